This is an optimization exercise on Yosys and OpenROAD, whose aim is small area, a short achievable clock period and few clock cycles, not a production implementation.
RTL that was checked went through simulation tests only; none was proved equivalent to the original.
The runs stand in the order in which they began. Some may have run side by side, so a run need not build on the results above it, and the first need not be the original design.
The series may have gaps, and a smaller design here may also do less where the tests do not look.
For run 2, only the layout was checked, not whether the RTL still works.
Power figures rest on the tool's default switching activity, not on a simulated workload.

[flow/config.mk]
export PLATFORM = sky130hd
export DESIGN_NAME = fpc_compress
export DESIGN_NICKNAME = fpc_compress
export VERILOG_FILES = /design/flow/design.v
export SDC_FILE = /design/flow/constraint.sdc
export NUM_CORES = 4
export LEC_CHECK = 0
export CAP_MARGIN = 20
export CORE_MARGIN = 2
export CORE_UTILIZATION = 40
export PLACE_DENSITY = 0.6
export SLEW_MARGIN = 20
[flow/constraint.sdc]
create_clock -name core_clock -period 11.0 [get_ports {clk}]
set_input_delay 2.2000 -clock core_clock [delete_from_list [all_inputs] [get_ports {clk}]]
set_output_delay 2.2000 -clock core_clock [all_outputs]
set_load 0.01 [all_outputs]
[flow/design.v]
module fpc_compress (
    input  wire        clk,
    input  wire        rst,           
    input  wire        start,
    input  wire        cfg_w8,        
    output wire        start_ready,
    input  wire        in_valid,
    output wire        in_ready,
    input  wire [63:0] in_data,
    input  wire        in_last,
    output reg         out_valid,
    input  wire        out_ready,
    output reg  [63:0] out_data,
    output reg  [3:0]  out_bytes,
    output reg         out_last
);
    localparam [7:0] LEVEL = 8'd4;
    localparam [7:0] BYTE_ORDER = 8'd0;
    localparam NENT = 16;
    localparam [2:0] S_IDLE  = 3'd0,
                     S_HDR   = 3'd1,
                     S_E1    = 3'd2,
                     S_E2    = 3'd3,
                     S_EMIT  = 3'd4,
                     S_DRAIN = 3'd5;
    reg [2:0] state;
    reg       w8;
    reg [63:0] fcm_t  [0:NENT-1];
    reg [63:0] dfcm_t [0:NENT-1];
    reg [3:0]  fcm_h;
    reg [3:0]  dfcm_h;
    reg [63:0] dfcm_prev;
    reg        last_seen;     
    wire       pad = (state == S_E2) && last_seen;
    wire [63:0] raw_v = pad ? 64'd0 : in_data;
    wire [63:0] v = w8 ? raw_v : {32'd0, raw_v[31:0]};
    wire [63:0] pf     = fcm_t[fcm_h];
    wire [63:0] pd_sum = dfcm_t[dfcm_h] + dfcm_prev;
    wire [63:0] pd     = w8 ? pd_sum : {32'd0, pd_sum[31:0]};
    wire [63:0] xf     = pf ^ v;
    wire [63:0] xd     = pd ^ v;
    wire [63:0] d_sum  = v - dfcm_prev;
    wire [63:0] delta  = w8 ? d_sum : {32'd0, d_sum[31:0]};
    wire [3:0] fcm_h_nx  = w8 ? v[51:48] : ({fcm_h[2:0], 1'b0} ^ v[25:22]);
    wire [3:0] dfcm_h_nx = w8 ? ({dfcm_h[1:0], 2'b00} ^ delta[43:40]) : delta[26:23];
    function [3:0] lzb;
        input [63:0] x;
        input        is8;
        integer i;
        reg     stop;
        begin
            lzb  = 4'd0;
            stop = 1'b0;
            if (is8) begin
                for (i = 7; i >= 0; i = i - 1)
                    if (!stop) begin
                        if (x[8*i +: 8] == 8'd0) lzb = lzb + 4'd1;
                        else stop = 1'b1;
                    end
            end else begin
                for (i = 3; i >= 0; i = i - 1)
                    if (!stop) begin
                        if (x[8*i +: 8] == 8'd0) lzb = lzb + 4'd1;
                        else stop = 1'b1;
                    end
            end
        end
    endfunction
    wire [3:0] cf = lzb(xf, w8);
    wire [3:0] cd = lzb(xd, w8);
    wire        sel_d = (cd > cf);
    wire [3:0]  cnt   = sel_d ? cd : cf;
    wire [63:0] res   = sel_d ? xd : xf;
    wire [2:0]  code  = (w8 && cnt >= 4'd4) ? cnt[2:0] - 3'd1 : cnt[2:0];
    wire [3:0]  tlen  = w8 ? ((cnt == 4'd4) ? 4'd5 : 4'd8 - cnt) : 4'd4 - cnt;
    reg  [55:0] acc;
    reg  [2:0]  acc_cnt;
    wire        out_free = !out_valid || out_ready;
    reg         push;
    reg  [7:0]  push_byte;
    reg         push_final;
    reg        f1, f2;
    reg [2:0]  c1, c2;
    reg [63:0] x1, x2;
    reg [3:0]  t1, t2;
    reg        final_rec;
    reg [1:0]  emit_sel;      
    reg [3:0]  emit_idx;
    reg [1:0]  hdr_idx;
    assign start_ready = (state == S_IDLE);
    assign in_ready    = (state == S_E1) || ((state == S_E2) && !last_seen);
    wire take_e1 = (state == S_E1) && in_valid;
    wire take_e2 = (state == S_E2) && (last_seen || in_valid);
    wire enc_go  = take_e1 || take_e2;
    wire rec_last_byte = ((emit_sel == 2'd0) && t1 == 4'd0 && t2 == 4'd0) ||
                         ((emit_sel == 2'd1) && emit_idx == t1 - 4'd1 && t2 == 4'd0) ||
                         ((emit_sel == 2'd2) && emit_idx == t2 - 4'd1);
    always @(*) begin
        push       = 1'b0;
        push_byte  = 8'd0;
        push_final = 1'b0;
        if (state == S_HDR) begin
            push = 1'b1;
            case (hdr_idx)
                2'd0:    push_byte = w8 ? 8'd8 : 8'd4;
                2'd1:    push_byte = LEVEL;
                default: push_byte = BYTE_ORDER;
            endcase
        end else if (state == S_EMIT) begin
            push = 1'b1;
            case (emit_sel)
                2'd0:    push_byte = {f1, c1, f2, c2};
                2'd1:    push_byte = x1[8*emit_idx +: 8];
                default: push_byte = x2[8*emit_idx +: 8];
            endcase
            push_final = final_rec && rec_last_byte;
        end
    end
    wire push_go = push && out_free;
    integer k;
    always @(posedge clk) begin
        if (rst) begin
            state     <= S_IDLE;
            out_valid <= 1'b0;
            acc_cnt   <= 3'd0;
            last_seen <= 1'b0;
            final_rec <= 1'b0;
        end else begin
            if (out_valid && out_ready)
                out_valid <= 1'b0;
            if (push_go) begin
                if (acc_cnt == 3'd7 || push_final) begin
                    out_valid <= 1'b1;
                    out_data  <= ({8'd0, acc} & ~({64{1'b1}} << (8 * acc_cnt))) |
                                 ({56'd0, push_byte} << (8 * acc_cnt));
                    out_bytes <= {1'b0, acc_cnt} + 4'd1;
                    out_last  <= push_final;
                    acc_cnt   <= 3'd0;
                end else begin
                    acc[8*acc_cnt +: 8] <= push_byte;
                    acc_cnt <= acc_cnt + 3'd1;
                end
            end
            if (enc_go) begin
                fcm_t[fcm_h]   <= v;
                dfcm_t[dfcm_h] <= delta;
                fcm_h          <= fcm_h_nx;
                dfcm_h         <= dfcm_h_nx;
                dfcm_prev      <= v;
            end
            case (state)
                S_IDLE: begin
                    if (start) begin
                        w8        <= cfg_w8;
                        fcm_h     <= 4'd0;
                        dfcm_h    <= 4'd0;
                        dfcm_prev <= 64'd0;
                        for (k = 0; k < NENT; k = k + 1) begin
                            fcm_t[k]  <= 64'd0;
                            dfcm_t[k] <= 64'd0;
                        end
                        hdr_idx <= 2'd0;
                        state   <= S_HDR;
                    end
                end
                S_HDR: begin
                    if (push_go) begin
                        hdr_idx <= hdr_idx + 2'd1;
                        if (hdr_idx == 2'd2)
                            state <= S_E1;
                    end
                end
                S_E1: begin
                    if (take_e1) begin
                        f1        <= sel_d;
                        c1        <= code;
                        x1        <= res;
                        t1        <= tlen;
                        last_seen <= in_last;
                        state     <= S_E2;
                    end
                end
                S_E2: begin
                    if (take_e2) begin
                        f2        <= sel_d;
                        c2        <= code;
                        x2        <= res;
                        t2        <= tlen;
                        final_rec <= last_seen || in_last;
                        last_seen <= 1'b0;
                        emit_sel  <= 2'd0;
                        emit_idx  <= 4'd0;
                        state     <= S_EMIT;
                    end
                end
                S_EMIT: begin
                    if (push_go) begin
                        if (rec_last_byte) begin
                            state <= final_rec ? S_DRAIN : S_E1;
                        end else if (emit_sel == 2'd0) begin
                            emit_sel <= (t1 != 4'd0) ? 2'd1 : 2'd2;
                            emit_idx <= 4'd0;
                        end else if (emit_sel == 2'd1 && emit_idx == t1 - 4'd1) begin
                            emit_sel <= 2'd2;
                            emit_idx <= 4'd0;
                        end else begin
                            emit_idx <= emit_idx + 4'd1;
                        end
                    end
                end
                S_DRAIN: begin
                    if (out_valid && out_ready)
                        state <= S_IDLE;
                end
                default: state <= S_IDLE;
            endcase
        end
    end
endmodule
[flow/run.sh]
#!/bin/bash
# synth_recipe.tcl (not shown) runs the flow's synth.tcl, then flattens the netlist and writes it again
# the make line also repeats each setting of config.mk as NAME=value (left out here)
make -C /OpenROAD-flow-scripts/flow DESIGN_CONFIG=/design/flow/config.mk WORK_HOME=/design/flow/orfs CLKGATE_MAP_FILE= SYNTH_SCRIPT=/design/flow/synth_recipe.tcl finish
==> results of run 1 <==
==> through the flow <==
stage	hold WS (ns)	area, um2
after CTS	0.449	128000
final	0.449	128000
after detailed placement	0.441	119000
after global placement	0.435	119000
after floorplan	0.427	113000
after global routing	0.463	128000
==> synthesized netlist by cell type, types with 9 or more instances <==
cell	count
a211oi_1	70
a21boi_0	10
a21o_1	67
a21oi_1	2046
a22o_1	27
a22oi_1	18
a31oi_1	23
and2_1	28
and3_1	36
and4_1	13
buf_1	90
buf_2	36
buf_4	24
buf_6	17
clkbuf_1	930
dfxtp_1	2065
edfxtp_1	350
ha_1	158
inv_1	202
mux2i_1	112
mux4_2	648
nand2_1	1793
nand2b_1	29
nand3_1	294
nand4_1	54
nor2_1	2582
nor2b_1	25
nor3_1	63
nor3b_1	11
nor4_1	23
o211ai_1	22
o21a_1	23
o21ai_0	383
o21ai_1	9
o21bai_1	20
o22ai_1	13
o2bb2ai_1	12
o31ai_1	29
or2_2	16
or3_1	20
xnor2_1	206
xor2_1	52
==> state kept, by name (all words and copies together) (netlist names), 2 cells and up, named ones only <==
name and flops:
t2 4, hdr_idx 2, x2 64, t1 4, dfcm_t 1024, x1 64
fcm_t 1024, emit_sel 2, acc 56, dfcm_h 4, out_bytes 4, dfcm_prev 64
emit_idx 4, state 3, c1 3, c2 3, out_data 64, fcm_h 4
acc_cnt 3
==> logic make-up (layout without fill, tap and decap cells) <==
kind of cell,after synthesis,after routing,synth area share [%]
other,0,3,0
xor gates and xnor gates,267,267,2.15
AOI/OAI and AO/OA,2868,2868,13.8
muxes,771,771,14.1
buffers and inverters,1303,1223,4.55
adders and majority gates,160,160,1.78
DFF,2415,2415,45.8
and+or+nand+nor,5034,5034,17.9
==> timing repair <==
action / in CTS / in global routing
setup endpoints to repair: 0 / 108
gates resized for setup: 0 / 52
setup buffers: 0 / 7
==> final cells by class <==
class	count	area, um2
Fill cell	26900	154000
Multi-Input combinational cell	9100	57000
Sequential cell	2415	51900
Clock buffer	395	8060
Timing Repair Buffer	536	4860
Tap cell	3743	4680
Clock inverter	86	817
Inverter	206	783
Antenna cell	3	7.51
==> routing by layer <==
metal / up-vias / part of all wire [%]
li1: 43700 / -
met1: 45800 / 43
met2: 3799 / 46
met3: 658 / 7.5
met4: 2 / 3.8
met5: - / 0.0033
==> report_power, final <==
| group | leakage [nW] | internal, W | total [W] | switching (W) |
|---|---|---|---|---|
| Sequential | 20.0 | 0.00943 | 0.00979 | 0.000365 |
| Combinational | 24.1 | 0.00221 | 0.00668 | 0.00447 |
| Clock | 4.38 | 0.00536 | 0.00915 | 0.00378 |
==> final timing paths <==
kind | endpoint | slack (ns) | depth (start not counted)
setup / recovery | c1[1]$_DFFE_PP_ | 0.49 | 46
hold / removal | dfcm_t[2][42]$_SDFFE_PP0P_ | 0.45 | 2
setup reg to reg | c1[1]$_DFFE_PP_ | 0.49 | 46
hold reg to reg | dfcm_t[2][42]$_SDFFE_PP0P_ | 0.45 | 2
==> worst reg2reg max path: cells and delay by family (launching register included) <==
| kind | cells | cell delay, ns |
|---|---|---|
| fa+ha+maj | 5 | 1.40 |
| xor+xnor | 1 | 0.16 |
| compound gates | 17 | 3.35 |
| flops | 1 | 0.50 |
| mux | 4 | 1.63 |
| simple gates | 11 | 2.01 |
| buf+inv | 8 | 1.34 |
==> impl_metrics.tcl, run 1 <==
set metrics [dict create \
    ir_drop_v 0.000135 \
    grt.total_usage_pct 26.6 \
    drv_cap 0 \
    critPathTopFamily "compound AO/OA/AOI/OAI gates" \
    ys_ff_latch 2415 \
    slowest_delay_ns 0.53 \
    slowest_stage "mux4_2" \
    ys_seq_area_share_pct 45.8 \
    syn-num-nets 13000 \
    place_ws_ns 0.164 \
    synth_area_um2 113000 \
    syn_to_final_growth_pct 13.1 \
    cp_max_fo 16 \
    final_cells 16500 \
    nets 12800 \
    grt_busiest_layer "met2" \
    crit_path_end_kind "flop" \
    die_height_um 536 \
    final.setup_skew_ns 0.0871 \
    startpoint_type "flop" \
    power_density_nw_per_um2 200 \
    hp-class "flop to flop" \
    routedWlPerCell_um 23.8 \
    cts_buffers 282 \
    finalCritPeriodShare_pct 95.5 \
    drt_iter0_markers 10600 \
    use_met3_pct 3.78 \
    fmax_mhz 95.1 \
    fin_tns_setup_ns 0 \
    wirelength_mm 393 \
    cts_tree "built" \
    io_buffers 142 \
    drive_gt1_share_pct 12.9 \
    relSlewSlack_pct 15.3 \
    path_common_cell "ha_1" \
    cts.sinks 2415 \
    grt_setup_unrepaired "no" \
    syn_inst 12800 \
    synth_enable_flop_cells 350 \
    async_reset_ff_share_pct 0 \
    grtUsageMet2_pct 42.8 \
    viasPerCell 5.70 \
    place_hpwl_mm 248 \
    required_ns 11.77 \
    vias 93900 \
    first_global_vias 88000 \
    grt_max_degree 191 \
    antenna_found_initial 9 \
    cts_hold_buf 0 \
    status "no timing/DRC/antenna violations" \
    ys_warn_count 1 \
    htree_levels 5 \
    dp.cells 16000 \
    grt_first_pass_wirelength_mm 582 \
    synth_top_area_share_pct 36.5 \
    initial_core_util_pct 40.2 \
    slew_violations 0 \
    yosysUniqueCellTypes 105 \
    path_class "flop to flop" \
    setup_ws_ns 0.490 \
    ys_top_cells_by_area "dfxtp_1 36%, mux4_2 13%, edfxtp_1 9.3%, a21oi_1 9.0%, nor2_1 8.6%" \
    period_needed_ns 10.51 \
    drtAntennaViolNets 0 \
    placementRows 195 \
    utilization_pct 45.4 \
    avgSynthCellArea_um2 8.84 \
    final_common_cell "nor2_1" \
    boundaryPins 143 \
    grt_util_met1_pct 36.4 \
    critPathBufInv 8 \
    synth_ff_type "dfxtp_1" \
    drtPass1Iterations 6 \
    mostFrequentLayoutCells "2,559 x nor2_1, 2,057 x dfxtp_1, 2,041 x a21oi_1, 1,770 x nand2_1, 648 x mux4_2" \
    power.total_w 0.0256 \
    tightestPinTransition_ns 1.26 \
    path_clk_slew_ns 0.06 \
    gp_routability_congestion 1.00 \
    die-area_um2 287000 \
    core_area_um2 282000 \
    clock_latency_ns 0.98 \
    root_buffer "clkbuf_16" \
    hold_viol_final 0 \
    gr-total-overflow 0 \
    leakage_nw 48.5 \
    cp.arrival_ns 11.28 \
    clk_path_buf_depth 4 \
    drcViolationCount 0 \
    die_x_um 536 \
    hp-start "dfcm_t[2][42]$_SDFFE_PP0P_" \
    setup_viol 0 \
    synth_top_area_cell "dfxtp_1" \
]
Testbench counts, summed over its fixed seeds: cycles 36,224.
==> run 2: changes to the inputs <==
==> flow/design.v (replaced) <==
module fpc_compress (
    input  wire        clk,
    input  wire        rst,           
    input  wire        start,
    input  wire        cfg_w8,        
    output wire        start_ready,
    input  wire        in_valid,
    output wire        in_ready,
    input  wire [63:0] in_data,
    input  wire        in_last,
    output reg         out_valid,
    input  wire        out_ready,
    output reg  [63:0] out_data,
    output reg  [3:0]  out_bytes,
    output reg         out_last
);
    localparam [7:0] LEVEL = 8'd4;
    localparam [7:0] BYTE_ORDER = 8'd0;
    reg stall_r;
    wire run = !stall_r;
    wire stall_nx;
    reg        act;           
    reg        w8_cur;
    reg        par;           
    reg        first_pend;    
    reg        pad_pend;      
    reg        in_rdy_r, st_rdy_r;
    reg        a_vld, a_w8, a_e2, a_first, a_fin;
    reg [63:0] a_v;           
    reg [63:0] a_d;           
    reg [63:0] a_p;           
    reg        lv_fin;        
    assign start_ready = st_rdy_r;
    assign in_ready    = in_rdy_r;
    wire start_go = start && st_rdy_r;
    wire in_go    = in_valid && in_rdy_r;
    wire pad_go   = pad_pend && run;
    wire ld_a     = in_go || pad_go;
    wire [63:0] in_mask = {{32{w8_cur}}, 32'hffffffff};
    wire [63:0] v_in    = pad_go ? 64'd0 : (in_data & in_mask);
    wire [63:0] p_in    = lv_fin ? 64'd0 : a_v;
    wire [63:0] d_in    = (v_in - p_in) & in_mask;
    wire act_nx   = start_go ? 1'b1 : (in_go && in_last) ? 1'b0 : act;
    wire pad_nx   = (in_go && in_last) ? !par : pad_go ? 1'b0 : pad_pend;
    wire a_vld_nx = run ? (in_go || pad_go) : a_vld;
    wire a_fin_nx = run ? (pad_go || (in_go && in_last && par)) : a_fin;
    always @(posedge clk) begin
        if (rst) begin
            act      <= 1'b0;
            pad_pend <= 1'b0;
            a_vld    <= 1'b0;
            lv_fin   <= 1'b1;
            in_rdy_r <= 1'b0;
            st_rdy_r <= 1'b1;
        end else begin
            act      <= act_nx;
            pad_pend <= pad_nx;
            in_rdy_r <= act_nx && !stall_nx && !(a_vld_nx && a_fin_nx);
            st_rdy_r <= !act_nx && !(pad_nx && stall_nx);
            if (start_go) begin
                w8_cur     <= cfg_w8;
                par        <= 1'b0;
                first_pend <= 1'b1;
            end
            if (in_go) begin
                par        <= !par;
                first_pend <= 1'b0;
            end
            a_vld <= a_vld_nx;
            a_fin <= a_fin_nx;
            if (run) begin
                a_w8    <= w8_cur;
                a_e2    <= pad_go || par;
                a_first <= first_pend;
            end
            if (ld_a) begin
                a_v    <= v_in;
                a_d    <= d_in;
                a_p    <= p_in;
                lv_fin <= a_fin_nx;
            end
        end
    end
    reg [63:0] fcm_t  [0:15];
    reg [63:0] dfcm_t [0:15];
    reg [15:0] fcm_ok, dfcm_ok;
    reg [15:0] f_oh, d_oh, f_rd, d_rd;
    reg [3:0]  fcm_h, dfcm_h;
    wire [63:0] wmask = {{32{a_w8}}, 32'hffffffff};
    reg [63:0] pf, dt;
    integer k;
    always @(*) begin
        pf = 64'd0;
        dt = 64'd0;
        for (k = 0; k < 16; k = k + 1) begin
            pf = pf | (fcm_t[k]  & {64{f_rd[k]}});
            dt = dt | (dfcm_t[k] & {64{d_rd[k]}});
        end
    end
    wire [63:0] pd    = (dt + a_p) & wmask;
    wire [63:0] delta = a_d;
    wire [3:0] fcm_h_nx  = a_w8 ? a_v[51:48] : ({fcm_h[2:0], 1'b0} ^ a_v[25:22]);
    wire [3:0] dfcm_h_nx = a_w8 ? ({dfcm_h[1:0], 2'b00} ^ delta[43:40]) : delta[26:23];
    wire [15:0] fcm_ok_nx  = fcm_ok  | f_oh;
    wire [15:0] dfcm_ok_nx = dfcm_ok | d_oh;
    wire [15:0] f_oh_nx = 16'd1 << fcm_h_nx;
    wire [15:0] d_oh_nx = 16'd1 << dfcm_h_nx;
    wire b_go = a_vld && run;
    reg        b_vld, b_w8, b_e2, b_first, b_fin;
    reg [63:0] b_xf, b_xd;
    always @(posedge clk) begin
        for (k = 0; k < 16; k = k + 1)
            if (b_go && f_oh[k]) fcm_t[k] <= a_v;
        for (k = 0; k < 16; k = k + 1)
            if (b_go && d_oh[k]) dfcm_t[k] <= delta;
    end
    always @(posedge clk) begin
        if (rst) begin
            fcm_ok  <= 16'd0;
            dfcm_ok <= 16'd0;
            f_oh    <= 16'd1;
            d_oh    <= 16'd1;
            f_rd    <= 16'd0;
            d_rd    <= 16'd0;
            fcm_h   <= 4'd0;
            dfcm_h  <= 4'd0;
            b_vld   <= 1'b0;
        end else if (run) begin
            b_vld <= a_vld;
            if (a_vld) begin
                if (a_fin) begin
                    fcm_ok  <= 16'd0;
                    dfcm_ok <= 16'd0;
                    f_oh    <= 16'd1;
                    d_oh    <= 16'd1;
                    f_rd    <= 16'd0;
                    d_rd    <= 16'd0;
                    fcm_h   <= 4'd0;
                    dfcm_h  <= 4'd0;
                end else begin
                    fcm_ok  <= fcm_ok_nx;
                    dfcm_ok <= dfcm_ok_nx;
                    f_oh    <= f_oh_nx;
                    d_oh    <= d_oh_nx;
                    f_rd    <= f_oh_nx & fcm_ok_nx;
                    d_rd    <= d_oh_nx & dfcm_ok_nx;
                    fcm_h   <= fcm_h_nx;
                    dfcm_h  <= dfcm_h_nx;
                end
            end
            b_w8    <= a_w8;
            b_e2    <= a_e2;
            b_first <= a_first;
            b_fin   <= a_fin;
            b_xf    <= pf ^ a_v;
            b_xd    <= pd ^ a_v;
        end
    end
    function [7:0] topz;
        input [63:0] x;
        integer i;
        reg     all;
        begin
            all = 1'b1;
            for (i = 7; i >= 0; i = i - 1) begin
                all = all & (x[8*i +: 8] == 8'd0);
                topz[7 - i] = all;
            end
        end
    endfunction
    wire [7:0]  tzf   = topz(b_xf);
    wire [7:0]  tzd   = topz(b_xd);
    wire        sel_d = |(tzd & ~tzf);         
    wire [7:0]  tzn   = tzd | tzf;             
    wire [63:0] res   = sel_d ? b_xd : b_xf;
    reg [2:0] code;
    reg [3:0] tl;
    always @(*) begin
        casez ({b_w8, tzn})
            9'b1_0000_0000: begin code = 3'd0; tl = 4'd8; end
            9'b1_0000_0001: begin code = 3'd1; tl = 4'd7; end
            9'b1_0000_0011: begin code = 3'd2; tl = 4'd6; end
            9'b1_0000_0111: begin code = 3'd3; tl = 4'd5; end
            9'b1_0000_1111: begin code = 3'd3; tl = 4'd5; end
            9'b1_0001_1111: begin code = 3'd4; tl = 4'd3; end
            9'b1_0011_1111: begin code = 3'd5; tl = 4'd2; end
            9'b1_0111_1111: begin code = 3'd6; tl = 4'd1; end
            9'b1_1111_1111: begin code = 3'd7; tl = 4'd0; end
            9'b0_???0_????: begin code = 3'd0; tl = 4'd4; end
            9'b0_??01_????: begin code = 3'd1; tl = 4'd3; end
            9'b0_?011_????: begin code = 3'd2; tl = 4'd2; end
            9'b0_0111_????: begin code = 3'd3; tl = 4'd1; end
            9'b0_1111_????: begin code = 3'd4; tl = 4'd0; end
            default:        begin code = 3'd0; tl = 4'd8; end
        endcase
    end
    reg        s_f, s_fin;
    reg [2:0]  s_code;
    reg [3:0]  s_tl;
    reg [63:0] s_x;
    always @(posedge clk) begin
        if (run && b_vld) begin
            s_f    <= sel_d;
            s_fin  <= b_fin;
            s_code <= code;
            s_tl   <= tl;
            s_x    <= res;
        end
    end
    reg b_pend;
    integer j;
    wire hdr_go = run && b_vld && b_first;
    wire a_go   = run && b_vld && b_e2;
    wire bb_go  = run && b_pend && (s_tl != 4'd0);
    wire ch_go  = hdr_go || a_go || bb_go;
    reg [71:0] ch;
    reg [3:0]  ch_len;
    reg        ch_fin;
    always @(*) begin
        if (b_pend) begin
            ch     = {8'd0, s_x};
            ch_len = s_tl;
            ch_fin = s_fin;
        end else if (b_e2) begin
            ch     = {s_x, 8'd0};    
            ch_len = s_tl + 4'd1;
            ch_fin = b_fin && (tzf[7] || tzd[7]);
        end else begin
            ch     = {48'd0, BYTE_ORDER, LEVEL, b_w8 ? 8'd8 : 8'd4};
            ch_len = 4'd3;
            ch_fin = 1'b0;
        end
    end
    reg [63:0] wd [0:2];
    reg [2:0]  full, lastf;
    reg [3:0]  nb [0:2];
    reg [1:0]  tw;
    reg [2:0]  tb;
    always @(*) begin
        out_valid = full[0];
        out_data  = wd[0];
        out_bytes = nb[0];
        out_last  = lastf[0];
    end
    wire         emit = full[0] && out_ready;
    wire [4:0]   sum  = {2'b00, tb} + {1'b0, ch_len};
    wire [7:0]   tb_oh = 8'd1 << tb;
    wire [7:0]   hbyte = {s_f, s_code, sel_d, code};
    wire         h_ins = !b_pend && b_e2;
    reg  [127:0] win;
    always @(*) begin
        win = {56'd0, ch} << {tb, 3'b000};
        for (j = 0; j < 8; j = j + 1)
            if (h_ins && tb_oh[j]) win[8*j +: 8] = win[8*j +: 8] | hbyte;
    end
    reg [1:0] adv;
    reg       lo_full, hi_full, lo_last, hi_last;
    reg [3:0] lo_nb, hi_nb;
    reg [2:0] tb_nx;
    always @(*) begin
        adv = 2'd0; lo_full = 1'b0; hi_full = 1'b0; lo_last = 1'b0; hi_last = 1'b0;
        lo_nb = 4'd8; hi_nb = 4'd8; tb_nx = tb;
        if (ch_go) begin
            if (ch_fin) begin
                tb_nx   = 3'd0;
                lo_full = 1'b1;
                if (sum > 5'd8) begin
                    adv     = 2'd2;
                    hi_full = 1'b1;
                    hi_last = 1'b1;
                    hi_nb   = sum[3:0] - 4'd8;
                end else begin
                    adv     = 2'd1;
                    lo_last = 1'b1;
                    lo_nb   = sum[3:0];
                end
            end else begin
                tb_nx = sum[2:0];
                if (sum[4]) begin
                    adv = 2'd2; lo_full = 1'b1; hi_full = 1'b1;
                end else if (sum[3]) begin
                    adv = 2'd1; lo_full = 1'b1;
                end
            end
        end
    end
    reg [63:0] x0 [0:2];
    reg [63:0] x1 [0:2];
    reg [3:0]  nb0 [0:2];
    reg [3:0]  nb1 [0:2];
    reg [2:0]  lf0, lf1;
    always @(*) begin
        for (k = 0; k < 3; k = k + 1) begin
            x0[k]  = wd[k];
            nb0[k] = nb[k];
            lf0[k] = lastf[k];
            if (ch_go && tw == k) begin
                for (j = 0; j < 8; j = j + 1)
                    if (j >= tb) x0[k][8*j +: 8] = win[8*j +: 8];
                if (lo_full) begin nb0[k] = lo_nb; lf0[k] = lo_last; end
            end
            if (ch_go && tw + 2'd1 == k) begin
                x0[k] = win[127:64];
                if (hi_full) begin nb0[k] = hi_nb; lf0[k] = hi_last; end
            end
            x1[k]  = (k < 2) ? wd[k + 1] : wd[k];
            nb1[k] = (k < 2) ? nb[k + 1] : nb[k];
            lf1[k] = (k < 2) ? lastf[k + 1] : lastf[k];
            if (ch_go && tw == k + 1) begin
                for (j = 0; j < 8; j = j + 1)
                    if (j >= tb) x1[k][8*j +: 8] = win[8*j +: 8];
                if (lo_full) begin nb1[k] = lo_nb; lf1[k] = lo_last; end
            end
            if (ch_go && tw == k) begin
                x1[k] = win[127:64];
                if (hi_full) begin nb1[k] = hi_nb; lf1[k] = hi_last; end
            end
        end
    end
    wire [1:0] tw_nx0 = tw + adv;
    wire [1:0] tw_nx1 = tw + adv - 2'd1;
    wire [1:0] tw_nx  = emit ? tw_nx1 : tw_nx0;
    assign stall_nx = tw_nx[1];
    always @(posedge clk) begin
        for (k = 0; k < 3; k = k + 1) begin
            wd[k]    <= emit ? x1[k]  : x0[k];
            nb[k]    <= emit ? nb1[k] : nb0[k];
            lastf[k] <= emit ? lf1[k] : lf0[k];
        end
    end
    always @(posedge clk) begin
        if (rst) begin
            full    <= 3'b000;
            tw      <= 2'd0;
            tb      <= 3'd0;
            stall_r <= 1'b0;
            b_pend  <= 1'b0;
        end else begin
            tw      <= tw_nx;
            tb      <= tb_nx;
            stall_r <= stall_nx;
            if (run)
                b_pend <= a_go;
            full[0] <= (tw_nx != 2'd0);
            full[1] <= tw_nx[1];
            full[2] <= (tw_nx == 2'd3);
        end
    end
endmodule
--- a/flow/config.mk
+++ b/flow/config.mk
@@ -10,3 +10,4 @@
 export CORE_UTILIZATION = 40
 export PLACE_DENSITY = 0.6
+export SETUP_SLACK_MARGIN = 5
 export SLEW_MARGIN = 20
==> run 2 against run 1 <==
Compared with the run above: critical endpoint is now a_d[55]$_DFFE_PP_; register-to-register slack better by 4.6 ns; maximum frequency is 76% higher; final area is 0.84% higher; clock-buffer cell count is 32 lower; first-iteration DRC count is 0.20% higher; non-clock buffer count is 265 lower; still clean; core utilization is 0.050 points lower.
==> impl_metrics.tcl, run 2 <==
set metrics [dict create \
    ys_top_cells_by_area "edfxtp_1 68%, a22o_1 4.2%, a221oi_1 4.1%, dfxtp_1 3.4%, a21oi_1 1.8%" \
    cp.arrival_ns 6.56 \
    cts.sinks 2774 \
    ys_seq_area_share_pct 71.1 \
    dp.cells 11300 \
    setup_ws_ns 5.04 \
    synth_ff_type "edfxtp_1" \
    syn_inst 7766 \
    cts_buffers 291 \
    drive_gt1_share_pct 9.81 \
    gp_routability_congestion 0.959 \
    mostFrequentLayoutCells "2,580 x edfxtp_1, 543 x a22o_1, 533 x a221oi_1, 445 x nor2_1, 401 x nand2_1" \
    grt_max_degree 151 \
    fill_cells 24700 \
    boundaryPins 143 \
    root_buffer "clkbuf_16" \
    ys_top_cells_by_count "2,580 x edfxtp_1, 543 x a22o_1, 533 x a221oi_1" \
    ir_drop_v 0.000122 \
    top_regs "dfcm_t (1024), fcm_t (1024), wd (192)" \
    cts_setup_buffers 0 \
    antenna_found_initial 17 \
    hold_viol_final 0 \
    path_class "input port to flop" \
    final_common_cell "edfxtp_1" \
    final.setup_skew_ns 0.0793 \
    syn_to_final_growth_pct 12.9 \
    cts_tree "built" \
    routedWlPerCell_um 31.1 \
    crit_path_end_kind "flop" \
    die_height_um 539 \
    first_global_vias 70500 \
    avgSynthCellArea_um2 14.7 \
    vias 74600 \
    drtAntennaViolNets 0 \
    synth.most_common_cell "edfxtp_1" \
    drt_iter0_markers 10600 \
    synth_enable_flop_cells 2580 \
    postPlaceCellArea_um2 120000 \
    fmax_mhz 168 \
    nets 8075 \
    yosysUniqueCellTypes 94 \
    gr-total-overflow 0 \
    die-area_um2 290000 \
    viasPerCell 6.29 \
    required_ns 11.60 \
    grt_first_pass_wirelength_mm 521 \
    clk_path_buf_depth 4 \
    final_area_um2 129000 \
    syn-num-nets 7987 \
    path_clk_slew_ns 0.06 \
    clock_latency_ns 0.88 \
    relSlewSlack_pct 19.7 \
    final_cells 11900 \
    finalCritPeriodShare_pct 54.2 \
    wirelength_mm 369 \
    status "no timing/DRC/antenna violations" \
    slew_violations 0 \
    hp-class "flop to flop" \
    die_x_um 539 \
    htree_levels 5 \
    leakage_nw 42.9 \
    place_hpwl_mm 215 \
    ys_warn_count 9 \
    grt_setup_unrepaired "no" \
    placementRows 196 \
    place_ws_ns 4.11 \
    synth_area_um2 114000 \
    drcViolationCount 0 \
    async_reset_ff_share_pct 0 \
    power_density_nw_per_um2 189 \
    io_buffers 142 \
    drv_cap 0 \
    core_area_um2 285000 \
    fin_tns_setup_ns 0 \
    initial_core_util_pct 40.2 \
    tightestPinTransition_ns 1.20 \
    grt.total_usage_pct 24.5 \
    startpoint_type "input port" \
    cp_max_fo 4 \
    setup_viol 0 \
    synth_top_area_cell "edfxtp_1" \
    period_needed_ns 5.96 \
    synth_top_area_share_pct 67.8 \
    drtPass1Iterations 7 \
    ys_ff_latch 2774 \
]
==> run 2: cell types whose count changed after synthesis, sizes merged, moves of 127 or more <==
cell / change
a21oi: -1645
a221oi: +528
a22o: +517
clkbuf: -578
dfxtp: -1871
edfxtp: +2230
mux2: +127
mux4: -654
nand2: -1391
nand3: -237
nor2: -2138
o21ai: -154
==> run 2: metal layers <==
metal	part of all wire, %	vias up	track usage (%)
met5	0.0071	-	0
met4	3.2	4	7.40
met3	9.7	586	3.92
met2	45	4350	37.9
met1	42	38300	35.6
li1	-	31400	-
==> run 2: worst paths after layout <==
| check | start | to | slack, ns | depth (start not counted) |
|---|---|---|---|---|
| setup reg to reg | d_rd[0]$_SDFFE_PP0P_ | b_xd[62]$_DFFE_PP_ | 5.12 | 16 |
| hold reg to reg | a_e2$_DFFE_PP_ | b_e2$_DFFE_PP_ | 0.42 | 0 |
| hold / removal | a_e2$_DFFE_PP_ | b_e2$_DFFE_PP_ | 0.42 | 0 |
| setup / recovery | in_data[1] | a_d[55]$_DFFE_PP_ | 5.04 | 15 |
==> run 2: kinds of logic after synthesis <==
kind of cell / share of synthesized area [%]
muxes: 1.89
xor gates and xnor gates: 1.85
DFF: 71.1
buffers and inverters: 1.95
AOI/OAI and AO/OA: 15.0
and+or+nand+nor: 6.54
adders and majority gates: 1.66
==> run 2: worst max-delay path, cell delays in order <==
cell	delay [ns]
clkdlybuf4s50_1	0.46
nand2_1	0.10
inv_1	0.14
ha_1	0.23
nor2b_1	0.13
o21a_1	0.17
o21ai_0	0.31
a21oi_1	0.26
o21ai_0	0.79
a21oi_1	0.30
nor3_1	0.64
o21ba_2	0.35
o31ai_1	0.11
xor2_1	0.16
and2_1	0.18
==> run 2: area by class of cell <==
| cell class | instances | area [um2] | area share (%) |
|---|---|---|---|
| clock inverters | 157 | 1430 | 1.10 |
| flip-flops and latches | 2774 | 81500 | 63.1 |
| repair buffers | 271 | 2430 | 1.88 |
| clock buffers | 363 | 7710 | 5.97 |
| diodes | 10 | 25.0 | 0.0194 |
| well taps | 3762 | 4710 | 3.64 |
| inverters | 112 | 428 | 0.331 |
| multi-input cells | 4404 | 30900 | 24.0 |
==> run 2: what timing repair did <==
item / 4_1_cts / 5_1_grt
hold buffers: 0 / 0
gates resized for setup: 1 / 3
endpoints found under the hold margin: 0 / 0
pin swaps: 0 / 1
setup endpoints to repair: 1 / 5
==> run 2: through the flow <==
stage	util (%)	total power [W]	hold WS [ns]
after floorplan	-	0.0141	0.400
after global placement	42.1	0.0150	0.404
after detailed placement	42.1	0.0150	0.409
after CTS	45.3	0.0245	0.427
after global routing	45.4	0.0252	0.436
final	45.4	0.0245	0.423
==> run 2: report_power, final <==
group / switching, W / internal (W)
Clock: 0.00410 / 0.00547
Combinational: 0.00150 / 0.000848
Sequential: 0.000383 / 0.0122
==> run 3: changes to the inputs <==
--- a/flow/design.v
+++ b/flow/design.v
@@ -26,9 +26,6 @@
     reg        pad_pend;      
     reg        in_rdy_r, st_rdy_r;
-    reg        a_vld, a_w8, a_e2, a_first, a_fin;
-    reg [63:0] a_v;           
-    reg [63:0] a_d;           
-    reg [63:0] a_p;           
-    reg        lv_fin;        
+    reg        i_vld, i_w8, i_e2, i_first, i_fin;
+    reg [63:0] i_v;
     assign start_ready = st_rdy_r;
     assign in_ready    = in_rdy_r;
@@ -36,19 +33,13 @@
     wire in_go    = in_valid && in_rdy_r;
     wire pad_go   = pad_pend && run;
-    wire ld_a     = in_go || pad_go;
-    wire [63:0] in_mask = {{32{w8_cur}}, 32'hffffffff};
-    wire [63:0] v_in    = pad_go ? 64'd0 : (in_data & in_mask);
-    wire [63:0] p_in    = lv_fin ? 64'd0 : a_v;
-    wire [63:0] d_in    = (v_in - p_in) & in_mask;
     wire act_nx   = start_go ? 1'b1 : (in_go && in_last) ? 1'b0 : act;
     wire pad_nx   = (in_go && in_last) ? !par : pad_go ? 1'b0 : pad_pend;
-    wire a_vld_nx = run ? (in_go || pad_go) : a_vld;
-    wire a_fin_nx = run ? (pad_go || (in_go && in_last && par)) : a_fin;
+    wire i_vld_nx = run ? (in_go || pad_go) : i_vld;
+    wire i_fin_nx = run ? (pad_go || (in_go && in_last && par)) : i_fin;
     always @(posedge clk) begin
         if (rst) begin
             act      <= 1'b0;
             pad_pend <= 1'b0;
-            a_vld    <= 1'b0;
-            lv_fin   <= 1'b1;
+            i_vld    <= 1'b0;
             in_rdy_r <= 1'b0;
             st_rdy_r <= 1'b1;
@@ -56,5 +47,5 @@
             act      <= act_nx;
             pad_pend <= pad_nx;
-            in_rdy_r <= act_nx && !stall_nx && !(a_vld_nx && a_fin_nx);
+            in_rdy_r <= act_nx && !stall_nx && !(i_vld_nx && i_fin_nx);
             st_rdy_r <= !act_nx && !(pad_nx && stall_nx);
             if (start_go) begin
@@ -67,16 +58,39 @@
                 first_pend <= 1'b0;
             end
-            a_vld <= a_vld_nx;
-            a_fin <= a_fin_nx;
+            i_vld <= i_vld_nx;
+            i_fin <= i_fin_nx;
             if (run) begin
-                a_w8    <= w8_cur;
-                a_e2    <= pad_go || par;
-                a_first <= first_pend;
+                i_w8    <= w8_cur;
+                i_e2    <= pad_go || par;
+                i_first <= first_pend;
+                i_v     <= pad_go ? 64'd0 : (in_data & {{32{w8_cur}}, 32'hffffffff});
+            end
+        end
+    end
+    reg        a_vld, a_w8, a_e2, a_first, a_fin;
+    reg [63:0] a_v;           
+    reg [63:0] a_d;           
+    reg [63:0] a_p;           
+    reg        lv_fin;        
+    wire        ld_a = run && i_vld;
+    wire [63:0] p_in = lv_fin ? 64'd0 : a_v;
+    wire [63:0] d_in = (i_v - p_in) & {{32{i_w8}}, 32'hffffffff};
+    always @(posedge clk) begin
+        if (rst) begin
+            a_vld  <= 1'b0;
+            lv_fin <= 1'b1;
+        end else begin
+            if (run) begin
+                a_vld   <= i_vld;
+                a_w8    <= i_w8;
+                a_e2    <= i_e2;
+                a_first <= i_first;
+                a_fin   <= i_fin;
             end
             if (ld_a) begin
-                a_v    <= v_in;
+                a_v    <= i_v;
                 a_d    <= d_in;
                 a_p    <= p_in;
-                lv_fin <= a_fin_nx;
+                lv_fin <= i_fin;
             end
         end
@@ -85,19 +99,10 @@
     reg [63:0] dfcm_t [0:15];
     reg [15:0] fcm_ok, dfcm_ok;
-    reg [15:0] f_oh, d_oh, f_rd, d_rd;
+    reg [15:0] f_oh, d_oh, f_rd;
+    reg [63:0] dt_r;
     reg [3:0]  fcm_h, dfcm_h;
     wire [63:0] wmask = {{32{a_w8}}, 32'hffffffff};
-    reg [63:0] pf, dt;
-    integer k;
-    always @(*) begin
-        pf = 64'd0;
-        dt = 64'd0;
-        for (k = 0; k < 16; k = k + 1) begin
-            pf = pf | (fcm_t[k]  & {64{f_rd[k]}});
-            dt = dt | (dfcm_t[k] & {64{d_rd[k]}});
-        end
-    end
-    wire [63:0] pd    = (dt + a_p) & wmask;
     wire [63:0] delta = a_d;
+    wire [63:0] pd    = (dt_r + a_p) & wmask;
     wire [3:0] fcm_h_nx  = a_w8 ? a_v[51:48] : ({fcm_h[2:0], 1'b0} ^ a_v[25:22]);
     wire [3:0] dfcm_h_nx = a_w8 ? ({dfcm_h[1:0], 2'b00} ^ delta[43:40]) : delta[26:23];
@@ -106,4 +111,15 @@
     wire [15:0] f_oh_nx = 16'd1 << fcm_h_nx;
     wire [15:0] d_oh_nx = 16'd1 << dfcm_h_nx;
+    reg [63:0] pf, dt_rd;
+    integer k;
+    always @(*) begin
+        pf    = 64'd0;
+        dt_rd = 64'd0;
+        for (k = 0; k < 16; k = k + 1) begin
+            pf    = pf    | (fcm_t[k]  & {64{f_rd[k]}});
+            dt_rd = dt_rd | (dfcm_t[k] & {64{d_oh_nx[k] & dfcm_ok[k]}});
+        end
+    end
+    wire [63:0] dt_nx = (dfcm_h_nx == dfcm_h) ? delta : dt_rd;
     wire b_go = a_vld && run;
     reg        b_vld, b_w8, b_e2, b_first, b_fin;
@@ -122,5 +138,5 @@
             d_oh    <= 16'd1;
             f_rd    <= 16'd0;
-            d_rd    <= 16'd0;
+            dt_r    <= 64'd0;
             fcm_h   <= 4'd0;
             dfcm_h  <= 4'd0;
@@ -135,5 +151,5 @@
                     d_oh    <= 16'd1;
                     f_rd    <= 16'd0;
-                    d_rd    <= 16'd0;
+                    dt_r    <= 64'd0;
                     fcm_h   <= 4'd0;
                     dfcm_h  <= 4'd0;
@@ -144,5 +160,5 @@
                     d_oh    <= d_oh_nx;
                     f_rd    <= f_oh_nx & fcm_ok_nx;
-                    d_rd    <= d_oh_nx & dfcm_ok_nx;
+                    dt_r    <= dt_nx;
                     fcm_h   <= fcm_h_nx;
                     dfcm_h  <= dfcm_h_nx;
==> flow/flow/run.sh (new file) <==
#!/bin/bash
set -euo pipefail
bash standard.sh SETUP_SLACK_MARGIN=7 finish > standard.log 2>&1
==> flow/standard.sh (new file) <==
#!/bin/bash
# synth_recipe.tcl (not shown) runs the flow's synth.tcl, then flattens the netlist and writes it again
# the make line also repeats each setting of config.mk as NAME=value (left out here)
make -C /OpenROAD-flow-scripts/flow DESIGN_CONFIG=/design/flow/config.mk WORK_HOME=/design/flow/orfs CLKGATE_MAP_FILE= SYNTH_SCRIPT=/design/flow/synth_recipe.tcl "${@:-finish}"
--- a/flow/config.mk
+++ b/flow/config.mk
@@ -10,4 +10,3 @@
 export CORE_UTILIZATION = 40
 export PLACE_DENSITY = 0.6
-export SETUP_SLACK_MARGIN = 5
 export SLEW_MARGIN = 20
removed: flow/run.sh
==> run 3 against run 2 <==
Compared with the run above: largest cell class unchanged; via count rose by 5.8%; clock-buffer cell count increased by 34; clock power up 3.8%; maximum frequency increased by 51%; worst setup slack improved by 2.0 ns; still clean on timing, DRC and antenna; die area rose by 3.3%; critical path depth is 14 lower; clock skew shrank 0.016 ns; first-iteration DRC count rose by 11%; synthesized area is 3.4% higher; power grew 3.3%; combinational power rose by 2%.
==> impl_metrics.tcl, run 3 <==
set metrics [dict create \
    cp_max_fo 1 \
    viasPerCell 6.29 \
    mostFrequentLayoutCells "2,648 x edfxtp_1, 617 x nand2_1, 495 x a21oi_1, 394 x nor2_1, 379 x a22oi_1" \
    cts_tree "built" \
    boundaryPins 143 \
    ff2ff_path_depth 14 \
    cts_buffers 300 \
    synth_top_area_share_pct 67.3 \
    slew_violations 0 \
    syn-num-nets 8457 \
    drive_gt1_share_pct 10.1 \
    path_cells "clkdlybuf4s50_1" \
    period_needed_ns 3.94 \
    drtPass1Iterations 8 \
    ys_top_cells_by_area "edfxtp_1 67%, dfxtp_1 4.1%, a22o_1 2.7%, a221oi_1 2.6%, a22oi_1 2.4%" \
    die-area_um2 300000 \
    synthSimpleGateAreaFrac_pct 7.19 \
    vias 78900 \
    dp.cells 11900 \
    drt_iter0_markers 11800 \
    cts.sinks 2893 \
    synth.most_common_cell "edfxtp_1" \
    core_area_um2 294000 \
    synth_compound_area_share_pct 15.1 \
    leakage_nw 45.3 \
    crit_cells 1 \
    ir_drop_v 0.000130 \
    grt_setup_unrepaired "yes" \
    path_class "flop to output pin" \
    ys_seq_area_share_pct 71.4 \
    synth_area_um2 118000 \
    syn_to_final_growth_pct 14.0 \
    die_height_um 548 \
    hp-start "first_pend$_SDFFCE_PP0P_" \
    synth_enable_flop_cells 2648 \
    async_reset_ff_share_pct 0 \
    avgSynthCellArea_um2 14.3 \
    grt.total_usage_pct 25.0 \
    clock_latency_ns 0.88 \
    nets 8596 \
    cp.arrival_ns 1.74 \
    routedWlPerCell_um 31.3 \
    drv_cap 0 \
    htree_levels 5 \
    grt_max_degree 175 \
    final_cells 12500 \
    drcViolationCount 0 \
    critPathBufInv 1 \
    io_buffers 142 \
    placementRows 199 \
    startpoint_type "flop" \
    final.setup_skew_ns 0.0638 \
    hp-class "flop to flop" \
    synth_adder_area_share_pct 1.45 \
    min_path_cells 0 \
    path_clk_slew_ns 0.06 \
    drtAntennaViolNets 0 \
    gp_routability_congestion 0.948 \
    synth-xor-area-share_pct 1.79 \
    synth_top_area_cell "edfxtp_1" \
    yosysUniqueCellTypes 93 \
    ys_ff_latch 2893 \
    place_hpwl_mm 221 \
    final_common_cell "edfxtp_1" \
    status "no timing/DRC/antenna violations" \
    rrSetupSlack_ns 7.06 \
    slowest_stage "clkdlybuf4s50_1" \
    syn_inst 8251 \
    die_x_um 548 \
    synthMuxAreaShare_pct 1.04 \
    hold_viol_final 0 \
    power_density_nw_per_um2 188 \
    finalCritPeriodShare_pct 35.8 \
    antenna_found_initial 16 \
    wirelength_mm 393 \
    slowest_delay_ns 0.54 \
    critical_path.startpoint "wd[0][10]$_DFFE_PP_" \
    relSlewSlack_pct 19.3 \
    required_ns 8.80 \
    synth_ff_type "edfxtp_1" \
    clk_path_buf_depth 4 \
    initial_core_util_pct 40.2 \
    top_regs "dfcm_t (1024), fcm_t (1024), wd (192)" \
    root_buffer "clkbuf_16" \
    reg2reg_from "b_xd[19]$_DFFE_PP_" \
    first_global_vias 74400 \
    synth_comb_area_leader "compound AO/OA/AOI/OAI gates" \
    tightestPinTransition_ns 1.21 \
    critPathTopFamily "buffers and inverters" \
    grt_first_pass_wirelength_mm 549 \
    crit_path_end_kind "output pin" \
    ys_top_cells_by_count "2,648 x edfxtp_1, 621 x nand2_1, 505 x a21oi_1" \
    fmax_mhz 254 \
    cts_hold_buf 0 \
    gr-total-overflow 0 \
    fin_tns_setup_ns 0 \
    ys_warn_count 9 \
    setup_viol 0 \
]
[run 3: cell types whose count changed after synthesis, moves of 38 or more]
| cell | change |
|---|---|
| nand2_1 | +219 |
| a21oi_1 | +104 |
| a22o_1 | -185 |
| clkbuf_1 | +78 |
| a22oi_1 | +261 |
| o221ai_1 | +86 |
| mux2_2 | -106 |
| nand3_1 | +68 |
| dfxtp_1 | +51 |
| and3_1 | +38 |
| nor2_1 | -38 |
| edfxtp_1 | +68 |
| a222oi_1 | +64 |
| a221oi_1 | -182 |
[run 3: per-layer routing]
| metal | wire, um | vias to the layer above | track usage [%] |
|---|---|---|---|
| met5 | 13 | - | 0 |
| met4 | 13100 | 2 | 7.40 |
| met3 | 40900 | 708 | 4.25 |
| met2 | 181000 | 4668 | 39.8 |
| met1 | 158000 | 40400 | 35.3 |
| li1 | - | 33200 | - |
[run 3: area by class of cell]
| type | count | area (um2) |
|---|---|---|
| Antenna cell | 4 | 10.0 |
| Clock buffer | 397 | 8290 |
| Clock inverter | 140 | 1110 |
| Fill cell | 25500 | 159000 |
| Inverter | 106 | 418 |
| Multi-Input combinational cell | 4743 | 32300 |
| Sequential cell | 2893 | 84500 |
| Tap cell | 3919 | 4900 |
| Timing Repair Buffer | 346 | 3190 |
[run 3: final timing paths]
path	to
hold reg to reg	i_first$_DFFE_PP_
setup / recovery	out_data[10]
setup reg to reg	full[0]$_SDFF_PP0_
hold / removal	i_first$_DFFE_PP_
[run 3: kinds of logic after synthesis]
| kind of cell | after synthesis |
|---|---|
| flops | 2893 |
| fa+ha+maj | 135 |
| xor+xnor | 241 |
| compound gates | 2444 |
| simple gates | 1790 |
| buf+inv | 628 |
| mux | 120 |
[run 3: power breakdown]
group          internal [W]  switching [W]
combinational      0.000847        0.00154
sequential           0.0126       0.000376
clock               0.00566        0.00428
total                0.0191        0.00619
[run 3: what timing repair did]
action	4_1_cts	5_1_grt
setup buffers	30	34
pin swaps	9	14
endpoints found under the setup margin	363	179
gates resized for setup	118	68
cloned	8	9
[run 3: per-stage QoR]
| stage | worst slack, ns | cell area (um2) | power, W | util, % | hold slack [ns] |
|---|---|---|---|---|---|
| global placement | 5.24 | 124000 | 0.0154 | 42.1 | 0.402 |
| floorplan | 4.94 | 118000 | 0.0145 | - | 0.400 |
| finish | 7.06 | 135000 | 0.0253 | 45.8 | 0.430 |
| global route | 6.94 | 135000 | 0.0260 | 45.8 | 0.435 |
| CTS | 7.00 | 134000 | 0.0252 | 45.5 | 0.431 |
| detailed placement | 5.13 | 124000 | 0.0154 | 42.2 | 0.408 |
Testbench counts for the RTL of run 3, summed over its fixed seeds: cycles 8,162.
==> run 4: changes to the inputs <==
==> flow/flow/run.sh (replaced) <==
#!/bin/bash
set -euo pipefail
bash standard.sh SETUP_SLACK_MARGIN=7.5 finish > standard.log 2>&1
--- a/flow/config.mk
+++ b/flow/config.mk
@@ -8,5 +8,8 @@
 export CAP_MARGIN = 20
 export CORE_MARGIN = 2
-export CORE_UTILIZATION = 40
-export PLACE_DENSITY = 0.6
+export CORE_UTILIZATION = 60
+export CTS_BUF_LIST = sky130_fd_sc_hd__clkbuf_16
+export CTS_CLUSTER_DIAMETER = 50
+export CTS_CLUSTER_SIZE = 25
+export PLACE_DENSITY = 0.75
 export SLEW_MARGIN = 20
==> run 4 against run 3 <==
Compared with the run above: power fell by 3.2%; register-to-register slack got worse by 0.05 ns; synthesized cell count is the same; clock power decreased by 12%; worst setup slack lost 0.048 ns.
==> impl_metrics.tcl, run 4 <==
set metrics [dict create \
    status "no timing/DRC/antenna violations" \
    tightestPinTransition_ns 1.25 \
    async_reset_ff_share_pct 0 \
    path_clk_slew_ns 0.09 \
    final_area_um2 136000 \
    core_area_um2 195000 \
    grt_max_degree 81 \
    synth_enable_flop_cells 2648 \
    htree_levels 4 \
    path_common_cell "xnor2_2" \
    slew_violations 0 \
    relSlewSlack_pct 16.8 \
    required_ns 11.79 \
    drtAntennaViolNets 0 \
    leakage_nw 46.3 \
    wirelength_mm 390 \
    die-area_um2 201000 \
    synth_area_um2 118000 \
    path_class "flop to flop" \
    first_global_vias 77800 \
    ys_seq_area_share_pct 71.4 \
    postPlaceCellArea_um2 122000 \
    synth_top_area_cell "edfxtp_1" \
    yosysUniqueCellTypes 93 \
    cts_tree "built" \
    drt_iter0_markers 13500 \
    die_x_um 448 \
    ys_warn_count 9 \
    avgSynthCellArea_um2 14.3 \
    viasPerCell 7.24 \
    antenna_found_initial 22 \
    gp_routability_congestion 0.989 \
    syn_inst 8251 \
    startpoint_type "flop" \
    final.setup_skew_ns 0.0757 \
    boundaryPins 143 \
    cts_buffers 219 \
    ys_top_cells_by_area "edfxtp_1 67%, dfxtp_1 4.1%, a22o_1 2.7%, a221oi_1 2.6%, a22oi_1 2.4%" \
    hp-class "flop to flop" \
    syn-num-nets 8457 \
    hold_viol_final 0 \
    fill_cells 12400 \
    grt_first_pass_wirelength_mm 547 \
    drive_gt1_share_pct 16.7 \
    cts_hold_buf 0 \
    top_regs "dfcm_t (1024), fcm_t (1024), wd (192)" \
    crit_path_end_kind "flop" \
    cp_max_fo 3 \
    mostFrequentLayoutCells "2,648 x edfxtp_1, 599 x nand2_1, 452 x a21oi_1, 377 x nor2_1, 369 x a22oi_1" \
    finalCritPeriodShare_pct 36.2 \
    drv_cap 0 \
    power_density_nw_per_um2 180 \
    synth.most_common_cell "edfxtp_1" \
    root_buffer "clkbuf_16" \
    io_buffers 142 \
    synth_ff_type "edfxtp_1" \
    syn_to_final_growth_pct 15.2 \
    cts.sinks 2893 \
    fmax_mhz 251 \
    slowest_delay_ns 1.03 \
    ir_drop_v 0.000229 \
    nets 8697 \
    min_path_cells 0 \
    die_height_um 448 \
    setup_ws_ns 7.01 \
    final_common_cell "edfxtp_1" \
    synth_top_area_share_pct 67.3 \
    setup_viol 0 \
    gr-total-overflow 0 \
    drtPass1Iterations 12 \
    place_hpwl_mm 220 \
    period_needed_ns 3.99 \
    place_ws_ns 5.23 \
    grt.total_usage_pct 38.1 \
    placementRows 162 \
    clock_latency_ns 0.92 \
    ys_ff_latch 2893 \
    ff2ff_path_depth 13 \
    fin_tns_setup_ns 0 \
    clk_path_buf_depth 3 \
    drcViolationCount 0 \
    grt_setup_unrepaired "yes" \
    ys_top_cells_by_count "2,648 x edfxtp_1, 621 x nand2_1, 505 x a21oi_1" \
    slowest_stage "nor4_1" \
    cp.arrival_ns 4.77 \
    routedWlPerCell_um 34.4 \
    vias 82000 \
    initial_core_util_pct 60.5 \
    path_cells "nor4_1 > and4_1 > or2_4 > a32oi_4 > buf_8 > o31ai_4 > a211oi_4 > ha_4 > nor2_4 > xnor2_2 > xnor2_2 > and2_4 > or2_1" \
]
-- run 4: layout make-up --
cell class / instances / area (um2) / share of cell area (%)
multi-input cells: 4734 / 34700 / 25.5
clock inverters: 199 / 2540 / 1.87
repair buffers: 534 / 5020 / 3.69
repair inverters: 3 / 26.3 / 0.0193
diodes: 11 / 27.5 / 0.0202
well taps: 2624 / 3280 / 2.41
clock buffers: 220 / 5510 / 4.04
inverters: 106 / 453 / 0.333
flip-flops and latches: 2893 / 84500 / 62.1
-- run 4: worst paths after layout --
check | from | to | slack, ns
hold / removal | i_e2$_DFFE_PP_ | a_e2$_DFFE_PP_ | 0.43
setup reg to reg | b_xf[0]$_DFFE_PP_ | full[0]$_SDFF_PP0_ | 7.01
setup / recovery | b_xf[0]$_DFFE_PP_ | full[0]$_SDFF_PP0_ | 7.01
hold reg to reg | i_e2$_DFFE_PP_ | a_e2$_DFFE_PP_ | 0.43
-- run 4: per-layer routing --
metal | share of wire (%) | vias to the layer above | global-route usage [%]
met5 | 0.072 | - | 0
met4 | 7.9 | 24 | 24.7
met3 | 14 | 1483 | 8.96
met2 | 45 | 7047 | 58.2
met1 | 33 | 40000 | 49.2
li1 | - | 33400 | -
-- run 4: cells by family (layout without fill, tap and decap cells) --
logic type,after synthesis,after routing,synth area share [%]
flops,2893,2893,71.4
buf+inv,628,1062,2.01
fa+ha+maj,135,135,1.45
simple gates,1790,1794,7.19
mux,120,120,1.04
xor+xnor,241,241,1.79
other cells,0,11,0
compound gates,2444,2444,15.1
-- run 4: where the power goes --
part / switching, W / leakage [nW] / total (W) / internal [W]
Sequential: 0.000367 / 26.2 / 0.0129 / 0.0126
Clock: 0.00452 / 3.89 / 0.00876 / 0.00424
Combinational: 0.00169 / 16.3 / 0.00276 / 0.00107
-- run 4: critical path: cells and delay by family, from the launching register on --
kind,cells,cell delay (ns)
DFF,1,0.43
and+or+nand+nor,6,1.96
AOI/OAI and AO/OA,3,0.61
buffers and inverters,1,0.16
adders and majority gates,1,0.33
xor gates and xnor gates,2,0.36
-- run 4: repair_timing --
action,CTS,global route
pin swaps,102,164
setup endpoints to repair,699,310
setup buffers,149,90
resized for setup,723,325
gates cloned,17,2
-- run 4: through the flow --
stage                     hold WS [ns]  power, W  util [%]  std cells
after floorplan                  0.400    0.0145         -       8251
after global placement           0.406    0.0153      62.7      10600
after detailed placement         0.405    0.0154      62.7      10600
after CTS                        0.416    0.0241      68.5      11200
after global routing             0.436    0.0250      69.6      11300
final                            0.427    0.0244      69.7      11300
==> run 5: changes to the inputs <==
==> flow/flow/run.sh (replaced) <==
#!/bin/bash
set -euo pipefail
bash standard.sh SETUP_SLACK_MARGIN=7 finish > standard.log 2>&1
==> run 5 against run 4 <==
Compared with the run above: still clean on timing, DRC and antenna; worst setup slack got worse by 0.062 ns; synthesized cell count unchanged; critical path type unchanged; flip-flop and latch count unchanged; via count decreased by 2.3%; critical path depth decreased by 1.
==> impl_metrics.tcl, run 5 <==
set metrics [dict create \
    tightestPinTransition_ns 1.20 \
    startpoint_type "flop" \
    cts_tree "built" \
    htree_levels 4 \
    path_clk_slew_ns 0.08 \
    synth_adder_area_share_pct 1.45 \
    utilization_pct 67.3 \
    fin_tns_setup_ns 0 \
    antenna_found_initial 20 \
    dp.cells 10600 \
    seq_power_share_pct 54.0 \
    ys_top_cells_by_area "edfxtp_1 67%, dfxtp_1 4.1%, a22o_1 2.7%, a221oi_1 2.6%, a22oi_1 2.4%" \
    setup_viol 0 \
    fill_cells 13100 \
    gr-total-overflow 0 \
    synth-xor-area-share_pct 1.79 \
    synth_compound_area_share_pct 15.1 \
    io_buffers 142 \
    synthMuxAreaShare_pct 1.04 \
    ff_latch_area_um2 84500 \
    power_density_nw_per_um2 182 \
    drcViolationCount 0 \
    cts.sinks 2893 \
    synth_top_area_share_pct 67.3 \
    switchingPower_w 0.00625 \
    synth_ff_type "edfxtp_1" \
    p_clk_share_pct 36.2 \
    drtPass1Iterations 13 \
    ys_seq_area_share_pct 71.4 \
    slew_violations 0 \
    final_common_cell "edfxtp_1" \
    synth.most_common_cell "edfxtp_1" \
    synth_enable_flop_cells 2648 \
    core_area_um2 195000 \
    multi_input_area_um2 32200 \
    mostFrequentLayoutCells "2,648 x edfxtp_1, 619 x nand2_1, 495 x a21oi_1, 393 x nor2_1, 381 x a22oi_1" \
    initial_core_util_pct 60.5 \
    p_int_w 0.0177 \
    ys_top_cells_by_count "2,648 x edfxtp_1, 621 x nand2_1, 505 x a21oi_1" \
    synth_area_um2 118000 \
    drv_cap 0 \
    ys_ff_latch 2893 \
    viasPerCell 7.19 \
    avgSynthCellArea_um2 14.3 \
    top_regs "dfcm_t (1024), fcm_t (1024), wd (192)" \
    ir_drop_v 0.000182 \
    final_cells 11100 \
    grt_first_pass_wirelength_mm 529 \
    leakage_nw 44.5 \
    crit_path_end_kind "flop" \
    path_class "flop to flop" \
    relSlewSlack_pct 20.1 \
    cp.arrival_ns 4.88 \
    placementRows 162 \
    clock_latency_ns 0.93 \
    grt.total_usage_pct 36.7 \
    switching_share_pct 26.1 \
    syn-num-nets 8457 \
    cts_buffers 218 \
    wirelength_mm 374 \
    die-area_um2 201000 \
    die_x_um 448 \
    first_global_vias 75600 \
    grt_setup_unrepaired "yes" \
    grt_max_degree 137 \
    syn_inst 8251 \
    cp_max_fo 38 \
    syn_to_final_growth_pct 11.2 \
    hold_viol_final 0 \
    comb_power_share_pct 9.9 \
    vias 80100 \
    finalCritPeriodShare_pct 36.8 \
    ys_warn_count 9 \
    postPlaceCellArea_um2 122000 \
    root_buffer "clkbuf_16" \
    clk_path_buf_depth 3 \
    gp_routability_congestion 0.997 \
    final_area_um2 131000 \
    final.setup_skew_ns 0.0791 \
    drive_gt1_share_pct 9.94 \
    die_height_um 448 \
    place_hpwl_mm 220 \
    async_reset_ff_share_pct 0 \
    fmax_mhz 247 \
    nets 8514 \
    period_needed_ns 4.05 \
    synthSimpleGateAreaFrac_pct 7.19 \
    drtAntennaViolNets 0 \
    hp-class "flop to flop" \
    required_ns 11.83 \
    synth_comb_area_leader "compound AO/OA/AOI/OAI gates" \
    drt_iter0_markers 13500 \
    yosysUniqueCellTypes 93 \
    routedWlPerCell_um 33.6 \
    status "no timing/DRC/antenna violations" \
    synth_top_area_cell "edfxtp_1" \
    boundaryPins 143 \
]
[run 5: cell count changes in the layout (fill, tap and decap cells not counted), moves of 33 or more]
cell,before,now
buf_2,61,0
a21oi_1,452,495
o21ai_0,173,206
buf_4,296,186
ha_1,67,131
dlygate4sd2_1,1,42
buf_6,54,19
ha_4,42,1
[run 5: logic make-up after synthesis]
group                      after synthesis
adders and majority gates              135
AOI/OAI and AO/OA                     2444
DFF                                   2893
buffers and inverters                  628
and+or+nand+nor                       1790
muxes                                  120
xor gates and xnor gates               241
[run 5: repair_timing]
item,4_1_cts,5_1_grt
setup buffers,36,30
hold buffers,0,0
setup endpoints to repair,366,210
pin swaps,6,24
gates resized for setup,120,88
cloned,1,2
[run 5: power groups by stage]
| stage | logic (W) | registers, W | clock network (W) |
|---|---|---|---|
| 3_5_place_dp | 0.00220 | 0.0132 | 0 |
| 2_1_floorplan | 0.00148 | 0.0130 | 0 |
| 4_1_cts | 0.00224 | 0.0129 | 0.00864 |
| 6_report | 0.00236 | 0.0129 | 0.00864 |
| 3_3_place_gp | 0.00214 | 0.0131 | 0 |
| 5_1_grt | 0.00253 | 0.0129 | 0.00903 |
[run 5: critical path, stage by stage, from the launching register on]
cell	delay, ns
edfxtp_1	0.59
inv_1	0.13
buf_4	0.30
nand2_1	0.13
o22a_1	0.22
nor2_1	0.28
and3_4	0.67
buf_6	0.52
a22o_1	0.23
a221oi_1	0.05
nand4_1	0.17
o221ai_1	0.36
a21oi_1	0.29
[run 5: layer usage]
layer	share of wire (%)	track usage, %	up-vias
li1	-	-	33000
met1	34	48.7	39300
met2	45	56.5	6557
met3	13	7.35	1227
met4	7.2	21.8	18
met5	0.032	0	-
[run 5: area by class of cell]
class	instances	share of cell area [%]
clock buffers	221	4.21
diodes	12	0.0228
repair buffers	356	2.39
clock inverters	193	1.83
well taps	2624	2.50
inverters	106	0.310
multi-input cells	4733	24.5
flip-flops and latches	2893	64.3
[run 5: per-stage QoR]
stage / total power [W] / hold slack [ns] / setup slack, ns
final: 0.0239 / 0.423 / 6.95
after detailed placement: 0.0154 / 0.405 / 5.67
after floorplan: 0.0145 / 0.400 / 4.94
after global placement: 0.0153 / 0.403 / 5.72
after global routing: 0.0245 / 0.428 / 6.87
after CTS: 0.0238 / 0.416 / 6.91
[run 5: final timing paths]
check                               startpoint                     to  slack (ns)  depth (start not counted)
worst max-delay path            a_w8$_DFFE_PP_  dt_r[20]$_SDFFE_PP0P_        6.95                         12
worst max register to register  a_w8$_DFFE_PP_  dt_r[20]$_SDFFE_PP0P_        6.95                         12
worst min-delay path            a_e2$_DFFE_PP_         b_e2$_DFFE_PP_        0.42                          0
worst min register to register  a_e2$_DFFE_PP_         b_e2$_DFFE_PP_        0.42                          0
==> run 6: changes to the inputs <==
--- a/flow/config.mk
+++ b/flow/config.mk
@@ -8,8 +8,8 @@
 export CAP_MARGIN = 20
 export CORE_MARGIN = 2
-export CORE_UTILIZATION = 60
+export CORE_UTILIZATION = 40
 export CTS_BUF_LIST = sky130_fd_sc_hd__clkbuf_16
 export CTS_CLUSTER_DIAMETER = 50
 export CTS_CLUSTER_SIZE = 25
-export PLACE_DENSITY = 0.75
+export PLACE_DENSITY = 0.6
 export SLEW_MARGIN = 20
==> run 6 against run 5 <==
Compared with the run above: still clean on timing, DRC and antenna; first-iteration DRC count decreased by 13%; flip-flop and latch count unchanged; global-route usage decreased by 12 points; synthesized area unchanged; sequential share of layout area decreased by 1.3 points; clock skew increased by 0.050 ns; cell count increased by 12%; combinational power about the same; highest routed layer unchanged.
==> impl_metrics.tcl, run 6 <==
set metrics [dict create \
    syn_inst 8251 \
    grt_setup_unrepaired "yes" \
    drtPass1Iterations 9 \
    crit_path_end "full[0]$_SDFF_PP0_" \
    hp-class "flop to flop" \
    root_buffer "clkbuf_16" \
    cp_max_fo 7 \
    rrSetupSlack_ns 7.00 \
    synth_enable_flop_cells 2648 \
    syn_to_final_growth_pct 13.5 \
    p_int_w 0.0181 \
    startpoint_type "flop" \
    die_height_um 548 \
    synth.most_common_cell "edfxtp_1" \
    fin_tns_setup_ns 0 \
    die_x_um 548 \
    cts_buffers 243 \
    syn-num-nets 8457 \
    drv_cap 0 \
    cts.sinks 2893 \
    comb_power_share_pct 9.7 \
    setup_viol 0 \
    slowest_stage "or4_4" \
    top_regs "dfcm_t (1024), fcm_t (1024), wd (192)" \
    slowest_delay_ns 0.59 \
    htree_levels 4 \
    drtAntennaViolNets 0 \
    drt_iter0_markers 11800 \
    initial_core_util_pct 40.2 \
    relSlewSlack_pct 16.8 \
    hold_viol_final 0 \
    cts_tree "built" \
    final.setup_skew_ns 0.129 \
    synth_top_area_cell "edfxtp_1" \
    required_ns 11.77 \
    grt_max_degree 175 \
    core_area_um2 294000 \
    reg2reg_to "full[0]$_SDFF_PP0_" \
    ys_warn_count 9 \
    p_clk_share_pct 38.0 \
    fill_cells 25500 \
    multi_input_area_um2 32300 \
    yosysUniqueCellTypes 93 \
    switchingPower_w 0.00655 \
    power.total_w 0.0247 \
    gr-total-overflow 0 \
    slew_violations 0 \
    ys_top_cells_by_count "2,648 x edfxtp_1, 621 x nand2_1, 505 x a21oi_1" \
    vias 78400 \
    seq_power_share_pct 52.4 \
    avgSynthCellArea_um2 14.3 \
    path_clk_slew_ns 0.09 \
    async_reset_ff_share_pct 0 \
    final_common_cell "edfxtp_1" \
    routedWlPerCell_um 31.2 \
    switching_share_pct 26.5 \
    synth_ff_type "edfxtp_1" \
    ff2ff_path_depth 14 \
    critPathTopFamily "simple AND/OR/NAND/NOR gates" \
    synth_top_area_share_pct 67.3 \
    io_buffers 142 \
    power_density_nw_per_um2 184 \
    boundaryPins 143 \
    cp.arrival_ns 4.78 \
    mostFrequentLayoutCells "2,648 x edfxtp_1, 618 x nand2_1, 494 x a21oi_1, 395 x nor2_1, 379 x a22oi_1" \
    ys_top_cells_by_area "edfxtp_1 67%, dfxtp_1 4.1%, a22o_1 2.7%, a221oi_1 2.6%, a22oi_1 2.4%" \
    ir_drop_v 0.000139 \
    gp_routability_congestion 0.948 \
    clock_latency_ns 0.96 \
    die-area_um2 300000 \
    grt.total_usage_pct 24.9 \
    status "no timing/DRC/antenna violations" \
    path_class "flop to flop" \
    leakage_nw 45.0 \
    period_needed_ns 4.00 \
    place_hpwl_mm 221 \
    finalCritPeriodShare_pct 36.4 \
    clk_path_buf_depth 4 \
    tightestPinTransition_ns 1.25 \
    critical_path.startpoint "b_xd[30]$_DFFE_PP_" \
    synth_area_um2 118000 \
    nets 8546 \
    ff_latch_area_um2 84500 \
    reg2reg_from "b_xd[30]$_DFFE_PP_" \
    drcViolationCount 0 \
    ys_seq_area_share_pct 71.4 \
    ys_ff_latch 2893 \
    utilization_pct 45.6 \
    critPathBufInv 0 \
    grt_first_pass_wirelength_mm 545 \
    wirelength_mm 390 \
    viasPerCell 6.29 \
    crit_path_end_kind "flop" \
    drive_gt1_share_pct 10.5 \
    fmax_mhz 250 \
    placementRows 199 \
    crit_cells 14 \
    first_global_vias 73900 \
    antenna_found_initial 18 \
    path_cells "or4_4 > nor4_4 > and4_4 > and3_1 > or2_4 > a32oi_4 > o31ai_4 > a211oi_1 > ha_1 > nor2_1 > xnor2_1 > xnor2_2 > and2_4 > or2_1" \
]
==> run 6: cell counts after synthesis <==
Identical to the previous run, type by type.
==> run 6: timing repair <==
item                       in CTS  in global routing
hold buffers                    0                  0
cloned                          6                  8
pin swaps                       9                 18
setup endpoints to repair     384                133
setup buffers                  37                 38
resized for setup             146                 66
==> run 6: layout make-up <==
cell class              instances  share of cell area [%]
flip-flops and latches       2893                    63.0
well taps                    3919                    3.66
inverters                     106                   0.312
clock buffers                 247                    4.61
diodes                          4                 0.00746
multi-input cells            4739                    24.1
clock inverters               205                    1.92
repair buffers                357                    2.43
==> run 6: power groups by stage <==
stage               Combinational, W  Clock (W)  Sequential, W
finish                       0.00239    0.00937         0.0129
detailed placement           0.00222          0         0.0132
global route                 0.00258    0.00985         0.0130
CTS                          0.00227    0.00944         0.0129
global placement             0.00219          0         0.0132
floorplan                    0.00148          0         0.0130
==> run 6: cell families after synthesis <==
| family | count (synthesis) | share of synthesized area (%) |
|---|---|---|
| AND/OR/NAND/NOR | 1790 | 7.19 |
| multiplexers | 120 | 1.04 |
| adder cells (fa/ha/maj) | 135 | 1.45 |
| flip-flops | 2893 | 71.4 |
| XOR/XNOR | 241 | 1.79 |
| AO/OA/AOI/OAI | 2444 | 15.1 |
| buffers and inverters | 628 | 2.01 |
==> run 6: how the worst min path moves through the flow <==
stage | startpoint | end | slack (ns) | depth (start not counted)
floorplan | i_e2$_DFFE_PP_ | a_e2$_DFFE_PP_ | 0.40 | 0
detailed placement | a_e2$_DFFE_PP_ | b_e2$_DFFE_PP_ | 0.41 | 0
finish | a_first$_DFFE_PP_ | b_first$_DFFE_PP_ | 0.44 | 0
CTS | a_first$_DFFE_PP_ | b_first$_DFFE_PP_ | 0.43 | 0
global route | a_first$_DFFE_PP_ | b_first$_DFFE_PP_ | 0.44 | 0
global placement | i_e2$_DFFE_PP_ | a_e2$_DFFE_PP_ | 0.40 | 0
==> run 6: routing by layer <==
| metal | wire [um] | global-route usage [%] |
|---|---|---|
| met1 | 157000 | 35.1 |
| met2 | 180000 | 39.6 |
| met3 | 40000 | 4.11 |
| met4 | 12700 | 7.14 |
| met5 | 54 | 0 |
==> run 6: worst register-to-register path: cells and delay by family, from the launching register on <==
kind,cells,cell delay (ns)
compound gates,3,0.52
xor+xnor,2,0.37
fa+ha+maj,1,0.34
flops,1,0.41
simple gates,8,2.20
==> run 6: per-stage QoR <==
stage          instance area [um2]  cells  hold slack [ns]  worst slack (ns)
6_report                    134000  12500            0.437              7.00
2_1_floorplan               118000   8251            0.400              4.94
3_3_place_gp                124000  11900            0.402              5.24
5_1_grt                     134000  12500            0.436              6.90
4_1_cts                     133000  12400            0.434              6.90
3_5_place_dp                124000  11900            0.408              5.13
==> run 7: changes to the inputs <==
--- a/flow/design.v
+++ b/flow/design.v
@@ -75,5 +75,5 @@
     wire        ld_a = run && i_vld;
     wire [63:0] p_in = lv_fin ? 64'd0 : a_v;
-    wire [63:0] d_in = (i_v - p_in) & {{32{i_w8}}, 32'hffffffff};
+    wire [63:0] d_in = (lv_fin ? i_v : i_v - a_v) & {{32{i_w8}}, 32'hffffffff};
     always @(posedge clk) begin
         if (rst) begin
@@ -253,4 +253,6 @@
     reg [1:0]  tw;
     reg [2:0]  tb;
+    reg [7:0]  tb_oh;         
+    reg [7:0]  tb_ge;         
     always @(*) begin
         out_valid = full[0];
@@ -261,5 +263,4 @@
     wire         emit = full[0] && out_ready;
     wire [4:0]   sum  = {2'b00, tb} + {1'b0, ch_len};
-    wire [7:0]   tb_oh = 8'd1 << tb;
     wire [7:0]   hbyte = {s_f, s_code, sel_d, code};
     wire         h_ins = !b_pend && b_e2;
@@ -270,35 +271,53 @@
             if (h_ins && tb_oh[j]) win[8*j +: 8] = win[8*j +: 8] | hbyte;
     end
-    reg [1:0] adv;
-    reg       lo_full, hi_full, lo_last, hi_last;
-    reg [3:0] lo_nb, hi_nb;
-    reg [2:0] tb_nx;
-    always @(*) begin
-        adv = 2'd0; lo_full = 1'b0; hi_full = 1'b0; lo_last = 1'b0; hi_last = 1'b0;
-        lo_nb = 4'd8; hi_nb = 4'd8; tb_nx = tb;
-        if (ch_go) begin
-            if (ch_fin) begin
-                tb_nx   = 3'd0;
-                lo_full = 1'b1;
-                if (sum > 5'd8) begin
-                    adv     = 2'd2;
-                    hi_full = 1'b1;
-                    hi_last = 1'b1;
-                    hi_nb   = sum[3:0] - 4'd8;
+    function [16:0] pk;
+        input       fin;
+        input       go;
+        input [4:0] sm;
+        input [2:0] tbo;
+        reg [1:0] adv;
+        reg       lo_full, hi_full, lo_last, hi_last;
+        reg [3:0] lo_nb, hi_nb;
+        reg [2:0] tbn;
+        begin
+            adv = 2'd0; lo_full = 1'b0; hi_full = 1'b0; lo_last = 1'b0; hi_last = 1'b0;
+            lo_nb = 4'd8; hi_nb = 4'd8; tbn = tbo;
+            if (go) begin
+                if (fin) begin
+                    tbn     = 3'd0;
+                    lo_full = 1'b1;
+                    if (sm > 5'd8) begin
+                        adv     = 2'd2;
+                        hi_full = 1'b1;
+                        hi_last = 1'b1;
+                        hi_nb   = sm[3:0] - 4'd8;
+                    end else begin
+                        adv     = 2'd1;
+                        lo_last = 1'b1;
+                        lo_nb   = sm[3:0];
+                    end
                 end else begin
-                    adv     = 2'd1;
-                    lo_last = 1'b1;
-                    lo_nb   = sum[3:0];
-                end
-            end else begin
-                tb_nx = sum[2:0];
-                if (sum[4]) begin
-                    adv = 2'd2; lo_full = 1'b1; hi_full = 1'b1;
-                end else if (sum[3]) begin
-                    adv = 2'd1; lo_full = 1'b1;
+                    tbn = sm[2:0];
+                    if (sm[4]) begin
+                        adv = 2'd2; lo_full = 1'b1; hi_full = 1'b1;
+                    end else if (sm[3]) begin
+                        adv = 2'd1; lo_full = 1'b1;
+                    end
                 end
             end
+            pk = {adv, lo_full, hi_full, lo_last, hi_last, lo_nb, hi_nb, tbn};
         end
-    end
+    endfunction
+    wire [16:0] pk0 = pk(1'b0, ch_go, sum, tb);
+    wire [16:0] pk1 = pk(1'b1, ch_go, sum, tb);
+    wire [16:0] pks = ch_fin ? pk1 : pk0;
+    wire [1:0] adv     = pks[16:15];
+    wire       lo_full = pks[14];
+    wire       hi_full = pks[13];
+    wire       lo_last = pks[12];
+    wire       hi_last = pks[11];
+    wire [3:0] lo_nb   = pks[10:7];
+    wire [3:0] hi_nb   = pks[6:3];
+    wire [2:0] tb_nx   = pks[2:0];
     reg [63:0] x0 [0:2];
     reg [63:0] x1 [0:2];
@@ -313,5 +332,5 @@
             if (ch_go && tw == k) begin
                 for (j = 0; j < 8; j = j + 1)
-                    if (j >= tb) x0[k][8*j +: 8] = win[8*j +: 8];
+                    if (tb_ge[j]) x0[k][8*j +: 8] = win[8*j +: 8];
                 if (lo_full) begin nb0[k] = lo_nb; lf0[k] = lo_last; end
             end
@@ -325,5 +344,5 @@
             if (ch_go && tw == k + 1) begin
                 for (j = 0; j < 8; j = j + 1)
-                    if (j >= tb) x1[k][8*j +: 8] = win[8*j +: 8];
+                    if (tb_ge[j]) x1[k][8*j +: 8] = win[8*j +: 8];
                 if (lo_full) begin nb1[k] = lo_nb; lf1[k] = lo_last; end
             end
@@ -334,7 +353,9 @@
         end
     end
-    wire [1:0] tw_nx0 = tw + adv;
-    wire [1:0] tw_nx1 = tw + adv - 2'd1;
-    wire [1:0] tw_nx  = emit ? tw_nx1 : tw_nx0;
+    wire [1:0] tw_00 = tw + pk0[16:15];
+    wire [1:0] tw_01 = tw + pk0[16:15] - 2'd1;
+    wire [1:0] tw_10 = tw + pk1[16:15];
+    wire [1:0] tw_11 = tw + pk1[16:15] - 2'd1;
+    wire [1:0] tw_nx = ch_fin ? (emit ? tw_11 : tw_10) : (emit ? tw_01 : tw_00);
     assign stall_nx = tw_nx[1];
     always @(posedge clk) begin
@@ -350,4 +371,6 @@
             tw      <= 2'd0;
             tb      <= 3'd0;
+            tb_oh   <= 8'd1;
+            tb_ge   <= 8'hff;
             stall_r <= 1'b0;
             b_pend  <= 1'b0;
@@ -355,4 +378,6 @@
             tw      <= tw_nx;
             tb      <= tb_nx;
+            tb_oh   <= 8'd1 << tb_nx;
+            tb_ge   <= 8'hff << tb_nx;
             stall_r <= stall_nx;
             if (run)
--- a/flow/config.mk
+++ b/flow/config.mk
@@ -9,7 +9,4 @@
 export CORE_MARGIN = 2
 export CORE_UTILIZATION = 40
-export CTS_BUF_LIST = sky130_fd_sc_hd__clkbuf_16
-export CTS_CLUSTER_DIAMETER = 50
-export CTS_CLUSTER_SIZE = 25
 export PLACE_DENSITY = 0.6
 export SLEW_MARGIN = 20
==> run 7 against run 6 <==
Compared with the run above: still clean; wire length is 3.5% higher; global-route usage grew 0.85 points; worst hold slack lost 0.024 ns; synthesized cell count increased by 1.3%; critical path depth decreased by 6; largest cell class unchanged; largest power group unchanged.
==> impl_metrics.tcl, run 7 <==
set metrics [dict create \
    status "no timing/DRC/antenna violations" \
    cp_max_fo 9 \
    hp-class "flop to flop" \
    final_common_cell "edfxtp_1" \
    initial_core_util_pct 40.2 \
    crit_path_end_kind "flop" \
    power_density_nw_per_um2 189 \
    routedWlPerCell_um 31.8 \
    ys_ff_latch 2907 \
    path_clk_slew_ns 0.06 \
    ys_seq_area_share_pct 70.8 \
    cts_buffers 311 \
    ys_warn_count 9 \
    place_hpwl_mm 234 \
    hold_viol_final 0 \
    tightestPinTransition_ns 1.18 \
    ys_top_cells_by_area "edfxtp_1 66%, dfxtp_1 4.3%, a22o_1 2.7%, a221oi_1 2.6%, a22oi_1 2.3%" \
    clk_path_buf_depth 4 \
    drtAntennaViolNets 0 \
    avgSynthCellArea_um2 14.3 \
    vias 79600 \
    synth_top_area_cell "edfxtp_1" \
    cp.arrival_ns 4.53 \
    ir_drop_v 0.000130 \
    top_regs "dfcm_t (1024), fcm_t (1024), wd (192)" \
    ys_top_cells_by_count "2,648 x edfxtp_1, 502 x nor2_1, 497 x a21oi_1" \
    yosysUniqueCellTypes 103 \
    synth_top_area_share_pct 66.5 \
    drive_gt1_share_pct 11.4 \
    reg2reg_from "b_xd[29]$_DFFE_PP_" \
    htree_levels 5 \
    drtPass1Iterations 7 \
    die-area_um2 303000 \
    grt_setup_unrepaired "yes" \
    die_x_um 551 \
    clock_latency_ns 0.91 \
    min_path_cells 0 \
    antenna_found_initial 9 \
    path_class "flop to flop" \
    synth_enable_flop_cells 2648 \
    fmax_mhz 252 \
    syn_to_final_growth_pct 14.2 \
    relSlewSlack_pct 21.4 \
    fin_tns_setup_ns 0 \
    startpoint_type "flop" \
    mostFrequentLayoutCells "2,648 x edfxtp_1, 488 x nor2_1, 488 x a21oi_1, 459 x nand2_1, 367 x a22oi_1" \
    drt_iter0_markers 10700 \
    viasPerCell 6.27 \
    synth_ff_type "edfxtp_1" \
    wirelength_mm 403 \
    leakage_nw 45.4 \
    holdPathEnd "a_first$_DFFE_PP_" \
    ff2ff_path_depth 8 \
    gr-total-overflow 0 \
    cts_tree "built" \
    finalCritPeriodShare_pct 36.0 \
    async_reset_ff_share_pct 0 \
    synth.most_common_cell "edfxtp_1" \
    gp_routability_congestion 0.952 \
    hold_ws_ns 0.413 \
    die_height_um 551 \
    drv_cap 0 \
    io_buffers 142 \
    slew_violations 0 \
    setup_viol 0 \
    rrSetupSlack_ns 7.03 \
    syn_inst 8362 \
    fill_cells 26100 \
    final.setup_skew_ns 0.105 \
    core_area_um2 297000 \
    placementRows 200 \
    grt.total_usage_pct 25.7 \
    first_global_vias 75600 \
    drcViolationCount 0 \
    hp-start "i_first$_DFFE_PP_" \
    root_buffer "clkbuf_16" \
    cts_hold_buf 0 \
    grt_max_degree 144 \
    nets 8710 \
    grt_first_pass_wirelength_mm 564 \
    reg2reg_to "wd[0][40]$_DFFE_PP_" \
    utilization_pct 45.9 \
    synth_area_um2 120000 \
    period_needed_ns 3.97 \
    boundaryPins 143 \
    cts.sinks 2907 \
    syn-num-nets 8569 \
    required_ns 11.57 \
]
-- run 7: changes by cell type after synthesis, sizes merged, moves of 26 or more --
cell	change
nand2b	-75
o21a	-28
o211ai	+27
nand2	-160
and2	+26
o221ai	-30
o21ai	+37
buf	+48
nor2	+96
mux2	+94
o22ai	+34
xor2	-65
xnor2	+56
a31oi	+33
-- run 7: through the flow --
step	setup WS [ns]	cell area, um2	cells	power (W)
floorplan	4.94	120000	8362	0.0147
global placement	4.82	125000	12000	0.0156
detailed placement	4.69	125000	12000	0.0156
CTS	6.91	136000	12600	0.0258
global route	6.94	137000	12700	0.0265
finish	7.03	137000	12700	0.0258
-- run 7: logic make-up (layout without fill, tap and decap cells) --
family,count (synthesis),count (layout),share of synthesized area [%]
other,0,5,0
AND/OR/NAND/NOR,1694,1705,6.78
flip-flops,2907,2907,70.8
buffers and inverters,666,1046,2.14
multiplexers,221,221,1.98
XOR/XNOR,232,232,1.70
AO/OA/AOI/OAI,2506,2506,15.1
adder cells (fa/ha/maj),136,136,1.44
-- run 7: worst max-delay path by stage --
stage / start / end / cells past startpoint
2_1_floorplan: rst / a_e2$_DFFE_PP_ / 4
3_3_place_gp: out_ready / wd[0][15]$_DFFE_PP_ / 6
3_5_place_dp: out_ready / wd[0][15]$_DFFE_PP_ / 6
4_1_cts: a_w8$_DFFE_PP_ / dt_r[9]$_SDFFE_PP0P_ / 10
5_1_grt: b_pend$_SDFFE_PP0N_ / st_rdy_r$_SDFF_PP1_ / 17
6_report: b_xd[29]$_DFFE_PP_ / wd[0][40]$_DFFE_PP_ / 8
-- run 7: timing repair --
action / 4_1_cts / 5_1_grt
hold endpoints to repair: 0 / 0
setup buffers: 51 / 40
setup endpoints to repair: 562 / 291
cloned: 9 / 5
gates resized for setup: 108 / 68
pin swaps: 10 / 18
-- run 7: cell type report --
cell class	count	area [um2]	area share (%)
Multi-Input combinational cell	4800	33200	24.3
Inverter	119	459	0.336
Antenna cell	5	12.5	0.00916
Sequential cell	2907	84800	62.1
Tap cell	3939	4930	3.61
Clock inverter	167	1410	1.03
Timing Repair Buffer	364	3350	2.46
Clock buffer	396	8470	6.20
-- run 7: worst max-delay path, cell delays in order (launching register included) --
cell and delay, ns:
edfxtp_1 0.41, nor4_1 0.59, nand2_1 0.24, or3_2 0.50, or3_4 0.42, a32oi_2 0.30, o221ai_4 0.36, a221oi_2 0.59
o22ai_1 0.21
-- run 7: power breakdown --
part	internal, W	switching, W	total (W)
clock network	0.00585	0.00437	0.0102
logic	0.000916	0.00159	0.00250
registers	0.0126	0.000401	0.0130
-- run 7: metal layers --
metal	vias to the layer above	track usage, %	wire length (um)	share of wire, %
met4	2	11.1	19200	4.8
li1	33800	-	-	-
met2	4454	41.1	188000	46
met3	674	3.72	36600	9.1
met5	-	0	13	0.0032
met1	40700	35.1	160000	40
Testbench counts for the RTL of run 7, summed over its fixed seeds: cycles 8,162.
==> run 8: changes to the inputs <==
==> flow/flow/run.sh (replaced) <==
#!/bin/bash
set -euo pipefail
bash standard.sh SETUP_SLACK_MARGIN=7.5 finish > standard.log 2>&1
==> run 8 against run 7 <==
Compared with the run above: still clean; clock-buffer cell count unchanged; synthesized area stayed put; synthesized cell count unchanged; critical endpoint is now out_data[57].
==> impl_metrics.tcl, run 8 <==
set metrics [dict create \
    status "no timing/DRC/antenna violations" \
    hp-class "flop to flop" \
    crit_path_end_kind "output pin" \
    vias 81500 \
    wirelength_mm 414 \
    synth_ff_type "edfxtp_1" \
    grt_setup_unrepaired "yes" \
    placementRows 200 \
    p_int_w 0.0196 \
    antenna_found_initial 17 \
    slew_violations 0 \
    finalCritPeriodShare_pct 34.0 \
    synth_area_um2 120000 \
    period_needed_ns 3.74 \
    drtAntennaViolNets 0 \
    drt_iter0_markers 11500 \
    critPathBufInv 1 \
    tightestPinTransition_ns 1.22 \
    syn_inst 8362 \
    startpoint_type "flop" \
    utilization_pct 46.9 \
    clock_latency_ns 0.88 \
    fmax_mhz 267 \
    drive_gt1_share_pct 16.3 \
    cp_max_fo 1 \
    clk_path_buf_depth 4 \
    cts_buffers 306 \
    io_buffers 142 \
    final.setup_skew_ns 0.0965 \
    path_clk_slew_ns 0.06 \
    synth_top_area_cell "edfxtp_1" \
    ys_ff_latch 2907 \
    hold_viol_final 0 \
    ys_warn_count 9 \
    slowest_delay_ns 0.50 \
    setup_ws_ns 7.26 \
    core_area_um2 297000 \
    synth_top_area_share_pct 66.5 \
    switchingPower_w 0.00639 \
    ys_top_cells_by_count "2,648 x edfxtp_1, 502 x nor2_1, 497 x a21oi_1" \
    syn-num-nets 8569 \
    async_reset_ff_share_pct 0 \
    gp_routability_congestion 0.951 \
    ir_drop_v 0.000111 \
    critPathTopFamily "flip-flops" \
    synth.most_common_cell "edfxtp_1" \
    cts_hold_buf 0 \
    first_global_vias 77200 \
    grt_first_pass_wirelength_mm 576 \
    die_height_um 551 \
    die_x_um 551 \
    switching_share_pct 24.5 \
    mostFrequentLayoutCells "2,648 x edfxtp_1, 477 x nor2_1, 468 x a21oi_1, 440 x nand2_1, 366 x a22oi_1" \
    ys_seq_area_share_pct 70.8 \
    p_clk_share_pct 39.4 \
    avgSynthCellArea_um2 14.3 \
    seq_power_share_pct 50.1 \
    drv_cap 0 \
    nets 8867 \
    cts.sinks 2907 \
    leakage_nw 46.4 \
    fin_tns_setup_ns 0 \
    place_hpwl_mm 236 \
    yosysUniqueCellTypes 103 \
    slowest_stage "edfxtp_1" \
    setup_viol 0 \
    syn_to_final_growth_pct 16.7 \
    drtPass1Iterations 12 \
    htree_levels 5 \
    comb_power_share_pct 10.5 \
    required_ns 8.80 \
    final_common_cell "edfxtp_1" \
    drcViolationCount 0 \
    path_cells "buf_2" \
    synth_enable_flop_cells 2648 \
    grt.total_usage_pct 26.3 \
    cp.arrival_ns 1.54 \
    grt_max_degree 135 \
    power_density_nw_per_um2 187 \
    boundaryPins 143 \
    gr-total-overflow 0 \
    ys_top_cells_by_area "edfxtp_1 66%, dfxtp_1 4.3%, a22o_1 2.7%, a221oi_1 2.6%, a22oi_1 2.3%" \
    relSlewSlack_pct 18.7 \
    cts_tree "built" \
    routedWlPerCell_um 32.2 \
    initial_core_util_pct 40.2 \
    die-area_um2 303000 \
    place_ws_ns 4.85 \
    top_regs "dfcm_t (1024), fcm_t (1024), wd (192)" \
    viasPerCell 6.34 \
    root_buffer "clkbuf_16" \
    path_class "flop to output pin" \
]
==> run 8: cell counts after synthesis <==
Identical to the previous run, type by type.
==> run 8: per-layer routing <==
metal | wire length, um | global-route usage (%) | vias up
met3 | 42300 | 4.63 | 808
met5 | 69 | 0 | -
met1 | 162000 | 35.8 | 41600
met4 | 21700 | 12.3 | 10
met2 | 188000 | 41.1 | 4978
li1 | - | - | 34100
==> run 8: path summary, 6_finish.rpt <==
path                        start           endpoint  slack [ns]  cells past startpoint
max           wd[0][57]$_DFFE_PP_       out_data[57]        7.26                      1
min                a_e2$_DFFE_PP_     b_e2$_DFFE_PP_        0.42                      0
max reg2reg  i_v[3]$_SDFFCE_PP0P_  a_d[61]$_DFFE_PP_        7.33                     13
min reg2reg        a_e2$_DFFE_PP_     b_e2$_DFFE_PP_        0.42                      0
==> run 8: power by group through the flow <==
| stage | Sequential [W] | Clock, W | Combinational, W |
|---|---|---|---|
| global route | 0.0131 | 0.0108 | 0.00294 |
| global placement | 0.0133 | 0 | 0.00229 |
| floorplan | 0.0131 | 0 | 0.00158 |
| finish | 0.0130 | 0.0103 | 0.00274 |
| detailed placement | 0.0133 | 0 | 0.00233 |
| CTS | 0.0130 | 0.0103 | 0.00252 |
==> run 8: final cells by class <==
cell class | instances | area, um2
Antenna cell | 3 | 7.51
Clock buffer | 396 | 8270
Clock inverter | 149 | 1550
Fill cell | 25700 | 158000
Inverter | 119 | 483
Multi-Input combinational cell | 4800 | 34700
Sequential cell | 2907 | 84800
Tap cell | 3939 | 4930
Timing Repair Buffer | 525 | 4800
Timing Repair inverter | 1 | 8.76
==> run 8: kinds of logic (layout without fill, tap and decap cells) <==
family          count (synthesis)  count (layout)  share of synthesized area, %
compound gates               2506            2507                          15.1
buf+inv                       666            1190                          2.14
mux                           221             221                          1.98
xor+xnor                      232             232                          1.70
flops                        2907            2907                          70.8
fa+ha+maj                     136             136                          1.44
simple gates                 1694            1704                          6.78
other cells                     0               3                             0
==> run 8: metrics by stage <==
stage / total power [W] / cell area, um2 / hold WS (ns) / std cells
final: 0.0260 / 140000 / 0.417 / 12800
after global routing: 0.0268 / 140000 / 0.432 / 12800
after CTS: 0.0259 / 138000 / 0.414 / 12700
after detailed placement: 0.0156 / 125000 / 0.410 / 12000
after global placement: 0.0156 / 125000 / 0.419 / 12000
after floorplan: 0.0147 / 120000 / 0.400 / 8362
==> run 8: what timing repair did <==
item	CTS	global route
resized for setup	588	250
gates cloned	17	5
pin swaps	62	127
endpoints found under the setup margin	796	473
setup buffers	145	87
==> run 9: changes to the inputs <==
--- a/flow/design.v
+++ b/flow/design.v
@@ -47,5 +47,5 @@
             act      <= act_nx;
             pad_pend <= pad_nx;
-            in_rdy_r <= act_nx && !stall_nx && !(i_vld_nx && i_fin_nx);
+            in_rdy_r <= act_nx && !stall_nx;
             st_rdy_r <= !act_nx && !(pad_nx && stall_nx);
             if (start_go) begin
@@ -75,5 +75,5 @@
     wire        ld_a = run && i_vld;
     wire [63:0] p_in = lv_fin ? 64'd0 : a_v;
-    wire [63:0] d_in = (lv_fin ? i_v : i_v - a_v) & {{32{i_w8}}, 32'hffffffff};
+    wire [63:0] d_in = (i_v - p_in) & {{32{i_w8}}, 32'hffffffff};
     always @(posedge clk) begin
         if (rst) begin
@@ -228,11 +228,14 @@
     wire hdr_go = run && b_vld && b_first;
     wire a_go   = run && b_vld && b_e2;
-    wire bb_go  = run && b_pend && (s_tl != 4'd0);
+    wire bb_sel = b_pend && (s_tl != 4'd0);
+    wire bb_go  = run && bb_sel;
     wire ch_go  = hdr_go || a_go || bb_go;
+    wire both   = bb_go && s_fin && hdr_go;
+    wire [23:0] hdr3 = {BYTE_ORDER, LEVEL, b_w8 ? 8'd8 : 8'd4};
     reg [71:0] ch;
     reg [3:0]  ch_len;
     reg        ch_fin;
     always @(*) begin
-        if (b_pend) begin
+        if (bb_sel) begin
             ch     = {8'd0, s_x};
             ch_len = s_tl;
@@ -243,5 +246,5 @@
             ch_fin = b_fin && (tzf[7] || tzd[7]);
         end else begin
-            ch     = {48'd0, BYTE_ORDER, LEVEL, b_w8 ? 8'd8 : 8'd4};
+            ch     = {48'd0, hdr3};
             ch_len = 4'd3;
             ch_fin = 1'b0;
@@ -253,6 +256,4 @@
     reg [1:0]  tw;
     reg [2:0]  tb;
-    reg [7:0]  tb_oh;         
-    reg [7:0]  tb_ge;         
     always @(*) begin
         out_valid = full[0];
@@ -263,4 +264,5 @@
     wire         emit = full[0] && out_ready;
     wire [4:0]   sum  = {2'b00, tb} + {1'b0, ch_len};
+    wire [7:0]   tb_oh = 8'd1 << tb;
     wire [7:0]   hbyte = {s_f, s_code, sel_d, code};
     wire         h_ins = !b_pend && b_e2;
@@ -271,53 +273,35 @@
             if (h_ins && tb_oh[j]) win[8*j +: 8] = win[8*j +: 8] | hbyte;
     end
-    function [16:0] pk;
-        input       fin;
-        input       go;
-        input [4:0] sm;
-        input [2:0] tbo;
-        reg [1:0] adv;
-        reg       lo_full, hi_full, lo_last, hi_last;
-        reg [3:0] lo_nb, hi_nb;
-        reg [2:0] tbn;
-        begin
-            adv = 2'd0; lo_full = 1'b0; hi_full = 1'b0; lo_last = 1'b0; hi_last = 1'b0;
-            lo_nb = 4'd8; hi_nb = 4'd8; tbn = tbo;
-            if (go) begin
-                if (fin) begin
-                    tbn     = 3'd0;
-                    lo_full = 1'b1;
-                    if (sm > 5'd8) begin
-                        adv     = 2'd2;
-                        hi_full = 1'b1;
-                        hi_last = 1'b1;
-                        hi_nb   = sm[3:0] - 4'd8;
-                    end else begin
-                        adv     = 2'd1;
-                        lo_last = 1'b1;
-                        lo_nb   = sm[3:0];
-                    end
+    reg [1:0] adv;
+    reg       lo_full, hi_full, lo_last, hi_last;
+    reg [3:0] lo_nb, hi_nb;
+    reg [2:0] tb_nx;
+    always @(*) begin
+        adv = 2'd0; lo_full = 1'b0; hi_full = 1'b0; lo_last = 1'b0; hi_last = 1'b0;
+        lo_nb = 4'd8; hi_nb = 4'd8; tb_nx = tb;
+        if (ch_go) begin
+            if (ch_fin) begin
+                tb_nx   = 3'd0;
+                lo_full = 1'b1;
+                if (sum > 5'd8) begin
+                    adv     = 2'd2;
+                    hi_full = 1'b1;
+                    hi_last = 1'b1;
+                    hi_nb   = sum[3:0] - 4'd8;
                 end else begin
-                    tbn = sm[2:0];
-                    if (sm[4]) begin
-                        adv = 2'd2; lo_full = 1'b1; hi_full = 1'b1;
-                    end else if (sm[3]) begin
-                        adv = 2'd1; lo_full = 1'b1;
-                    end
+                    adv     = 2'd1;
+                    lo_last = 1'b1;
+                    lo_nb   = sum[3:0];
+                end
+            end else begin
+                tb_nx = sum[2:0];
+                if (sum[4]) begin
+                    adv = 2'd2; lo_full = 1'b1; hi_full = 1'b1;
+                end else if (sum[3]) begin
+                    adv = 2'd1; lo_full = 1'b1;
                 end
             end
-            pk = {adv, lo_full, hi_full, lo_last, hi_last, lo_nb, hi_nb, tbn};
         end
-    endfunction
-    wire [16:0] pk0 = pk(1'b0, ch_go, sum, tb);
-    wire [16:0] pk1 = pk(1'b1, ch_go, sum, tb);
-    wire [16:0] pks = ch_fin ? pk1 : pk0;
-    wire [1:0] adv     = pks[16:15];
-    wire       lo_full = pks[14];
-    wire       hi_full = pks[13];
-    wire       lo_last = pks[12];
-    wire       hi_last = pks[11];
-    wire [3:0] lo_nb   = pks[10:7];
-    wire [3:0] hi_nb   = pks[6:3];
-    wire [2:0] tb_nx   = pks[2:0];
+    end
     reg [63:0] x0 [0:2];
     reg [63:0] x1 [0:2];
@@ -332,5 +316,5 @@
             if (ch_go && tw == k) begin
                 for (j = 0; j < 8; j = j + 1)
-                    if (tb_ge[j]) x0[k][8*j +: 8] = win[8*j +: 8];
+                    if (j >= tb) x0[k][8*j +: 8] = win[8*j +: 8];
                 if (lo_full) begin nb0[k] = lo_nb; lf0[k] = lo_last; end
             end
@@ -339,4 +323,6 @@
                 if (hi_full) begin nb0[k] = hi_nb; lf0[k] = hi_last; end
             end
+            if (both && tw + adv == k)
+                x0[k][23:0] = hdr3;
             x1[k]  = (k < 2) ? wd[k + 1] : wd[k];
             nb1[k] = (k < 2) ? nb[k + 1] : nb[k];
@@ -344,5 +330,5 @@
             if (ch_go && tw == k + 1) begin
                 for (j = 0; j < 8; j = j + 1)
-                    if (tb_ge[j]) x1[k][8*j +: 8] = win[8*j +: 8];
+                    if (j >= tb) x1[k][8*j +: 8] = win[8*j +: 8];
                 if (lo_full) begin nb1[k] = lo_nb; lf1[k] = lo_last; end
             end
@@ -351,12 +337,16 @@
                 if (hi_full) begin nb1[k] = hi_nb; lf1[k] = hi_last; end
             end
+            if (both && tw + adv == k + 1)
+                x1[k][23:0] = hdr3;
         end
     end
-    wire [1:0] tw_00 = tw + pk0[16:15];
-    wire [1:0] tw_01 = tw + pk0[16:15] - 2'd1;
-    wire [1:0] tw_10 = tw + pk1[16:15];
-    wire [1:0] tw_11 = tw + pk1[16:15] - 2'd1;
-    wire [1:0] tw_nx = ch_fin ? (emit ? tw_11 : tw_10) : (emit ? tw_01 : tw_00);
-    assign stall_nx = tw_nx[1];
+    wire [1:0] tw_nx0 = tw + adv;
+    wire [1:0] tw_nx1 = tw + adv - 2'd1;
+    wire [1:0] tw_nx  = emit ? tw_nx1 : tw_nx0;
+    wire both_nx = run ? (b_vld && b_e2 && b_fin && a_vld && a_first)
+                       : (b_pend && s_fin && b_vld && b_first);
+    wire [4:0] sum_nx = run ? {2'b00, tb_nx} + {1'b0, tl} : sum;
+    assign stall_nx = tw_nx[1] ||
+                      (both_nx && tw_nx != 2'd0 && !(tw_nx == 2'd1 && sum_nx <= 5'd8));
     always @(posedge clk) begin
         for (k = 0; k < 3; k = k + 1) begin
@@ -371,13 +361,9 @@
             tw      <= 2'd0;
             tb      <= 3'd0;
-            tb_oh   <= 8'd1;
-            tb_ge   <= 8'hff;
             stall_r <= 1'b0;
             b_pend  <= 1'b0;
         end else begin
             tw      <= tw_nx;
-            tb      <= tb_nx;
-            tb_oh   <= 8'd1 << tb_nx;
-            tb_ge   <= 8'hff << tb_nx;
+            tb      <= both ? 3'd3 : tb_nx;
             stall_r <= stall_nx;
             if (run)
==> flow/flow/run.sh (replaced) <==
#!/bin/bash
set -euo pipefail
bash standard.sh SETUP_SLACK_MARGIN=7 finish > standard.log 2>&1
==> run 9 against run 8 <==
Compared with the run above: still clean on timing, DRC and antenna; clock skew fell by 0.016 ns; clock power barely moved; synthesized cell count rose by 1.2%; via count fell by 0.78%; first-iteration DRC count fell by 3.6%; global-route usage fell by 0.90 points; cell count rose by 0.12%; critical path depth rose by 23; flip-flop and latch count fell by 13; largest power group unchanged.
==> impl_metrics.tcl, run 9 <==
set metrics [dict create \
    status "no timing/DRC/antenna violations" \
    first_global_vias 76300 \
    die_height_um 550 \
    clock_latency_ns 0.88 \
    power_density_nw_per_um2 183 \
    startpoint_type "flop" \
    clk_path_buf_depth 4 \
    tightestPinTransition_ns 1.19 \
    antenna_found_initial 23 \
    slew_violations 0 \
    hp-class "flop to flop" \
    finalCritPeriodShare_pct 43.8 \
    die-area_um2 303000 \
    initial_core_util_pct 40.2 \
    ir_drop_v 0.000128 \
    placementRows 200 \
    wirelength_mm 402 \
    cts_buffers 300 \
    synth_top_area_cell "edfxtp_1" \
    ys_warn_count 9 \
    nets 8893 \
    place_ws_ns 5.12 \
    drtAntennaViolNets 0 \
    drtPass1Iterations 8 \
    ys_top_cells_by_area "edfxtp_1 67%, dfxtp_1 4.1%, a221oi_1 2.5%, a22o_1 2.4%, a21oi_1 2.2%" \
    cts.sinks 2894 \
    drive_gt1_share_pct 13.8 \
    relSlewSlack_pct 20.7 \
    path_clk_slew_ns 0.06 \
    root_buffer "clkbuf_16" \
    synth_enable_flop_cells 2648 \
    utilization_pct 46.7 \
    top_regs "dfcm_t (1024), fcm_t (1024), wd (192)" \
    dr_wl_met3_mm 42.1 \
    hold_viol_final 0 \
    viasPerCell 6.29 \
    path_class "flop to flop" \
    drt_iter0_markers 11100 \
    die_x_um 550 \
    core_area_um2 297000 \
    drv_cap 0 \
    avgSynthCellArea_um2 14.1 \
    cts_tree "built" \
    crit_path_end_kind "flop" \
    cp.arrival_ns 5.36 \
    syn_to_final_growth_pct 16.1 \
    syn-num-nets 8674 \
    cp_max_fo 8 \
    drcViolationCount 0 \
    routedWlPerCell_um 31.3 \
    top_layer "met5" \
    grt_setup_unrepaired "yes" \
    gr-total-overflow 0 \
    final_area_um2 139000 \
    final_common_cell "edfxtp_1" \
    synth_area_um2 119000 \
    met2_length_mm 186 \
    async_reset_ff_share_pct 0 \
    setup_ws_ns 6.18 \
    required_ns 11.55 \
    place_hpwl_mm 229 \
    htree_levels 5 \
    final.setup_skew_ns 0.0806 \
    final_cells 12900 \
    synth_ff_type "edfxtp_1" \
    syn_inst 8459 \
    gp_routability_congestion 0.948 \
    synth_top_area_share_pct 66.6 \
    io_buffers 142 \
    dp.cells 12100 \
    setup_viol 0 \
    postPlaceCellArea_um2 126000 \
    yosysUniqueCellTypes 84 \
    ys_ff_latch 2894 \
    period_needed_ns 4.82 \
    vias 80800 \
    synth.most_common_cell "edfxtp_1" \
    fin_tns_setup_ns 0 \
    grt_max_degree 135 \
    ys_seq_area_share_pct 70.7 \
    grt.total_usage_pct 25.4 \
    boundaryPins 143 \
    leakage_nw 46.6 \
    fmax_mhz 208 \
    ys_top_cells_by_count "2,648 x edfxtp_1, 619 x nor2_1, 535 x a21oi_1" \
    grt_first_pass_wirelength_mm 561 \
    mostFrequentLayoutCells "2,648 x edfxtp_1, 593 x nor2_1, 502 x a21oi_1, 439 x nand2_1, 332 x a22o_1" \
    drt-met1-wl_mm 159 \
]
[run 9: cell families after synthesis]
| group | count (synthesis) | synth area share (%) |
|---|---|---|
| multiplexers | 211 | 1.84 |
| adder cells (fa/ha/maj) | 144 | 1.54 |
| flip-flops | 2894 | 70.7 |
| AND/OR/NAND/NOR | 1809 | 7.09 |
| XOR/XNOR | 257 | 1.88 |
| buffers and inverters | 676 | 2.13 |
| AO/OA/AOI/OAI | 2468 | 14.8 |
[run 9: worst max-delay path: stages (launching register included)]
cell and delay, ns:
edfxtp_1 0.42, inv_2 0.10, ha_4 0.13, inv_4 0.03
o31ai_4 0.30, buf_12 0.15, nor2_4 0.03, a21oi_2 0.11
ha_2 0.20, inv_2 0.04, fa_2 0.53, inv_2 0.03
o31a_1 0.29, a21oi_2 0.16, o211a_1 0.22, ha_2 0.19
inv_2 0.04, fa_2 0.59, buf_4 0.15, ha_4 0.13
and3_4 0.21, nor2_4 0.05, buf_12 0.19, nand2_4 0.12
o22ai_1 0.11
[run 9: final timing paths]
check                           slack [ns]                  end  cells past startpoint              start
worst max register to register        6.18  wd[0][14]$_DFFE_PP_                     24  s_tl[1]$_DFFE_PP_
worst min register to register        0.42       b_e2$_DFFE_PP_                      0     a_e2$_DFFE_PP_
worst min-delay path                  0.42       b_e2$_DFFE_PP_                      0     a_e2$_DFFE_PP_
worst max-delay path                  6.18  wd[0][14]$_DFFE_PP_                     24  s_tl[1]$_DFFE_PP_
[run 9: through the flow]
stage | power (W) | hold WS (ns)
3_5_place_dp | 0.0152 | 0.405
3_3_place_gp | 0.0151 | 0.417
6_report | 0.0254 | 0.420
5_1_grt | 0.0261 | 0.427
4_1_cts | 0.0252 | 0.420
2_1_floorplan | 0.0144 | 0.400
[run 9: what timing repair did]
item                       in CTS  in global routing
hold buffers                    0                  0
setup buffers                 107                 51
cloned                          6                 12
pin swaps                      43                 73
resized for setup             231                224
setup endpoints to repair     526                305
[run 9: cell type report]
class,instances,area (um2)
clock inverters,158,1470
well taps,3939,4930
repair buffers,452,4240
multi-input cells,4901,34900
clock buffers,378,8120
fillers,25500,158000
inverters,129,489
diodes,4,10.0
flip-flops and latches,2894,84500
[run 9: routing by layer]
metal	GRT usage (%)	vias up
li1	-	34100
met1	35.3	41200
met2	40.8	4848
met3	4.54	744
met4	7.47	2
met5	0	-
[run 9: power by group]
group | internal, W | total, W | switching, W
combinational | 0.000927 | 0.00238 | 0.00145
clock | 0.00579 | 0.0101 | 0.00433
sequential | 0.0125 | 0.0129 | 0.000338
Testbench counts for the RTL of run 9, summed over its fixed seeds: cycles 8,120.
==> run 10: changes to the inputs <==
--- a/flow/design.v
+++ b/flow/design.v
@@ -75,5 +75,5 @@
     wire        ld_a = run && i_vld;
     wire [63:0] p_in = lv_fin ? 64'd0 : a_v;
-    wire [63:0] d_in = (i_v - p_in) & {{32{i_w8}}, 32'hffffffff};
+    wire [63:0] d_in = (lv_fin ? i_v : i_v - a_v) & {{32{i_w8}}, 32'hffffffff};
     always @(posedge clk) begin
         if (rst) begin
@@ -232,4 +232,5 @@
     wire ch_go  = hdr_go || a_go || bb_go;
     wire both   = bb_go && s_fin && hdr_go;
+    wire b_gt8  = ({2'b00, tb} + {1'b0, s_tl}) > 5'd8;
     wire [23:0] hdr3 = {BYTE_ORDER, LEVEL, b_w8 ? 8'd8 : 8'd4};
     reg [71:0] ch;
@@ -252,11 +253,14 @@
     end
     reg [63:0] wd [0:2];
+    reg [63:0] od;            
     reg [2:0]  full, lastf;
     reg [3:0]  nb [0:2];
     reg [1:0]  tw;
     reg [2:0]  tb;
+    reg [7:0]  tb_oh;         
+    reg [7:0]  tb_ge;         
     always @(*) begin
         out_valid = full[0];
-        out_data  = wd[0];
+        out_data  = od;
         out_bytes = nb[0];
         out_last  = lastf[0];
@@ -264,5 +268,4 @@
     wire         emit = full[0] && out_ready;
     wire [4:0]   sum  = {2'b00, tb} + {1'b0, ch_len};
-    wire [7:0]   tb_oh = 8'd1 << tb;
     wire [7:0]   hbyte = {s_f, s_code, sel_d, code};
     wire         h_ins = !b_pend && b_e2;
@@ -273,35 +276,53 @@
             if (h_ins && tb_oh[j]) win[8*j +: 8] = win[8*j +: 8] | hbyte;
     end
-    reg [1:0] adv;
-    reg       lo_full, hi_full, lo_last, hi_last;
-    reg [3:0] lo_nb, hi_nb;
-    reg [2:0] tb_nx;
-    always @(*) begin
-        adv = 2'd0; lo_full = 1'b0; hi_full = 1'b0; lo_last = 1'b0; hi_last = 1'b0;
-        lo_nb = 4'd8; hi_nb = 4'd8; tb_nx = tb;
-        if (ch_go) begin
-            if (ch_fin) begin
-                tb_nx   = 3'd0;
-                lo_full = 1'b1;
-                if (sum > 5'd8) begin
-                    adv     = 2'd2;
-                    hi_full = 1'b1;
-                    hi_last = 1'b1;
-                    hi_nb   = sum[3:0] - 4'd8;
+    function [16:0] pk;
+        input       fin;
+        input       go;
+        input [4:0] sm;
+        input [2:0] tbo;
+        reg [1:0] adv;
+        reg       lo_full, hi_full, lo_last, hi_last;
+        reg [3:0] lo_nb, hi_nb;
+        reg [2:0] tbn;
+        begin
+            adv = 2'd0; lo_full = 1'b0; hi_full = 1'b0; lo_last = 1'b0; hi_last = 1'b0;
+            lo_nb = 4'd8; hi_nb = 4'd8; tbn = tbo;
+            if (go) begin
+                if (fin) begin
+                    tbn     = 3'd0;
+                    lo_full = 1'b1;
+                    if (sm > 5'd8) begin
+                        adv     = 2'd2;
+                        hi_full = 1'b1;
+                        hi_last = 1'b1;
+                        hi_nb   = sm[3:0] - 4'd8;
+                    end else begin
+                        adv     = 2'd1;
+                        lo_last = 1'b1;
+                        lo_nb   = sm[3:0];
+                    end
                 end else begin
-                    adv     = 2'd1;
-                    lo_last = 1'b1;
-                    lo_nb   = sum[3:0];
-                end
-            end else begin
-                tb_nx = sum[2:0];
-                if (sum[4]) begin
-                    adv = 2'd2; lo_full = 1'b1; hi_full = 1'b1;
-                end else if (sum[3]) begin
-                    adv = 2'd1; lo_full = 1'b1;
+                    tbn = sm[2:0];
+                    if (sm[4]) begin
+                        adv = 2'd2; lo_full = 1'b1; hi_full = 1'b1;
+                    end else if (sm[3]) begin
+                        adv = 2'd1; lo_full = 1'b1;
+                    end
                 end
             end
+            pk = {adv, lo_full, hi_full, lo_last, hi_last, lo_nb, hi_nb, tbn};
         end
-    end
+    endfunction
+    wire [16:0] pk0 = pk(1'b0, ch_go, sum, tb);
+    wire [16:0] pk1 = pk(1'b1, ch_go, sum, tb);
+    wire [16:0] pks = ch_fin ? pk1 : pk0;
+    wire [1:0] adv     = pks[16:15];
+    wire       lo_full = pks[14];
+    wire       hi_full = pks[13];
+    wire       lo_last = pks[12];
+    wire       hi_last = pks[11];
+    wire [3:0] lo_nb   = pks[10:7];
+    wire [3:0] hi_nb   = pks[6:3];
+    wire [2:0] tb_nx   = pks[2:0];
     reg [63:0] x0 [0:2];
     reg [63:0] x1 [0:2];
@@ -316,5 +337,5 @@
             if (ch_go && tw == k) begin
                 for (j = 0; j < 8; j = j + 1)
-                    if (j >= tb) x0[k][8*j +: 8] = win[8*j +: 8];
+                    if (tb_ge[j]) x0[k][8*j +: 8] = win[8*j +: 8];
                 if (lo_full) begin nb0[k] = lo_nb; lf0[k] = lo_last; end
             end
@@ -323,5 +344,5 @@
                 if (hi_full) begin nb0[k] = hi_nb; lf0[k] = hi_last; end
             end
-            if (both && tw + adv == k)
+            if (both && (b_gt8 ? tw + 2'd2 == k : tw + 2'd1 == k))
                 x0[k][23:0] = hdr3;
             x1[k]  = (k < 2) ? wd[k + 1] : wd[k];
@@ -330,5 +351,5 @@
             if (ch_go && tw == k + 1) begin
                 for (j = 0; j < 8; j = j + 1)
-                    if (j >= tb) x1[k][8*j +: 8] = win[8*j +: 8];
+                    if (tb_ge[j]) x1[k][8*j +: 8] = win[8*j +: 8];
                 if (lo_full) begin nb1[k] = lo_nb; lf1[k] = lo_last; end
             end
@@ -337,16 +358,20 @@
                 if (hi_full) begin nb1[k] = hi_nb; lf1[k] = hi_last; end
             end
-            if (both && tw + adv == k + 1)
+            if (both && (b_gt8 ? tw + 2'd1 == k : tw == k))
                 x1[k][23:0] = hdr3;
         end
     end
-    wire [1:0] tw_nx0 = tw + adv;
-    wire [1:0] tw_nx1 = tw + adv - 2'd1;
-    wire [1:0] tw_nx  = emit ? tw_nx1 : tw_nx0;
+    wire [1:0] tw_00 = tw + pk0[16:15];
+    wire [1:0] tw_01 = tw + pk0[16:15] - 2'd1;
+    wire [1:0] tw_10 = tw + pk1[16:15];
+    wire [1:0] tw_11 = tw + pk1[16:15] - 2'd1;
+    wire [1:0] tw_nx = ch_fin ? (emit ? tw_11 : tw_10) : (emit ? tw_01 : tw_00);
     wire both_nx = run ? (b_vld && b_e2 && b_fin && a_vld && a_first)
                        : (b_pend && s_fin && b_vld && b_first);
-    wire [4:0] sum_nx = run ? {2'b00, tb_nx} + {1'b0, tl} : sum;
+    wire [2:0] tb_a   = tb + 3'd1 + s_tl[2:0];
+    wire [3:0] room_a = 4'd8 - {1'b0, tb_a};
+    wire       b_fits = run ? (tl <= room_a) : !b_gt8;
     assign stall_nx = tw_nx[1] ||
-                      (both_nx && tw_nx != 2'd0 && !(tw_nx == 2'd1 && sum_nx <= 5'd8));
+                      (both_nx && tw_nx != 2'd0 && !(tw_nx == 2'd1 && b_fits));
     always @(posedge clk) begin
         for (k = 0; k < 3; k = k + 1) begin
@@ -356,4 +381,6 @@
         end
     end
+    always @(posedge clk)
+        od <= (tw_nx != 2'd0) ? (emit ? x1[0] : x0[0]) : 64'd0;
     always @(posedge clk) begin
         if (rst) begin
@@ -361,4 +388,6 @@
             tw      <= 2'd0;
             tb      <= 3'd0;
+            tb_oh   <= 8'd1;
+            tb_ge   <= 8'hff;
             stall_r <= 1'b0;
             b_pend  <= 1'b0;
@@ -366,4 +395,6 @@
             tw      <= tw_nx;
             tb      <= both ? 3'd3 : tb_nx;
+            tb_oh   <= both ? 8'h08 : 8'd1 << tb_nx;
+            tb_ge   <= both ? 8'hf8 : 8'hff << tb_nx;
             stall_r <= stall_nx;
             if (run)
==> flow/flow/run.sh (replaced) <==
#!/bin/bash
set -euo pipefail
bash standard.sh SETUP_SLACK_MARGIN=7.5 finish > standard.log 2>&1
==> run 10 against run 9 <==
Compared with the run above: sequential share of layout area down 3.1 points; clock power about the same; worst hold slack worse by 0.00087 ns; maximum frequency up 6.6%; synthesized cell count up 5.2%; worst setup slack better by 0.30 ns; final area up 6.6%; critical endpoint is now od[3]$_SDFF_PN0_; first-iteration DRC count up 11%; sequential power up 3%; die area up 2.3%; via count up 6.2%; clock skew up 0.023 ns.
==> impl_metrics.tcl, run 10 <==
set metrics [dict create \
    path_clk_slew_ns 0.06 \
    path_common_cell "inv_2" \
    wirelength_mm 431 \
    syn_to_final_growth_pct 21.0 \
    hp-class "flop to flop" \
    grt.total_usage_pct 26.5 \
    drive_gt1_share_pct 22.1 \
    drcViolationCount 0 \
    routedWlPerCell_um 31.6 \
    root_buffer "clkbuf_16" \
    cp.arrival_ns 5.23 \
    startpoint_type "flop" \
    synth_ff_type "edfxtp_1" \
    crit_path_end_kind "flop" \
    setup_ws_ns 6.48 \
    ys_warn_count 9 \
    hold_ws_ns 0.419 \
    power.total_w 0.0270 \
    boundaryPins 143 \
    drtPass1Iterations 7 \
    synth_area_um2 122000 \
    vias 85800 \
    drv_cap 0 \
    slew_violations 0 \
    cp_max_fo 10 \
    yosysUniqueCellTypes 92 \
    nets 9630 \
    synth_top_area_share_pct 63.5 \
    hold_viol_final 0 \
    placementRows 202 \
    avgSynthCellArea_um2 13.7 \
    mostFrequentLayoutCells "2,584 x edfxtp_1, 649 x nand2_1, 567 x nor2_1, 454 x buf_4, 437 x a21oi_1" \
    status "no timing/DRC/antenna violations" \
    ys_top_cells_by_count "2,584 x edfxtp_1, 696 x nand2_1, 622 x nor2_1" \
    gp_routability_congestion 0.959 \
    slowest_delay_ns 0.56 \
    cts_buffers 312 \
    fmax_mhz 221 \
    clk_path_buf_depth 4 \
    syn_inst 8896 \
    ys_ff_latch 2972 \
    die_height_um 557 \
    tightestPinTransition_ns 1.32 \
    critPathBufInv 6 \
    grt_max_degree 142 \
    critPathTopFamily "simple AND/OR/NAND/NOR gates" \
    place_hpwl_mm 242 \
    finalCritPeriodShare_pct 41.1 \
    path_cells "inv_2 > ha_4 > or3b_4 > and2_4 > buf_6 > a21boi_4 > inv_2 > fa_2 > inv_2 > o31a_1 > or2_4 > nor2_4 > ha_4 > xor2_4 > xnor2_2 > a31oi_1 > a21oi_2 > a21oi_4 > buf_12 > nand2b_4 > buf_12 > and2_1" \
    slowest_stage "fa_2" \
    place_ws_ns 5.08 \
    drtAntennaViolNets 0 \
    drt_iter0_markers 12300 \
    final_common_cell "edfxtp_1" \
    ir_drop_v 0.000114 \
    final.setup_skew_ns 0.103 \
    async_reset_ff_share_pct 0 \
    fill_cells 25700 \
    ys_top_cells_by_area "edfxtp_1 64%, dfxtp_1 6.4%, a22o_1 2.5%, a221oi_1 2.4%, a21oi_1 2.3%" \
    fin_tns_setup_ns 0 \
    ys_seq_area_share_pct 69.9 \
    synth_enable_flop_cells 2584 \
    relSlewSlack_pct 12.1 \
    die-area_um2 310000 \
    io_buffers 142 \
    clock_latency_ns 0.91 \
    gr-total-overflow 0 \
    grt_setup_unrepaired "yes" \
    top_regs "dfcm_t (1024), fcm_t (1024), wd (192)" \
    cts_tree "built" \
    period_needed_ns 4.52 \
    core_area_um2 303000 \
    synth.most_common_cell "edfxtp_1" \
    setup_viol 0 \
    power_density_nw_per_um2 183 \
    first_global_vias 80500 \
    leakage_nw 50.1 \
    synth_top_area_cell "edfxtp_1" \
    syn-num-nets 9114 \
    initial_core_util_pct 40.3 \
    viasPerCell 6.29 \
    die_x_um 557 \
    cts.sinks 2972 \
    htree_levels 5 \
    path_class "flop to flop" \
    antenna_found_initial 17 \
    required_ns 11.72 \
    grt_first_pass_wirelength_mm 596 \
]
## run 10: cell types whose count changed after synthesis, moves of 25 or more
cell	before	now
and2_1	82	187
mux2_2	71	42
o211ai_1	36	61
edfxtp_1	2648	2584
xnor2_1	142	204
dfxtp_1	246	388
nand2_1	456	696
a22oi_1	313	359
xor2_1	115	58
o22ai_1	104	26
buf_2	2	40
a21o_1	124	94
nand2b_1	97	30
a211oi_1	50	87
## run 10: cells by family after synthesis
group	count (synthesis)	synth area share, %
adder cells (fa/ha/maj)	147	1.54
multiplexers	187	1.58
buffers and inverters	712	2.26
AND/OR/NAND/NOR	2088	7.98
AO/OA/AOI/OAI	2528	14.9
XOR/XNOR	262	1.88
flip-flops	2972	69.9
## run 10: stage by stage
step / area [um2] / std cells / utilization (%)
floorplan: 122000 / 8896 / -
global placement: 128000 / 12600 / 42.1
detailed placement: 128000 / 12600 / 42.1
CTS: 143000 / 13400 / 47.2
global route: 148000 / 13600 / 48.7
finish: 148000 / 13600 / 48.7
## run 10: metal layers
layer,up-vias,global-route usage (%),share of wire (%)
li1,36000,-,-
met1,43800,36.4,39
met2,5193,41.8,46
met3,917,4.34,10
met4,2,11.3,4.9
met5,-,0,0.0030
## run 10: path summary, 6_finish.rpt
path / from / end / slack, ns / cells after the start
hold / removal: i_e2$_DFFE_PP_ / a_e2$_DFFE_PP_ / 0.42 / 0
hold reg to reg: i_e2$_DFFE_PP_ / a_e2$_DFFE_PP_ / 0.42 / 0
setup reg to reg: s_tl[1]$_DFFE_PP_ / od[3]$_SDFF_PN0_ / 6.48 / 22
setup / recovery: s_tl[1]$_DFFE_PP_ / od[3]$_SDFF_PN0_ / 6.48 / 22
## run 10: report_power, final
group | switching [W] | internal, W
clock network | 0.00444 | 0.00592
logic | 0.00190 | 0.00150
registers | 0.000353 | 0.0129
## run 10: repair_timing
item	CTS	global route
hold buffers	0	0
setup buffers	293	173
pin swaps	174	281
setup endpoints to repair	939	544
gates cloned	33	14
gates resized for setup	1004	708
## run 10: final cells by class
cell class                 instances  area (um2)  area share (%)
inverter                         123         513           0.347
multi-input combinational       5235       39400            26.7
clock buffer                     407        8430            5.70
antenna                           20        50.0          0.0339
tap                             3978        4980            3.37
timing repair inverter             2        17.5          0.0119
clock inverter                   146        1430           0.967
sequential                      2972       85500            57.8
timing repair buffer             766        7460            5.04
Testbench counts for the RTL of run 10, summed over its fixed seeds: cycles 8,120.
==> run 11: changes to the inputs <==
==> flow/flow/run.sh (replaced) <==
#!/bin/bash
set -euo pipefail
bash standard.sh SETUP_SLACK_MARGIN=7.75 finish > standard.log 2>&1
==> run 11 against run 10 <==
Compared with the run above: largest cell class unchanged; critical path depth unchanged; still clean on timing, DRC and antenna; die area unchanged; highest routed layer unchanged; clock power increased by 4%; clock skew increased by 0.010 ns; combinational power increased by 4%; critical path type unchanged; final area increased by 2.2%; core utilization increased by 1.1 points.
==> impl_metrics.tcl, run 11 <==
set metrics [dict create \
    drv_cap 0 \
    final.setup_skew_ns 0.114 \
    critPathBufInv 5 \
    mostFrequentLayoutCells "2,584 x edfxtp_1, 604 x nand2_1, 553 x nor2_1, 519 x buf_4, 411 x a21oi_1" \
    setup_viol 0 \
    ys_top_cells_by_count "2,584 x edfxtp_1, 696 x nand2_1, 622 x nor2_1" \
    utilization_pct 49.8 \
    viasPerCell 6.26 \
    grt_setup_unrepaired "yes" \
    ys_ff_latch 2972 \
    grt_busiest_layer "met2" \
    yosysUniqueCellTypes 92 \
    grt_first_pass_wirelength_mm 601 \
    multi_input_area_um2 40900 \
    ys_top_cells_by_area "edfxtp_1 64%, dfxtp_1 6.4%, a22o_1 2.5%, a221oi_1 2.4%, a21oi_1 2.3%" \
    hold_viol_final 0 \
    async_reset_ff_share_pct 0 \
    drive_gt1_share_pct 25.4 \
    cts_buffers 317 \
    grt_max_degree 86 \
    synth_top_area_share_pct 63.5 \
    final_common_cell "edfxtp_1" \
    place_hpwl_mm 235 \
    startpoint_type "flop" \
    synth_top_area_cell "edfxtp_1" \
    first_global_vias 82400 \
    ys_warn_count 9 \
    finalCritPeriodShare_pct 41.0 \
    drcViolationCount 0 \
    avgSynthCellArea_um2 13.7 \
    die-area_um2 310000 \
    use_met3_pct 4.44 \
    cts.sinks 2972 \
    gr-total-overflow 0 \
    path_cells "inv_2 > ha_4 > or3b_4 > and2_4 > buf_6 > a21boi_4 > buf_6 > inv_2 > fa_2 > xnor2_4 > o31a_1 > or2_4 > nor2_4 > ha_4 > xor2_4 > xnor2_2 > a31oi_2 > a21oi_2 > a21oi_4 > buf_12 > nand2b_4 > and2_4" \
    htree_levels 5 \
    placementRows 202 \
    antenna_found_initial 19 \
    fill_cells 25400 \
    clk_path_buf_depth 4 \
    synth.most_common_cell "edfxtp_1" \
    root_buffer "clkbuf_16" \
    hp-class "flop to flop" \
    required_ns 11.76 \
    path_class "flop to flop" \
    cp_max_fo 8 \
    grtUsageMet2_pct 41.9 \
    path_clk_slew_ns 0.06 \
    slowest_stage "edfxtp_1" \
    io_buffers 142 \
    cts_tree "built" \
    leakage_nw 51.3 \
    syn_inst 8896 \
    wirelength_mm 431 \
    slowest_delay_ns 0.40 \
    slew_violations 0 \
    synth_ff_type "edfxtp_1" \
    fmax_mhz 222 \
    die_x_um 557 \
    syn-num-nets 9114 \
    ir_drop_v 0.000133 \
    synth_area_um2 122000 \
    critPathTopFamily "simple AND/OR/NAND/NOR gates" \
    period_needed_ns 4.51 \
    synth_enable_flop_cells 2584 \
    initial_core_util_pct 40.3 \
    grt_util_met1_pct 36.1 \
    die_height_um 557 \
    grt.total_usage_pct 26.7 \
    drtAntennaViolNets 0 \
    gp_routability_congestion 0.933 \
    drtPass1Iterations 10 \
    ys_seq_area_share_pct 69.9 \
    tightestPinTransition_ns 1.17 \
    routedWlPerCell_um 31.3 \
    fin_tns_setup_ns 0 \
    nets 9750 \
    vias 86300 \
    syn_to_final_growth_pct 23.7 \
    cp.arrival_ns 5.27 \
    boundaryPins 143 \
    clock_latency_ns 0.92 \
    top_regs "dfcm_t (1024), fcm_t (1024), wd (192)" \
    crit_path_end_kind "flop" \
    power_density_nw_per_um2 182 \
    relSlewSlack_pct 21.8 \
    drt_iter0_markers 11800 \
    core_area_um2 303000 \
    ff_latch_area_um2 85600 \
    status "no timing/DRC/antenna violations" \
]
[run 11: cell counts after synthesis]
Identical to the previous run, type by type.
[run 11: logic make-up after synthesis]
kind of cell,Yosys count,share of synthesized area [%]
mux,187,1.58
simple gates,2088,7.98
fa+ha+maj,147,1.54
buf+inv,712,2.26
flops,2972,69.9
compound gates,2528,14.9
xor+xnor,262,1.88
[run 11: path summary, 6_finish.rpt]
kind / from / to / slack, ns / cells after the start
hold reg to reg: a_e2$_DFFE_PP_ / b_e2$_DFFE_PP_ / 0.42 / 0
setup / recovery: s_tl[0]$_DFFE_PP_ / od[29]$_SDFF_PN0_ / 6.49 / 22
setup reg to reg: s_tl[0]$_DFFE_PP_ / od[29]$_SDFF_PN0_ / 6.49 / 22
hold / removal: a_e2$_DFFE_PP_ / b_e2$_DFFE_PP_ / 0.42 / 0
[run 11: final cells by class]
| type | instances | area share, % |
|---|---|---|
| sequential | 2972 | 56.6 |
| clock inverter | 163 | 1.15 |
| multi-input combinational | 5243 | 27.1 |
| inverter | 123 | 0.325 |
| tap | 3978 | 3.29 |
| clock buffer | 406 | 5.72 |
| antenna | 24 | 0.0398 |
| timing repair buffer | 875 | 5.77 |
[run 11: per-layer routing]
metal	vias to the layer above	wire length [um]
li1	36300	-
met3	1009	41800
met5	-	16
met2	5105	195000
met1	43900	169000
met4	2	24400
[run 11: worst register-to-register path: stages, from the launching register on]
cell and delay (ns):
edfxtp_1 0.40, inv_2 0.10, ha_4 0.12, or3b_4 0.40, and2_4 0.18, buf_6 0.12
a21boi_4 0.17, buf_6 0.12, inv_2 0.03, fa_2 0.38, xnor2_4 0.17, o31a_1 0.30
or2_4 0.27, nor2_4 0.13, ha_4 0.17, xor2_4 0.17, xnor2_2 0.10, a31oi_2 0.21
a21oi_2 0.06, a21oi_4 0.20, buf_12 0.19, nand2b_4 0.29, and2_4 0.18
[run 11: stage by stage]
step / hold WS, ns / cells / setup slack (ns) / power [W] / instance area, um2
2_1_floorplan: 0.400 / 8896 / 4.92 / 0.0151 / 123000
3_3_place_gp: 0.411 / 12600 / 4.96 / 0.0159 / 128000
3_5_place_dp: 0.409 / 12600 / 5.08 / 0.0159 / 128000
4_1_cts: 0.422 / 13600 / 6.45 / 0.0272 / 147000
5_1_grt: 0.439 / 13800 / 6.36 / 0.0283 / 151000
6_report: 0.420 / 13800 / 6.49 / 0.0276 / 151000
[run 11: report_power, final]
| part | switching (W) | internal [W] | total (W) |
|---|---|---|---|
| Clock | 0.00449 | 0.00628 | 0.0108 |
| Combinational | 0.00197 | 0.00156 | 0.00353 |
| Sequential | 0.000358 | 0.0129 | 0.0133 |
| Total | 0.00682 | 0.0208 | 0.0276 |
[run 11: what timing repair did]
item                                    in CTS  in global routing
hold buffers                                 0                  0
setup buffers                              426                156
pin swaps                                  324                296
endpoints found under the setup margin     985                712
resized for setup                         1466                614
cloned                                      49                  7
==> run 12: changes to the inputs <==
--- a/flow/design.v
+++ b/flow/design.v
@@ -382,5 +382,5 @@
     end
     always @(posedge clk)
-        od <= (tw_nx != 2'd0) ? (emit ? x1[0] : x0[0]) : 64'd0;
+        od <= rst ? 64'd0 : (emit ? x1[0] : x0[0]);
     always @(posedge clk) begin
         if (rst) begin
==> flow/flow/run.sh (replaced) <==
#!/bin/bash
set -euo pipefail
bash standard.sh SETUP_SLACK_MARGIN=7.5 finish > standard.log 2>&1
==> run 12 against run 11 <==
Compared with the run above: sequential power about the same; first-iteration DRC count fell by 2.1%; power increased by 2.0%; synthesized area increased by 0.31%; critical path type unchanged.
==> impl_metrics.tcl, run 12 <==
set metrics [dict create \
    drt_iter0_markers 11500 \
    grt.total_usage_pct 26.0 \
    avgSynthCellArea_um2 13.6 \
    ff2ff_path_depth 22 \
    nets 9654 \
    boundaryPins 143 \
    yosysUniqueCellTypes 93 \
    synth_enable_flop_cells 2584 \
    grt_max_degree 123 \
    viasPerCell 6.18 \
    die_height_um 557 \
    crit_path_end_kind "flop" \
    postPlaceCellArea_um2 128000 \
    place_hpwl_mm 233 \
    path_clk_slew_ns 0.06 \
    initial_core_util_pct 40.1 \
    synth.most_common_cell "edfxtp_1" \
    synth_top_area_share_pct 63.3 \
    crit_cells 22 \
    status "no timing/DRC/antenna violations" \
    critPathTopFamily "compound AO/OA/AOI/OAI gates" \
    cts_buffers 321 \
    final.setup_skew_ns 0.0853 \
    ir_drop_v 0.000125 \
    drv_cap 0 \
    reg2reg_from "s_tl[1]$_DFFE_PP_" \
    final_area_um2 147000 \
    antenna_found_initial 16 \
    clk_path_buf_depth 4 \
    routedWlPerCell_um 30.5 \
    slew_violations 0 \
    period_needed_ns 4.17 \
    crit_path_end "st_rdy_r$_SDFF_PP1_" \
    cts_tree "built" \
    top_regs "dfcm_t (1024), fcm_t (1024), wd (192)" \
    drcViolationCount 0 \
    comb_power_share_pct 13.2 \
    syn-num-nets 9200 \
    critical_path.startpoint "s_tl[1]$_DFFE_PP_" \
    die_x_um 557 \
    core_area_um2 305000 \
    gp_routability_congestion 0.945 \
    ys_top_cells_by_area "edfxtp_1 63%, dfxtp_1 6.3%, a22o_1 2.7%, a221oi_1 2.5%, nand2_1 2.2%" \
    leakage_nw 49.9 \
    ys_top_cells_by_count "2,584 x edfxtp_1, 727 x nand2_1, 593 x nor2_1" \
    io_buffers 142 \
    async_reset_ff_share_pct 0 \
    slowest_delay_ns 0.42 \
    final_common_cell "edfxtp_1" \
    power_density_nw_per_um2 191 \
    cts.sinks 2972 \
    syn_to_final_growth_pct 20.2 \
    ys_ff_latch 2972 \
    rrSetupSlack_ns 6.83 \
    first_global_vias 81100 \
    path_cells "inv_2 > ha_4 > or3b_4 > buf_4 > a21oi_4 > a21oi_2 > ha_2 > buf_4 > a21o_1 > a21oi_2 > xnor2_2 > o31a_1 > or2_4 > nor2_2 > ha_1 > nor2_1 > xnor2_1 > a31oi_1 > o21ai_1 > o21a_1 > nor2b_1 > nor2_1" \
    clock_latency_ns 0.94 \
    drtAntennaViolNets 0 \
    hold_viol_final 0 \
    hp-class "flop to flop" \
    grt_first_pass_wirelength_mm 587 \
    path_class "flop to flop" \
    grt_setup_unrepaired "yes" \
    switching_share_pct 25.7 \
    finalCritPeriodShare_pct 37.9 \
    required_ns 11.81 \
    p_clk_share_pct 38.6 \
    tightestPinTransition_ns 1.19 \
    wirelength_mm 422 \
    root_buffer "clkbuf_16" \
    hold_ws_ns 0.423 \
    drive_gt1_share_pct 20.1 \
    seq_power_share_pct 48.2 \
    switchingPower_w 0.00723 \
    synth_ff_type "edfxtp_1" \
    fmax_mhz 240 \
    synth_top_area_cell "edfxtp_1" \
    die-area_um2 311000 \
    utilization_pct 48.2 \
    htree_levels 5 \
    reg2reg_to "st_rdy_r$_SDFF_PP1_" \
    ys_warn_count 9 \
    slowest_stage "edfxtp_1" \
    relSlewSlack_pct 20.3 \
    place_ws_ns 5.50 \
    gr-total-overflow 0 \
    setup_viol 0 \
    fin_tns_setup_ns 0 \
    ys_seq_area_share_pct 69.7 \
    vias 85400 \
    setup_ws_ns 6.83 \
    p_int_w 0.0209 \
    synth_area_um2 123000 \
    cp_max_fo 4 \
    syn_inst 8982 \
    critPathBufInv 3 \
    fill_cells 26100 \
    cp.arrival_ns 4.97 \
    drtPass1Iterations 9 \
    startpoint_type "flop" \
    placementRows 203 \
    mostFrequentLayoutCells "2,584 x edfxtp_1, 686 x nand2_1, 558 x nor2_1, 452 x a21oi_1, 446 x buf_4" \
    cts_hold_buf 0 \
]
[run 12: final cells by class]
class	count	area [um2]	share of cell area [%]
diodes	7	17.5	0.0119
clock buffers	420	8770	5.96
clock inverters	173	1830	1.24
repair buffers	714	6750	4.59
inverters	119	484	0.329
well taps	4100	5130	3.48
multi-input cells	5308	38700	26.3
flip-flops and latches	2972	85500	58.1
[run 12: worst min-delay path by stage]
stage | start | end | depth (start not counted) | slack, ns
after floorplan | i_e2$_DFFE_PP_ | a_e2$_DFFE_PP_ | 0 | 0.40
after global placement | i_first$_DFFE_PP_ | a_first$_DFFE_PP_ | 0 | 0.41
after detailed placement | i_e2$_DFFE_PP_ | a_e2$_DFFE_PP_ | 0 | 0.41
after CTS | i_e2$_DFFE_PP_ | a_e2$_DFFE_PP_ | 0 | 0.42
after global routing | i_e2$_DFFE_PP_ | a_e2$_DFFE_PP_ | 0 | 0.44
final | a_e2$_DFFE_PP_ | b_e2$_DFFE_PP_ | 0 | 0.42
[run 12: what timing repair did]
item                                    CTS  global route
setup buffers                           260           155
resized for setup                       941           511
pin swaps                               172           235
endpoints found under the setup margin  841           636
gates cloned                             18            13
[run 12: per-stage QoR]
stage                     power [W]  instances
after floorplan              0.0156       8982
after global placement       0.0166      12800
after detailed placement     0.0167      12800
after CTS                    0.0278      13600
after global routing         0.0290      13800
final                        0.0281      13800
[run 12: kinds of logic (layout without fill, tap and decap cells)]
logic type,Yosys count,after routing,share of synthesized area (%)
simple gates,2137,2150,8.09
other cells,0,7,0
xor+xnor,248,248,1.77
flops,2972,2972,69.7
mux,193,193,1.64
fa+ha+maj,147,147,1.53
compound gates,2570,2570,15.1
buf+inv,715,1426,2.22
[run 12: metal layers]
layer	GRT usage (%)	vias up	wire length [um]
met3	3.84	944	39300
met2	40.9	4860	193000
li1	-	36200	-
met4	13.7	10	25200
met1	34.8	43400	164000
met5	0	-	67
[run 12: power groups by stage]
stage / registers (W) / logic (W) / clock network [W]
after floorplan: 0.0136 / 0.00195 / 0
after global placement: 0.0138 / 0.00287 / 0
after detailed placement: 0.0138 / 0.00292 / 0
after CTS: 0.0135 / 0.00332 / 0.0109
after global routing: 0.0136 / 0.00396 / 0.0114
final: 0.0136 / 0.00370 / 0.0109
[run 12: worst reg2reg max path: cells and delay by family, from the launching register on]
kind | cells | cell delay (ns)
compound gates | 8 | 1.30
simple gates | 6 | 1.06
xor+xnor | 2 | 0.30
fa+ha+maj | 3 | 0.59
flops | 1 | 0.42
buf+inv | 3 | 0.41
Testbench counts for the RTL of run 12, summed over its fixed seeds: cycles 8,120.
==> run 13: changes to the inputs <==
--- a/flow/design.v
+++ b/flow/design.v
@@ -253,5 +253,4 @@
     end
     reg [63:0] wd [0:2];
-    reg [63:0] od;            
     reg [2:0]  full, lastf;
     reg [3:0]  nb [0:2];
@@ -262,5 +261,5 @@
     always @(*) begin
         out_valid = full[0];
-        out_data  = od;
+        out_data  = wd[0];
         out_bytes = nb[0];
         out_last  = lastf[0];
@@ -381,6 +380,4 @@
         end
     end
-    always @(posedge clk)
-        od <= rst ? 64'd0 : (emit ? x1[0] : x0[0]);
     always @(posedge clk) begin
         if (rst) begin
==> run 13 against run 12 <==
Compared with the run above: final area down 2.6%; non-clock buffer count down 41; clock skew up 0.023 ns; clock-buffer cell count down 21; worst setup slack better by 0.19 ns; flip-flop and latch count down 64; sequential share of layout area up 1.0 points; synthesized area down 1.9%; die area down 1.9%; worst hold slack better by 0.012 ns; critical path type unchanged; largest power group unchanged.
==> impl_metrics.tcl, run 13 <==
set metrics [dict create \
    die_x_um 552 \
    viasPerCell 6.22 \
    power_density_nw_per_um2 183 \
    hp-class "flop to flop" \
    clock_latency_ns 0.90 \
    syn_inst 8522 \
    status "no timing/DRC/antenna violations" \
    ff2ff_path_depth 17 \
    initial_core_util_pct 40.2 \
    synthMuxAreaShare_pct 2.28 \
    yosysUniqueCellTypes 91 \
    io_buffers 142 \
    slowest_stage "edfxtp_1" \
    final.setup_skew_ns 0.108 \
    gp_routability_congestion 0.959 \
    reg2reg_from "b_xd[49]$_DFFE_PP_" \
    setup_viol 0 \
    tightestPinTransition_ns 1.19 \
    ys_seq_area_share_pct 70.5 \
    hp-start "a_e2$_DFFE_PP_" \
    synth_ff_type "edfxtp_1" \
    core_area_um2 299000 \
    reg2reg_to "in_rdy_r$_SDFF_PP0_" \
    synth_area_um2 120000 \
    finalCritPeriodShare_pct 36.2 \
    drtPass1Iterations 8 \
    synth_adder_area_share_pct 1.56 \
    antenna_found_initial 13 \
    syn_to_final_growth_pct 19.4 \
    root_buffer "clkbuf_16" \
    syn-num-nets 8740 \
    final_common_cell "edfxtp_1" \
    avgSynthCellArea_um2 14.1 \
    synth_top_area_share_pct 66.2 \
    startpoint_type "flop" \
    drtAntennaViolNets 0 \
    clk_path_buf_depth 4 \
    cts_hold_buf 0 \
    grt.total_usage_pct 25.4 \
    first_global_vias 77900 \
    ys_warn_count 9 \
    critical_path.startpoint "b_xd[49]$_DFFE_PP_" \
    async_reset_ff_share_pct 0 \
    critPathTopFamily "simple AND/OR/NAND/NOR gates" \
    grt_first_pass_wirelength_mm 567 \
    synthSimpleGateAreaFrac_pct 7.17 \
    ys_top_cells_by_count "2,648 x edfxtp_1, 635 x nor2_1, 523 x nand2_1" \
    placementRows 201 \
    hold_viol_final 0 \
    drv_cap 0 \
    leakage_nw 48.2 \
    fin_tns_setup_ns 0 \
    synth.most_common_cell "edfxtp_1" \
    cts_buffers 310 \
    path_clk_slew_ns 0.06 \
    cp_max_fo 3 \
    htree_levels 5 \
    period_needed_ns 3.98 \
    slew_violations 0 \
    path_class "flop to flop" \
    wirelength_mm 407 \
    synth_compound_area_share_pct 14.4 \
    nets 9182 \
    rrSetupSlack_ns 7.02 \
    ir_drop_v 0.000109 \
    fmax_mhz 251 \
    vias 81900 \
    mostFrequentLayoutCells "2,648 x edfxtp_1, 597 x nor2_1, 493 x nand2_1, 441 x a21oi_1, 376 x buf_4" \
    top_regs "dfcm_t (1024), fcm_t (1024), wd (192)" \
    fill_cells 25600 \
    critPathBufInv 1 \
    path_cells "nor4_4 > nand4_1 > buf_6 > nor3_4 > and3_4 > nor3_2 > a211o_1 > ha_1 > nor2b_2 > o21ai_0 > nand2b_1 > a21oi_1 > a41o_1 > mux2i_1 > nand3_1 > o21a_1 > and2_1" \
    synth_top_area_cell "edfxtp_1" \
    drcViolationCount 0 \
    relSlewSlack_pct 20.6 \
    required_ns 11.69 \
    die_height_um 552 \
    crit_path_end_kind "flop" \
    die-area_um2 305000 \
    synth_comb_area_leader "compound AO/OA/AOI/OAI gates" \
    grt_setup_unrepaired "yes" \
    routedWlPerCell_um 30.9 \
    ys_ff_latch 2908 \
    gr-total-overflow 0 \
    power.total_w 0.0262 \
    ys_top_cells_by_area "edfxtp_1 66%, dfxtp_1 4.3%, a22o_1 2.6%, a221oi_1 2.5%, a22oi_1 2.2%" \
    synth_enable_flop_cells 2648 \
    cp.arrival_ns 4.67 \
    grt_max_degree 153 \
    place_hpwl_mm 227 \
    drt_iter0_markers 11700 \
    cts_tree "built" \
    min_path_cells 0 \
    slowest_delay_ns 0.44 \
    synth-xor-area-share_pct 1.90 \
    holdPathEnd "b_e2$_DFFE_PP_" \
    boundaryPins 143 \
    cts.sinks 2908 \
    drive_gt1_share_pct 19.7 \
]
-- run 13: cell types whose count changed after synthesis, sizes merged, moves of 20 or more --
cell / previous run / this run
o21ai: 366 / 265
nor2b: 84 / 33
clkbuf: 477 / 436
nand3: 140 / 120
a211oi: 64 / 84
nand2: 727 / 523
a22o: 375 / 355
mux2: 38 / 97
a22oi: 318 / 346
dfxtp: 388 / 260
edfxtp: 2584 / 2648
nor2: 594 / 638
-- run 13: final cells by class --
class                           instances  area [um2]  share of cell area (%)
Inverter                              121         482                   0.336
Clock inverter                        155        1510                    1.05
Sequential cell                      2908       84800                    59.1
Tap cell                             3958        4950                    3.45
Timing Repair Buffer                  673        6340                    4.42
Antenna cell                            7        17.5                  0.0122
Clock buffer                          399        8240                    5.74
Multi-Input combinational cell       4950       37100                    25.9
-- run 13: power by group --
part	switching, W	internal [W]	total [W]
Clock	0.00438	0.00581	0.0102
Sequential	0.000376	0.0127	0.0131
Combinational	0.00175	0.00122	0.00298
Total	0.00651	0.0197	0.0262
-- run 13: worst max path at each step --
stage,end,slack (ns),depth (start not counted)
finish,in_rdy_r$_SDFF_PP0_,7.02,17
global route,in_rdy_r$_SDFF_PP0_,6.83,23
CTS,in_rdy_r$_SDFF_PP0_,7.06,17
detailed placement,wd[2][39]$_DFFE_PP_,5.70,6
global placement,wd[2][36]$_DFFE_PP_,5.70,6
floorplan,a_e2$_DFFE_PP_,4.92,4
-- run 13: kinds of logic after synthesis --
| logic type | count (synthesis) |
|---|---|
| AOI/OAI and AO/OA | 2400 |
| adders and majority gates | 147 |
| xor gates and xnor gates | 260 |
| muxes | 261 |
| DFF | 2908 |
| buffers and inverters | 683 |
| and+or+nand+nor | 1863 |
-- run 13: what timing repair did --
item	4_1_cts	5_1_grt
cloned	20	16
setup buffers	244	154
resized for setup	770	559
setup endpoints to repair	916	680
pin swaps	173	244
-- run 13: routing by layer --
metal | vias up | track usage [%] | routed length (um) | part of all wire [%]
li1 | 34600 | - | - | -
met3 | 772 | 3.80 | 39200 | 9.6
met5 | - | 0 | 29 | 0.0071
met4 | 4 | 11.4 | 19900 | 4.9
met1 | 41800 | 34.4 | 159000 | 39
met2 | 4727 | 40.4 | 189000 | 46
-- run 13: metrics by stage --
stage                     instances  instance area, um2  setup slack, ns  hold slack [ns]  utilization (%)
after detailed placement      12200              126000             5.70            0.416             42.0
after floorplan                8522              121000             4.92            0.400                -
after global routing          13200              143000             6.83            0.437             47.9
final                         13200              143000             7.02            0.435             47.9
after CTS                     13000              140000             7.06            0.431             46.7
after global placement        12200              126000             5.70            0.417             42.0
Testbench counts for the RTL of run 13, summed over its fixed seeds: cycles 8,120.
==> run 14: changes to the inputs <==
--- a/flow/design.v
+++ b/flow/design.v
@@ -47,5 +47,5 @@
             act      <= act_nx;
             pad_pend <= pad_nx;
-            in_rdy_r <= act_nx && !stall_nx;
+            in_rdy_r <= act_nx && !stall_nx && !(i_vld_nx && i_fin_nx);
             st_rdy_r <= !act_nx && !(pad_nx && stall_nx);
             if (start_go) begin
@@ -228,15 +228,11 @@
     wire hdr_go = run && b_vld && b_first;
     wire a_go   = run && b_vld && b_e2;
-    wire bb_sel = b_pend && (s_tl != 4'd0);
-    wire bb_go  = run && bb_sel;
+    wire bb_go  = run && b_pend && (s_tl != 4'd0);
     wire ch_go  = hdr_go || a_go || bb_go;
-    wire both   = bb_go && s_fin && hdr_go;
-    wire b_gt8  = ({2'b00, tb} + {1'b0, s_tl}) > 5'd8;
-    wire [23:0] hdr3 = {BYTE_ORDER, LEVEL, b_w8 ? 8'd8 : 8'd4};
     reg [71:0] ch;
     reg [3:0]  ch_len;
     reg        ch_fin;
     always @(*) begin
-        if (bb_sel) begin
+        if (b_pend) begin
             ch     = {8'd0, s_x};
             ch_len = s_tl;
@@ -247,5 +243,5 @@
             ch_fin = b_fin && (tzf[7] || tzd[7]);
         end else begin
-            ch     = {48'd0, hdr3};
+            ch     = {48'd0, BYTE_ORDER, LEVEL, b_w8 ? 8'd8 : 8'd4};
             ch_len = 4'd3;
             ch_fin = 1'b0;
@@ -253,4 +249,5 @@
     end
     reg [63:0] wd [0:2];
+    reg [63:0] od;            
     reg [2:0]  full, lastf;
     reg [3:0]  nb [0:2];
@@ -261,5 +258,5 @@
     always @(*) begin
         out_valid = full[0];
-        out_data  = wd[0];
+        out_data  = od;
         out_bytes = nb[0];
         out_last  = lastf[0];
@@ -343,6 +340,4 @@
                 if (hi_full) begin nb0[k] = hi_nb; lf0[k] = hi_last; end
             end
-            if (both && (b_gt8 ? tw + 2'd2 == k : tw + 2'd1 == k))
-                x0[k][23:0] = hdr3;
             x1[k]  = (k < 2) ? wd[k + 1] : wd[k];
             nb1[k] = (k < 2) ? nb[k + 1] : nb[k];
@@ -357,6 +352,4 @@
                 if (hi_full) begin nb1[k] = hi_nb; lf1[k] = hi_last; end
             end
-            if (both && (b_gt8 ? tw + 2'd1 == k : tw == k))
-                x1[k][23:0] = hdr3;
         end
     end
@@ -366,11 +359,5 @@
     wire [1:0] tw_11 = tw + pk1[16:15] - 2'd1;
     wire [1:0] tw_nx = ch_fin ? (emit ? tw_11 : tw_10) : (emit ? tw_01 : tw_00);
-    wire both_nx = run ? (b_vld && b_e2 && b_fin && a_vld && a_first)
-                       : (b_pend && s_fin && b_vld && b_first);
-    wire [2:0] tb_a   = tb + 3'd1 + s_tl[2:0];
-    wire [3:0] room_a = 4'd8 - {1'b0, tb_a};
-    wire       b_fits = run ? (tl <= room_a) : !b_gt8;
-    assign stall_nx = tw_nx[1] ||
-                      (both_nx && tw_nx != 2'd0 && !(tw_nx == 2'd1 && b_fits));
+    assign stall_nx = tw_nx[1];
     always @(posedge clk) begin
         for (k = 0; k < 3; k = k + 1) begin
@@ -380,4 +367,6 @@
         end
     end
+    always @(posedge clk)
+        od <= rst ? 64'd0 : (emit ? x1[0] : x0[0]);
     always @(posedge clk) begin
         if (rst) begin
@@ -391,7 +380,7 @@
         end else begin
             tw      <= tw_nx;
-            tb      <= both ? 3'd3 : tb_nx;
-            tb_oh   <= both ? 8'h08 : 8'd1 << tb_nx;
-            tb_ge   <= both ? 8'hf8 : 8'hff << tb_nx;
+            tb      <= tb_nx;
+            tb_oh   <= 8'd1 << tb_nx;
+            tb_ge   <= 8'hff << tb_nx;
             stall_r <= stall_nx;
             if (run)
==> run 14 against run 13 <==
Compared with the run above: still clean; clock power hardly changed; synthesized cell count is essentially flat; core utilization fell by 0.61 points; critical path depth down 3; global-route usage increased by 0.61 points; power down 4.4%; sequential power hardly changed; flip-flop and latch count grew 63; die area rose by 0.35%; critical path type unchanged.
==> impl_metrics.tcl, run 14 <==
set metrics [dict create \
    setup_viol 0 \
    drtPass1Iterations 8 \
    postPlaceCellArea_um2 126000 \
    slowest_delay_ns 0.42 \
    slew_violations 0 \
    viasPerCell 6.30 \
    antenna_found_initial 20 \
    final_area_um2 142000 \
    tightestPinTransition_ns 1.31 \
    power.total_w 0.0251 \
    die_height_um 553 \
    path_clk_slew_ns 0.06 \
    syn_inst 8527 \
    required_ns 11.53 \
    startpoint_type "flop" \
    fin_tns_setup_ns 0 \
    final_common_cell "edfxtp_1" \
    grt.total_usage_pct 26.0 \
    gp_routability_congestion 0.981 \
    status "no timing/DRC/antenna violations" \
    mostFrequentLayoutCells "2,584 x edfxtp_1, 497 x nor2_1, 485 x nand2_1, 462 x a21oi_1, 355 x a22oi_1" \
    grt_max_degree 151 \
    core_area_um2 300000 \
    cts_tree "built" \
    cp.arrival_ns 4.31 \
    clk_path_buf_depth 4 \
    yosysUniqueCellTypes 87 \
    htree_levels 5 \
    hp-class "flop to flop" \
    hold_ws_ns 0.427 \
    finalCritPeriodShare_pct 34.3 \
    drtAntennaViolNets 0 \
    io_buffers 142 \
    drive_gt1_share_pct 18.0 \
    ys_ff_latch 2971 \
    fill_cells 25800 \
    die-area_um2 306000 \
    nets 9068 \
    wirelength_mm 414 \
    grt_setup_unrepaired "yes" \
    first_global_vias 77300 \
    async_reset_ff_share_pct 0 \
    power_density_nw_per_um2 177 \
    initial_core_util_pct 40.2 \
    synth_enable_flop_cells 2584 \
    drv_cap 0 \
    path_class "flop to flop" \
    leakage_nw 47.2 \
    period_needed_ns 3.77 \
    ys_seq_area_share_pct 70.8 \
    cts.sinks 2971 \
    cts_hold_buf 0 \
    grt_first_pass_wirelength_mm 577 \
    synth.most_common_cell "edfxtp_1" \
    cts_buffers 306 \
    ir_drop_v 0.000131 \
    ys_top_cells_by_count "2,584 x edfxtp_1, 533 x nor2_1, 504 x a21oi_1" \
    ys_warn_count 9 \
    syn_to_final_growth_pct 17.7 \
    crit_path_end_kind "flop" \
    fmax_mhz 265 \
    drcViolationCount 0 \
    slowest_stage "edfxtp_1" \
    final.setup_skew_ns 0.102 \
    syn-num-nets 8734 \
    synth_area_um2 121000 \
    relSlewSlack_pct 12.6 \
    die_x_um 553 \
    routedWlPerCell_um 31.7 \
    boundaryPins 143 \
    synth_top_area_share_pct 64.4 \
    placementRows 201 \
    root_buffer "clkbuf_16" \
    gr-total-overflow 0 \
    clock_latency_ns 0.90 \
    drt_iter0_markers 11800 \
    avgSynthCellArea_um2 14.1 \
    path_cells "ha_4 > buf_6 > nand4_1 > nor4_2 > a211oi_1 > buf_4 > o41a_1 > a21oi_4 > a31oi_4 > o21ba_4 > a2111oi_4 > o21a_1 > o21ai_2 > xnor2_1" \
    place_hpwl_mm 235 \
    vias 82300 \
    top_regs "dfcm_t (1024), fcm_t (1024), wd (192)" \
    synth_top_area_cell "edfxtp_1" \
    ys_top_cells_by_area "edfxtp_1 64%, dfxtp_1 6.4%, a22o_1 2.6%, a221oi_1 2.5%, a22oi_1 2.2%" \
    cp_max_fo 4 \
    hold_viol_final 0 \
    synth_ff_type "edfxtp_1" \
]
## run 14: kinds of logic (layout without fill, tap and decap cells)
| group | count (synthesis) | in the layout | synth area share (%) |
|---|---|---|---|
| DFF | 2971 | 2971 | 70.8 |
| AOI/OAI and AO/OA | 2484 | 2485 | 14.9 |
| and+or+nand+nor | 1785 | 1799 | 7.06 |
| buffers and inverters | 691 | 1249 | 2.20 |
| xor gates and xnor gates | 263 | 263 | 1.91 |
| muxes | 197 | 197 | 1.77 |
| adders and majority gates | 136 | 136 | 1.43 |
| other | 0 | 19 | 0 |
## run 14: critical path, delay by kind of cell (launching register included)
family,cells,cell delay [ns]
and+or+nand+nor,2,0.44
buffers and inverters,2,0.26
adders and majority gates,1,0.31
AOI/OAI and AO/OA,8,1.84
xor gates and xnor gates,1,0.13
DFF,1,0.42
## run 14: routing by layer
layer / global-route usage [%] / routed length [um] / vias up
met5: 0 / 57 / -
met3: 4.98 / 43600 / 750
met1: 36.5 / 168000 / 42200
met2: 40.1 / 186000 / 4956
li1: - / - / 34400
met4: 9.20 / 16400 / 10
## run 14: worst paths after layout
path	start	endpoint	slack [ns]	cells past startpoint
worst max-delay path	a_p[12]$_SDFFCE_PP0P_	b_xd[63]$_DFFE_PP_	7.23	14
worst min-delay path	i_e2$_DFFE_PP_	a_e2$_DFFE_PP_	0.43	0
worst max register to register	a_p[12]$_SDFFCE_PP0P_	b_xd[63]$_DFFE_PP_	7.23	14
worst min register to register	i_e2$_DFFE_PP_	a_e2$_DFFE_PP_	0.43	0
## run 14: power by group
group	total, W	leakage (nW)	internal [W]	switching (W)
sequential	0.0131	26.8	0.0127	0.000324
clock	0.0103	4.79	0.00590	0.00442
combinational	0.00167	15.6	0.000740	0.000933
total	0.0251	47.2	0.0194	0.00567
## run 14: area by class of cell
class	count	area (um2)	area share, %
Sequential cell	2971	85500	60.3
Multi-Input combinational cell	4880	35700	25.1
Clock buffer	385	8170	5.76
Timing Repair Buffer	571	5380	3.79
Tap cell	3958	4950	3.49
Clock inverter	162	1620	1.14
Inverter	131	522	0.368
Antenna cell	19	47.5	0.0335
## run 14: what timing repair did
item | CTS | global route
setup buffers | 200 | 88
endpoints found under the setup margin | 698 | 497
gates cloned | 18 | 6
gates resized for setup | 811 | 297
pin swaps | 137 | 152
hold endpoints to repair | 0 | 0
## run 14: metrics by stage
step	std cells	worst slack [ns]	utilization (%)
floorplan	8527	4.96	-
CTS	13000	7.22	46.6
detailed placement	12200	5.08	42.1
global placement	12200	4.99	42.1
global route	13100	7.13	47.3
finish	13100	7.23	47.3
Testbench counts for the RTL of run 14, summed over its fixed seeds: cycles 8,162.
==> run 15: changes to the inputs <==
--- a/flow/design.v
+++ b/flow/design.v
@@ -249,5 +249,4 @@
     end
     reg [63:0] wd [0:2];
-    reg [63:0] od;            
     reg [2:0]  full, lastf;
     reg [3:0]  nb [0:2];
@@ -258,5 +257,5 @@
     always @(*) begin
         out_valid = full[0];
-        out_data  = od;
+        out_data  = wd[0];
         out_bytes = nb[0];
         out_last  = lastf[0];
@@ -367,6 +366,4 @@
         end
     end
-    always @(posedge clk)
-        od <= rst ? 64'd0 : (emit ? x1[0] : x0[0]);
     always @(posedge clk) begin
         if (rst) begin
==> flow/flow/run.sh (replaced) <==
#!/bin/bash
set -euo pipefail
bash standard.sh SETUP_SLACK_MARGIN=7.75 finish > standard.log 2>&1
==> run 15 against run 14 <==
Compared with the run above: wire length rose by 2.0%; critical path type is now flop to output pin; worst hold slack lost 0.0069 ns; maximum frequency increased by 1.0%; largest cell class unchanged; largest power group unchanged.
==> impl_metrics.tcl, run 15 <==
set metrics [dict create \
    status "no timing/DRC/antenna violations" \
    hp-start "a_first$_DFFE_PP_" \
    syn-num-nets 8569 \
    utilization_pct 48.5 \
    mostFrequentLayoutCells "2,648 x edfxtp_1, 452 x nor2_1, 423 x nand2_1, 418 x a21oi_1, 397 x buf_4" \
    path_cells "buf_2" \
    routedWlPerCell_um 32.4 \
    drive_gt1_share_pct 20.6 \
    grt_util_met1_pct 36.1 \
    synth_top_area_cell "edfxtp_1" \
    hold_viol_final 0 \
    slew_violations 0 \
    clk_path_buf_depth 4 \
    path_clk_slew_ns 0.06 \
    first_global_vias 77600 \
    synth_enable_flop_cells 2648 \
    wirelength_mm 423 \
    viasPerCell 6.31 \
    final_area_um2 144000 \
    htree_levels 5 \
    setup_viol 0 \
    grt_setup_unrepaired "yes" \
    power_density_nw_per_um2 184 \
    ff_latch_area_um2 84800 \
    synth_top_area_share_pct 66.5 \
    final_common_cell "edfxtp_1" \
    vias 82500 \
    fmax_mhz 268 \
    reg2reg_to "a_d[63]$_DFFE_PP_" \
    clock_latency_ns 0.90 \
    tightestPinTransition_ns 1.11 \
    slowest_stage "edfxtp_1" \
    required_ns 8.80 \
    hp-class "flop to flop" \
    die_x_um 551 \
    reg2reg_from "i_v[1]$_SDFFCE_PP0P_" \
    root_buffer "clkbuf_16" \
    avgSynthCellArea_um2 14.3 \
    syn_to_final_growth_pct 20.5 \
    path_class "flop to output pin" \
    cts_buffers 311 \
    placementRows 200 \
    grt.total_usage_pct 26.5 \
    holdPathEnd "b_first$_DFFE_PP_" \
    cp.arrival_ns 1.53 \
    synth.most_common_cell "edfxtp_1" \
    antenna_found_initial 16 \
    postPlaceCellArea_um2 126000 \
    die_height_um 551 \
    critPathTopFamily "flip-flops" \
    multi_input_area_um2 36600 \
    critPathBufInv 1 \
    drcViolationCount 0 \
    core_area_um2 297000 \
    gp_routability_congestion 0.971 \
    rrSetupSlack_ns 7.32 \
    min_path_cells 0 \
    finalCritPeriodShare_pct 34.0 \
    place_hpwl_mm 233 \
    drv_cap 0 \
    leakage_nw 48.2 \
    ys_top_cells_by_area "edfxtp_1 66%, dfxtp_1 4.3%, a22o_1 2.7%, a221oi_1 2.6%, a22oi_1 2.3%" \
    grt_first_pass_wirelength_mm 581 \
    final.setup_skew_ns 0.109 \
    dp.cells 12000 \
    ys_ff_latch 2907 \
    syn_inst 8362 \
    startpoint_type "flop" \
    ff2ff_path_depth 13 \
    drt_iter0_markers 11900 \
    hold_ws_ns 0.420 \
    drtAntennaViolNets 0 \
    top_regs "dfcm_t (1024), fcm_t (1024), wd (192)" \
    fill_cells 25200 \
    final_cells 13100 \
    boundaryPins 143 \
    async_reset_ff_share_pct 0 \
    gr-total-overflow 0 \
    grtUsageMet2_pct 41.5 \
    initial_core_util_pct 40.2 \
    die-area_um2 303000 \
    drtPass1Iterations 9 \
    grt_busiest_layer "met2" \
    ys_seq_area_share_pct 70.8 \
    synth_area_um2 120000 \
    crit_path_end_kind "output pin" \
    ys_warn_count 9 \
    ys_top_cells_by_count "2,648 x edfxtp_1, 502 x nor2_1, 497 x a21oi_1" \
    cts_tree "built" \
    fin_tns_setup_ns 0 \
    cts.sinks 2907 \
    ir_drop_v 0.000157 \
    synth_ff_type "edfxtp_1" \
    io_buffers 142 \
    use_met3_pct 5.10 \
    cp_max_fo 2 \
    slowest_delay_ns 0.51 \
    period_needed_ns 3.73 \
    relSlewSlack_pct 25.6 \
    grt_max_degree 73 \
    nets 9077 \
    yosysUniqueCellTypes 103 \
]
## run 15: cell types whose count changed after synthesis, moves of 22 or more
cell | before | now
o22ai_1 | 38 | 83
nor2_1 | 533 | 502
and2_1 | 175 | 131
nand2_1 | 503 | 462
xnor2_1 | 206 | 179
dfxtp_1 | 387 | 259
edfxtp_1 | 2584 | 2648
mux2i_1 | 68 | 101
clkbuf_1 | 422 | 400
o211ai_1 | 98 | 60
## run 15: how the worst max path moves through the flow
stage                               startpoint                  to  slack, ns  depth (start not counted)
after floorplan                            rst      a_e2$_DFFE_PP_       4.94                          4
after global placement               out_ready  full[0]$_SDFF_PP0_       5.22                         10
after detailed placement             out_ready  full[0]$_SDFF_PP0_       5.26                         10
after CTS                  wd[0][61]$_DFFE_PP_        out_data[61]       7.24                          1
after global routing      i_v[1]$_SDFFCE_PP0P_   a_d[63]$_DFFE_PP_       7.23                         13
final                      wd[0][61]$_DFFE_PP_        out_data[61]       7.27                          1
## run 15: per-stage QoR
stage,setup slack (ns),total power [W]
final,7.27,0.0265
after global routing,7.23,0.0273
after CTS,7.24,0.0263
after detailed placement,5.26,0.0157
after global placement,5.22,0.0156
after floorplan,4.94,0.0148
## run 15: logic make-up (layout without fill, tap and decap cells)
group / Yosys count / in the layout / share of synthesized area, %
AO/OA/AOI/OAI: 2506 / 2509 / 15.1
XOR/XNOR: 232 / 232 / 1.70
adder cells (fa/ha/maj): 136 / 136 / 1.44
buffers and inverters: 666 / 1396 / 2.14
flip-flops: 2907 / 2907 / 70.8
multiplexers: 221 / 221 / 1.98
other: 0 / 8 / 0
AND/OR/NAND/NOR: 1694 / 1715 / 6.78
## run 15: power by group
part | switching [W] | leakage (nW) | internal [W]
sequential | 0.000404 | 26.2 | 0.0126
combinational | 0.00183 | 17.1 | 0.00120
clock | 0.00440 | 4.93 | 0.00606
total | 0.00663 | 48.2 | 0.0199
## run 15: timing repair
item,in CTS,in global routing
setup buffers,242,166
cloned,33,20
hold buffers,0,0
resized for setup,856,388
pin swaps,182,221
endpoints found under the setup margin,1045,1360
## run 15: metal layers
layer,vias up,wire length (um)
met5,-,43
met4,6,21800
met3,890,44100
met2,4993,192000
met1,42000,165000
li1,34500,-
## run 15: cell type report
class / instances / area share (%)
flip-flops and latches: 2907 / 58.8
multi-input cells: 4813 / 25.4
clock buffers: 406 / 5.89
repair buffers: 715 / 4.96
well taps: 3939 / 3.42
clock inverters: 153 / 1.11
inverters: 119 / 0.340
repair inverters: 3 / 0.0365
diodes: 8 / 0.0139
Testbench counts for the RTL of run 15, summed over its fixed seeds: cycles 8,162.
==> run 16: changes to the inputs <==
==> flow/flow/run.sh (replaced) <==
#!/bin/bash
set -euo pipefail
bash standard.sh SETUP_SLACK_MARGIN=7.5 finish > standard.log 2>&1
--- a/flow/config.mk
+++ b/flow/config.mk
@@ -9,4 +9,7 @@
 export CORE_MARGIN = 2
 export CORE_UTILIZATION = 40
+export CTS_BUF_LIST = sky130_fd_sc_hd__clkbuf_16
+export CTS_CLUSTER_DIAMETER = 50
+export CTS_CLUSTER_SIZE = 25
 export PLACE_DENSITY = 0.6
 export SLEW_MARGIN = 20
==> run 16 against run 15 <==
Compared with the run above: flip-flop and latch count unchanged; clock-buffer cell count decreased by 126; first-iteration DRC count decreased by 4.0%; critical path depth unchanged; sequential power about the same; power decreased by 3.0%; worst setup slack improved by 0.0083 ns; final area decreased by 3.5%; wire length decreased by 2.8%; maximum frequency increased by 0.22%; die area unchanged; largest power group unchanged.
==> impl_metrics.tcl, run 16 <==
set metrics [dict create \
    status "no timing/DRC/antenna violations" \
    p_int_w 0.0189 \
    finalCritPeriodShare_pct 33.9 \
    syn_inst 8362 \
    final.setup_skew_ns 0.102 \
    slowest_stage "edfxtp_1" \
    path_class "flop to output pin" \
    cp_max_fo 1 \
    gr-total-overflow 0 \
    crit_path_end_kind "output pin" \
    io_buffers 142 \
    synth_adder_area_share_pct 1.44 \
    ys_seq_area_share_pct 70.8 \
    core_area_um2 297000 \
    wirelength_mm 411 \
    syn-num-nets 8569 \
    place_hpwl_mm 236 \
    top_regs "dfcm_t (1024), fcm_t (1024), wd (192)" \
    ff2ff_path_depth 11 \
    critPathTopFamily "flip-flops" \
    synth.most_common_cell "edfxtp_1" \
    vias 81000 \
    path_clk_slew_ns 0.06 \
    fin_tns_setup_ns 0 \
    yosysUniqueCellTypes 103 \
    drtPass1Iterations 7 \
    cts_hold_buf 0 \
    reg2reg_from "b_xf[24]$_DFFE_PP_" \
    tightestPinTransition_ns 1.20 \
    async_reset_ff_share_pct 0 \
    fmax_mhz 268 \
    relSlewSlack_pct 19.9 \
    rrSetupSlack_ns 7.27 \
    required_ns 8.80 \
    mostFrequentLayoutCells "2,648 x edfxtp_1, 483 x nor2_1, 467 x a21oi_1, 440 x nand2_1, 366 x a22oi_1" \
    grt.total_usage_pct 26.2 \
    synth_enable_flop_cells 2648 \
    critPathBufInv 1 \
    die_x_um 551 \
    slew_violations 0 \
    power_density_nw_per_um2 185 \
    antenna_found_initial 15 \
    setup_viol 0 \
    cts.sinks 2907 \
    placementRows 200 \
    synth_top_area_cell "edfxtp_1" \
    cts_tree "built" \
    drive_gt1_share_pct 16.7 \
    cts_buffers 275 \
    root_buffer "clkbuf_16" \
    synth-xor-area-share_pct 1.70 \
    ir_drop_v 0.000125 \
    boundaryPins 143 \
    switching_share_pct 26.5 \
    drt_iter0_markers 11500 \
    critical_path.startpoint "wd[0][63]$_DFFE_PP_" \
    final_common_cell "edfxtp_1" \
    postPlaceCellArea_um2 125000 \
    min_path_cells 0 \
    synth_ff_type "edfxtp_1" \
    grt_setup_unrepaired "yes" \
    holdPathEnd "b_e2$_DFFE_PP_" \
    die_height_um 551 \
    slowest_delay_ns 0.50 \
    comb_power_share_pct 10.6 \
    clk_path_buf_depth 4 \
    p_clk_share_pct 38.8 \
    first_global_vias 76800 \
    initial_core_util_pct 40.2 \
    synthMuxAreaShare_pct 1.97 \
    drv_cap 0 \
    synth_compound_area_share_pct 15.1 \
    synthSimpleGateAreaFrac_pct 6.78 \
    ys_ff_latch 2907 \
    nets 8827 \
    syn_to_final_growth_pct 16.3 \
    cp.arrival_ns 1.53 \
    hp-class "flop to flop" \
    grt_max_degree 135 \
    leakage_nw 46.2 \
    seq_power_share_pct 50.6 \
    viasPerCell 6.33 \
    reg2reg_to "wd[2][56]$_DFFE_PP_" \
    ys_top_cells_by_count "2,648 x edfxtp_1, 502 x nor2_1, 497 x a21oi_1" \
    ys_warn_count 9 \
    drtAntennaViolNets 0 \
    drcViolationCount 0 \
    hp-start "a_e2$_DFFE_PP_" \
    synth_top_area_share_pct 66.5 \
    path_cells "buf_2" \
    clock_latency_ns 0.90 \
    avgSynthCellArea_um2 14.3 \
    startpoint_type "flop" \
    synth_comb_area_leader "compound AO/OA/AOI/OAI gates" \
    synth_area_um2 120000 \
    routedWlPerCell_um 32.1 \
    final_area_um2 139000 \
    switchingPower_w 0.00682 \
    die-area_um2 303000 \
    grt_first_pass_wirelength_mm 574 \
    hold_viol_final 0 \
    htree_levels 5 \
    period_needed_ns 3.73 \
    ys_top_cells_by_area "edfxtp_1 66%, dfxtp_1 4.3%, a22o_1 2.7%, a221oi_1 2.6%, a22oi_1 2.3%" \
    gp_routability_congestion 0.951 \
]
[run 16: cell counts after synthesis]
Identical to the previous run, type by type.
[run 16: metrics by stage]
stage                     util [%]  power [W]  setup slack [ns]  hold WS (ns)  std cells
final                         46.8     0.0257              7.27         0.415      12800
after global routing          46.8     0.0264              7.24         0.431      12800
after CTS                     46.2     0.0256              7.24         0.418      12700
after detailed placement      42.2     0.0156              4.85         0.410      12000
after global placement        42.2     0.0156              4.87         0.419      12000
after floorplan                  -     0.0147              4.94         0.400       8362
[run 16: worst max-delay path by stage]
stage	depth (start not counted)	slack, ns	endpoint
after detailed placement	9	4.85	wd[2][18]$_DFFE_PP_
after CTS	1	7.24	out_data[63]
after global routing	10	7.24	wd[2][56]$_DFFE_PP_
after floorplan	4	4.94	a_e2$_DFFE_PP_
final	1	7.27	out_data[63]
after global placement	9	4.87	wd[2][17]$_DFFE_PP_
[run 16: area by class of cell]
| cell class | count | area [um2] |
|---|---|---|
| clock inverter | 217 | 2480 |
| clock buffer | 280 | 7010 |
| inverter | 119 | 484 |
| tap | 3939 | 4930 |
| timing repair buffer | 517 | 4700 |
| antenna | 8 | 20.0 |
| sequential | 2907 | 84800 |
| multi-input combinational | 4798 | 34600 |
| fill | 25600 | 158000 |
| timing repair inverter | 2 | 17.5 |
[run 16: cells by family (layout without fill, tap and decap cells)]
logic type / count (synthesis) / count (layout)
AO/OA/AOI/OAI: 2506 / 2506
XOR/XNOR: 232 / 232
adder cells (fa/ha/maj): 136 / 136
buffers and inverters: 666 / 1135
flip-flops: 2907 / 2907
multiplexers: 221 / 221
other: 0 / 8
AND/OR/NAND/NOR: 1694 / 1703
[run 16: what timing repair did]
| action | in CTS | in global routing |
|---|---|---|
| gates cloned | 18 | 2 |
| resized for setup | 577 | 238 |
| pin swaps | 69 | 122 |
| setup buffers | 150 | 75 |
| endpoints found under the setup margin | 789 | 412 |
[run 16: power groups by stage]
stage	clock network [W]	registers (W)	logic [W]
after floorplan	0	0.0131	0.00158
after global placement	0	0.0133	0.00229
after detailed placement	0	0.0133	0.00233
after CTS	0.0101	0.0130	0.00255
after global routing	0.0105	0.0131	0.00293
final	0.00998	0.0130	0.00272
[run 16: routing by layer]
layer	track usage, %	wire [um]	vias up
met1	35.4	159000	41100
met5	0	47	-
met2	40.9	187000	5033
met3	4.72	42500	833
met4	12.6	21900	6
li1	-	-	34000

afterwards: timing with drivers on the ports:
No port has a modelled driver above. Below, the same layouts with a new extraction and two added sets of constraints. Step 1 (the two cells are an assumption about what drives the block):
set clk [get_ports {clk}]
set_driving_cell -lib_cell sky130_fd_sc_hd__clkbuf_16 $clk
set_driving_cell -lib_cell sky130_fd_sc_hd__buf_2 [delete_from_list [all_inputs] $clk]
Step 2, shift: input delay + t, output delay - t, t = (earliest + latest rising clock arrival at the registers) / 2. This alone moves slack from input paths to output paths. a / b / c = ideal / step 1 / step 2; a / b = the first two.
run	t, ns	setup WS [ns]	worst hold slack (ns)
run 1	1.028	0.490 / 0.490 / 0.308	0.449 / 0.449 / 0.449
run 2	0.936	5.043 / 5.111 / 4.174	0.423 / 0.423 / 0.423
run 3	0.958	7.061 / 6.954 / 6.209	0.430 / 0.430 / 0.430
run 4	0.979	7.013 / 7.013 / 6.517	0.427 / 0.427 / 0.427
run 5	0.980	6.952 / 6.952 / 6.041	0.423 / 0.423 / 0.423
run 6	1.011	6.999 / 6.945 / 6.083	0.437 / 0.437 / 0.437
run 7	0.950	7.035 / 6.973 / 6.155	0.413 / 0.413 / 0.413
run 8	0.927	7.259 / 7.169 / 6.652	0.417 / 0.417 / 0.417
run 9	0.962	6.184 / 6.184 / 6.104	0.420 / 0.420 / 0.420
run 10	0.954	6.483 / 6.483 / 6.479	0.419 / 0.419 / 0.419
run 11	0.955	6.494 / 6.494 / 6.494	0.420 / 0.420 / 0.420
run 12	1.014	6.833 / 6.833 / 6.627	0.423 / 0.423 / 0.423
run 13	0.960	7.022 / 7.022 / 6.304	0.435 / 0.435 / 0.435
run 14	0.942	7.226 / 7.226 / 6.642	0.427 / 0.427 / 0.427
run 15	0.945	7.265 / 7.168 / 6.586	0.420 / 0.420 / 0.420
run 16	0.964	7.273 / 7.160 / 6.666	0.415 / 0.415 / 0.415
After both steps setup and hold are still met in every run listed. The setup slack of run 6, which loses most, moves by -0.054 ns with the drivers and by -0.916 ns with both steps.
